This is an optimization exercise on Yosys and OpenROAD, whose aim is small area and few clock cycles, not a production implementation.
Where RTL was checked, it was by simulation tests only, not by an equivalence proof against the original.
Order is by start time. A run may have started before the one above it ended, and the first run may already hold edits.
Some runs may be left out. An edit can pass the tests and still lose a function that they never use.
Function not checked in runs 8, 12 and 13: the RTL went through the layout flow alone.
Power and IR drop assume default switching activity.

==> flow/design.v <==
module pff_emitter (
    input  wire        clk,
    input  wire        rst,
    input  wire        start,
    input  wire [15:0] req_x0,
    input  wire [15:0] req_y0,
    input  wire [15:0] req_x1,
    input  wire [15:0] req_y1,
    input  wire [15:0] req_color,
    output wire        idle,
    output reg         tok_valid,
    output reg         tok_cmd,
    output reg  [7:0]  tok_byte,
    output reg         tok_last,
    input  wire        tok_ready
);
    reg        busy;
    reg [3:0]  seq;       
    reg        lo_half;   
    reg [15:0] x0, y0, x1, y1, color;
    reg [15:0] col, row;
    wire [15:0] wlast = x1 - x0;    
    wire [15:0] hlast = y1 - y0;    
    wire        row_end = (col == wlast);
    assign idle = !busy;
    always @(*) begin
        tok_valid = busy;
        tok_cmd   = 1'b0;
        tok_byte  = 8'h00;
        tok_last  = 1'b0;
        case (seq)
            4'd0:  begin tok_cmd = 1'b1; tok_byte = 8'h2A; tok_last = 1'b1; end
            4'd1:  tok_byte = x0[15:8];
            4'd2:  tok_byte = x0[7:0];
            4'd3:  tok_byte = x1[15:8];
            4'd4:  begin tok_byte = x1[7:0]; tok_last = 1'b1; end
            4'd5:  begin tok_cmd = 1'b1; tok_byte = 8'h2B; tok_last = 1'b1; end
            4'd6:  tok_byte = y0[15:8];
            4'd7:  tok_byte = y0[7:0];
            4'd8:  tok_byte = y1[15:8];
            4'd9:  begin tok_byte = y1[7:0]; tok_last = 1'b1; end
            4'd10: begin tok_cmd = 1'b1; tok_byte = 8'h2C; tok_last = 1'b1; end
            default: begin
                if (lo_half) begin
                    tok_byte = color[7:0];
                    tok_last = row_end;
                end else begin
                    tok_byte = color[15:8];
                end
            end
        endcase
    end
    always @(posedge clk) begin
        if (rst) begin
            busy    <= 1'b0;
            seq     <= 4'd0;
            lo_half <= 1'b0;
            col     <= 16'd0;
            row     <= 16'd0;
        end else if (!busy) begin
            if (start) begin
                busy    <= 1'b1;
                seq     <= 4'd0;
                lo_half <= 1'b0;
                col     <= 16'd0;
                row     <= 16'd0;
                x0      <= req_x0;
                y0      <= req_y0;
                x1      <= req_x1;
                y1      <= req_y1;
                color   <= req_color;
            end
        end else if (tok_ready) begin
            if (seq != 4'd11) begin
                seq <= seq + 4'd1;
            end else if (!lo_half) begin
                lo_half <= 1'b1;
            end else begin
                lo_half <= 1'b0;
                if (row_end) begin
                    col <= 16'd0;
                    if (row == hlast)
                        busy <= 1'b0;
                    else
                        row <= row + 16'd1;
                end else begin
                    col <= col + 16'd1;
                end
            end
        end
    end
endmodule
module pff_raster (
    input  wire        clk,
    input  wire        rst,
    input  wire        cmd_valid,
    input  wire [31:0] cmd_data,
    output wire        cmd_ready,
    output wire        tok_valid,
    output wire        tok_cmd,
    output wire [7:0]  tok_byte,
    output wire        tok_last,
    input  wire        tok_ready,
    input  wire        err_clear,
    output wire        err,
    output reg  [3:0]  err_code,
    output reg  [31:0] err_cmd
);
    localparam OP_NOP     = 8'h00;
    localparam OP_SETGEOM = 8'h01;
    localparam OP_PIXEL   = 8'h10;
    localparam OP_FILL    = 8'h11;
    localparam OP_LINE    = 8'h12;
    localparam OP_RECT    = 8'h13;
    localparam OP_CIRCLE  = 8'h14;
    localparam E_ILLEGAL = 4'd2;
    localparam E_ARG     = 4'd4;
    localparam E_RANGE   = 4'd5;
    localparam S_IDLE   = 3'd0;
    localparam S_OP1    = 3'd1;
    localparam S_OP2    = 3'd2;
    localparam S_CHECK  = 3'd3;
    localparam S_ISSUE  = 3'd4;
    localparam S_FINISH = 3'd5;
    localparam S_HALT   = 3'd6;
    reg [2:0]  state;
    reg [31:0] hdr;
    reg [31:0] w1, w2;
    reg [15:0] g_width, g_height, g_offx, g_offy;
    wire [7:0]  op     = hdr[31:24];
    wire [15:0] color  = hdr[15:0];
    wire        filled = hdr[16];
    assign cmd_ready = (state == S_IDLE) || (state == S_OP1) || (state == S_OP2);
    assign err       = (state == S_HALT);
    wire   cmd_take  = cmd_valid && cmd_ready;
    wire [7:0] in_op = cmd_data[31:24];
    reg        in_legal;
    reg [1:0]  in_nops;    
    always @(*) begin
        in_legal = 1'b0;
        in_nops  = 2'd0;
        case (in_op)
            OP_NOP:     begin in_legal = (cmd_data[23:0]  == 24'd0); in_nops = 2'd0; end
            OP_SETGEOM: begin in_legal = (cmd_data[23:0]  == 24'd0); in_nops = 2'd2; end
            OP_PIXEL:   begin in_legal = (cmd_data[23:16] == 8'd0);  in_nops = 2'd1; end
            OP_FILL:    begin in_legal = (cmd_data[23:16] == 8'd0);  in_nops = 2'd0; end
            OP_LINE:    begin in_legal = (cmd_data[23:16] == 8'd0);  in_nops = 2'd2; end
            OP_RECT:    begin in_legal = (cmd_data[23:17] == 7'd0);  in_nops = 2'd2; end
            OP_CIRCLE:  begin in_legal = (cmd_data[23:17] == 7'd0);  in_nops = 2'd2; end
            default:    begin in_legal = 1'b0;                       in_nops = 2'd0; end
        endcase
    end
    wire signed [15:0] p0x = w1[15:0];
    wire signed [15:0] p0y = w1[31:16];
    wire signed [15:0] p1x = w2[15:0];
    wire signed [15:0] p1y = w2[31:16];
    wire        [15:0] rad = w2[15:0];
    wire signed [15:0] min_x = (p0x < p1x) ? p0x : p1x;
    wire signed [15:0] max_x = (p0x < p1x) ? p1x : p0x;
    wire signed [15:0] min_y = (p0y < p1y) ? p0y : p1y;
    wire signed [15:0] max_y = (p0y < p1y) ? p1y : p0y;
    reg signed [17:0] bx_lo, bx_hi, by_lo, by_hi;
    always @(*) begin
        case (op)
            OP_PIXEL: begin
                bx_lo = p0x; bx_hi = p0x; by_lo = p0y; by_hi = p0y;
            end
            OP_FILL: begin
                bx_lo = 18'sd0; by_lo = 18'sd0;
                bx_hi = $signed({2'b00, g_width})  - 18'sd1;
                by_hi = $signed({2'b00, g_height}) - 18'sd1;
            end
            OP_CIRCLE: begin
                bx_lo = p0x - $signed({2'b00, rad});
                bx_hi = p0x + $signed({2'b00, rad});
                by_lo = p0y - $signed({2'b00, rad});
                by_hi = p0y + $signed({2'b00, rad});
            end
            default: begin    
                bx_lo = min_x; bx_hi = max_x; by_lo = min_y; by_hi = max_y;
            end
        endcase
    end
    wire signed [18:0] cx_lo = bx_lo + $signed({3'b000, g_offx});
    wire signed [18:0] cx_hi = bx_hi + $signed({3'b000, g_offx});
    wire signed [18:0] cy_lo = by_lo + $signed({3'b000, g_offy});
    wire signed [18:0] cy_hi = by_hi + $signed({3'b000, g_offy});
    wire range_ok = (cx_lo >= 0) && (cx_hi <= 19'sd65535) &&
                    (cy_lo >= 0) && (cy_hi <= 19'sd65535);
    wire fill_arg_bad = (op == OP_FILL) && ((g_width == 16'd0) || (g_height == 16'd0));
    reg [15:0]        ln_x, ln_y, ln_x1, ln_y1;
    reg [15:0]        ln_dx, ln_dy;
    reg               ln_sx, ln_sy;       
    reg signed [19:0] ln_err;
    wire signed [16:0] ln_ddx = p1x - p0x;
    wire signed [16:0] ln_ddy = p1y - p0y;
    wire        [16:0] ln_adx = ln_ddx[16] ? -ln_ddx : ln_ddx;
    wire        [16:0] ln_ady = ln_ddy[16] ? -ln_ddy : ln_ddy;
    wire signed [20:0] ln_e2 = {ln_err, 1'b0};
    wire ln_stepx = ln_e2 > -$signed({5'd0, ln_dy});
    wire ln_stepy = ln_e2 <  $signed({5'd0, ln_dx});
    wire ln_last  = (ln_x == ln_x1) && (ln_y == ln_y1);
    reg [15:0] rc_xa, rc_xb, rc_ya, rc_yb;
    reg [1:0]  rc_edge;
    reg [15:0] rc_pos;
    wire rc_edge_end = (rc_edge[1] == 1'b0) ? (rc_pos == rc_xb) : (rc_pos == rc_yb);
    reg [15:0]        ci_cx, ci_cy;
    reg signed [17:0] ci_x, ci_y;
    reg signed [23:0] ci_err;
    reg [2:0]         ci_k;
    wire               ci_step_end = filled ? (ci_k == 3'd3) : (ci_k == 3'd7);
    wire signed [17:0] ci_y_n   = ci_y + 18'sd1;
    wire signed [23:0] ci_err_a = ci_err + 24'sd1 + {{5{ci_y_n[17]}}, ci_y_n, 1'b0};
    wire signed [23:0] ci_test  = {ci_err_a - {{6{ci_x[17]}}, ci_x}, 1'b0} + 24'sd1;
    wire               ci_dec   = ci_test > 0;
    wire signed [17:0] ci_x_n   = ci_dec ? ci_x - 18'sd1 : ci_x;
    wire signed [23:0] ci_err_n = ci_dec ? ci_err_a + 24'sd1 - {{5{ci_x_n[17]}}, ci_x_n, 1'b0}
                                         : ci_err_a;
    wire               ci_done  = ci_x_n < ci_y_n;
    wire [15:0] cxp = ci_cx + ci_x[15:0];
    wire [15:0] cxm = ci_cx - ci_x[15:0];
    wire [15:0] cyp = ci_cy + ci_y[15:0];
    wire [15:0] cym = ci_cy - ci_y[15:0];
    wire [15:0] cxpy = ci_cx + ci_y[15:0];
    wire [15:0] cxmy = ci_cx - ci_y[15:0];
    wire [15:0] cypx = ci_cy + ci_x[15:0];
    wire [15:0] cymx = ci_cy - ci_x[15:0];
    reg [15:0] r_x0, r_y0, r_x1, r_y1;
    reg        r_last;
    always @(*) begin
        r_x0 = 16'd0; r_y0 = 16'd0; r_x1 = 16'd0; r_y1 = 16'd0;
        r_last = 1'b1;
        case (op)
            OP_PIXEL: begin
                r_x0 = p0x; r_y0 = p0y; r_x1 = p0x; r_y1 = p0y;
            end
            OP_FILL: begin
                r_x1 = g_width - 16'd1; r_y1 = g_height - 16'd1;
            end
            OP_LINE: begin
                r_x0 = ln_x; r_y0 = ln_y; r_x1 = ln_x; r_y1 = ln_y;
                r_last = ln_last;
            end
            OP_RECT: begin
                if (filled) begin
                    r_x0 = rc_xa; r_y0 = rc_ya; r_x1 = rc_xb; r_y1 = rc_yb;
                end else begin
                    case (rc_edge)
                        2'd0: begin r_x0 = rc_pos; r_y0 = rc_ya; end
                        2'd1: begin r_x0 = rc_pos; r_y0 = rc_yb; end
                        2'd2: begin r_x0 = rc_xa;  r_y0 = rc_pos; end
                        default: begin r_x0 = rc_xb; r_y0 = rc_pos; end
                    endcase
                    r_x1 = r_x0; r_y1 = r_y0;
                    r_last = (rc_edge == 2'd3) && rc_edge_end;
                end
            end
            OP_CIRCLE: begin
                if (filled) begin
                    case (ci_k[1:0])
                        2'd0: begin r_x0 = cxm;  r_x1 = cxp;  r_y0 = cyp;  end
                        2'd1: begin r_x0 = cxm;  r_x1 = cxp;  r_y0 = cym;  end
                        2'd2: begin r_x0 = cxmy; r_x1 = cxpy; r_y0 = cypx; end
                        default: begin r_x0 = cxmy; r_x1 = cxpy; r_y0 = cymx; end
                    endcase
                    r_y1 = r_y0;
                end else begin
                    case (ci_k)
                        3'd0: begin r_x0 = cxp;  r_y0 = cyp;  end
                        3'd1: begin r_x0 = cxpy; r_y0 = cypx; end
                        3'd2: begin r_x0 = cxmy; r_y0 = cypx; end
                        3'd3: begin r_x0 = cxm;  r_y0 = cyp;  end
                        3'd4: begin r_x0 = cxm;  r_y0 = cym;  end
                        3'd5: begin r_x0 = cxmy; r_y0 = cymx; end
                        3'd6: begin r_x0 = cxpy; r_y0 = cymx; end
                        default: begin r_x0 = cxp; r_y0 = cym; end
                    endcase
                    r_x1 = r_x0; r_y1 = r_y0;
                end
                r_last = ci_step_end && ci_done;
            end
            default: ;
        endcase
    end
    wire em_idle;
    wire em_start = (state == S_ISSUE) && em_idle;
    pff_emitter u_emit (
        .clk       (clk),
        .rst       (rst),
        .start     (em_start),
        .req_x0    (r_x0 + g_offx),
        .req_y0    (r_y0 + g_offy),
        .req_x1    (r_x1 + g_offx),
        .req_y1    (r_y1 + g_offy),
        .req_color (color),
        .idle      (em_idle),
        .tok_valid (tok_valid),
        .tok_cmd   (tok_cmd),
        .tok_byte  (tok_byte),
        .tok_last  (tok_last),
        .tok_ready (tok_ready)
    );
    always @(posedge clk) begin
        if (rst) begin
            state    <= S_IDLE;
            err_code <= 4'd0;
            err_cmd  <= 32'd0;
            g_width  <= 16'd0;
            g_height <= 16'd0;
            g_offx   <= 16'd0;
            g_offy   <= 16'd0;
        end else begin
            case (state)
                S_IDLE: begin
                    if (cmd_take) begin
                        hdr <= cmd_data;
                        if (!in_legal) begin
                            err_code <= E_ILLEGAL;
                            err_cmd  <= cmd_data;
                            state    <= S_HALT;
                        end else if (in_nops == 2'd0) begin
                            state <= (in_op == OP_NOP) ? S_IDLE : S_CHECK;
                        end else begin
                            state <= S_OP1;
                        end
                    end
                end
                S_OP1: begin
                    if (cmd_take) begin
                        w1    <= cmd_data;
                        state <= (op == OP_PIXEL) ? S_CHECK : S_OP2;
                    end
                end
                S_OP2: begin
                    if (cmd_take) begin
                        w2 <= cmd_data;
                        if (op == OP_SETGEOM) begin
                            g_width  <= w1[15:0];
                            g_height <= w1[31:16];
                            g_offx   <= cmd_data[15:0];
                            g_offy   <= cmd_data[31:16];
                            state    <= S_IDLE;
                        end else if (op == OP_CIRCLE && cmd_data[31:16] != 16'd0) begin
                            err_code <= E_ILLEGAL;
                            err_cmd  <= hdr;
                            state    <= S_HALT;
                        end else begin
                            state <= S_CHECK;
                        end
                    end
                end
                S_CHECK: begin
                    if (fill_arg_bad) begin
                        err_code <= E_ARG;
                        err_cmd  <= hdr;
                        state    <= S_HALT;
                    end else if (!range_ok) begin
                        err_code <= E_RANGE;
                        err_cmd  <= hdr;
                        state    <= S_HALT;
                    end else begin
                        ln_x    <= p0x;
                        ln_y    <= p0y;
                        ln_x1   <= p1x;
                        ln_y1   <= p1y;
                        ln_dx   <= ln_adx[15:0];
                        ln_dy   <= ln_ady[15:0];
                        ln_sx   <= (p0x < p1x);
                        ln_sy   <= (p0y < p1y);
                        ln_err  <= $signed({4'd0, ln_adx[15:0]}) - $signed({4'd0, ln_ady[15:0]});
                        rc_xa   <= min_x;
                        rc_xb   <= max_x;
                        rc_ya   <= min_y;
                        rc_yb   <= max_y;
                        rc_edge <= 2'd0;
                        rc_pos  <= min_x;
                        ci_cx   <= p0x;
                        ci_cy   <= p0y;
                        ci_x    <= $signed({2'b00, rad});
                        ci_y    <= 18'sd0;
                        ci_err  <= 24'sd0;
                        ci_k    <= 3'd0;
                        state   <= S_ISSUE;
                    end
                end
                S_ISSUE: begin
                    if (em_idle) begin
                        if (r_last)
                            state <= S_FINISH;
                        case (op)
                            OP_LINE: begin
                                if (ln_stepx) ln_x <= ln_sx ? ln_x + 16'd1 : ln_x - 16'd1;
                                if (ln_stepy) ln_y <= ln_sy ? ln_y + 16'd1 : ln_y - 16'd1;
                                ln_err <= ln_err
                                        - (ln_stepx ? $signed({4'd0, ln_dy}) : 20'sd0)
                                        + (ln_stepy ? $signed({4'd0, ln_dx}) : 20'sd0);
                            end
                            OP_RECT: begin
                                if (rc_edge_end) begin
                                    rc_edge <= rc_edge + 2'd1;
                                    rc_pos  <= (rc_edge == 2'd0) ? rc_xa : rc_ya;
                                end else begin
                                    rc_pos  <= rc_pos + 16'd1;
                                end
                            end
                            OP_CIRCLE: begin
                                if (ci_step_end) begin
                                    ci_k   <= 3'd0;
                                    ci_y   <= ci_y_n;
                                    ci_x   <= ci_x_n;
                                    ci_err <= ci_err_n;
                                end else begin
                                    ci_k <= ci_k + 3'd1;
                                end
                            end
                            default: ;
                        endcase
                    end
                end
                S_FINISH: begin
                    if (em_idle)
                        state <= S_IDLE;
                end
                S_HALT: begin
                    if (err_clear) begin
                        err_code <= 4'd0;
                        err_cmd  <= 32'd0;
                        state    <= S_IDLE;
                    end
                end
                default: state <= S_IDLE;
            endcase
        end
    end
endmodule
==> flow/run.sh <==
#!/bin/bash
# synth_recipe.tcl (not shown) runs the flow's synth.tcl, then flattens the netlist and writes it again
# the make line also repeats each setting of config.mk as NAME=value (left out here)
make -C /OpenROAD-flow-scripts/flow DESIGN_CONFIG=/design/flow/config.mk WORK_HOME=/design/flow/orfs CLKGATE_MAP_FILE= SYNTH_SCRIPT=/design/flow/synth_recipe.tcl finish
==> flow/config.mk <==
export PLATFORM = sky130hd
export DESIGN_NAME = pff_raster
export DESIGN_NICKNAME = pff_raster
export VERILOG_FILES = /design/flow/design.v
export SDC_FILE = /design/flow/constraint.sdc
export NUM_CORES = 4
export LEC_CHECK = 0
export CAP_MARGIN = 20
export CORE_MARGIN = 2
export CORE_UTILIZATION = 40
export PLACE_DENSITY = 0.6
export SLEW_MARGIN = 20
==> flow/constraint.sdc <==
create_clock -name core_clock -period 11.0 [get_ports {clk}]
set_input_delay 2.2000 -clock core_clock [delete_from_list [all_inputs] [get_ports {clk}]]
set_output_delay 2.2000 -clock core_clock [all_outputs]
set_load 0.01 [all_outputs]
==> impl_metrics.yaml, run 1 <==
placement:
  dp_hpwl_um: 184500
  placedInstanceArea_mm2: 0.05877
  dp_slack_ns: 1.310
  place.gp.congestion: 1.087
  io_buffers: 84
cells_and_area:
  fin_area_mm2: 0.06151
  ff_latch_area_mm2: 0.01692
  multi_input_area_mm2: 0.03584
  nNetsFinal: 7277
  syn_to_final_growth_pct: 10.58
  drive_above_1_share_pct: 5.424
  fillers: 13612
route:
  drt_iter0_drc: 6514
  vias: 52155
  antenna_left: 0
  wl_per_cell_um: 27.92
  drc_errors: 0
  drt_wl_total_um: 236200
  via_per_inst: 6.166
  dr.pass1.iters: 9
synthesis:
  avgSynthCellArea_um2: 8.447
  post_synth_num_cell_types: 105
  synth_edf_count: 470
  synth_area_mm2: 0.05562
  yosysSeqAreaShare_pct: 30.41
  synthTopCellsByArea: "edfxtp_1 25%, ha_1 14%, xnor2_1 6.0%, dfxtp_1 5.0%, a21oi_1 5.0%"
  synth_top_area_cell: "edfxtp_1"
  synth_fp_nets: 7270
  synthArstFlopShare_pct: 0
  ys_ff_latch: 610
  yosysTopAreaCellShare_pct: 25.37
  yosysWarnings: 2
  synthFlopType: "edfxtp_1"
  netlist_instances: 6585
cts:
  cts_tree: "done"
  ctsHoldBuffers: 0
  htreeDepth: 3
  clock_latency_ns: 0.73
  cts_sinks: 610
  postCtsSetupRepairBufs: 0
  cts.clk_slew.worst_paths_ns: 0.07
  cts_buffers: 78
  cts.path.max_buffers: 3
  cts_root_buf: "clkbuf_16"
  cts_resized: 0
sta:
  final.setup.tns_ns: 0
  relSlewSlack_pct: 14.93
  hold_viol_final: 0
  period_share_pct: 89.48
  setup_viol: 0
  fmax_mhz: 101.6
  rsz0062_at_grt: "false"
  setup_ws_ns: 1.158
  skew_ns: 0.06450
  tightest_slew_ns: 1.273
  maxSlewViolCount: 0
  finalCriticalPeriod_ns: 9.842
critical_path:
  arrival_ns: 10.30
  criticalPathCategory: "reg2reg"
  cpMaxStageDelayCell: "o311ai_0"
  max_stage_delay_ns: 0.54
  crit_required_ns: 11.46
  crit_fanout: 9
  endpoint_kind: "flop"
  rrSetupSlack_ns: 1.16
  startpoint_type: "flop"
flow_run:
  max-cap-violations: 0
global_routing:
  grt_pass1_wl_um: 336900
  grt_antenna_before_repair: 10
  first_global_vias: 48465
  grt_max_degree: 117
  grt-ovfl-total: 0
  grtUsageTotal_pct: 32.39
pwr:
  ir_drop_mv: 0.1339
  pwr-share-comb_pct: 53.2
  switching_share_pct: 44.90
  p_leak_uw: 0.02531
  internal_power_uw: 7176
  p_per_area_mw_per_mm2: 211.7
  clockPowerShare_pct: 21.0
  p_switching_uw: 5848
  seqPwrFrac_pct: 25.8
die:
  die_y_um: 376.9
  core_area_mm2: 0.1378
  die-area_mm2: 0.1421
  die_x_um: 376.9
  io_pins: 86
  start_util_pct: 40.36
  rows: 136
outcome:
  status: "finished clean"
min_path:
  hold_path_class: "reg2reg"
==> kinds of logic after synthesis <==
family                   Yosys count  synth area share (%)
XOR/XNOR                         545                 8.672
AO/OA/AOI/OAI                   1870                 21.48
other                              1              0.006742
adder cells (fa/ha/maj)          648                 15.18
flip-flops                       610                 30.41
AND/OR/NAND/NOR                 1998                 16.53
buffers and inverters            791                 5.498
multiplexers                     122                 2.213
==> cells in the final DEF (no fill, tap or decap), drive strengths merged, types with 55 or more instances in the layout <==
cell / instances
buf: 129
clkdlybuf4s50: 83
nor2b: 92
edfxtp: 470
clkbuf: 99
dfxtp: 140
nor2: 577
o21ai: 440
nand4: 55
a22oi: 55
xnor2: 385
nand3: 124
nor3: 109
a21oi: 560
inv: 508
ha: 603
a31oi: 62
nand2: 702
a211oi: 70
xor2: 158
mux2i: 114
nand2b: 65
a21o: 94
o21a: 64
==> stage by stage <==
| step | instances | total power (µW) | utilization (%) | hold WS (ns) |
|---|---|---|---|---|
| CTS | 8448 | 12870 | 44.59 | 0.4430 |
| global route | 8450 | 13740 | 44.61 | 0.4542 |
| floorplan | 6585 | 7975 | - | 0.4262 |
| detailed placement | 8304 | 10110 | 42.64 | 0.4349 |
| finish | 8458 | 13020 | 44.62 | 0.4490 |
| global placement | 8302 | 10050 | 42.60 | 0.4362 |
==> critical path, delay by kind of cell, from the launching register on <==
family	cells	cell delay [ns]
flip-flops	1	0.51
adder cells (fa/ha/maj)	4	1.14
buffers and inverters	2	0.34
AO/OA/AOI/OAI	15	4.03
XOR/XNOR	5	1.50
AND/OR/NAND/NOR	11	2.08
==> power groups by stage <==
| stage | registers, µW | logic (µW) | clock network [µW] |
|---|---|---|---|
| after floorplan | 3260 | 4710 | 0 |
| after global placement | 3390 | 6660 | 0 |
| after detailed placement | 3390 | 6720 | 0 |
| after CTS | 3340 | 6770 | 2760 |
| after global routing | 3370 | 7520 | 2850 |
| final | 3360 | 6930 | 2730 |
==> worst paths after layout <==
check | endpoint | cells past startpoint | from
worst max-delay path | ci_err[22]$_SDFFCE_PN0P_ | 37 | ci_y[2]$_SDFFCE_PN0P_
worst min-delay path | u_emit.color[14]$_DFFE_PP_ | 0 | hdr[14]$_DFFE_PP_
worst min register to register | u_emit.color[14]$_DFFE_PP_ | 0 | hdr[14]$_DFFE_PP_
worst max register to register | ci_err[22]$_SDFFCE_PN0P_ | 37 | ci_y[2]$_SDFFCE_PN0P_
==> layout make-up <==
class | instances | share of cell area [%]
repair buffers | 213 | 3.100
clock buffers | 98 | 3.411
multi-input cells | 5184 | 58.26
diodes | 8 | 0.03255
clock inverters | 46 | 0.9581
flip-flops and latches | 610 | 27.50
well taps | 1794 | 3.649
inverters | 505 | 3.082
==> Yosys cell counts (61+ instances only) <==
library cell / n
a211oi_1: 70
inv_1: 498
nor2b_1: 92
mux2i_1: 114
a21o_1: 94
nor2_1: 576
ha_1: 603
o21ai_0: 427
a31oi_1: 61
edfxtp_1: 470
dfxtp_1: 140
xor2_1: 157
o21a_1: 64
a21oi_1: 558
nand3_1: 124
nor3_1: 106
nand2b_1: 65
xnor2_1: 383
nand2_1: 702
clkbuf_1: 235
==> registers in the layout (all words and copies together) (netlist names), 18 cells and up <==
name	count
ci_y	18
w1	32
ci_x	18
ci_err	23
err_cmd	32
ln_err	20
w2	32
hdr	32
==> routing by layer <==
layer	vias to the layer above	share of wire [%]	wire, µm	GRT usage (%)
met1	25088	42	98430	43.08
met5	-	0.041	98	0
met2	2806	41	96060	46.65
met4	14	5.9	13900	16.35
li1	23695	-	-	-
met3	552	12	27690	10.63
Testbench counts, summed over its fixed seeds: cycles 510,659.
==> inputs of run 2 (changes only) <==
==> flow/design.v (replaced) <==
module pff_raster (
    input  wire        clk,
    input  wire        rst,
    input  wire        cmd_valid,
    input  wire [31:0] cmd_data,
    output wire        cmd_ready,
    output wire        tok_valid,
    output wire        tok_cmd,
    output wire [7:0]  tok_byte,
    output wire        tok_last,
    input  wire        tok_ready,
    input  wire        err_clear,
    output wire        err,
    output wire [3:0]  err_code,
    output wire [31:0] err_cmd
);
    localparam S_HDR = 3'd0, S_W1 = 3'd1, S_W2 = 3'd2, S_SET = 3'd3,
               S_EMIT = 3'd4, S_ERR = 3'd5;
    reg [2:0]  state;
    reg [1:0]  ph;           
    reg [3:0]  seq;          
    reg [31:0] hdr;
    reg [1:0]  ecode;        
    reg [15:0] gx, gy;       
    reg [15:0] fw, fh;       
    reg        gz;           
    reg [15:0] X, Y, X1, Y1;
    reg [16:0] XB, YB;       
    reg [17:0] E;            
    reg [15:0] CA, CB;       
    reg [2:0]  k;            
    reg [1:0]  redge;         
    reg        ok0, fx, fy, lastf, cdone, cbad;
    wire [3:0] ty  = {hdr[28], hdr[26:24]};
    wire t_geom    = (ty == 4'b0001);
    wire t_pixel   = (ty == 4'b1000);
    wire t_fill    = (ty == 4'b1001);
    wire t_line    = (ty == 4'b1010);
    wire t_rect    = (ty == 4'b1011);
    wire t_circ    = (ty == 4'b1100);
    wire filled    = hdr[16];
    wire fillmode  = t_fill | ((t_rect | t_circ) & filled);   
    wire rowsmode  = t_fill | (t_rect & filled);              
    wire [7:0] in_op = cmd_data[31:24];
    reg        in_legal;
    always @(*) begin
        case (in_op)
            8'h00, 8'h01: in_legal = (cmd_data[23:0]  == 24'd0);
            8'h10, 8'h11, 8'h12: in_legal = (cmd_data[23:16] == 8'd0);
            8'h13, 8'h14: in_legal = (cmd_data[23:17] == 7'd0);
            default: in_legal = 1'b0;
        endcase
    end
    assign cmd_ready = (state == S_HDR) || (state == S_W1) || (state == S_W2);
    wire take = cmd_valid && cmd_ready;
    assign err = (state == S_ERR);
    assign err_code = err ? ((ecode == 2'd0) ? 4'd2 : (ecode == 2'd1) ? 4'd4 : 4'd5) : 4'd0;
    assign err_cmd  = err ? hdr : 32'd0;
    wire set_fill = (state == S_SET) && t_fill;
    wire a_fw     = set_fill && (ph == 2'd0);
    wire a_zero   = set_fill && (ph != 2'd0);
    wire b_ones   = (state == S_W1) && t_geom;
    wire [15:0] iax = a_fw ? fw : a_zero ? 16'd0 : cmd_data[15:0];
    wire [15:0] iay = a_fw ? fh : a_zero ? 16'd0 : cmd_data[31:16];
    wire        sax = !a_fw && !a_zero && cmd_data[15];
    wire        say = !a_fw && !a_zero && cmd_data[31];
    wire [15:0] ibx = b_ones ? 16'hFFFF : gx;
    wire [15:0] iby = b_ones ? 16'hFFFF : gy;
    wire [16:0] ix  = {1'b0, iax} + {1'b0, ibx};
    wire [16:0] iy  = {1'b0, iay} + {1'b0, iby};
    wire okx = (ix[16] == sax);
    wire oky = (iy[16] == say);
    wire [15:0] ingX = ix[15:0];
    wire [15:0] ingY = iy[15:0];
    wire [16:0] dX = {1'b0, ingX} - {1'b0, X};
    wire [16:0] dY = {1'b0, ingY} - {1'b0, Y};
    wire decx = t_line && XB[16];
    wire decy = t_line && YB[16];
    wire [15:0] Xpm = decx ? X - 16'd1 : X + 16'd1;
    wire [15:0] Ypm = decy ? Y - 16'd1 : Y + 16'd1;
    wire eqx = (X == X1);
    wire eqy = (Y == Y1);
    reg  [19:0] le_a, le_b;
    reg         le_c;
    wire [19:0] dxs = {{3{XB[16]}}, XB};
    wire [19:0] dys = {{3{YB[16]}}, YB};
    wire        nx = XB[16], ny = YB[16];
    always @(*) begin
        le_a = {{2{E[17]}}, E};
        le_b = dxs ^ {20{nx}};
        le_c = nx;
        case (seq)
            4'd5: begin le_a = {E[17], E, 1'b0}; le_b = dys ^ {20{ny}};  le_c = ny;  end   
            4'd6: begin le_a = {E[17], E, 1'b0}; le_b = dxs ^ {20{~nx}}; le_c = ~nx; end   
            4'd7: begin le_b = dys ^ {20{~ny}}; le_c = ~ny; end                             
            default: ;                                                                      
        endcase
        if (state == S_SET) begin
            if (ph == 2'd0) le_a = 20'd0;                                                   
            else begin le_b = dys ^ {20{~ny}}; le_c = ~ny; end                              
        end
    end
    wire [19:0] le_s = le_a + le_b + {19'd0, le_c};
    reg        c_by, c_offb, c_neg;
    always @(*) begin
        c_by = 1'b0; c_offb = 1'b0; c_neg = 1'b0;
        if (state == S_SET) begin
            c_by = ph[1]; c_neg = ph[0];
        end else begin
            case (seq)
                4'd0: begin
                    if (filled) begin c_offb = k[1]; c_neg = 1'b1; end
                    else begin
                        c_offb = (k == 3'd1) || (k == 3'd2) || (k == 3'd5) || (k == 3'd6);
                        c_neg  = (k == 3'd2) || (k == 3'd3) || (k == 3'd4) || (k == 3'd5);
                    end
                end
                4'd1: begin c_offb = k[1]; end
                default: begin
                    c_by = 1'b1;
                    if (filled) begin c_offb = ~k[1]; c_neg = k[0]; end
                    else begin
                        c_offb = !((k == 3'd1) || (k == 3'd2) || (k == 3'd5) || (k == 3'd6));
                        c_neg  = k[2];
                    end
                end
            endcase
        end
    end
    wire [15:0] c_base = c_by ? YB[15:0] : XB[15:0];
    wire [15:0] c_off  = c_offb ? CB : CA;
    wire [16:0] c_sum  = {1'b0, c_base} + {1'b0, c_off ^ {16{c_neg}}} + {16'd0, c_neg};
    wire        c_bad  = c_neg ? !c_sum[16] : c_sum[16];
    wire [15:0]        cy_n   = CB + 16'd1;
    wire signed [17:0] ce_a   = $signed(E) + $signed({1'b0, cy_n, 1'b1});
    wire signed [18:0] ce_t   = $signed({ce_a[17], ce_a}) - $signed({3'b0, CA});
    wire               c_dec  = !ce_t[18];
    wire [15:0]        cx_n   = c_dec ? CA - 16'd1 : CA;
    wire signed [17:0] ce_n   = c_dec ? ce_a + 18'sd1 - $signed({1'b0, cx_n, 1'b0}) : ce_a;
    wire               c_fin  = ($signed({1'b0, CA}) - $signed({16'd0, c_dec})) < $signed({1'b0, cy_n});
    wire               c_kend = filled ? (k[1:0] == 2'd3) : (k == 3'd7);
    wire [15:0] wx1 = fillmode ? X1 : X;
    wire [15:0] wy1 = rowsmode ? Y1 : Y;
    reg  [7:0]  tb;
    reg         tc, tl;
    always @(*) begin
        tc = 1'b0; tl = 1'b0; tb = 8'h00;
        case (seq)
            4'd0:  begin tc = 1'b1; tb = 8'h2A; tl = 1'b1; end
            4'd1:  tb = X[15:8];
            4'd2:  tb = X[7:0];
            4'd3:  tb = wx1[15:8];
            4'd4:  begin tb = wx1[7:0]; tl = 1'b1; end
            4'd5:  begin tc = 1'b1; tb = 8'h2B; tl = 1'b1; end
            4'd6:  tb = Y[15:8];
            4'd7:  tb = Y[7:0];
            4'd8:  tb = wy1[15:8];
            4'd9:  begin tb = wy1[7:0]; tl = 1'b1; end
            4'd10: begin tc = 1'b1; tb = 8'h2C; tl = 1'b1; end
            4'd11: tb = hdr[15:8];
            default: begin tb = hdr[7:0]; tl = !fillmode || eqx; end
        endcase
    end
    assign tok_valid = (state == S_EMIT);
    assign tok_cmd   = tc;
    assign tok_byte  = tb;
    assign tok_last  = tl;
    wire acc      = (state == S_EMIT) && tok_ready;
    wire row_more = fillmode && !eqx;
    wire rows_more = rowsmode && !eqy;
    wire rect_end = acc && (seq == 4'd12) && !row_more && !rows_more;
    always @(posedge clk) begin
        if (rst) begin
            state <= S_HDR;
            gx <= 16'd0; gy <= 16'd0;
            gz <= 1'b1;
        end else begin
            case (state)
                S_HDR: if (take) begin
                    hdr <= cmd_data;
                    ph  <= 2'd0;
                    seq <= 4'd0;
                    if (!in_legal) begin
                        ecode <= 2'd0; state <= S_ERR;
                    end else if (in_op == 8'h00) begin
                        state <= S_HDR;
                    end else if (in_op == 8'h11) begin
                        if (gz) begin ecode <= 2'd1; state <= S_ERR; end
                        else state <= S_SET;
                    end else
                        state <= S_W1;
                end
                S_W1: if (take) begin
                    if (t_geom) begin
                        fw <= ingX; fh <= ingY;
                        gz <= !ix[16] || !iy[16];
                        state <= S_W2;
                    end else begin
                        X <= ingX; Y <= ingY;
                        XB <= {1'b0, ingX}; YB <= {1'b0, ingY};
                        ok0 <= okx && oky;
                        if (t_pixel) begin
                            if (okx && oky) state <= S_EMIT;
                            else begin ecode <= 2'd2; state <= S_ERR; end
                        end else
                            state <= S_W2;
                    end
                end
                S_W2: if (take) begin
                    if (t_geom) begin
                        gx <= cmd_data[15:0]; gy <= cmd_data[31:16];
                        state <= S_HDR;
                    end else if (t_circ) begin
                        CA <= cmd_data[15:0]; CB <= 16'd0; E <= 18'd0; k <= 3'd0;
                        cbad <= 1'b0;
                        if (cmd_data[31:16] != 16'd0) begin ecode <= 2'd0; state <= S_ERR; end
                        else if (!ok0) begin ecode <= 2'd2; state <= S_ERR; end
                        else state <= S_SET;
                    end else if (!(ok0 && okx && oky)) begin
                        ecode <= 2'd2; state <= S_ERR;
                    end else if (t_line) begin
                        X1 <= ingX; Y1 <= ingY;
                        XB <= dX; YB <= dY;
                        state <= S_SET;
                    end else begin    
                        redge <= 2'd0;
                        if (dX[16]) begin X <= ingX; XB <= {1'b0, ingX}; X1 <= X; end
                        else X1 <= ingX;
                        if (dY[16]) begin Y <= ingY; YB <= {1'b0, ingY}; Y1 <= Y; end
                        else Y1 <= ingY;
                        state <= S_EMIT;
                    end
                end
                S_SET: begin
                    ph <= ph + 2'd1;
                    if (t_fill) begin
                        if (ph == 2'd0) begin
                            X1 <= ingX; Y1 <= ingY;
                            if (!(okx && oky)) begin ecode <= 2'd2; state <= S_ERR; end
                        end else begin
                            X <= ingX; Y <= ingY; XB <= {1'b0, ingX};
                            state <= S_EMIT;
                        end
                    end else if (t_line) begin
                        E <= le_s[17:0];
                        if (ph == 2'd1) state <= S_EMIT;
                    end else begin    
                        if (c_bad || cbad) cbad <= 1'b1;
                        if (ph == 2'd3) begin
                            if (c_bad || cbad) begin ecode <= 2'd2; state <= S_ERR; end
                            else state <= S_EMIT;
                        end
                    end
                end
                S_EMIT: if (tok_ready) begin
                    if (seq != 4'd12) seq <= seq + 4'd1;
                    else if (row_more || rows_more) seq <= 4'd11;
                    else seq <= 4'd0;
                    if (seq == 4'd12) begin
                        if (row_more) X <= Xpm;
                        else if (rows_more) begin
                            X <= XB[15:0]; Y <= Ypm;
                        end
                    end
                    if (t_line) begin
                        case (seq)
                            4'd5: begin lastf <= eqx && eqy; fx <= !le_s[19] && (le_s != 20'd0); end
                            4'd6: fy <= le_s[19];
                            4'd7: if (fx) begin E <= le_s[17:0]; X <= Xpm; end
                            4'd8: if (fy) E <= le_s[17:0];
                            4'd10: if (fy) Y <= Ypm;
                            default: ;
                        endcase
                    end
                    if (t_rect && !filled) begin
                        case (seq)
                            4'd5: lastf <= redge[1] ? eqy : eqx;
                            4'd7: begin
                                if (!lastf) begin
                                    if (!redge[1]) X <= Xpm;
                                end else if (redge == 2'd2) X <= X1;
                                else X <= XB[15:0];
                            end
                            4'd10: begin
                                if (!lastf) begin
                                    if (redge[1]) Y <= Ypm;
                                end else if (redge == 2'd0) Y <= Y1;
                                else Y <= YB[15:0];
                            end
                            default: ;
                        endcase
                    end
                    if (t_circ) begin
                        case (seq)
                            4'd0: X <= c_sum[15:0];
                            4'd1: X1 <= c_sum[15:0];
                            4'd5: Y <= c_sum[15:0];
                            4'd7: if (c_kend) begin
                                CA <= cx_n; CB <= cy_n; E <= ce_n; cdone <= c_fin;
                            end
                            default: ;
                        endcase
                    end
                    if (rect_end) begin
                        k <= c_kend ? 3'd0 : k + 3'd1;
                        if (t_rect && !filled && lastf) redge <= redge + 2'd1;
                        if (t_pixel || fillmode && !t_circ ||
                            t_line && lastf ||
                            t_rect && lastf && (redge == 2'd3) ||
                            t_circ && c_kend && cdone)
                            state <= S_HDR;
                    end
                end
                S_ERR: if (err_clear) state <= S_HDR;
                default: state <= S_HDR;
            endcase
        end
    end
endmodule
==> run 2 against run 1 <==
Net effect: still clean; final cell count decreased by 54%; die area decreased by 54%; final area decreased by 54%; wire length decreased by 55%; sequential cell count decreased by 343; critical path type unchanged.
==> impl_metrics.yaml, run 2 <==
route:
  drt_iter0_drc: 2549
  antenna_left: 0
  via_per_inst: 6.219
  vias: 24285
  drt_wl_total_um: 105300
  wl_per_cell_um: 26.97
  drc_errors: 0
  dr.pass1.iters: 6
min_path:
  hold_path_class: "reg2reg"
  holdCritStartpoint: "gy[13]$_SDFFE_PP0P_"
critical_path:
  max_stage_delay_ns: 0.64
  crit_required_ns: 11.30
  arrival_ns: 8.63
  cpMaxStageDelayCell: "edfxtp_1"
  r2r-start: "CB[0]$_SDFFCE_PN0P_"
  crit_fanout: 28
  endpoint_kind: "flop"
  criticalPathCategory: "reg2reg"
  critPathLaunch: "CB[0]$_SDFFCE_PN0P_"
  startpoint_type: "flop"
cts:
  cts_buffers: 36
  htreeDepth: 2
  clock_latency_ns: 0.60
  cts_tree: "done"
  cts_root_buf: "clkbuf_16"
  ctsHoldBuffers: 0
  cts.path.max_buffers: 3
  cts.clk_slew.worst_paths_ns: 0.06
  cts_sinks: 267
  cts_resized: 0
  postCtsSetupRepairBufs: 0
global_routing:
  grtUsageTotal_pct: 31.36
  grt_pass1_wl_um: 155000
  grt_max_degree: 56
  grt_antenna_before_repair: 4
  grt-ovfl-total: 0
  first_global_vias: 23546
sta:
  finalCriticalPeriod_ns: 8.330
  setup_viol: 0
  rsz0062_at_grt: "false"
  period_share_pct: 75.73
  tightest_slew_ns: 1.189
  hold_viol_final: 0
  hold_slack_ns: 0.4443
  maxSlewViolCount: 0
  skew_ns: 0.04314
  fmax_mhz: 120.0
  final.setup.tns_ns: 0
  relSlewSlack_pct: 20.45
cells_and_area:
  syn_to_final_growth_pct: 12.42
  final_cell_mix: "322 x nand2_1, 257 x a21oi_1, 231 x edfxtp_1, 228 x nor2_1, 226 x ha_1"
  nNetsFinal: 3304
  layout_commonest_cell: "nand2_1"
  drive_above_1_share_pct: 6.867
  largestRegisters: "hdr (32), E (18)"
  regMostFlops: "hdr"
  largest_reg_flops: 32
synthesis:
  avgSynthCellArea_um2: 8.518
  post_synth_num_cell_types: 96
  synthFlopType: "edfxtp_1"
  synth_area_mm2: 0.02544
  synthTopCellsByArea: "edfxtp_1 27%, ha_1 11%, xnor2_1 5.3%, a21oi_1 5.1%, nand2_1 4.8%"
  synth.most_common_cell: "nand2_1"
  ys_ff_latch: 267
  yosysTopAreaCellShare_pct: 27.27
  synth_fp_nets: 3260
  yosysWarnings: 1
  synth_edf_count: 231
  yosysSeqAreaShare_pct: 30.10
  netlist_instances: 2986
  synthTopCellsByCount: "323 x nand2_1, 260 x a21oi_1, 232 x nor2_1"
  synth_top_area_cell: "edfxtp_1"
  synthArstFlopShare_pct: 0
die:
  io_pins: 86
  die-area_mm2: 0.06562
  start_util_pct: 40.40
  die_x_um: 256.2
  die_y_um: 256.2
  rows: 92
  core_area_mm2: 0.06297
flow_run:
  max-cap-violations: 0
outcome:
  status: "finished clean"
placement:
  io_buffers: 84
  dp_hpwl_um: 80880
  place.gp.congestion: 1.025
pwr:
  p_leak_uw: 0.01149
  ir_drop_mv: 0.1582
  p_per_area_mw_per_mm2: 204.0
[run 2: changes by cell type after synthesis, moves of 239 or more]
cell      change
a21oi_1     -298
edfxtp_1    -239
inv_1       -337
o21ai_0     -242
nor2_1      -344
ha_1        -377
nand2_1     -379
[run 2: layout make-up]
cell class,instances,area (µm²)
multi-input combinational,2416,16720
fill,6187,34370
timing repair buffer,146,1308
clock buffer,50,1036
tap,846,1059
clock inverter,16,198.9
antenna,1,2.502
inverter,163,611.8
sequential,267,7657
[run 2: path summary, 6_finish.rpt]
path,cells after the start,end,slack (ns)
max reg2reg,34,E[17]$_DFFE_PP_,2.67
min,2,gy[13]$_SDFFE_PP0P_,0.44
min reg2reg,2,gy[13]$_SDFFE_PP0P_,0.44
max,34,E[17]$_DFFE_PP_,2.67
[run 2: stage by stage]
step,util [%],setup WS [ns],area (µm²),total power (µW),cells
floorplan,-,3.294,25440,3365,2986
global placement,43.37,2.601,27310,4429,3836
detailed placement,43.40,2.428,27330,4482,3836
CTS,45.37,2.656,28560,5752,3902
global route,45.41,1.912,28590,6094,3904
finish,45.41,2.670,28590,5834,3905
[run 2: metal layers]
layer	track usage [%]	wire length, µm	vias to the layer above
li1	-	-	11056
met1	38.68	40980	11666
met3	7.246	9634	328
met5	0	47	-
met4	19.59	7675	8
met2	49.54	46980	1227
[run 2: power breakdown]
| part | switching [µW] | internal, µW | total, µW |
|---|---|---|---|
| Clock | 524 | 737 | 1260 |
| Sequential | 232 | 1300 | 1530 |
| Combinational | 1970 | 1070 | 3040 |
| Total | 2720 | 3110 | 5830 |
[run 2: cells by family (layout without fill, tap and decap cells)]
logic type,Yosys count,after routing,synth area share (%)
AND/OR/NAND/NOR,926,926,17.18
AO/OA/AOI/OAI,893,893,22.98
buffers and inverters,303,375,4.594
flip-flops,267,267,30.10
XOR/XNOR,246,246,8.471
adder cells (fa/ha/maj),237,237,11.98
multiplexers,113,113,4.673
other,1,2,0.01474
[run 2: worst max-delay path, delay by kind of cell, from the launching register on]
kind	cells	cell delay (ns)
compound gates	17	3.69
xor+xnor	4	0.92
fa+ha+maj	5	1.64
buf+inv	2	0.53
flops	1	0.64
simple gates	6	0.61
Testbench counts for the RTL of run 2, summed over its fixed seeds: cycles 491,708.
==> inputs of run 3 (changes only) <==
==> flow/design.v (replaced) <==
module pff_raster (
    input  wire        clk,
    input  wire        rst,
    input  wire        cmd_valid,
    input  wire [31:0] cmd_data,
    output wire        cmd_ready,
    output wire        tok_valid,
    output wire        tok_cmd,
    output wire [7:0]  tok_byte,
    output wire        tok_last,
    input  wire        tok_ready,
    input  wire        err_clear,
    output wire        err,
    output wire [3:0]  err_code,
    output wire [31:0] err_cmd
);
    localparam S_HDR = 3'd0, S_W1 = 3'd1, S_W2 = 3'd2, S_SET = 3'd3,
               S_EMIT = 3'd4, S_ERR = 3'd5;
    reg [2:0]  state;
    reg [3:0]  ph;           
    reg [3:0]  seq;          
    reg [31:0] hdr;
    reg [1:0]  ecode;        
    reg [15:0] gx, gy;       
    reg [15:0] fw, fh;       
    reg [15:0] X, Y, X1, Y1;
    reg [16:0] XB, YB;
    reg [17:0] E;            
    reg [2:0]  k;            
    reg [1:0]  redge;        
    reg        step, xmaj, lastf, bad, abad, cdec, cpar, cf0, swx, swy, nrow;
    wire [3:0] ty  = {hdr[28], hdr[26:24]};
    wire t_geom    = (ty == 4'b0001);
    wire t_pixel   = (ty == 4'b1000);
    wire t_fill    = (ty == 4'b1001);
    wire t_line    = (ty == 4'b1010);
    wire t_rect    = (ty == 4'b1011);
    wire t_circ    = (ty == 4'b1100);
    wire filled    = hdr[16];
    wire fillmode  = t_fill | ((t_rect | t_circ) & filled);   
    wire rowsmode  = t_fill | (t_rect & filled);              
    wire outline   = t_rect & !filled;
    wire [7:0] in_op = cmd_data[31:24];
    reg        in_legal;
    always @(*) begin
        case (in_op)
            8'h00, 8'h01: in_legal = (cmd_data[23:0]  == 24'd0);
            8'h10, 8'h11, 8'h12: in_legal = (cmd_data[23:16] == 8'd0);
            8'h13, 8'h14: in_legal = (cmd_data[23:17] == 7'd0);
            default: in_legal = 1'b0;
        endcase
    end
    assign cmd_ready = (state == S_HDR) || (state == S_W1) || (state == S_W2);
    wire take = cmd_valid && cmd_ready;
    assign err = (state == S_ERR);
    assign err_code = err ? ((ecode == 2'd0) ? 4'd2 : (ecode == 2'd1) ? 4'd4 : 4'd5) : 4'd0;
    assign err_cmd  = hdr;     
    wire emit = (state == S_EMIT);
    wire set  = (state == S_SET);
    wire eqx = (X == X1);
    wire eqy = (Y == Y1);
    wire seq_x = (seq >= 4'd1) && (seq <= 4'd4);     
    wire seq_y = (seq >= 4'd6) && (seq <= 4'd9);     
    wire c_kend = filled ? (k[1:0] == 2'd3) : (k == 3'd7);
    localparam A_X = 3'd0, A_X1 = 3'd1, A_Y = 3'd2, A_Y1 = 3'd3, A_E = 3'd4, A_0 = 3'd5, A_C = 3'd6;
    localparam B_0 = 3'd0, B_GX = 3'd1, B_GY = 3'd2, B_XB = 3'd3, B_YB = 3'd4;
    reg [2:0] asel, bsel;
    reg       aext, bext, binv, bcin;
    wire      mj_y = !xmaj;
    wire      n_xb = XB[16], n_yb = YB[16];
    wire      n_mj = xmaj ? n_xb : n_yb;
    wire      n_mn = xmaj ? n_yb : n_xb;
    wire      k_mid = (k == 3'd1) || (k == 3'd2) || (k == 3'd5) || (k == 3'd6);
    reg       c_offy, c_neg;
    always @(*) begin
        if (seq_y) begin
            if (filled) begin c_offy = ~k[1]; c_neg = k[0]; end
            else        begin c_offy = ~k_mid; c_neg = k[2]; end
        end else begin
            if (filled) begin c_offy = k[1]; c_neg = (seq == 4'd1) || (seq == 4'd2); end
            else        begin c_offy = k_mid; c_neg = (k == 3'd2) || (k == 3'd3) || (k == 3'd4) || (k == 3'd5); end
        end
    end
    always @(*) begin
        asel = A_0; bsel = B_0; aext = 1'b0; bext = 1'b0; binv = 1'b0; bcin = 1'b0;
        if (!set && !emit) begin
            asel = A_C;                                    
        end else if (set) begin
            if (t_pixel) begin
                asel = ph[0] ? A_Y : A_X; bsel = ph[0] ? B_GY : B_GX; aext = 1'b1;
            end else if (t_fill) begin
                case (ph[2:0])
                    3'd0: begin asel = A_X1; binv = 1'b1; end           
                    3'd1: begin asel = A_Y1; binv = 1'b1; end           
                    3'd2: begin asel = A_X1; bsel = B_GX; end           
                    3'd3: begin asel = A_Y1; bsel = B_GY; end
                    default: ;                                          
                endcase
            end else if (t_circ) begin
                case (ph[2:0])
                    3'd0: begin asel = A_Y; bsel = B_GY; aext = 1'b1; end     
                    3'd1: begin asel = A_X; bsel = B_GX; aext = 1'b1; end
                    3'd2: begin asel = A_Y; bsel = B_XB; binv = 1'b1; bcin = 1'b1; end
                    3'd3: begin asel = A_Y; bsel = B_XB; end
                    3'd4: begin asel = A_Y1; bsel = B_XB; binv = 1'b1; bcin = 1'b1; end
                    3'd5: begin asel = A_Y1; bsel = B_XB; end
                    3'd6: begin bsel = B_XB; binv = 1'b1; end                 
                    default: ;                                                
                endcase
            end else begin    
                case (ph)
                    4'd0: asel = A_Y;                                         
                    4'd1: begin asel = A_X;  bsel = B_GX; aext = 1'b1; end
                    4'd2: begin asel = A_X1; bsel = B_GX; aext = 1'b1; end
                    4'd3: begin asel = A_Y;  bsel = B_GY; aext = 1'b1; end
                    4'd4: begin asel = A_Y1; bsel = B_GY; aext = 1'b1; end
                    4'd5: begin asel = A_X1; bsel = B_XB; aext = 1'b1; bext = 1'b1; binv = 1'b1; bcin = 1'b1; end
                    4'd6: begin asel = A_Y1; bsel = B_YB; aext = 1'b1; bext = 1'b1; binv = 1'b1; bcin = 1'b1; end
                    default: begin
                        if (t_line) begin
                            case (ph)
                                4'd7: begin bsel = B_XB; bext = 1'b1; binv = n_xb; bcin = n_xb; end
                                4'd8: begin asel = A_E; bsel = B_YB; bext = 1'b1; binv = ~n_yb; bcin = ~n_yb; end
                                4'd9: begin bsel = mj_y ? B_YB : B_XB; bext = 1'b1; binv = n_mj; bcin = n_mj; end
                                default: begin asel = A_E; bsel = mj_y ? B_XB : B_YB; bext = 1'b1; binv = ~n_mn; bcin = ~n_mn; end
                            endcase
                        end else begin    
                            case (ph)
                                4'd7:  asel = swx ? A_X1 : A_X;
                                4'd8:  begin if (swx) bsel = B_XB; else asel = A_X1; end
                                4'd9:  asel = A_X;
                                4'd10: asel = swy ? A_Y1 : A_Y;
                                4'd11: begin if (swy) bsel = B_YB; else asel = A_Y1; end
                                default: asel = A_Y;
                            endcase
                        end
                    end
                endcase
            end
        end else if (seq_x || seq_y) begin            
            if (t_circ) begin
                asel = seq_y ? A_Y1 : A_Y;
                bsel = c_offy ? B_YB : B_XB;
                binv = c_offy ? c_neg : ~c_neg; bcin = c_neg;
            end else if (seq_y) begin
                asel = (seq[3] && rowsmode) ? A_Y1 : A_Y;
                bsel = B_GY;
            end else begin
                asel = (seq[2] || seq[1] && seq[0]) && fillmode ? A_X1 : A_X;
                bsel = B_GX;
            end
        end else if (seq == 4'd12) begin              
            asel = (fillmode && !eqx) ? A_X : A_Y;
            bcin = 1'b1;
        end else if (seq == 4'd11) begin
            if (t_line) begin                         
                asel = A_E; bsel = mj_y ? B_YB : B_XB; bext = 1'b1; binv = n_mj; bcin = n_mj;
            end else
                bsel = B_XB;                          
        end else if (t_line) begin
            case (seq)
                4'd0:  begin asel = A_E; bsel = mj_y ? B_XB : B_YB; bext = 1'b1; binv = ~n_mn; bcin = ~n_mn; end
                4'd5:  begin asel = A_X; binv = n_xb; bcin = ~n_xb; end
                default: begin asel = A_Y; binv = n_yb; bcin = ~n_yb; end
            endcase
        end else if (t_circ) begin
            case (seq)
                4'd0: begin
                    if (k == 3'd0) begin bsel = B_XB; bcin = cdec; end        
                    else begin asel = A_E; bcin = k[1] ? cdec : cpar; end
                end
                4'd5: begin
                    asel = A_E;
                    if (k == 3'd0) begin bsel = B_YB; bcin = 1'b1; end                
                    else begin bsel = cdec ? B_XB : B_0; bext = 1'b1; bcin = cdec; end   
                end
                default: begin                                                       
                    if (c_kend) begin bsel = B_YB; bcin = 1'b1; end                   
                    else begin asel = A_E; bcin = (k == 3'd0) || cdec; end
                end
            endcase
        end else begin                                
            if (seq == 4'd5) begin
                if (!lastf) begin asel = A_X; bcin = 1'b1; end
                else if (redge == 2'd2) asel = A_X1;
                else bsel = B_XB;
            end else begin
                if (!lastf) begin asel = A_Y; bcin = 1'b1; end
                else if (redge == 2'd0) asel = A_Y1;
                else bsel = B_YB;
            end
        end
    end
    reg [17:0] ra;
    reg [16:0] mb;
    always @(*) begin
        case (asel)
            A_X:  ra = {{2{aext & X[15]}}, X};
            A_X1: ra = {{2{aext & X1[15]}}, X1};
            A_Y:  ra = {{2{aext & Y[15]}}, Y};
            A_Y1: ra = {{2{aext & Y1[15]}}, Y1};
            A_E:  ra = E;
            A_C:  ra = {2'b00, cmd_data[15:0]};
            default: ra = 18'd0;
        endcase
        case (bsel)
            B_GX: mb = {1'b0, gx};
            B_GY: mb = {1'b0, gy};
            B_XB: mb = XB;
            B_YB: mb = YB;
            default: mb = 17'd0;
        endcase
    end
    wire [17:0] rb = {bext & mb[16], bext & mb[16], mb[15:0]} ^ {18{binv}};
    wire [17:0] R  = ra + rb + {17'd0, bcin};
    wire        r_ok = (R[17:16] == 2'b00);
    wire        ceq = (~XB[15:0] == YB[15:0]);
    wire        c_fin = cf0 || (cdec && ceq);
    reg  [7:0]  tb;
    reg         tc, tl;
    always @(*) begin
        tc = 1'b0; tl = 1'b0; tb = R[15:8];
        case (seq)
            4'd0:  begin tc = 1'b1; tb = 8'h2A; tl = 1'b1; end
            4'd2, 4'd7: tb = R[7:0];
            4'd4, 4'd9: begin tb = R[7:0]; tl = 1'b1; end
            4'd5:  begin tc = 1'b1; tb = 8'h2B; tl = 1'b1; end
            4'd10: begin tc = 1'b1; tb = 8'h2C; tl = 1'b1; end
            4'd11: tb = hdr[15:8];
            4'd12: begin tb = hdr[7:0]; tl = !fillmode || eqx; end
            default: ;
        endcase
    end
    assign tok_valid = emit;
    assign tok_cmd   = tc;
    assign tok_byte  = tb;
    assign tok_last  = tl;
    wire row_more  = fillmode && !eqx;
    wire rows_more = rowsmode && !eqy;
    wire rect_end  = emit && tok_ready && (seq == 4'd12) && !row_more && !rows_more;
    always @(posedge clk) begin
        if (rst) begin
            state <= S_HDR;
            gx <= 16'd0; gy <= 16'd0;
            fw <= 16'd0; fh <= 16'd0;
        end else begin
            case (state)
                S_HDR: if (take) begin
                    hdr <= cmd_data;
                    ph  <= 4'd0;
                    seq <= 4'd0;
                    nrow <= 1'b0;
                    bad <= 1'b0; abad <= 1'b0;
                    X1 <= fw; Y1 <= fh;
                    if (!in_legal) begin
                        ecode <= 2'd0; state <= S_ERR;
                    end else if (in_op == 8'h00)
                        state <= S_HDR;
                    else if (in_op == 8'h11)
                        state <= S_SET;
                    else
                        state <= S_W1;
                end
                S_W1: if (take) begin
                    if (t_geom) begin
                        fw <= cmd_data[15:0]; fh <= cmd_data[31:16];
                        state <= S_W2;
                    end else begin
                        X <= R[15:0]; XB <= {R[15], R[15:0]};
                        Y <= cmd_data[31:16];
                        state <= t_pixel ? S_SET : S_W2;
                    end
                end
                S_W2: if (take) begin
                    redge <= 2'd0;
                    k <= 3'd0;
                    cdec <= 1'b0;
                    if (t_geom) begin
                        gx <= cmd_data[15:0]; gy <= cmd_data[31:16];
                        state <= S_HDR;
                    end else if (t_circ) begin
                        XB <= {1'b0, R[15:0]};
                        if (cmd_data[31:16] != 16'd0) begin ecode <= 2'd0; state <= S_ERR; end
                        else state <= S_SET;
                    end else begin
                        X1 <= R[15:0]; Y1 <= cmd_data[31:16];
                        state <= S_SET;
                    end
                end
                S_SET: begin
                    ph <= ph + 4'd1;
                    if (t_pixel) begin
                        if (!r_ok) bad <= 1'b1;
                        if (ph[0]) begin
                            if (!r_ok || bad) begin ecode <= 2'd2; state <= S_ERR; end
                            else state <= S_EMIT;
                        end
                    end else if (t_fill) begin
                        case (ph[2:0])
                            3'd0: begin X1 <= R[15:0]; if (R[16]) abad <= 1'b1; end    
                            3'd1: begin Y1 <= R[15:0]; if (R[16]) abad <= 1'b1; end
                            3'd2: if (!r_ok) bad <= 1'b1;
                            3'd3: begin
                                if (abad) begin ecode <= 2'd1; state <= S_ERR; end
                                else if (!r_ok || bad) begin ecode <= 2'd2; state <= S_ERR; end
                            end
                            3'd4: begin X <= R[15:0]; XB <= R[16:0]; end
                            default: begin Y <= R[15:0]; state <= S_EMIT; end
                        endcase
                    end else if (t_circ) begin
                        if (!ph[2] || ph[2:0] == 3'd4) begin
                            if (!r_ok) bad <= 1'b1;
                        end
                        case (ph[2:0])
                            3'd0: Y1 <= R[15:0];
                            3'd1: Y <= R[15:0];
                            3'd5: if (!r_ok || bad) begin ecode <= 2'd2; state <= S_ERR; end
                            3'd6: begin XB <= {1'b1, R[15:0]}; E <= {R[17], R[17:1]}; cpar <= R[0]; end
                            3'd7: begin YB <= R[16:0]; state <= S_EMIT; end
                            default: ;
                        endcase
                    end else if (ph == 4'd0) begin
                        YB <= {R[15], R[15:0]};
                    end else if (ph <= 4'd4) begin
                        if (!r_ok) bad <= 1'b1;
                        if (ph == 4'd4 && (!r_ok || bad)) begin ecode <= 2'd2; state <= S_ERR; end
                    end else if (t_line) begin
                        case (ph)
                            4'd5: XB <= R[16:0];
                            4'd6: YB <= R[16:0];
                            4'd7: E <= R;
                            4'd8: xmaj <= !R[17];
                            4'd9: E <= {R[17], R[17:1]};
                            default: begin E <= R; state <= S_EMIT; end
                        endcase
                    end else begin    
                        case (ph)
                            4'd5: swx <= R[17];
                            4'd6: begin
                                swy <= R[17];
                                if (!swx && !R[17]) state <= S_EMIT;
                            end
                            4'd7:  X <= R[15:0];
                            4'd8:  X1 <= R[15:0];
                            4'd9:  XB <= R[16:0];
                            4'd10: Y <= R[15:0];
                            4'd11: Y1 <= R[15:0];
                            default: begin YB <= R[16:0]; state <= S_EMIT; end
                        endcase
                    end
                end
                S_EMIT: if (tok_ready) begin
                    if (seq != 4'd12) seq <= seq + 4'd1;
                    else if (row_more || rows_more) seq <= 4'd11;
                    else seq <= 4'd0;
                    if (seq == 4'd12) begin
                        if (row_more) X <= R[15:0];
                        else if (rows_more) Y <= R[15:0];
                        nrow <= !row_more && rows_more;
                    end
                    if (seq == 4'd11 && nrow) X <= R[15:0];
                    if (t_line) begin
                        case (seq)
                            4'd0: begin lastf <= eqx && eqy; step <= E[17]; E <= R; end
                            4'd5: if (xmaj || step) X <= R[15:0];
                            4'd10: if (!xmaj || step) Y <= R[15:0];
                            4'd11: if (step) E <= R;
                            default: ;
                        endcase
                    end
                    if (outline) begin
                        case (seq)
                            4'd0: lastf <= redge[1] ? eqy : eqx;
                            4'd5: if (lastf || !redge[1]) X <= R[15:0];
                            4'd10: if (lastf || redge[1]) Y <= R[15:0];
                            default: ;
                        endcase
                    end
                    if (t_circ) begin
                        case (seq)
                            4'd0: begin
                                if (k == 3'd0) begin
                                    XB <= {1'b1, R[15:0]};
                                    cdec <= !E[17] || (E[16:1] == 16'hFFFF);    
                                end else if (k == 3'd1 || k == 3'd2)
                                    E <= R;
                                if (k == 3'd2) cpar <= ~cpar;
                            end
                            4'd2: X <= R[15:0];
                            4'd4: X1 <= R[15:0];
                            4'd5: begin
                                if (k[2:1] == 2'b00) E <= R;
                                cf0 <= ceq;
                            end
                            4'd10: begin
                                if (c_kend) YB <= {1'b0, R[15:0]};
                                else if (k[2:1] == 2'b00) E <= R;
                            end
                            default: ;
                        endcase
                    end
                    if (rect_end) begin
                        k <= c_kend ? 3'd0 : k + 3'd1;
                        if (outline && lastf) redge <= redge + 2'd1;
                        if (t_pixel || fillmode && !t_circ ||
                            t_line && lastf ||
                            outline && lastf && (redge == 2'd3) ||
                            t_circ && c_kend && c_fin)
                            state <= S_HDR;
                    end
                end
                S_ERR: if (err_clear) state <= S_HDR;
                default: state <= S_HDR;
            endcase
        end
    end
endmodule
==> run 3 against run 2 <==
Net effect: clock power fell by about 20%; wire length is 36% lower; final area shrank 34%; final cell count is 37% lower; power decreased by 16%; clock skew down 0.016 ns; count of clock-buffer cells in the layout fell by 11; die area decreased by 35%; worst hold slack better by 0.0097 ns; sequential power shrank 5%; first-iteration DRC count down 30%.
==> impl_metrics.yaml, run 3 <==
outcome:
  status: "finished clean"
critical_path:
  crit_fanout: 26
  r2r_cells: 26
  crit_required_ns: 8.80
  arrival_ns: 7.97
  rrSetupSlack_ns: 2.83
  startpoint_type: "flop"
  criticalPathCategory: "reg2out"
  endpoint_kind: "primary output"
synthesis:
  synth.most_common_cell: "nand2_1"
  synthTopCellsByArea: "edfxtp_1 32%, dfxtp_1 8.2%, nand2_1 6.8%, a21oi_1 4.9%, o21ai_0 4.9%"
  yosysSeqAreaShare_pct: 40.28
  synth_edf_count: 174
  synthArstFlopShare_pct: 0
  netlist_instances: 1862
  post_synth_num_cell_types: 94
  ys_ff_latch: 241
  synth_area_mm2: 0.01630
  yosysWarnings: 1
  synthFlopType: "edfxtp_1"
  synthTopCellsByCount: "297 x nand2_1, 174 x edfxtp_1, 158 x a21oi_1, 158 x o21ai_0, 120 x nor2_1"
  yosysTopAreaCellShare_pct: 32.05
  synth_fp_nets: 1937
  synth_top_area_cell: "edfxtp_1"
  avgSynthCellArea_um2: 8.756
route:
  drt_wl_total_um: 66890
  via_per_inst: 6.354
  antenna_left: 0
  drt_iter0_drc: 1786
  wl_per_cell_um: 27.28
  dr.pass1.iters: 6
  vias: 15579
  drc_errors: 0
cts:
  cts_root_buf: "clkbuf_16"
  postCtsSetupRepairBufs: 0
  cts_tree: "done"
  cts.clk_slew.worst_paths_ns: 0.06
  htreeDepth: 1
  cts.path.max_buffers: 3
  clock_latency_ns: 0.58
  cts_buffers: 30
  ctsHoldBuffers: 0
  cts_sinks: 241
  cts_resized: 0
cells_and_area:
  fin_area_mm2: 0.01882
  drive_above_1_share_pct: 10.28
  ff_latch_area_mm2: 0.006568
  final_cell_mix: "296 x nand2_1, 174 x edfxtp_1, 157 x o21ai_0, 157 x a21oi_1, 119 x nor2_1"
  nNetsFinal: 1977
  fillers: 3891
  largestRegisters: "hdr (32), E (18)"
  regMostFlops: "hdr"
  layout_commonest_cell: "nand2_1"
  syn_to_final_growth_pct: 15.44
  multi_input_area_mm2: 0.009081
  largest_reg_flops: 32
placement:
  dp_hpwl_um: 48420
  place.gp.congestion: 0.9794
  dp_slack_ns: 1.525
  placedInstanceArea_mm2: 0.01780
  io_buffers: 84
min_path:
  worstHoldPathCells: 2
  hold_path_class: "reg2reg"
global_routing:
  grt-ovfl-total: 0
  first_global_vias: 14993
  grt_pass1_wl_um: 99750
  grt_max_degree: 66
  grtUsageTotal_pct: 31.67
  grt_antenna_before_repair: 0
die:
  die_y_um: 205.9
  die_x_um: 205.9
  die-area_mm2: 0.04239
  core_area_mm2: 0.04001
  start_util_pct: 40.75
  io_pins: 86
  rows: 73
pwr:
  p_per_area_mw_per_mm2: 260.8
  p_leak_uw: 0.006588
  ir_drop_mv: 0.1620
sta:
  finalCriticalPeriod_ns: 10.17
  period_share_pct: 92.42
  tightest_slew_ns: 1.282
  skew_ns: 0.02669
  hold_viol_final: 0
  setup_ws_ns: 0.8334
  setup_viol: 0
  relSlewSlack_pct: 13.75
  final.setup.tns_ns: 0
  rsz0062_at_grt: "false"
  maxSlewViolCount: 0
  fmax_mhz: 98.36
flow_run:
  max-cap-violations: 0
-- run 3: kinds of logic (layout without fill, tap and decap cells) --
kind of cell / after synthesis / count (layout) / synth area share (%)
muxes: 105 / 105 / 6.700
and+or+nand+nor: 645 / 645 / 18.70
buffers and inverters: 192 / 256 / 4.682
adders and majority gates: 38 / 38 / 3.008
DFF: 241 / 241 / 40.28
xor gates and xnor gates: 85 / 85 / 4.774
AOI/OAI and AO/OA: 555 / 555 / 21.83
other: 1 / 2 / 0.02300
-- run 3: routing by layer --
metal	track usage, %	wire length, µm
met2	50.91	30800
met4	14.90	3536
met1	42.58	27790
met3	3.784	4769
met5	0	0
-- run 3: final timing paths --
| kind | start | endpoint |
|---|---|---|
| worst min-delay path | fh[9]$_SDFFE_PP0P_ | fh[9]$_SDFFE_PP0P_ |
| worst min register to register | fh[9]$_SDFFE_PP0P_ | fh[9]$_SDFFE_PP0P_ |
| worst max-delay path | seq[3]$_SDFFCE_PN0P_ | tok_byte[6] |
| worst max register to register | seq[3]$_SDFFCE_PN0P_ | ecode[1]$_SDFFCE_PN0P_ |
-- run 3: stage by stage --
step	hold slack (ns)	total power [µW]	util [%]	cells
global route	0.4690	5125	47.04	2451
global placement	0.4427	3829	44.47	2395
detailed placement	0.4473	3848	44.49	2395
finish	0.4540	4908	47.04	2452
CTS	0.4558	4856	47.02	2451
floorplan	0.4360	2824	-	1862
-- run 3: cell type report --
cell class	count	share of cell area, %
repair buffers	145	6.874
clock buffers	39	4.494
clock inverters	17	0.8842
multi-input cells	1429	48.25
flip-flops and latches	241	34.90
diodes	1	0.01330
well taps	525	3.490
inverters	55	1.097
-- run 3: where the power goes --
group	total [µW]	switching, µW	internal (µW)
combinational	2460	1650	807
clock	1010	413	592
sequential	1450	157	1290
-- run 3: worst max-delay path: stages, from the launching register on --
cell and delay [ns]:
edfxtp_1 1.02, and3b_1 0.81, o21a_1 0.26, nor3_1 0.08
o21a_1 0.17, a211oi_2 0.39, nor3_4 0.13, nor3_2 0.73
nand2_1 0.12, o21ai_0 0.11, a22oi_1 0.10, xor2_1 0.20
fa_1 0.22, inv_1 0.07, fa_1 0.48, a211o_1 0.35
a21oi_1 0.21, o21a_1 0.15, o21ai_0 0.23, a31o_2 0.31
a21oi_1 0.18, xnor2_1 0.18, inv_1 0.09, o21ai_0 0.22
clkdlybuf4s50_1 0.59
Testbench counts for the RTL of run 3, summed over its fixed seeds: cycles 496,792.
==> inputs of run 4 (changes only) <==
--- a/flow/config.mk
+++ b/flow/config.mk
@@ -7,2 +7,3 @@
 export LEC_CHECK = 0
+export ABC_AREA = 1
 export CAP_MARGIN = 20
@@ -10,2 +11,5 @@
 export CORE_UTILIZATION = 40
+export CTS_BUF_LIST = sky130_fd_sc_hd__clkbuf_16
+export CTS_CLUSTER_DIAMETER = 80
+export CTS_CLUSTER_SIZE = 24
 export PLACE_DENSITY = 0.6
==> run 4 against run 3 <==
Net effect: still clean on timing, DRC and antenna; register-to-register slack improved by 0.57 ns; sequential power decreased by 5%; sequential cell count did not move; clock skew up 0.014 ns; combinational power is 16% lower; critical path depth up 4.
==> impl_metrics.yaml, run 4 <==
pwr:
  p_switching_uw: 2025
  ir_drop_mv: 0.1156
  clockPowerShare_pct: 17.8
  switching_share_pct: 48.30
  pwr-share-comb_pct: 49.1
  internal_power_uw: 2167
  p_per_area_mw_per_mm2: 231.3
  p_leak_uw: 0.007560
  seqPwrFrac_pct: 33.0
synthesis:
  yosysTopAreaCellShare_pct: 32.71
  netlist_instances: 2149
  synth_top_area_cell: "edfxtp_1"
  synth_fp_nets: 2224
  synthTopCellsByArea: "edfxtp_1 33%, nand2_1 12%, dfxtp_1 8.4%, o21ai_0 6.8%, inv_1 6.0%"
  synth.most_common_cell: "nand2_1"
  yosysWarnings: 1
  synth_area_mm2: 0.01598
  yosysSeqAreaShare_pct: 41.10
  post_synth_num_cell_types: 59
  synthArstFlopShare_pct: 0
  ys_ff_latch: 241
  synth_edf_count: 174
  avgSynthCellArea_um2: 7.434
  synthTopCellsByCount: "522 x nand2_1, 257 x inv_1, 216 x o21ai_0"
  synthFlopType: "edfxtp_1"
critical_path:
  startpoint_type: "flop"
  crit_fanout: 17
  arrival_ns: 7.94
  critPathLaunch: "hdr[24]$_DFFE_PP_"
  crit_required_ns: 8.80
  cpMaxStageDelayCell: "xor2_1"
  r2r-start: "state[0]$_SDFFE_PP0P_"
  endpoint_kind: "primary output"
  criticalPathCategory: "reg2out"
  max_stage_delay_ns: 0.72
  timing.critical_path.mode_cell: "nand2_1"
cells_and_area:
  nNetsFinal: 2284
  multi_input_area_mm2: 0.008063
  regMostFlops: "hdr"
  largestRegisters: "hdr (32), E (18)"
  fin_area_mm2: 0.01812
  fillers: 4031
  syn_to_final_growth_pct: 13.46
  ff_latch_area_mm2: 0.006566
  layoutNonFillerInstCount: 2749
  post-route-util_pct: 45.83
  drive_above_1_share_pct: 6.751
  largest_reg_flops: 32
  layout_commonest_cell: "nand2_1"
  final_cell_mix: "522 x nand2_1, 259 x inv_1, 216 x o21ai_0, 175 x nor2_1, 174 x edfxtp_1"
cts:
  cts.clk_slew.worst_paths_ns: 0.09
  cts_buffers: 19
  postCtsSetupRepairBufs: 0
  ctsHoldBuffers: 0
  cts_root_buf: "clkbuf_16"
  cts_sinks: 241
  cts.path.max_buffers: 3
  clock_latency_ns: 0.56
  cts_tree: "done"
  cts_resized: 0
  htreeDepth: 1
sta:
  period_share_pct: 92.18
  rsz0062_at_grt: "false"
  skew_ns: 0.04058
  maxSlewViolCount: 0
  relSlewSlack_pct: 11.94
  setup_viol: 0
  finalCriticalPeriod_ns: 10.14
  tightest_slew_ns: 1.304
  final.setup.tns_ns: 0
  hold_viol_final: 0
  fmax_mhz: 98.63
die:
  start_util_pct: 40.39
  die-area_mm2: 0.04155
  rows: 73
  io_pins: 86
  die_x_um: 203.8
  die_y_um: 203.8
  core_area_mm2: 0.03955
route:
  wl_per_cell_um: 25.64
  drt_wl_total_um: 70470
  antenna_left: 0
  dr.pass1.iters: 6
  vias: 16492
  drt_iter0_drc: 2124
  via_per_inst: 5.999
  drc_errors: 0
global_routing:
  met1_usage_pct: 49.16
  first_global_vias: 14935
  top_usage_layer: "met1"
  grt_max_degree: 56
  grt-ovfl-total: 0
  grt_antenna_before_repair: 0
  grtUsageTotal_pct: 33.42
  grt_pass1_wl_um: 101500
  grt_use_met2_pct: 48.77
  grt_use_met3_pct: 6.154
flow_run:
  max-cap-violations: 0
min_path:
  hold_path_class: "reg2reg"
  holdCritStartpoint: "gy[10]$_SDFFE_PP0P_"
outcome:
  status: "finished clean"
placement:
  place.gp.congestion: 1.047
  dp_hpwl_um: 54350
  dp.cells: 2713
  placedInstanceArea_mm2: 0.01748
  io_buffers: 84
## run 4: cell type report
cell class,count,share of cell area [%]
multi-input cells,1540,44.48
flip-flops and latches,241,36.23
repair buffers,121,6.171
inverters,286,5.923
well taps,525,3.624
clock buffers,19,2.623
clock inverters,15,0.9181
diodes,2,0.02761
## run 4: final timing paths
kind / depth (start not counted) / to / slack (ns)
max reg2reg: 25 / ecode[0]$_SDFFCE_PN0P_ / 3.40
min reg2reg: 2 / gy[10]$_SDFFE_PP0P_ / 0.47
min: 2 / gy[10]$_SDFFE_PP0P_ / 0.47
max: 28 / tok_byte[7] / 0.86
## run 4: kinds of logic (layout without fill, tap and decap cells)
group	Yosys count	after routing	share of synthesized area, %
other cells	1	3	0.02347
fa+ha+maj	38	38	3.070
flops	241	241	41.10
simple gates	933	933	24.95
buf+inv	368	441	8.796
compound gates	521	521	19.49
xor+xnor	47	47	2.577
## run 4: through the flow
| step | setup WS, ns | hold WS (ns) | power, µW |
|---|---|---|---|
| detailed placement | 1.513 | 0.4615 | 3390 |
| CTS | 1.079 | 0.4755 | 4131 |
| global route | 0.4606 | 0.5003 | 4379 |
| finish | 0.8606 | 0.4713 | 4192 |
| floorplan | 3.781 | 0.4410 | 2498 |
| global placement | 1.531 | 0.4507 | 3386 |
## run 4: layer usage
layer	vias up	part of all wire, %
met1	7926	44
met4	0	3.7
met3	125	11
li1	7482	-
met2	959	41
met5	-	0
## run 4: power groups by stage
stage | combinational (µW) | sequential [µW] | clock [µW]
2_1_floorplan | 1140 | 1360 | 0
3_3_place_gp | 1990 | 1400 | 0
3_5_place_dp | 1990 | 1400 | 0
4_1_cts | 2000 | 1380 | 755
5_1_grt | 2200 | 1400 | 785
6_report | 2060 | 1380 | 748
## run 4: worst max-delay path, delay by kind of cell, from the launching register on
| family | cells | cell delay [ns] |
|---|---|---|
| AOI/OAI and AO/OA | 8 | 1.77 |
| xor gates and xnor gates | 1 | 0.72 |
| adders and majority gates | 1 | 0.43 |
| buffers and inverters | 5 | 1.47 |
| DFF | 1 | 0.50 |
| and+or+nand+nor | 13 | 2.48 |
==> inputs of run 5 (changes only) <==
--- a/flow/config.mk
+++ b/flow/config.mk
@@ -12,4 +12,4 @@
 export CTS_BUF_LIST = sky130_fd_sc_hd__clkbuf_16
-export CTS_CLUSTER_DIAMETER = 80
-export CTS_CLUSTER_SIZE = 24
+export CTS_CLUSTER_DIAMETER = 60
+export CTS_CLUSTER_SIZE = 16
 export PLACE_DENSITY = 0.6
==> run 5 against run 4 <==
Net effect: still clean on timing, DRC and antenna; sequential cell count unchanged; worst setup slack worse by 0.056 ns; critical path depth unchanged; count of clock-buffer cells in the layout up 11; final cell count up 0.80%; synthesized cell count unchanged; sequential share of layout area down 0.85 points; power up 7.4%; largest power group unchanged.
==> impl_metrics.yaml, run 5 <==
global_routing:
  grt-ovfl-total: 0
  grtUsageTotal_pct: 33.54
  first_global_vias: 15135
  grt_max_degree: 56
  grt_pass1_wl_um: 102000
  top_usage_layer: "met1"
  grt_antenna_before_repair: 2
  met1_usage_pct: 48.97
  grt_use_met3_pct: 6.665
  grt_use_met2_pct: 48.34
cts:
  cts_root_buf: "clkbuf_16"
  cts.clk_slew.worst_paths_ns: 0.07
  cts.path.max_buffers: 3
  clock_latency_ns: 0.62
  cts_sinks: 241
  cts_tree: "done"
  htreeDepth: 1
  cts_buffers: 30
  cts_resized: 0
  postCtsSetupRepairBufs: 0
  ctsHoldBuffers: 0
route:
  vias: 16567
  antenna_left: 0
  drc_errors: 0
  drt_wl_total_um: 70760
  wl_per_cell_um: 25.54
  drt_iter0_drc: 2036
  dr.pass1.iters: 6
  via_per_inst: 5.979
critical_path:
  max_stage_delay_ns: 0.75
  r2r-start: "state[0]$_SDFFE_PP0P_"
  arrival_ns: 7.99
  cpMaxStageDelayCell: "xor2_1"
  timing.critical_path.mode_cell: "nand2_1"
  endpoint_kind: "primary output"
  crit_required_ns: 8.80
  crit_fanout: 17
  startpoint_type: "flop"
  criticalPathCategory: "reg2out"
  critPathLaunch: "hdr[24]$_DFFE_PP_"
sta:
  finalCriticalPeriod_ns: 10.19
  setup_viol: 0
  rsz0062_at_grt: "false"
  period_share_pct: 92.68
  skew_ns: 0.03080
  relSlewSlack_pct: 14.68
  maxSlewViolCount: 0
  tightest_slew_ns: 1.264
  final.setup.tns_ns: 0
  setup_ws_ns: 0.8051
  hold_viol_final: 0
  fmax_mhz: 98.09
pwr:
  p_leak_uw: 0.007758
  p_per_area_mw_per_mm2: 242.5
  ir_drop_mv: 0.1203
synthesis:
  yosysTopAreaCellShare_pct: 32.71
  synth-simple-area-share_pct: 24.95
  synth_top_area_cell: "edfxtp_1"
  yosysWarnings: 1
  yosysSeqAreaShare_pct: 41.10
  synthArstFlopShare_pct: 0
  synth_fp_nets: 2224
  synth-compound-area-share_pct: 19.49
  yosys.area_share.adder_pct: 3.070
  synth_edf_count: 174
  synthTopCellsByArea: "edfxtp_1 33%, nand2_1 12%, dfxtp_1 8.4%, o21ai_0 6.8%, inv_1 6.0%"
  avgSynthCellArea_um2: 7.434
  synthFlopType: "edfxtp_1"
  synth.most_common_cell: "nand2_1"
  synthTopCellsByCount: "522 x nand2_1, 257 x inv_1, 216 x o21ai_0"
  synth.area.mux_share_pct: 0
  netlist_instances: 2149
  ys_ff_latch: 241
  synth_comb_area_leader: "simple AND/OR/NAND/NOR gates"
  synthXorXnorAreaFrac_pct: 2.577
  synth_area_mm2: 0.01598
  post_synth_num_cell_types: 59
cells_and_area:
  layoutNonFillerInstCount: 2771
  largestRegisters: "hdr (32), E (18)"
  regMostFlops: "hdr"
  largest_reg_flops: 32
  fillers: 4008
  final_cell_mix: "522 x nand2_1, 260 x inv_1, 216 x o21ai_0, 175 x nor2_1, 174 x edfxtp_1"
  layout_commonest_cell: "nand2_1"
  drive_above_1_share_pct: 7.620
  nNetsFinal: 2295
  syn_to_final_growth_pct: 16.17
die:
  core_area_mm2: 0.03955
  io_pins: 86
  die-area_mm2: 0.04155
  die_x_um: 203.8
  start_util_pct: 40.39
  rows: 73
  die_y_um: 203.8
placement:
  io_buffers: 84
  place.gp.congestion: 1.047
  dp_hpwl_um: 54350
  dp.cells: 2713
  dp_slack_ns: 1.513
flow_run:
  max-cap-violations: 0
min_path:
  hold_path_class: "reg2reg"
  holdCritStartpoint: "gy[10]$_SDFFE_PP0P_"
outcome:
  status: "finished clean"
run 5: changes by cell type in the layout (fill, tap and decap cells not counted), sizes merged:
cell      previous run  this run
bufinv               0         1
clkbuf              19        30
clkinv              10        17
clkinvlp             0         3
run 5: metal layers:
layer | up-vias | share of wire, %
met5 | - | 0.049
met4 | 2 | 4.0
met3 | 139 | 11
met2 | 921 | 41
met1 | 7985 | 44
li1 | 7520 | -
run 5: path summary, 6_finish.rpt:
kind                             to  depth (start not counted)  slack, ns
max                     tok_byte[7]                         28       0.81
min             gy[10]$_SDFFE_PP0P_                          2       0.47
max reg2reg  ecode[0]$_SDFFCE_PN0P_                         25       3.38
min reg2reg     gy[10]$_SDFFE_PP0P_                          2       0.47
run 5: kinds of logic after synthesis:
kind of cell	after synthesis
AOI/OAI and AO/OA	521
xor gates and xnor gates	47
adders and majority gates	38
buffers and inverters	368
DFF	241
other	1
and+or+nand+nor	933
run 5: per-stage QoR:
stage          hold slack (ns)  util, %  total power [µW]  cell area, µm²
5_1_grt                 0.4969    46.91              4685           18550
3_3_place_gp            0.4507    44.19              3386           17480
4_1_cts                 0.4722    46.91              4435           18550
3_5_place_dp            0.4615    44.19              3390           17480
2_1_floorplan           0.4410        -              2498           15980
6_report                0.4689    46.92              4501           18560
run 5: worst max-delay path: cells and delay by family, from the launching register on:
family          cells  cell delay (ns)
simple gates       13             2.32
compound gates      8             1.92
buf+inv             5             1.47
xor+xnor            1             0.75
flops               1             0.49
fa+ha+maj           1             0.41
run 5: cell type report:
type                    count  area (µm²)  share of cell area, %
clock inverters            26       324.1                  1.746
inverters                 286        1074                  5.785
well taps                 525       656.9                  3.540
flip-flops and latches    241        6566                  35.38
diodes                      2       5.005                0.02697
repair buffers            121        1119                  6.027
multi-input cells        1540        8063                  43.45
clock buffers              30       750.7                  4.045
run 5: where the power goes:
part           switching (µW)  internal [µW]
logic                    1490            571
registers                 133           1250
clock network             493            557
==> inputs of run 6 (changes only) <==
--- a/flow/config.mk
+++ b/flow/config.mk
@@ -10,7 +10,7 @@
 export CORE_MARGIN = 2
-export CORE_UTILIZATION = 40
+export CORE_UTILIZATION = 55
 export CTS_BUF_LIST = sky130_fd_sc_hd__clkbuf_16
-export CTS_CLUSTER_DIAMETER = 60
-export CTS_CLUSTER_SIZE = 16
-export PLACE_DENSITY = 0.6
+export CTS_CLUSTER_DIAMETER = 80
+export CTS_CLUSTER_SIZE = 24
+export PLACE_DENSITY = 0.7
 export SLEW_MARGIN = 20
==> run 6 against run 5 <==
Net effect: still clean on timing, DRC and antenna; sequential power barely moved; synthesized cell count did not move; via count rose by 2.2%; count of clock-buffer cells in the layout fell by 13; register-to-register slack got worse by 0.05 ns; worst hold slack improved by 0.0064 ns; final cell count fell by 6.2%; sequential cell count did not move; highest routed layer is now met4.
==> impl_metrics.yaml, run 6 <==
synthesis:
  synth_fp_nets: 2224
  synth_edf_count: 174
  post_synth_num_cell_types: 59
  yosysSeqAreaShare_pct: 41.10
  synthTopCellsByCount: "522 x nand2_1, 257 x inv_1, 216 x o21ai_0"
  synthTopCellsByArea: "edfxtp_1 33%, nand2_1 12%, dfxtp_1 8.4%, o21ai_0 6.8%, inv_1 6.0%"
  yosysWarnings: 1
  yosysTopAreaCellShare_pct: 32.71
  ys_ff_latch: 241
  netlist_instances: 2149
  synthArstFlopShare_pct: 0
  synth_area_mm2: 0.01598
  synthFlopType: "edfxtp_1"
  avgSynthCellArea_um2: 7.434
  synth.most_common_cell: "nand2_1"
  synth_top_area_cell: "edfxtp_1"
route:
  dr.pass1.iters: 8
  vias: 16939
  via_per_inst: 6.518
  drt_wl_total_um: 66450
  drt_iter0_drc: 2918
  drc_errors: 0
  wl_per_cell_um: 25.57
  antenna_left: 0
critical_path:
  crit_fanout: 17
  rrSetupSlack_ns: 3.33
  worst-path-stages: 27
  critPathLaunch: "hdr[24]$_DFFE_PP_"
  r2r-start: "state[1]$_SDFFE_PP0P_"
  crit_buf_inv: 3
  criticalPathCategory: "reg2out"
  startpoint_type: "flop"
  max_stage_delay_ns: 0.88
  critPathCapture: "tok_byte[7]"
  r2r_end: "ecode[1]$_SDFFCE_PN0P_"
  crit_required_ns: 8.80
  timing.critical_path.mode_cell: "nand2_1"
  crit_family: "simple AND/OR/NAND/NOR gates"
  r2r_cells: 28
  arrival_ns: 7.78
  cpMaxStageDelayCell: "xor2_1"
  endpoint_kind: "primary output"
cts:
  clock_latency_ns: 0.53
  ctsHoldBuffers: 0
  cts_root_buf: "clkbuf_16"
  cts_tree: "done"
  cts_resized: 0
  cts_buffers: 17
  postCtsSetupRepairBufs: 0
  htreeDepth: 1
  cts.path.max_buffers: 3
  cts.clk_slew.worst_paths_ns: 0.09
  cts_sinks: 241
pwr:
  ir_drop_mv: 0.1618
  totalPowerFinal_uw: 4103
  p_per_area_mw_per_mm2: 229.8
  p_leak_uw: 0.007512
sta:
  final.setup.tns_ns: 0
  period_share_pct: 90.74
  maxSlewViolCount: 0
  rsz0062_at_grt: "false"
  finalCriticalPeriod_ns: 9.981
  fmax_mhz: 100.2
  setup_viol: 0
  skew_ns: 0.02556
  tightest_slew_ns: 1.253
  hold_viol_final: 0
  relSlewSlack_pct: 15.42
die:
  rows: 62
  die_x_um: 174.4
  die-area_mm2: 0.03043
  io_pins: 86
  die_y_um: 174.4
  start_util_pct: 55.81
  core_area_mm2: 0.02863
placement:
  io_buffers: 84
  dp_hpwl_um: 50540
  place.gp.congestion: 1.081
cells_and_area:
  regMostFlops: "hdr"
  multi_input_area_mm2: 0.008068
  antenna_cells: 0
  final_cell_mix: "522 x nand2_1, 261 x inv_1, 216 x o21ai_0, 174 x edfxtp_1, 174 x nor2_1"
  fillers: 2541
  drive_above_1_share_pct: 6.411
  syn_to_final_growth_pct: 11.76
  layout_commonest_cell: "nand2_1"
  largestRegisters: "hdr (32), E (18)"
  nNetsFinal: 2279
  ff_latch_area_mm2: 0.006566
  largest_reg_flops: 32
outcome:
  status: "finished clean"
global_routing:
  first_global_vias: 15177
  grt_antenna_before_repair: 0
  grtUsageTotal_pct: 42.67
  grt-ovfl-total: 0
  grt_max_degree: 50
  grt_pass1_wl_um: 97080
min_path:
  hold_path_class: "reg2reg"
  worstHoldPathCells: 2
flow_run:
  max-cap-violations: 0
-- run 6: final cells by class --
type / count / share of cell area, %
clock inverter: 13 / 0.8059
multi-input combinational: 1540 / 45.19
clock buffer: 17 / 2.383
inverter: 286 / 6.013
sequential: 241 / 36.78
timing repair buffer: 118 / 6.139
tap: 384 / 2.691
-- run 6: per-layer routing --
layer / track usage (%) / vias up / part of all wire (%)
met5: 0 / - / 0
met4: 16.21 / 0 / 4.7
met3: 12.27 / 193 / 16
met2: 60.93 / 1407 / 41
met1: 61.09 / 7873 / 39
li1: - / 7466 / -
-- run 6: worst min-delay path by stage --
stage                         from                  end  slack [ns]
2_1_floorplan   gy[0]$_SDFFE_PP0P_   gy[0]$_SDFFE_PP0P_        0.44
3_3_place_gp    gy[7]$_SDFFE_PP0P_   gy[7]$_SDFFE_PP0P_        0.45
3_5_place_dp    gy[7]$_SDFFE_PP0P_   gy[7]$_SDFFE_PP0P_        0.46
4_1_cts        gy[10]$_SDFFE_PP0P_  gy[10]$_SDFFE_PP0P_        0.48
5_1_grt         gy[1]$_SDFFE_PP0P_   gy[1]$_SDFFE_PP0P_        0.50
6_report       gy[12]$_SDFFE_PP0P_  gy[12]$_SDFFE_PP0P_        0.48
-- run 6: report_power, final --
group	leakage, µW	internal, µW	switching (µW)
clock	0.000286	305	380
sequential	0.00216	1250	139
combinational	0.00507	562	1470
total	0.00751	2120	1980
-- run 6: worst register-to-register path, delay by kind of cell (launching register included) --
family | cells | cell delay [ns]
adder cells (fa/ha/maj) | 2 | 0.69
AND/OR/NAND/NOR | 14 | 2.46
AO/OA/AOI/OAI | 5 | 1.98
XOR/XNOR | 1 | 0.69
flip-flops | 1 | 0.38
buffers and inverters | 6 | 1.17
-- run 6: logic make-up after synthesis --
| kind of cell | after synthesis | share of synthesized area, % |
|---|---|---|
| other | 1 | 0.02347 |
| and+or+nand+nor | 933 | 24.95 |
| adders and majority gates | 38 | 3.070 |
| AOI/OAI and AO/OA | 521 | 19.49 |
| DFF | 241 | 41.10 |
| buffers and inverters | 368 | 8.796 |
| xor gates and xnor gates | 47 | 2.577 |
-- run 6: through the flow --
step | utilization (%) | setup WS (ns) | cells | hold slack, ns | area (µm²)
after floorplan | - | 3.781 | 2149 | 0.4410 | 15980
after global placement | 60.35 | 1.885 | 2569 | 0.4532 | 17280
after detailed placement | 60.35 | 1.844 | 2569 | 0.4573 | 17280
after CTS | 62.34 | 1.308 | 2599 | 0.4750 | 17850
after global routing | 62.37 | 0.7769 | 2599 | 0.4966 | 17850
final | 62.37 | 1.019 | 2599 | 0.4753 | 17850
==> inputs of run 7 (changes only) <==
==> flow/flow/run.sh (new file) <==
#!/bin/bash
# The standard layout (standard.sh) with two changes: the input and output
# ports get sky130 buf_1 buffers (the standard buffer_ports picks a larger
# delay cell), and the clock tree is built from clkbuf_16 sink clusters of up
# to 24 flip-flops without dummy loads. make's full output goes to
# standard.log in the work folder; ORFS keeps each step's log under orfs/logs.
set -euo pipefail
export BUFFER_PORTS_ARGS="-buffer_cell sky130_fd_sc_hd__buf_1"
export CTS_ARGS="-sink_clustering_enable -repair_clock_nets -dont_use_dummy_load -sink_clustering_size 24 -sink_clustering_max_diameter 80 -buf_list sky130_fd_sc_hd__clkbuf_16"
bash standard.sh > standard.log 2>&1
==> flow/standard.sh (new file) <==
#!/bin/bash
# synth_recipe.tcl (not shown) runs the flow's synth.tcl, then flattens the netlist and writes it again
# the make line also repeats each setting of config.mk as NAME=value (left out here)
make -C /OpenROAD-flow-scripts/flow DESIGN_CONFIG=/design/flow/config.mk WORK_HOME=/design/flow/orfs CLKGATE_MAP_FILE= SYNTH_SCRIPT=/design/flow/synth_recipe.tcl "${@:-finish}"
--- a/flow/config.mk
+++ b/flow/config.mk
@@ -10,7 +10,4 @@
 export CORE_MARGIN = 2
-export CORE_UTILIZATION = 55
-export CTS_BUF_LIST = sky130_fd_sc_hd__clkbuf_16
-export CTS_CLUSTER_DIAMETER = 80
-export CTS_CLUSTER_SIZE = 24
-export PLACE_DENSITY = 0.7
+export CORE_UTILIZATION = 40
+export PLACE_DENSITY = 0.6
 export SLEW_MARGIN = 20
removed: flow/run.sh
==> run 7 against run 6 <==
Net effect: fmax is 2.3% higher; sequential share of layout area up 0.72 points; sequential power about the same; clock skew grew 0.034 ns; critical path depth down 1; via count is 3.1% lower; count of clock-buffer cells in the layout up 5; die area increased by 37%; final area is 1.9% lower; global-route usage is 8.9 points lower; register-to-register slack better by 0.05 ns; critical endpoint unchanged; largest cell class unchanged; largest power group unchanged.
==> impl_metrics.yaml, run 7 <==
synthesis:
  synthArstFlopShare_pct: 0
  synth.most_common_cell: "nand2_1"
  yosysTopAreaCellShare_pct: 32.71
  synthFlopType: "edfxtp_1"
  netlist_instances: 2149
  synth_fp_nets: 2224
  synthTopCellsByArea: "edfxtp_1 33%, nand2_1 12%, dfxtp_1 8.4%, o21ai_0 6.8%, inv_1 6.0%"
  post_synth_num_cell_types: 59
  synth_edf_count: 174
  synth_area_mm2: 0.01598
  yosysSeqAreaShare_pct: 41.10
  ys_ff_latch: 241
  avgSynthCellArea_um2: 7.434
  synthTopCellsByCount: "522 x nand2_1, 257 x inv_1, 216 x o21ai_0"
  synth_top_area_cell: "edfxtp_1"
  yosysWarnings: 1
cts:
  ctsHoldBuffers: 0
  cts_resized: 0
  cts_buffers: 22
  cts.clk_slew.worst_paths_ns: 0.09
  htreeDepth: 1
  postCtsSetupRepairBufs: 0
  cts_root_buf: "clkbuf_16"
  cts_tree: "done"
  cts_sinks: 241
  clock_latency_ns: 0.57
  cts.path.max_buffers: 3
sta:
  skew_ns: 0.05916
  finalCriticalPeriod_ns: 9.752
  rsz0062_at_grt: "false"
  setup_ws_ns: 1.248
  hold_viol_final: 0
  period_share_pct: 88.66
  final.setup.tns_ns: 0
  relSlewSlack_pct: 32.67
  tightest_slew_ns: 1.004
  setup_viol: 0
  fmax_mhz: 102.5
  maxSlewViolCount: 0
placement:
  io_buffers: 84
  place.gp.congestion: 1.006
  dp.cells: 2712
  dp_slack_ns: 1.947
  dp_hpwl_um: 54380
cells_and_area:
  drive_above_1_share_pct: 6.471
  syn_to_final_growth_pct: 9.610
  post-route-util_pct: 44.28
  nNetsFinal: 2287
  largest_reg_flops: 32
  final_cell_mix: "522 x nand2_1, 257 x inv_1, 216 x o21ai_0, 174 x edfxtp_1, 173 x nor2_1"
  layout_commonest_cell: "nand2_1"
  regMostFlops: "hdr"
  fillers: 4002
  largestRegisters: "hdr (32), E (18)"
  layoutNonFillerInstCount: 2736
die:
  die-area_mm2: 0.04155
  core_area_mm2: 0.03955
  io_pins: 86
  rows: 73
  die_y_um: 203.8
  start_util_pct: 40.39
  die_x_um: 203.8
flow_run:
  max-cap-violations: 0
critical_path:
  arrival_ns: 7.55
  max_stage_delay_ns: 0.69
  crit_fanout: 33
  crit_required_ns: 8.80
  cpMaxStageDelayCell: "xor2_1"
  criticalPathCategory: "reg2out"
  startpoint_type: "flop"
  endpoint_kind: "primary output"
route:
  highest_layer: "met5"
  wl_met1_um: 30650
  drt_wl_total_um: 70900
  vias: 16411
  dr.pass1.iters: 6
  met2_length_um: 29530
  wl_per_cell_um: 25.91
  drc_errors: 0
  via_per_inst: 5.998
  drt_iter0_drc: 2121
  wl_met3_um: 8174
  antenna_left: 0
outcome:
  status: "finished clean"
global_routing:
  grtUsageTotal_pct: 33.74
  grt_antenna_before_repair: 1
  grt_pass1_wl_um: 102000
  grt-ovfl-total: 0
  first_global_vias: 14989
  grt_max_degree: 50
pwr:
  p_per_area_mw_per_mm2: 232.5
  p_leak_uw: 0.007283
  ir_drop_mv: 0.1126
min_path:
  hold_path_class: "reg2reg"
run 7: layer usage:
metal | up-vias | GRT usage, %
li1 | 7474 | -
met1 | 7831 | 48.42
met2 | 973 | 48.64
met3 | 131 | 8.992
met4 | 2 | 11.86
met5 | - | 0
run 7: cells by family (layout without fill, tap and decap cells):
logic type,after synthesis,in the layout,synth area share [%]
fa+ha+maj,38,38,3.070
xor+xnor,47,47,2.577
flops,241,241,41.10
compound gates,521,521,19.49
simple gates,933,933,24.95
other cells,1,2,0.02347
buf+inv,368,429,8.796
run 7: through the flow:
step / hold slack (ns) / power [µW] / area [µm²]
after floorplan: 0.4410 / 2498 / 15980
after global placement: 0.4658 / 3303 / 16950
after detailed placement: 0.4774 / 3306 / 16950
after CTS: 0.4915 / 4010 / 17500
after global routing: 0.5024 / 4266 / 17510
final: 0.4935 / 4071 / 17510
run 7: path summary, 6_finish.rpt:
check                                           start                endpoint  slack [ns]  cells past startpoint
worst max-delay path            state[0]$_SDFFE_PP0P_             tok_byte[7]        1.25                     26
worst min-delay path               gy[4]$_SDFFE_PP0P_      gy[4]$_SDFFE_PP0P_        0.49                      2
worst min register to register     gy[4]$_SDFFE_PP0P_      gy[4]$_SDFFE_PP0P_        0.49                      2
worst max register to register  state[1]$_SDFFE_PP0P_  ecode[1]$_SDFFCE_PN0P_        3.38                     29
run 7: power breakdown:
part           leakage, µW  switching (µW)  total, µW  internal [µW]
logic              0.00486            1490       1980            495
registers          0.00216             133       1390           1250
clock network     0.000271             354        705            351
total              0.00728            1970       4070           2100
run 7: worst max-delay path: cells and delay by family (launching register included):
family	cells	cell delay, ns
AOI/OAI and AO/OA	8	1.96
xor gates and xnor gates	1	0.69
adders and majority gates	1	0.39
buffers and inverters	6	1.31
DFF	1	0.37
and+or+nand+nor	10	2.23
run 7: layout make-up:
class / instances / area [µm²] / area share (%)
sequential: 241 / 6566 / 37.50
tap: 525 / 656.9 / 3.751
clock buffer: 22 / 550.5 / 3.144
timing repair buffer: 121 / 593.1 / 3.387
antenna: 1 / 2.502 / 0.01429
inverter: 286 / 1074 / 6.131
multi-input combinational: 1540 / 8068 / 46.07
==> inputs of run 8 (changes only) <==
--- a/flow/design.v
+++ b/flow/design.v
@@ -19,6 +19,5 @@
     reg [2:0]  state;
-    reg [3:0]  ph;           
     reg [3:0]  seq;          
-    reg [31:0] hdr;
-    reg [1:0]  ecode;        
+    reg [3:0]  hty;
+    reg [16:0] hlo;
     reg [15:0] gx, gy;       
@@ -29,5 +28,4 @@
     reg [2:0]  k;            
-    reg [1:0]  redge;        
-    reg        step, xmaj, lastf, bad, abad, cdec, cpar, cf0, swx, swy, nrow;
-    wire [3:0] ty  = {hdr[28], hdr[26:24]};
+    reg        step, xmaj, lastf, swx, nrow;
+    wire [3:0] ty  = hty;
     wire t_geom    = (ty == 4'b0001);
@@ -38,3 +36,3 @@
     wire t_circ    = (ty == 4'b1100);
-    wire filled    = hdr[16];
+    wire filled    = hlo[16];
     wire fillmode  = t_fill | ((t_rect | t_circ) & filled);   
@@ -55,4 +53,4 @@
     assign err = (state == S_ERR);
-    assign err_code = err ? ((ecode == 2'd0) ? 4'd2 : (ecode == 2'd1) ? 4'd4 : 4'd5) : 4'd0;
-    assign err_cmd  = hdr;     
+    assign err_code = err ? ((k[1:0] == 2'd0) ? 4'd2 : (k[1:0] == 2'd1) ? 4'd4 : 4'd5) : 4'd0;
+    assign err_cmd  = {E[10:8], hty[3], E[7], hty[2:0], E[6:0], hlo};
     wire emit = (state == S_EMIT);
@@ -89,5 +87,5 @@
             if (t_pixel) begin
-                asel = ph[0] ? A_Y : A_X; bsel = ph[0] ? B_GY : B_GX; aext = 1'b1;
+                asel = seq[0] ? A_Y : A_X; bsel = seq[0] ? B_GY : B_GX; aext = 1'b1;
             end else if (t_fill) begin
-                case (ph[2:0])
+                case (seq[2:0])
                     3'd0: begin asel = A_X1; binv = 1'b1; end           
@@ -96,6 +94,7 @@
                     3'd3: begin asel = A_Y1; bsel = B_GY; end
-                    default: ;                                          
+                    3'd4: bsel = B_GX;
+                    default: bsel = B_GY;
                 endcase
             end else if (t_circ) begin
-                case (ph[2:0])
+                case (seq[2:0])
                     3'd0: begin asel = A_Y; bsel = B_GY; aext = 1'b1; end     
@@ -110,16 +109,15 @@
             end else begin    
-                case (ph)
-                    4'd0: asel = A_Y;                                         
-                    4'd1: begin asel = A_X;  bsel = B_GX; aext = 1'b1; end
-                    4'd2: begin asel = A_X1; bsel = B_GX; aext = 1'b1; end
-                    4'd3: begin asel = A_Y;  bsel = B_GY; aext = 1'b1; end
-                    4'd4: begin asel = A_Y1; bsel = B_GY; aext = 1'b1; end
-                    4'd5: begin asel = A_X1; bsel = B_XB; aext = 1'b1; bext = 1'b1; binv = 1'b1; bcin = 1'b1; end
-                    4'd6: begin asel = A_Y1; bsel = B_YB; aext = 1'b1; bext = 1'b1; binv = 1'b1; bcin = 1'b1; end
+                case (seq)
+                    4'd0: begin asel = A_X;  bsel = B_GX; aext = 1'b1; end
+                    4'd1: begin asel = A_X1; bsel = B_GX; aext = 1'b1; end
+                    4'd2: begin asel = A_Y;  bsel = B_GY; aext = 1'b1; end
+                    4'd3: begin asel = A_Y1; bsel = B_GY; aext = 1'b1; end
+                    4'd4: begin asel = A_X1; bsel = B_XB; binv = 1'b1; bcin = 1'b1; end
+                    4'd5: begin asel = A_Y1; bsel = B_YB; binv = 1'b1; bcin = 1'b1; end
                     default: begin
                         if (t_line) begin
-                            case (ph)
-                                4'd7: begin bsel = B_XB; bext = 1'b1; binv = n_xb; bcin = n_xb; end
-                                4'd8: begin asel = A_E; bsel = B_YB; bext = 1'b1; binv = ~n_yb; bcin = ~n_yb; end
-                                4'd9: begin bsel = mj_y ? B_YB : B_XB; bext = 1'b1; binv = n_mj; bcin = n_mj; end
+                            case (seq)
+                                4'd6: begin bsel = B_XB; bext = 1'b1; binv = n_xb; bcin = n_xb; end
+                                4'd7: begin asel = A_E; bsel = B_YB; bext = 1'b1; binv = ~n_yb; bcin = ~n_yb; end
+                                4'd8: begin bsel = mj_y ? B_YB : B_XB; bext = 1'b1; binv = n_mj; bcin = n_mj; end
                                 default: begin asel = A_E; bsel = mj_y ? B_XB : B_YB; bext = 1'b1; binv = ~n_mn; bcin = ~n_mn; end
@@ -127,8 +125,8 @@
                         end else begin    
-                            case (ph)
-                                4'd7:  asel = swx ? A_X1 : A_X;
-                                4'd8:  begin if (swx) bsel = B_XB; else asel = A_X1; end
-                                4'd9:  asel = A_X;
-                                4'd10: asel = swy ? A_Y1 : A_Y;
-                                4'd11: begin if (swy) bsel = B_YB; else asel = A_Y1; end
+                            case (seq)
+                                4'd6:  asel = swx ? A_X1 : A_X;
+                                4'd7:  begin if (swx) bsel = B_XB; else asel = A_X1; end
+                                4'd8:  asel = A_X;
+                                4'd9:  asel = nrow ? A_Y1 : A_Y;
+                                4'd10: begin if (nrow) bsel = B_YB; else asel = A_Y1; end
                                 default: asel = A_Y;
@@ -144,9 +142,6 @@
                 binv = c_offy ? c_neg : ~c_neg; bcin = c_neg;
-            end else if (seq_y) begin
+            end else if (seq_y)
                 asel = (seq[3] && rowsmode) ? A_Y1 : A_Y;
-                bsel = B_GY;
-            end else begin
+            else
                 asel = (seq[2] || seq[1] && seq[0]) && fillmode ? A_X1 : A_X;
-                bsel = B_GX;
-            end
         end else if (seq == 4'd12) begin              
@@ -168,4 +163,4 @@
                 4'd0: begin
-                    if (k == 3'd0) begin bsel = B_XB; bcin = cdec; end        
-                    else begin asel = A_E; bcin = k[1] ? cdec : cpar; end
+                    if (k == 3'd0) begin bsel = B_XB; bcin = step; end        
+                    else begin asel = A_E; bcin = k[1] ? step : xmaj; end
                 end
@@ -174,3 +169,3 @@
                     if (k == 3'd0) begin bsel = B_YB; bcin = 1'b1; end                
-                    else begin bsel = cdec ? B_XB : B_0; bext = 1'b1; bcin = cdec; end   
+                    else begin bsel = step ? B_XB : B_0; bext = 1'b1; bcin = step; end   
                 end
@@ -178,3 +173,3 @@
                     if (c_kend) begin bsel = B_YB; bcin = 1'b1; end                   
-                    else begin asel = A_E; bcin = (k == 3'd0) || cdec; end
+                    else begin asel = A_E; bcin = (k == 3'd0) || step; end
                 end
@@ -184,3 +179,3 @@
                 if (!lastf) begin asel = A_X; bcin = 1'b1; end
-                else if (redge == 2'd2) asel = A_X1;
+                else if (k[1:0] == 2'd2) asel = A_X1;
                 else bsel = B_XB;
@@ -188,3 +183,3 @@
                 if (!lastf) begin asel = A_Y; bcin = 1'b1; end
-                else if (redge == 2'd0) asel = A_Y1;
+                else if (k[1:0] == 2'd0) asel = A_Y1;
                 else bsel = B_YB;
@@ -217,3 +212,3 @@
     wire        ceq = (~XB[15:0] == YB[15:0]);
-    wire        c_fin = cf0 || (cdec && ceq);
+    wire        c_fin = lastf || (step && ceq);
     reg  [7:0]  tb;
@@ -228,4 +223,4 @@
             4'd10: begin tc = 1'b1; tb = 8'h2C; tl = 1'b1; end
-            4'd11: tb = hdr[15:8];
-            4'd12: begin tb = hdr[7:0]; tl = !fillmode || eqx; end
+            4'd11: tb = hlo[15:8];
+            4'd12: begin tb = hlo[7:0]; tl = !fillmode || eqx; end
             default: ;
@@ -248,10 +243,11 @@
                 S_HDR: if (take) begin
-                    hdr <= cmd_data;
-                    ph  <= 4'd0;
+                    hty <= {cmd_data[28], cmd_data[26:24]};
+                    hlo <= cmd_data[16:0];
+                    E[10:0] <= {cmd_data[31:29], cmd_data[27], cmd_data[23:17]};
                     seq <= 4'd0;
                     nrow <= 1'b0;
-                    bad <= 1'b0; abad <= 1'b0;
+                    lastf <= 1'b0; swx <= 1'b0;
                     X1 <= fw; Y1 <= fh;
                     if (!in_legal) begin
-                        ecode <= 2'd0; state <= S_ERR;
+                        k[1:0] <= 2'd0; state <= S_ERR;
                     end else if (in_op == 8'h00)
@@ -274,5 +270,4 @@
                 S_W2: if (take) begin
-                    redge <= 2'd0;
                     k <= 3'd0;
-                    cdec <= 1'b0;
+                    step <= 1'b0;
                     if (t_geom) begin
@@ -282,3 +277,3 @@
                         XB <= {1'b0, R[15:0]};
-                        if (cmd_data[31:16] != 16'd0) begin ecode <= 2'd0; state <= S_ERR; end
+                        if (cmd_data[31:16] != 16'd0) begin k[1:0] <= 2'd0; state <= S_ERR; end
                         else state <= S_SET;
@@ -290,60 +285,66 @@
                 S_SET: begin
-                    ph <= ph + 4'd1;
+                    seq <= seq + 4'd1;
                     if (t_pixel) begin
-                        if (!r_ok) bad <= 1'b1;
-                        if (ph[0]) begin
-                            if (!r_ok || bad) begin ecode <= 2'd2; state <= S_ERR; end
-                            else state <= S_EMIT;
+                        if (!r_ok) lastf <= 1'b1;
+                        if (seq[0]) Y <= R[15:0]; else X <= R[15:0];
+                        if (seq[0]) begin
+                            if (!r_ok || lastf) begin k[1:0] <= 2'd2; state <= S_ERR; end
+                            else begin state <= S_EMIT; seq <= 4'd0; end
                         end
                     end else if (t_fill) begin
-                        case (ph[2:0])
-                            3'd0: begin X1 <= R[15:0]; if (R[16]) abad <= 1'b1; end    
-                            3'd1: begin Y1 <= R[15:0]; if (R[16]) abad <= 1'b1; end
-                            3'd2: if (!r_ok) bad <= 1'b1;
+                        case (seq[2:0])
+                            3'd0: begin X1 <= R[15:0]; if (R[16]) swx <= 1'b1; end    
+                            3'd1: begin Y1 <= R[15:0]; if (R[16]) swx <= 1'b1; end
+                            3'd2: begin X1 <= R[15:0]; if (!r_ok) lastf <= 1'b1; end
                             3'd3: begin
-                                if (abad) begin ecode <= 2'd1; state <= S_ERR; end
-                                else if (!r_ok || bad) begin ecode <= 2'd2; state <= S_ERR; end
+                                Y1 <= R[15:0];
+                                if (swx) begin k[1:0] <= 2'd1; state <= S_ERR; end
+                                else if (!r_ok || lastf) begin k[1:0] <= 2'd2; state <= S_ERR; end
                             end
                             3'd4: begin X <= R[15:0]; XB <= R[16:0]; end
-                            default: begin Y <= R[15:0]; state <= S_EMIT; end
+                            default: begin Y <= R[15:0]; begin state <= S_EMIT; seq <= 4'd0; end end
                         endcase
                     end else if (t_circ) begin
-                        if (!ph[2] || ph[2:0] == 3'd4) begin
-                            if (!r_ok) bad <= 1'b1;
+                        if (!seq[2] || seq[2:0] == 3'd4) begin
+                            if (!r_ok) lastf <= 1'b1;
                         end
-                        case (ph[2:0])
+                        case (seq[2:0])
                             3'd0: Y1 <= R[15:0];
                             3'd1: Y <= R[15:0];
-                            3'd5: if (!r_ok || bad) begin ecode <= 2'd2; state <= S_ERR; end
-                            3'd6: begin XB <= {1'b1, R[15:0]}; E <= {R[17], R[17:1]}; cpar <= R[0]; end
-                            3'd7: begin YB <= R[16:0]; state <= S_EMIT; end
+                            3'd5: if (!r_ok || lastf) begin k[1:0] <= 2'd2; state <= S_ERR; end
+                            3'd6: begin XB <= {1'b1, R[15:0]}; E <= {R[17], R[17:1]}; xmaj <= R[0]; end
+                            3'd7: begin YB <= R[16:0]; begin state <= S_EMIT; seq <= 4'd0; end end
                             default: ;
                         endcase
-                    end else if (ph == 4'd0) begin
-                        YB <= {R[15], R[15:0]};
-                    end else if (ph <= 4'd4) begin
-                        if (!r_ok) bad <= 1'b1;
-                        if (ph == 4'd4 && (!r_ok || bad)) begin ecode <= 2'd2; state <= S_ERR; end
+                    end else if (seq <= 4'd3) begin
+                        case (seq[1:0])
+                            2'd0: begin X <= R[15:0]; XB <= R[16:0]; end
+                            2'd1: X1 <= R[15:0];
+                            2'd2: begin Y <= R[15:0]; YB <= R[16:0]; end
+                            default: Y1 <= R[15:0];
+                        endcase
+                        if (!r_ok) lastf <= 1'b1;
+                        if (seq == 4'd3 && (!r_ok || lastf)) begin k[1:0] <= 2'd2; state <= S_ERR; end
                     end else if (t_line) begin
-                        case (ph)
-                            4'd5: XB <= R[16:0];
-                            4'd6: YB <= R[16:0];
-                            4'd7: E <= R;
-                            4'd8: xmaj <= !R[17];
-                            4'd9: E <= {R[17], R[17:1]};
-                            default: begin E <= R; state <= S_EMIT; end
+                        case (seq)
+                            4'd4: XB <= R[16:0];
+                            4'd5: YB <= R[16:0];
+                            4'd6: E <= R;
+                            4'd7: xmaj <= !R[17];
+                            4'd8: E <= {R[17], R[17:1]};
+                            default: begin E <= R; begin state <= S_EMIT; seq <= 4'd0; end end
                         endcase
                     end else begin    
-                        case (ph)
-                            4'd5: swx <= R[17];
-                            4'd6: begin
-                                swy <= R[17];
-                                if (!swx && !R[17]) state <= S_EMIT;
+                        case (seq)
+                            4'd4: swx <= R[17];
+                            4'd5: begin
+                                nrow <= R[17];
+                                if (!swx && !R[17]) begin state <= S_EMIT; seq <= 4'd0; end
                             end
-                            4'd7:  X <= R[15:0];
-                            4'd8:  X1 <= R[15:0];
-                            4'd9:  XB <= R[16:0];
-                            4'd10: Y <= R[15:0];
-                            4'd11: Y1 <= R[15:0];
-                            default: begin YB <= R[16:0]; state <= S_EMIT; end
+                            4'd6:  X <= R[15:0];
+                            4'd7:  X1 <= R[15:0];
+                            4'd8:  XB <= R[16:0];
+                            4'd9:  Y <= R[15:0];
+                            4'd10: Y1 <= R[15:0];
+                            default: begin YB <= R[16:0]; nrow <= 1'b0; state <= S_EMIT; seq <= 4'd0; end
                         endcase
@@ -372,5 +373,5 @@
                         case (seq)
-                            4'd0: lastf <= redge[1] ? eqy : eqx;
-                            4'd5: if (lastf || !redge[1]) X <= R[15:0];
-                            4'd10: if (lastf || redge[1]) Y <= R[15:0];
+                            4'd0: lastf <= k[1:0][1] ? eqy : eqx;
+                            4'd5: if (lastf || !k[1:0][1]) X <= R[15:0];
+                            4'd10: if (lastf || k[1:0][1]) Y <= R[15:0];
                             default: ;
@@ -383,6 +384,6 @@
                                     XB <= {1'b1, R[15:0]};
-                                    cdec <= !E[17] || (E[16:1] == 16'hFFFF);    
+                                    step <= !E[17] || (E[16:1] == 16'hFFFF);    
                                 end else if (k == 3'd1 || k == 3'd2)
                                     E <= R;
-                                if (k == 3'd2) cpar <= ~cpar;
+                                if (k == 3'd2) xmaj <= ~xmaj;
                             end
@@ -392,3 +393,3 @@
                                 if (k[2:1] == 2'b00) E <= R;
-                                cf0 <= ceq;
+                                lastf <= ceq;
                             end
@@ -402,7 +403,7 @@
                     if (rect_end) begin
-                        k <= c_kend ? 3'd0 : k + 3'd1;
-                        if (outline && lastf) redge <= redge + 2'd1;
+                        if (t_circ) k <= c_kend ? 3'd0 : k + 3'd1;
+                        if (outline && lastf) k[1:0] <= k[1:0] + 2'd1;
                         if (t_pixel || fillmode && !t_circ ||
                             t_line && lastf ||
-                            outline && lastf && (redge == 2'd3) ||
+                            outline && lastf && (k[1:0] == 2'd3) ||
                             t_circ && c_kend && c_fin)
==> run 8 against run 7 <==
Net effect: wire length rose by 9.7%; critical path type unchanged; critical endpoint is now tok_byte[6]; still clean; power up 10%; clock skew grew 0.018 ns; worst hold slack worse by 0.0054 ns; via count up 1.5%; die area shrank 2.6%; highest routed layer is now met4; largest cell class unchanged.
==> impl_metrics.yaml, run 8 <==
synthesis:
  post_synth_num_cell_types: 64
  ys_ff_latch: 216
  yosysSeqAreaShare_pct: 37.40
  synth_area_mm2: 0.01555
  yosysWarnings: 1
  synth.area.mux_share_pct: 0.06437
  synth_top_area_cell: "edfxtp_1"
  synth.most_common_cell: "nand2_1"
  synth-compound-area-share_pct: 20.28
  yosysTopAreaCellShare_pct: 28.77
  synth_comb_area_leader: "simple AND/OR/NAND/NOR gates"
  synthXorXnorAreaFrac_pct: 2.478
  yosys.area_share.adder_pct: 2.671
  synthArstFlopShare_pct: 0
  netlist_instances: 2139
  synth-simple-area-share_pct: 27.65
  synth_fp_nets: 2208
  avgSynthCellArea_um2: 7.270
  synthTopCellsByCount: "452 x nand2_1, 236 x inv_1, 223 x nor2_1"
  synth_edf_count: 149
  synthTopCellsByArea: "edfxtp_1 29%, nand2_1 11%, dfxtp_1 8.6%, o21ai_0 6.9%, inv_1 5.7%"
  synthFlopType: "edfxtp_1"
global_routing:
  grt_max_degree: 67
  grt_antenna_before_repair: 3
  grt-ovfl-total: 0
  grtUsageTotal_pct: 37.73
  first_global_vias: 15202
  grt_pass1_wl_um: 110700
route:
  drc_errors: 0
  antenna_left: 0
  dr.pass1.iters: 6
  vias: 16652
  wl_per_cell_um: 28.81
  drt_wl_total_um: 77760
  via_per_inst: 6.170
  drt_iter0_drc: 2775
sta:
  fmax_mhz: 98.85
  relSlewSlack_pct: 27.86
  rsz0062_at_grt: "false"
  maxSlewViolCount: 0
  skew_ns: 0.07731
  finalCriticalPeriod_ns: 10.12
  final.setup.tns_ns: 0
  setup_viol: 0
  period_share_pct: 91.96
  tightest_slew_ns: 1.076
  hold_viol_final: 0
cells_and_area:
  layoutNonFillerInstCount: 2699
  post-route-util_pct: 43.63
  syn_to_final_growth_pct: 7.933
  fillers: 4032
  nNetsFinal: 2248
  layout_commonest_cell: "nand2_1"
  regMostFlops: "E"
  drive_above_1_share_pct: 7.395
  final_cell_mix: "452 x nand2_1, 235 x inv_1, 221 x nor2_1, 215 x o21ai_0, 149 x edfxtp_1"
  largest_reg_flops: 18
critical_path:
  timing.critical_path.mode_cell: "nand2_1"
  cpMaxStageDelayCell: "ha_1"
  r2r-start: "seq[0]$_DFFE_PP_"
  startpoint_type: "flop"
  max_stage_delay_ns: 0.53
  arrival_ns: 7.92
  r2r_cells: 28
  critPathCapture: "tok_byte[6]"
  rrSetupSlack_ns: 3.17
  endpoint_kind: "primary output"
  crit_fanout: 18
  criticalPathCategory: "reg2out"
  critPathLaunch: "seq[0]$_DFFE_PP_"
  r2r_end: "k[1]$_DFFE_PP_"
  crit_required_ns: 8.80
cts:
  cts_buffers: 17
  htreeDepth: 1
  cts.path.max_buffers: 3
  ctsHoldBuffers: 0
  cts_root_buf: "clkbuf_16"
  cts_resized: 0
  postCtsSetupRepairBufs: 0
  cts.clk_slew.worst_paths_ns: 0.07
  cts_tree: "done"
  clock_latency_ns: 0.55
  cts_sinks: 216
pwr:
  clockPowerShare_pct: 12.8
  p_leak_uw: 0.006908
  ir_drop_mv: 0.1325
  p_switching_uw: 2429
  internal_power_uw: 2048
  switching_share_pct: 54.25
  pwr-share-comb_pct: 57.4
  p_per_area_mw_per_mm2: 266.7
  seqPwrFrac_pct: 29.8
placement:
  dp_hpwl_um: 60140
  place.gp.congestion: 1.069
  dp.cells: 2678
  io_buffers: 84
die:
  start_util_pct: 40.43
  rows: 72
  die_x_um: 201.2
  die-area_mm2: 0.04047
  io_pins: 86
  core_area_mm2: 0.03847
  die_y_um: 201.2
outcome:
  status: "finished clean"
min_path:
  hold_path_class: "reg2reg"
flow_run:
  max-cap-violations: 0
-- run 8: cell count changes after synthesis, sizes merged, moves of 7 or more --
| cell | delta |
|---|---|
| clkbuf | -10 |
| o211ai | +13 |
| xnor2 | +14 |
| or2 | +7 |
| a21oi | -18 |
| xor2 | -17 |
| nand2 | -61 |
| nand3 | +50 |
| buf | +24 |
| edfxtp | -25 |
| inv | -20 |
| o2111ai | -9 |
| nor2 | +50 |
-- run 8: layer usage --
metal  GRT usage [%]  up-vias  wire (µm)
li1                -     7429          -
met1           56.74     7942      34100
met2           52.16     1128      30760
met3           10.74      153      10440
met4           10.40        0       2465
met5               0        -          0
-- run 8: power by group through the flow --
stage / registers, µW / logic (µW) / clock network [µW]
6_report: 1340 / 2570 / 571
3_3_place_gp: 1340 / 2470 / 0
3_5_place_dp: 1340 / 2460 / 0
4_1_cts: 1330 / 2470 / 574
2_1_floorplan: 1270 / 1450 / 0
5_1_grt: 1350 / 2720 / 598
-- run 8: cell families (layout without fill, tap and decap cells) --
logic type | after synthesis | count (layout)
compound gates | 519 | 519
xor+xnor | 44 | 44
fa+ha+maj | 32 | 32
buf+inv | 360 | 398
flops | 216 | 216
mux | 1 | 1
other cells | 1 | 5
simple gates | 966 | 966
-- run 8: metrics by stage --
step | cell area, µm² | setup WS (ns) | total power, µW | hold WS [ns]
3_5_place_dp | 16350 | 1.621 | 3807 | 0.4717
3_3_place_gp | 16350 | 1.774 | 3814 | 0.4633
2_1_floorplan | 15550 | 3.063 | 2712 | 0.4554
5_1_grt | 16770 | 0.3602 | 4664 | 0.5114
4_1_cts | 16770 | 1.041 | 4374 | 0.4883
6_report | 16780 | 0.8841 | 4477 | 0.4882
-- run 8: worst max-delay path: cells and delay by family (launching register included) --
kind	cells	cell delay, ns
xor gates and xnor gates	1	0.13
DFF	1	0.52
buffers and inverters	6	1.37
adders and majority gates	3	1.49
and+or+nand+nor	18	2.80
AOI/OAI and AO/OA	8	1.07
-- run 8: cell type report --
cell class              count  area, µm²  area share [%]
flip-flops and latches    216       5816           34.65
well taps                 518      648.1           3.861
multi-input cells        1563       8322           49.58
clock buffers              17      425.4           2.534
diodes                      4      10.01         0.05963
inverters                 264       1001           5.963
repair buffers            117      563.0           3.354
-- run 8: how the worst min path moves through the flow --
stage | startpoint | end | slack (ns) | cells past startpoint
after floorplan | fw[10]$_SDFFE_PP0P_ | fw[10]$_SDFFE_PP0P_ | 0.46 | 2
after global placement | fw[14]$_SDFFE_PP0P_ | fw[14]$_SDFFE_PP0P_ | 0.46 | 2
after detailed placement | fw[7]$_SDFFE_PP0P_ | fw[7]$_SDFFE_PP0P_ | 0.47 | 2
after CTS | fw[7]$_SDFFE_PP0P_ | fw[7]$_SDFFE_PP0P_ | 0.49 | 2
after global routing | fw[0]$_SDFFE_PP0P_ | fw[0]$_SDFFE_PP0P_ | 0.51 | 2
final | fw[7]$_SDFFE_PP0P_ | fw[7]$_SDFFE_PP0P_ | 0.49 | 2
==> inputs of run 9 (changes only) <==
--- a/flow/design.v
+++ b/flow/design.v
@@ -24,5 +24,6 @@
     reg [15:0] fw, fh;       
+    reg        gz;           
     reg [15:0] X, Y, X1, Y1;
     reg [16:0] XB, YB;
-    reg [17:0] E;            
+    reg [16:0] E;            
     reg [2:0]  k;            
@@ -84,6 +85,7 @@
         if (!set && !emit) begin
-            asel = A_C;                                    
+            asel = A_C; aext = 1'b1;
+            if (!(t_circ && state == S_W2)) bsel = B_GX;
         end else if (set) begin
             if (t_pixel) begin
-                asel = seq[0] ? A_Y : A_X; bsel = seq[0] ? B_GY : B_GX; aext = 1'b1;
+                asel = A_Y; bsel = B_GY; aext = 1'b1;
             end else if (t_fill) begin
@@ -100,3 +102,3 @@
                     3'd0: begin asel = A_Y; bsel = B_GY; aext = 1'b1; end     
-                    3'd1: begin asel = A_X; bsel = B_GX; aext = 1'b1; end
+                    3'd1: asel = A_X;                                         
                     3'd2: begin asel = A_Y; bsel = B_XB; binv = 1'b1; bcin = 1'b1; end
@@ -110,8 +112,6 @@
                 case (seq)
-                    4'd0: begin asel = A_X;  bsel = B_GX; aext = 1'b1; end
-                    4'd1: begin asel = A_X1; bsel = B_GX; aext = 1'b1; end
-                    4'd2: begin asel = A_Y;  bsel = B_GY; aext = 1'b1; end
-                    4'd3: begin asel = A_Y1; bsel = B_GY; aext = 1'b1; end
-                    4'd4: begin asel = A_X1; bsel = B_XB; binv = 1'b1; bcin = 1'b1; end
-                    4'd5: begin asel = A_Y1; bsel = B_YB; binv = 1'b1; bcin = 1'b1; end
+                    4'd0: begin asel = A_Y;  bsel = B_GY; aext = 1'b1; end
+                    4'd1: begin asel = A_Y1; bsel = B_GY; aext = 1'b1; end
+                    4'd2: begin asel = A_X1; bsel = B_XB; binv = 1'b1; bcin = 1'b1; end
+                    4'd3: begin asel = A_Y1; bsel = B_YB; binv = 1'b1; bcin = 1'b1; end
                     default: begin
@@ -119,5 +119,5 @@
                             case (seq)
-                                4'd6: begin bsel = B_XB; bext = 1'b1; binv = n_xb; bcin = n_xb; end
-                                4'd7: begin asel = A_E; bsel = B_YB; bext = 1'b1; binv = ~n_yb; bcin = ~n_yb; end
-                                4'd8: begin bsel = mj_y ? B_YB : B_XB; bext = 1'b1; binv = n_mj; bcin = n_mj; end
+                                4'd4: begin bsel = B_XB; bext = 1'b1; binv = n_xb; bcin = n_xb; end
+                                4'd5: begin asel = A_E; bsel = B_YB; bext = 1'b1; binv = ~n_yb; bcin = ~n_yb; end
+                                4'd6: begin bsel = mj_y ? B_YB : B_XB; bext = 1'b1; binv = n_mj; bcin = n_mj; end
                                 default: begin asel = A_E; bsel = mj_y ? B_XB : B_YB; bext = 1'b1; binv = ~n_mn; bcin = ~n_mn; end
@@ -126,7 +126,7 @@
                             case (seq)
-                                4'd6:  asel = swx ? A_X1 : A_X;
-                                4'd7:  begin if (swx) bsel = B_XB; else asel = A_X1; end
-                                4'd8:  asel = A_X;
-                                4'd9:  asel = nrow ? A_Y1 : A_Y;
-                                4'd10: begin if (nrow) bsel = B_YB; else asel = A_Y1; end
+                                4'd4:  asel = swx ? A_X1 : A_X;
+                                4'd5:  begin if (swx) bsel = B_XB; else asel = A_X1; end
+                                4'd6:  asel = A_X;
+                                4'd7:  asel = nrow ? A_Y1 : A_Y;
+                                4'd8:  begin if (nrow) bsel = B_YB; else asel = A_Y1; end
                                 default: asel = A_Y;
@@ -151,3 +151,3 @@
             if (t_line) begin                         
-                asel = A_E; bsel = mj_y ? B_YB : B_XB; bext = 1'b1; binv = n_mj; bcin = n_mj;
+                asel = A_E; bsel = mj_y ? B_XB : B_YB; bext = 1'b1; binv = ~n_mn; bcin = ~n_mn;
             end else
@@ -156,3 +156,6 @@
             case (seq)
-                4'd0:  begin asel = A_E; bsel = mj_y ? B_XB : B_YB; bext = 1'b1; binv = ~n_mn; bcin = ~n_mn; end
+                4'd0:  begin                          
+                    asel = A_E;
+                    if (E[16]) begin bsel = mj_y ? B_YB : B_XB; bext = 1'b1; binv = n_mj; bcin = n_mj; end
+                end
                 4'd5:  begin asel = A_X; binv = n_xb; bcin = ~n_xb; end
@@ -196,4 +199,4 @@
             A_Y1: ra = {{2{aext & Y1[15]}}, Y1};
-            A_E:  ra = E;
-            A_C:  ra = {2'b00, cmd_data[15:0]};
+            A_E:  ra = {E[16], E};
+            A_C:  ra = {{2{aext & cmd_data[15]}}, cmd_data[15:0]};
             default: ra = 18'd0;
@@ -239,3 +242,3 @@
             gx <= 16'd0; gy <= 16'd0;
-            fw <= 16'd0; fh <= 16'd0;
+            gz <= 1'b1;
         end else begin
@@ -248,3 +251,3 @@
                     nrow <= 1'b0;
-                    lastf <= 1'b0; swx <= 1'b0;
+                    lastf <= 1'b0; swx <= gz;
                     X1 <= fw; Y1 <= fh;
@@ -261,7 +264,8 @@
                     if (t_geom) begin
-                        fw <= cmd_data[15:0]; fh <= cmd_data[31:16];
+                        fw <= cmd_data[15:0]; fh <= cmd_data[31:16]; gz <= 1'b0;
                         state <= S_W2;
                     end else begin
-                        X <= R[15:0]; XB <= {R[15], R[15:0]};
+                        X <= R[15:0]; XB <= R[16:0];
                         Y <= cmd_data[31:16];
+                        if (!r_ok) lastf <= 1'b1;
                         state <= t_pixel ? S_SET : S_W2;
@@ -281,2 +285,3 @@
                         X1 <= R[15:0]; Y1 <= cmd_data[31:16];
+                        if (!r_ok) lastf <= 1'b1;
                         state <= S_SET;
@@ -287,8 +292,5 @@
                     if (t_pixel) begin
-                        if (!r_ok) lastf <= 1'b1;
-                        if (seq[0]) Y <= R[15:0]; else X <= R[15:0];
-                        if (seq[0]) begin
-                            if (!r_ok || lastf) begin k[1:0] <= 2'd2; state <= S_ERR; end
-                            else begin state <= S_EMIT; seq <= 4'd0; end
-                        end
+                        Y <= R[15:0];
+                        if (!r_ok || lastf) begin k[1:0] <= 2'd2; state <= S_ERR; end
+                        else begin state <= S_EMIT; seq <= 4'd0; end
                     end else if (t_fill) begin
@@ -314,3 +316,3 @@
                             3'd5: if (!r_ok || lastf) begin k[1:0] <= 2'd2; state <= S_ERR; end
-                            3'd6: begin XB <= {1'b1, R[15:0]}; E <= {R[17], R[17:1]}; xmaj <= R[0]; end
+                            3'd6: begin XB <= {1'b1, R[15:0]}; E <= R[17:1]; xmaj <= R[0]; end
                             3'd7: begin YB <= R[16:0]; begin state <= S_EMIT; seq <= 4'd0; end end
@@ -318,19 +320,15 @@
                         endcase
-                    end else if (seq <= 4'd3) begin
-                        case (seq[1:0])
-                            2'd0: begin X <= R[15:0]; XB <= R[16:0]; end
-                            2'd1: X1 <= R[15:0];
-                            2'd2: begin Y <= R[15:0]; YB <= R[16:0]; end
-                            default: Y1 <= R[15:0];
-                        endcase
+                    end else if (seq <= 4'd1) begin
+                        if (seq[0]) Y1 <= R[15:0];
+                        else begin Y <= R[15:0]; YB <= R[16:0]; end
                         if (!r_ok) lastf <= 1'b1;
-                        if (seq == 4'd3 && (!r_ok || lastf)) begin k[1:0] <= 2'd2; state <= S_ERR; end
+                        if (seq[0] && (!r_ok || lastf)) begin k[1:0] <= 2'd2; state <= S_ERR; end
                     end else if (t_line) begin
                         case (seq)
-                            4'd4: XB <= R[16:0];
-                            4'd5: YB <= R[16:0];
-                            4'd6: E <= R;
-                            4'd7: xmaj <= !R[17];
-                            4'd8: E <= {R[17], R[17:1]};
-                            default: begin E <= R; begin state <= S_EMIT; seq <= 4'd0; end end
+                            4'd2: XB <= R[16:0];
+                            4'd3: YB <= R[16:0];
+                            4'd4: E <= R[16:0];
+                            4'd5: xmaj <= !R[17];
+                            4'd6: E <= R[17:1];
+                            default: begin E <= R[16:0]; state <= S_EMIT; seq <= 4'd0; end
                         endcase
@@ -338,4 +336,4 @@
                         case (seq)
-                            4'd4: swx <= R[17];
-                            4'd5: begin
+                            4'd2: swx <= R[17];
+                            4'd3: begin
                                 nrow <= R[17];
@@ -343,7 +341,7 @@
                             end
-                            4'd6:  X <= R[15:0];
-                            4'd7:  X1 <= R[15:0];
-                            4'd8:  XB <= R[16:0];
-                            4'd9:  Y <= R[15:0];
-                            4'd10: Y1 <= R[15:0];
+                            4'd4: X <= R[15:0];
+                            4'd5: X1 <= R[15:0];
+                            4'd6: XB <= R[16:0];
+                            4'd7: Y <= R[15:0];
+                            4'd8: Y1 <= R[15:0];
                             default: begin YB <= R[16:0]; nrow <= 1'b0; state <= S_EMIT; seq <= 4'd0; end
@@ -364,6 +362,6 @@
                         case (seq)
-                            4'd0: begin lastf <= eqx && eqy; step <= E[17]; E <= R; end
+                            4'd0: begin lastf <= eqx && eqy; step <= E[16]; E <= R[16:0]; end
                             4'd5: if (xmaj || step) X <= R[15:0];
                             4'd10: if (!xmaj || step) Y <= R[15:0];
-                            4'd11: if (step) E <= R;
+                            4'd11: E <= R[16:0];
                             default: ;
@@ -384,5 +382,5 @@
                                     XB <= {1'b1, R[15:0]};
-                                    step <= !E[17] || (E[16:1] == 16'hFFFF);    
+                                    step <= !E[16] || (E[15:1] == 15'h7FFF);    
                                 end else if (k == 3'd1 || k == 3'd2)
-                                    E <= R;
+                                    E <= R[16:0];
                                 if (k == 3'd2) xmaj <= ~xmaj;
@@ -392,3 +390,3 @@
                             4'd5: begin
-                                if (k[2:1] == 2'b00) E <= R;
+                                if (k[2:1] == 2'b00) E <= R[16:0];
                                 lastf <= ceq;
@@ -397,3 +395,3 @@
                                 if (c_kend) YB <= {1'b0, R[15:0]};
-                                else if (k[2:1] == 2'b00) E <= R;
+                                else if (k[2:1] == 2'b00) E <= R[16:0];
                             end
--- a/flow/config.mk
+++ b/flow/config.mk
@@ -7,3 +7,2 @@
 export LEC_CHECK = 0
-export ABC_AREA = 1
 export CAP_MARGIN = 20
==> run 9 against run 8 <==
Net effect: critical path depth decreased by 14; global-route usage decreased by 3.3 points; combinational power decreased by 12%; clock skew increased by 0.016 ns; power decreased by 10%; die area decreased by 2.3%.
==> impl_metrics.yaml, run 9 <==
cells_and_area:
  nNetsFinal: 1742
  fillers: 3754
  syn_to_final_growth_pct: 8.723
  final_cell_mix: "200 x nand2_1, 180 x edfxtp_1, 132 x a21oi_1, 109 x o21ai_0, 83 x buf_1"
  layout_commonest_cell: "nand2_1"
  drive_above_1_share_pct: 10.05
  fin_area_mm2: 0.01651
sta:
  relSlewSlack_pct: 25.95
  hold_viol_final: 0
  setup_viol: 0
  period_share_pct: 92.84
  fmax_mhz: 97.92
  skew_ns: 0.09370
  final.setup.tns_ns: 0
  setup_ws_ns: 0.7876
  finalCriticalPeriod_ns: 10.21
  tightest_slew_ns: 1.104
  maxSlewViolCount: 0
  rsz0062_at_grt: "false"
placement:
  placedInstanceArea_mm2: 0.01610
  dp_hpwl_um: 50530
  io_buffers: 84
  place.gp.congestion: 1.006
  dp_slack_ns: 1.536
die:
  core_area_mm2: 0.03749
  rows: 71
  die_y_um: 198.9
  io_pins: 86
  die_x_um: 198.9
  start_util_pct: 40.52
  die-area_mm2: 0.03955
critical_path:
  criticalPathCategory: "reg2out"
  startpoint_type: "flop"
  crit_family: "simple AND/OR/NAND/NOR gates"
  arrival_ns: 8.01
  crit_fanout: 34
  cpMaxStageDelayCell: "or3_1"
  crit_buf_inv: 4
  crit_required_ns: 8.80
  crit_path_cell_trace: "inv_1, ha_1, nand3b_1, nor3_1, nor2_1, o311a_1, o21a_1, buf_4, or3_1, o211ai_1, xor2_1, fa_1, inv_1, fa_1, a211oi_1, o211a_1, nor3b_1, o21ai_0, mux2i_1, nand2_1, a221o_1, buf_1"
  max_stage_delay_ns: 0.72
  endpoint_kind: "primary output"
synthesis:
  synthArstFlopShare_pct: 0
  ys_ff_latch: 216
  post_synth_num_cell_types: 85
  yosysSeqAreaShare_pct: 40.33
  synthFlopType: "edfxtp_1"
  netlist_instances: 1642
  synth.most_common_cell: "nand2_1"
  synth_top_area_cell: "edfxtp_1"
  yosysTopAreaCellShare_pct: 35.58
  avgSynthCellArea_um2: 9.251
  synth_fp_nets: 1711
  synthTopCellsByArea: "edfxtp_1 36%, nand2_1 4.9%, dfxtp_1 4.7%, a21oi_1 4.4%, mux2i_1 4.0%"
  yosysWarnings: 1
  synth_edf_count: 180
  synth_area_mm2: 0.01519
  synthTopCellsByCount: "200 x nand2_1, 180 x edfxtp_1, 133 x a21oi_1"
global_routing:
  grt_antenna_before_repair: 1
  grt-ovfl-total: 0
  grt_pass1_wl_um: 97770
  grtUsageTotal_pct: 34.47
  first_global_vias: 13412
  grt_max_degree: 49
route:
  drc_errors: 0
  drt_wl_total_um: 68590
  drt_iter0_drc: 2280
  wl_per_cell_um: 31.39
  dr.pass1.iters: 8
  via_per_inst: 6.681
  antenna_left: 0
  vias: 14597
cts:
  cts_root_buf: "clkbuf_16"
  clock_latency_ns: 0.53
  cts_sinks: 216
  cts.path.max_buffers: 3
  postCtsSetupRepairBufs: 0
  cts_resized: 0
  cts_tree: "done"
  ctsHoldBuffers: 0
  cts.clk_slew.worst_paths_ns: 0.09
  cts_buffers: 16
  htreeDepth: 1
pwr:
  internal_power_uw: 2048
  clockPowerShare_pct: 13.6
  ir_drop_mv: 0.1185
  seqPwrFrac_pct: 30.6
  pwr-share-comb_pct: 55.8
  p_leak_uw: 0.005605
  p_per_area_mw_per_mm2: 244.0
  switching_share_pct: 49.17
  p_switching_uw: 1981
flow_run:
  max-cap-violations: 0
outcome:
  status: "finished clean"
min_path:
  hold_path_class: "reg2reg"
run 9: changes by cell type in the layout (fill, tap and decap cells not counted), sizes merged, moves of 34 or more:
cell,previous run,this run
buf,117,151
inv,261,26
mux2,0,42
mux2i,1,61
nand2,475,200
nand3,148,28
nor2,243,84
o21ai,226,114
run 9: worst register-to-register path, delay by kind of cell, from the launching register on:
family                     cells  cell delay, ns
buffers and inverters          2            0.44
and+or+nand+nor                6            2.62
adders and majority gates      2            0.93
DFF                            1            0.58
AOI/OAI and AO/OA              9            3.25
run 9: path summary, 6_finish.rpt:
kind	start	end	slack, ns	cells after the start
min	gy[15]$_SDFFE_PP0P_	gy[15]$_SDFFE_PP0P_	0.46	2
min reg2reg	gy[15]$_SDFFE_PP0P_	gy[15]$_SDFFE_PP0P_	0.46	2
max reg2reg	seq[1]$_DFFE_PP_	k[1]$_DFFE_PP_	2.72	19
max	seq[1]$_DFFE_PP_	tok_byte[6]	0.79	22
run 9: per-stage QoR:
stage | utilization [%] | instances | hold slack (ns) | power (µW)
6_report | 44.05 | 2185 | 0.4612 | 4030
5_1_grt | 44.03 | 2182 | 0.4869 | 4171
3_3_place_gp | 42.95 | 2166 | 0.4438 | 3393
4_1_cts | 44.02 | 2182 | 0.4655 | 3935
2_1_floorplan | - | 1642 | 0.4357 | 2498
3_5_place_dp | 42.95 | 2166 | 0.4529 | 3392
run 9: power groups by stage:
stage	sequential, µW	clock (µW)	combinational (µW)
after floorplan	1180	0	1310
after global placement	1240	0	2150
after detailed placement	1250	0	2150
after CTS	1230	551	2160
after global routing	1240	576	2350
final	1230	547	2250
run 9: final cells by class:
class | count | area [µm²] | share of cell area [%]
diodes | 3 | 7.507 | 0.04546
clock buffers | 16 | 400.4 | 2.424
inverters | 26 | 97.59 | 0.5910
multi-input cells | 1261 | 8417 | 50.97
flip-flops and latches | 216 | 6126 | 37.09
well taps | 511 | 639.4 | 3.872
repair buffers | 152 | 827.0 | 5.008
run 9: kinds of logic (layout without fill, tap and decap cells):
family | Yosys count | count (layout) | synth area share (%)
fa+ha+maj | 32 | 32 | 2.735
buf+inv | 165 | 194 | 4.843
compound gates | 542 | 542 | 24.21
mux | 103 | 103 | 7.133
other cells | 1 | 4 | 0.02469
simple gates | 502 | 502 | 16.05
xor+xnor | 81 | 81 | 4.671
flops | 216 | 216 | 40.33
run 9: layer usage:
metal	GRT usage, %	part of all wire [%]	wire, µm	vias to the layer above
met1	51.84	44	30040	7148
li1	-	-	-	6336
met5	0	0	0	-
met4	9.812	3.3	2267	0
met3	9.156	13	8576	116
met2	47.82	40	27710	997
Testbench counts for the RTL of run 9, summed over its fixed seeds: cycles 495,175.
==> inputs of run 10 (changes only) <==
--- a/flow/config.mk
+++ b/flow/config.mk
@@ -7,2 +7,3 @@
 export LEC_CHECK = 0
+export ABC_AREA = 1
 export CAP_MARGIN = 20
==> run 10 against run 9 <==
Net effect: worst hold slack improved by 0.030 ns; worst setup slack better by 0.41 ns; register-to-register slack gained 0.52 ns; critical path depth up 10; largest cell class unchanged; die area shrank 1.5%; global-route usage is 3.1 points higher; still clean on timing, DRC and antenna; clock power rose by 12%; wire length grew 7.6%; core utilization up 0.27 points; sequential cell count unchanged; count of clock-buffer cells in the layout increased by 3.
==> impl_metrics.yaml, run 10 <==
outcome:
  status: "finished clean"
cells_and_area:
  fillers: 3816
  fin_area_mm2: 0.01627
  antenna_cells: 0
  ff_latch_area_mm2: 0.006126
  multi_input_area_mm2: 0.007631
  layout_commonest_cell: "nand2_1"
  drive_above_1_share_pct: 5.868
  syn_to_final_growth_pct: 8.795
  final_cell_mix: "534 x nand2_1, 203 x inv_1, 199 x nor2_1, 180 x edfxtp_1, 167 x o21ai_0"
  nNetsFinal: 2150
cts:
  clock_latency_ns: 0.53
  cts_buffers: 19
  cts.path.max_buffers: 3
  cts_root_buf: "clkbuf_16"
  cts_resized: 0
  cts_sinks: 216
  ctsHoldBuffers: 0
  htreeDepth: 1
  cts.clk_slew.worst_paths_ns: 0.06
  postCtsSetupRepairBufs: 0
  cts_tree: "done"
synthesis:
  netlist_instances: 2023
  synth.most_common_cell: "nand2_1"
  ys_ff_latch: 216
  synthFlopType: "edfxtp_1"
  synthTopCellsByCount: "534 x nand2_1, 205 x nor2_1, 203 x inv_1"
  avgSynthCellArea_um2: 7.391
  synth_fp_nets: 2092
  yosysSeqAreaShare_pct: 40.97
  synthTopCellsByArea: "edfxtp_1 36%, nand2_1 13%, o21ai_0 5.6%, nor2_1 5.1%, inv_1 5.1%"
  post_synth_num_cell_types: 61
  synth_area_mm2: 0.01495
  synthArstFlopShare_pct: 0
  yosysTopAreaCellShare_pct: 36.15
  yosysWarnings: 1
  synth_top_area_cell: "edfxtp_1"
  synth_edf_count: 180
critical_path:
  startpoint_type: "flop"
  rrSetupSlack_ns: 3.24
  cpMaxStageDelayCell: "nor2_1"
  endpoint_kind: "primary output"
  crit_required_ns: 8.80
  max_stage_delay_ns: 0.78
  crit_fanout: 13
  r2r_cells: 33
  criticalPathCategory: "reg2out"
  arrival_ns: 7.61
  timing.critical_path.mode_cell: "nand2_1"
global_routing:
  grt_pass1_wl_um: 104300
  grt-ovfl-total: 0
  grt_max_degree: 54
  grtUsageTotal_pct: 37.61
  grt_antenna_before_repair: 4
  first_global_vias: 14357
pwr:
  p_switching_uw: 2359
  p_per_area_mw_per_mm2: 274.2
  clockPowerShare_pct: 13.7
  switching_share_pct: 52.89
  internal_power_uw: 2101
  seqPwrFrac_pct: 31.8
  totalPowerFinal_uw: 4460
  ir_drop_mv: 0.1614
  p_leak_uw: 0.006861
  pwr-share-comb_pct: 54.5
sta:
  setup_viol: 0
  hold_viol_final: 0
  rsz0062_at_grt: "false"
  final.setup.tns_ns: 0
  skew_ns: 0.05688
  maxSlewViolCount: 0
  hold_slack_ns: 0.4910
  period_share_pct: 89.15
  relSlewSlack_pct: 21.91
  tightest_slew_ns: 1.161
  finalCriticalPeriod_ns: 9.807
  fmax_mhz: 102.0
flow_run:
  max-cap-violations: 0
route:
  vias: 15792
  drt_iter0_drc: 2341
  antenna_left: 0
  via_per_inst: 6.200
  drc_errors: 0
  wl_per_cell_um: 28.97
  drt_wl_total_um: 73780
  dr.pass1.iters: 5
die:
  io_pins: 86
  die_y_um: 197.3
  rows: 70
  core_area_mm2: 0.03670
  die_x_um: 197.3
  start_util_pct: 40.74
  die-area_mm2: 0.03894
placement:
  placedInstanceArea_mm2: 0.01579
  place.gp.congestion: 1.028
  dp_hpwl_um: 58150
  io_buffers: 84
min_path:
  hold_path_class: "reg2reg"
  worstHoldPathCells: 2
run 10: cell types whose count changed in the layout (fill, tap and decap cells not counted), sizes merged, moves of 28 or more:
cell	delta
buf	-28
inv	+193
mux2	-42
mux2i	-61
nand2	+340
nand3	+114
nor2	+132
o211ai	-31
o21ai	+81
xnor2	-37
run 10: final timing paths:
check | start | to
worst min-delay path | gz$_SDFFE_PP1P_ | gz$_SDFFE_PP1P_
worst max register to register | seq[1]$_DFFE_PP_ | seq[3]$_DFFE_PP_
worst min register to register | gz$_SDFFE_PP1P_ | gz$_SDFFE_PP1P_
worst max-delay path | seq[1]$_DFFE_PP_ | tok_byte[6]
run 10: metal layers:
layer	global-route usage [%]	vias to the layer above	share of wire [%]
met2	52.54	1081	40
met1	56.69	7595	43
li1	-	6978	-
met5	0	-	0
met4	10.80	0	3.4
met3	9.476	138	13
run 10: cell families after synthesis:
kind of cell,count (synthesis),share of synthesized area [%]
buffers and inverters,310,8.494
AND/OR/NAND/NOR,978,27.65
adder cells (fa/ha/maj),32,2.778
other,1,0.02508
AO/OA/AOI/OAI,431,16.86
XOR/XNOR,55,3.222
flip-flops,216,40.97
run 10: layout make-up:
class,count,area share [%]
clock buffer,19,2.923
inverter,224,5.169
multi-input combinational,1497,46.91
sequential,216,37.66
tap,468,3.600
timing repair buffer,123,3.738
run 10: metrics by stage:
stage / setup slack (ns) / instances / util [%]
detailed placement: 1.985 / 2528 / 43.02
global route: 0.8395 / 2547 / 44.33
floorplan: 4.313 / 2023 / -
global placement: 2.035 / 2528 / 43.01
CTS: 1.429 / 2547 / 44.31
finish: 1.193 / 2547 / 44.33
run 10: worst max-delay path, delay by kind of cell (launching register included):
kind                     cells  cell delay, ns
AND/OR/NAND/NOR             18            3.81
buffers and inverters        7            1.44
adder cells (fa/ha/maj)      3            0.87
AO/OA/AOI/OAI                4            0.50
flip-flops                   1            0.46
run 10: power by group through the flow:
stage / Combinational [µW] / Sequential [µW] / Clock (µW)
floorplan: 1330 / 1320 / 0
CTS: 2320 / 1410 / 613
detailed placement: 2320 / 1420 / 0
finish: 2430 / 1420 / 611
global placement: 2330 / 1430 / 0
global route: 2560 / 1430 / 633
==> inputs of run 11 (changes only) <==
--- a/flow/flow/run.sh
+++ b/flow/flow/run.sh
@@ -8,3 +8,3 @@
 export BUFFER_PORTS_ARGS="-buffer_cell sky130_fd_sc_hd__buf_1"
-export CTS_ARGS="-sink_clustering_enable -repair_clock_nets -dont_use_dummy_load -sink_clustering_size 24 -sink_clustering_max_diameter 80 -buf_list sky130_fd_sc_hd__clkbuf_16"
+export CTS_ARGS="-sink_clustering_enable -repair_clock_nets -dont_use_dummy_load -sink_clustering_size 30 -sink_clustering_max_diameter 100 -buf_list sky130_fd_sc_hd__clkbuf_16"
 bash standard.sh > standard.log 2>&1
--- a/flow/config.mk
+++ b/flow/config.mk
@@ -8,3 +8,3 @@
 export ABC_AREA = 1
-export CAP_MARGIN = 20
+export CAP_MARGIN = 10
 export CORE_MARGIN = 2
@@ -12,2 +12,2 @@
 export PLACE_DENSITY = 0.6
-export SLEW_MARGIN = 20
+export SLEW_MARGIN = 10
==> run 11 against run 10 <==
Net effect: sequential cell count unchanged; first-iteration DRC count increased by 2.2%; power decreased by 2.1%; synthesized cell count unchanged; sequential share of layout area increased by 0.24 points; combinational power about the same; clock power decreased by 13%; area after synthesis unchanged; global-route usage decreased by 0.15 points; core utilization decreased by 0.28 points; sequential power about the same; non-clock buffer count increased by 1; highest routed layer unchanged.
==> impl_metrics.yaml, run 11 <==
sta:
  tightest_slew_ns: 1.181
  setup_viol: 0
  setup_ws_ns: 1.213
  rsz0062_at_grt: "false"
  relSlewSlack_pct: 20.54
  hold_viol_final: 0
  period_share_pct: 88.97
  finalCriticalPeriod_ns: 9.787
  skew_ns: 0.09933
  final.setup.tns_ns: 0
  fmax_mhz: 102.2
  maxSlewViolCount: 0
global_routing:
  grt_pass1_wl_um: 104300
  grtUsageTotal_pct: 37.46
  met1_usage_pct: 56.40
  grt_antenna_before_repair: 4
  grt_use_met2_pct: 52.84
  grt_max_degree: 54
  grt-ovfl-total: 0
  first_global_vias: 14259
  grt_use_met3_pct: 9.373
  top_usage_layer: "met1"
route:
  wl_per_cell_um: 28.83
  vias: 15737
  dr.pass1.iters: 6
  drt_iter0_drc: 2392
  drc_errors: 0
  via_per_inst: 6.186
  drt_wl_total_um: 73350
  antenna_left: 0
critical_path:
  crit_fanout: 16
  timing.critical_path.mode_cell: "nand2_1"
  criticalPathCategory: "reg2out"
  r2r-start: "seq[1]$_DFFE_PP_"
  crit_required_ns: 8.80
  r2r_cells: 37
  r2r_end: "seq[3]$_DFFE_PP_"
  startpoint_type: "flop"
  cpMaxStageDelayCell: "nor2_1"
  arrival_ns: 7.59
  endpoint_kind: "primary output"
  rrSetupSlack_ns: 3.25
  max_stage_delay_ns: 0.74
cts:
  cts_root_buf: "clkbuf_16"
  cts.path.max_buffers: 3
  clock_latency_ns: 0.54
  postCtsSetupRepairBufs: 0
  cts_buffers: 15
  htreeDepth: 1
  ctsHoldBuffers: 0
  cts_sinks: 216
  cts_tree: "done"
  cts.clk_slew.worst_paths_ns: 0.09
  cts_resized: 0
pwr:
  p_leak_uw: 0.006813
  ir_drop_mv: 0.1285
  pwr-share-comb_pct: 55.3
  seqPwrFrac_pct: 32.4
  p_per_area_mw_per_mm2: 270.0
  clockPowerShare_pct: 12.2
  internal_power_uw: 2039
  switching_share_pct: 53.28
  p_switching_uw: 2326
placement:
  dp_slack_ns: 2.007
  dp.cells: 2529
  io_buffers: 84
  place.gp.congestion: 1.028
  dp_hpwl_um: 58170
synthesis:
  netlist_instances: 2023
  yosysWarnings: 1
  avgSynthCellArea_um2: 7.391
  synthTopCellsByCount: "534 x nand2_1, 205 x nor2_1, 203 x inv_1"
  synth_fp_nets: 2092
  synth_top_area_cell: "edfxtp_1"
  synth_edf_count: 180
  yosysSeqAreaShare_pct: 40.97
  synthFlopType: "edfxtp_1"
  synth.most_common_cell: "nand2_1"
  synth_area_mm2: 0.01495
  ys_ff_latch: 216
  synthArstFlopShare_pct: 0
  synthTopCellsByArea: "edfxtp_1 36%, nand2_1 13%, o21ai_0 5.6%, nor2_1 5.1%, inv_1 5.1%"
  yosysTopAreaCellShare_pct: 36.15
  post_synth_num_cell_types: 61
die:
  rows: 70
  core_area_mm2: 0.03670
  die_x_um: 197.3
  io_pins: 86
  die_y_um: 197.3
  start_util_pct: 40.74
  die-area_mm2: 0.03894
cells_and_area:
  final_cell_mix: "534 x nand2_1, 203 x inv_1, 199 x nor2_1, 180 x edfxtp_1, 167 x o21ai_0"
  fillers: 3809
  nNetsFinal: 2147
  antenna_cells: 0
  post-route-util_pct: 44.05
  syn_to_final_growth_pct: 8.109
  layoutNonFillerInstCount: 2544
  drive_above_1_share_pct: 5.684
  layout_commonest_cell: "nand2_1"
min_path:
  holdCritStartpoint: "gz$_SDFFE_PP1P_"
  worstHoldPathCells: 2
  min_to: "gz$_SDFFE_PP1P_"
  hold_path_class: "reg2reg"
flow_run:
  max-cap-violations: 0
outcome:
  status: "finished clean"
run 11: cell types whose count changed in the layout (fill, tap and decap cells not counted):
cell,before,now
a2111oi_1,1,0
nor2_4,6,5
nor2_2,11,12
a2111oi_0,4,5
buf_1,84,85
clkbuf_16,19,15
run 11: metrics by stage:
stage	hold WS, ns	cell area, µm²	power [µW]
6_report	0.4955	16160	4365
5_1_grt	0.5103	16160	4539
3_3_place_gp	0.4703	15790	3754
2_1_floorplan	0.4496	14950	2650
4_1_cts	0.4950	16160	4261
3_5_place_dp	0.4785	15790	3737
run 11: worst max-delay path by stage:
| stage | start | end | slack, ns | depth (start not counted) |
|---|---|---|---|---|
| after global routing | seq[0]$_DFFE_PP_ | tok_byte[6] | 0.91 | 36 |
| after floorplan | seq[0]$_DFFE_PP_ | tok_byte[4] | 4.31 | 33 |
| after CTS | seq[0]$_DFFE_PP_ | tok_byte[6] | 1.53 | 36 |
| final | seq[1]$_DFFE_PP_ | tok_byte[6] | 1.21 | 36 |
| after detailed placement | seq[0]$_DFFE_PP_ | tok_byte[6] | 2.01 | 35 |
| after global placement | seq[3]$_DFFE_PP_ | tok_byte[6] | 2.04 | 31 |
run 11: power by group through the flow:
stage          Clock [µW]  Sequential [µW]  Combinational [µW]
2_1_floorplan           0             1320                1330
3_3_place_gp            0             1430                2330
3_5_place_dp            0             1420                2310
4_1_cts               535             1400                2320
5_1_grt               560             1430                2550
6_report              534             1420                2420
run 11: cells by family after synthesis:
group                    count (synthesis)  synth area share (%)
flip-flops                             216                 40.97
buffers and inverters                  310                 8.494
adder cells (fa/ha/maj)                 32                 2.778
AND/OR/NAND/NOR                        978                 27.65
other                                    1               0.02508
XOR/XNOR                                55                 3.222
AO/OA/AOI/OAI                          431                 16.86
run 11: layout make-up:
cell class / count / area, µm² / share of cell area (%)
clock buffer: 15 / 375.4 / 2.322
timing repair buffer: 124 / 611.8 / 3.785
sequential: 216 / 6126 / 37.90
multi-input combinational: 1497 / 7625 / 47.17
tap: 468 / 585.6 / 3.623
inverter: 224 / 840.8 / 5.202
run 11: worst max-delay path: cells and delay by family, from the launching register on:
kind	cells	cell delay, ns
flip-flops	1	0.46
adder cells (fa/ha/maj)	3	0.89
AND/OR/NAND/NOR	21	3.67
AO/OA/AOI/OAI	3	0.40
buffers and inverters	9	1.69
run 11: per-layer routing:
layer  vias up  share of wire [%]
li1       6993                  -
met1      7537                 43
met2      1094                 40
met3       113                 13
met4         0                3.0
met5         -                  0
==> inputs of run 12 (changes only) <==
--- a/flow/design.v
+++ b/flow/design.v
@@ -55,3 +55,3 @@
     assign err_code = err ? ((k[1:0] == 2'd0) ? 4'd2 : (k[1:0] == 2'd1) ? 4'd4 : 4'd5) : 4'd0;
-    assign err_cmd  = {E[10:8], hty[3], E[7], hty[2:0], E[6:0], hlo};
+    assign err_cmd  = {Y[15:13] & {3{k[2]}}, hty[3], Y[11] & k[2], hty[2:0], Y[7:1] & {7{k[2]}}, hlo};
     wire emit = (state == S_EMIT);
@@ -191,3 +191,3 @@
     end
-    reg [17:0] ra;
+    reg [16:0] ra;
     reg [16:0] mb;
@@ -195,11 +195,11 @@
         case (asel)
-            A_X:  ra = {{2{aext & X[15]}}, X};
-            A_X1: ra = {{2{aext & X1[15]}}, X1};
-            A_Y:  ra = {{2{aext & Y[15]}}, Y};
-            A_Y1: ra = {{2{aext & Y1[15]}}, Y1};
-            A_E:  ra = {E[16], E};
-            A_C:  ra = {{2{aext & cmd_data[15]}}, cmd_data[15:0]};
-            default: ra = 18'd0;
+            A_X:  ra = {aext & X[15], X};
+            A_X1: ra = {aext & X1[15], X1};
+            A_Y:  ra = {aext & Y[15], Y};
+            A_Y1: ra = {aext & Y1[15], Y1};
+            A_E:  ra = E;
+            A_C:  ra = {aext & cmd_data[15], cmd_data[15:0]};
+            default: ra = 17'd0;
         endcase
-        case (bsel)
+        case ((gz && (bsel == B_GX || bsel == B_GY)) ? B_0 : bsel)
             B_GX: mb = {1'b0, gx};
@@ -211,5 +211,5 @@
     end
-    wire [17:0] rb = {bext & mb[16], bext & mb[16], mb[15:0]} ^ {18{binv}};
-    wire [17:0] R  = ra + rb + {17'd0, bcin};
-    wire        r_ok = (R[17:16] == 2'b00);
+    wire [16:0] rb = {bext & mb[16], mb[15:0]} ^ {17{binv}};
+    wire [16:0] R  = ra + rb + {16'd0, bcin};
+    wire        r_ok = !R[16];
     wire        ceq = (~XB[15:0] == YB[15:0]);
@@ -241,3 +241,2 @@
             state <= S_HDR;
-            gx <= 16'd0; gy <= 16'd0;
             gz <= 1'b1;
@@ -248,3 +247,3 @@
                     hlo <= cmd_data[16:0];
-                    E[10:0] <= {cmd_data[31:29], cmd_data[27], cmd_data[23:17]};
+                    Y <= cmd_data[31:16];
                     seq <= 4'd0;
@@ -254,3 +253,3 @@
                     if (!in_legal) begin
-                        k[1:0] <= 2'd0; state <= S_ERR;
+                        k <= 3'b100; state <= S_ERR;
                     end else if (in_op == 8'h00)
@@ -267,3 +266,3 @@
                     end else begin
-                        X <= R[15:0]; XB <= R[16:0];
+                        X <= R[15:0]; XB <= R;
                         Y <= cmd_data[31:16];
@@ -281,3 +280,3 @@
                         XB <= {1'b0, R[15:0]};
-                        if (cmd_data[31:16] != 16'd0) begin k[1:0] <= 2'd0; state <= S_ERR; end
+                        if (cmd_data[31:16] != 16'd0) begin k <= {1'b0, 2'd0}; state <= S_ERR; end
                         else state <= S_SET;
@@ -293,3 +292,3 @@
                         Y <= R[15:0];
-                        if (!r_ok || lastf) begin k[1:0] <= 2'd2; state <= S_ERR; end
+                        if (!r_ok || lastf) begin k <= {1'b0, 2'd2}; state <= S_ERR; end
                         else begin state <= S_EMIT; seq <= 4'd0; end
@@ -302,6 +301,6 @@
                                 Y1 <= R[15:0];
-                                if (swx) begin k[1:0] <= 2'd1; state <= S_ERR; end
-                                else if (!r_ok || lastf) begin k[1:0] <= 2'd2; state <= S_ERR; end
+                                if (swx) begin k <= {1'b0, 2'd1}; state <= S_ERR; end
+                                else if (!r_ok || lastf) begin k <= {1'b0, 2'd2}; state <= S_ERR; end
                             end
-                            3'd4: begin X <= R[15:0]; XB <= R[16:0]; end
+                            3'd4: begin X <= R[15:0]; XB <= R; end
                             default: begin Y <= R[15:0]; begin state <= S_EMIT; seq <= 4'd0; end end
@@ -315,5 +314,5 @@
                             3'd1: Y <= R[15:0];
-                            3'd5: if (!r_ok || lastf) begin k[1:0] <= 2'd2; state <= S_ERR; end
-                            3'd6: begin XB <= {1'b1, R[15:0]}; E <= R[17:1]; xmaj <= R[0]; end
-                            3'd7: begin YB <= R[16:0]; begin state <= S_EMIT; seq <= 4'd0; end end
+                            3'd5: if (!r_ok || lastf) begin k <= {1'b0, 2'd2}; state <= S_ERR; end
+                            3'd6: begin XB <= {1'b1, R[15:0]}; E <= {R[16], R[16:1]}; xmaj <= R[0]; end
+                            3'd7: begin YB <= R; begin state <= S_EMIT; seq <= 4'd0; end end
                             default: ;
@@ -322,13 +321,13 @@
                         if (seq[0]) Y1 <= R[15:0];
-                        else begin Y <= R[15:0]; YB <= R[16:0]; end
+                        else begin Y <= R[15:0]; YB <= R; end
                         if (!r_ok) lastf <= 1'b1;
-                        if (seq[0] && (!r_ok || lastf)) begin k[1:0] <= 2'd2; state <= S_ERR; end
+                        if (seq[0] && (!r_ok || lastf)) begin k <= {1'b0, 2'd2}; state <= S_ERR; end
                     end else if (t_line) begin
                         case (seq)
-                            4'd2: XB <= R[16:0];
-                            4'd3: YB <= R[16:0];
-                            4'd4: E <= R[16:0];
-                            4'd5: xmaj <= !R[17];
-                            4'd6: E <= R[17:1];
-                            default: begin E <= R[16:0]; state <= S_EMIT; seq <= 4'd0; end
+                            4'd2: XB <= R;
+                            4'd3: YB <= R;
+                            4'd4: E <= R;
+                            4'd5: xmaj <= !R[16];
+                            4'd6: E <= {R[16], R[16:1]};
+                            default: begin E <= R; state <= S_EMIT; seq <= 4'd0; end
                         endcase
@@ -336,6 +335,6 @@
                         case (seq)
-                            4'd2: swx <= R[17];
+                            4'd2: swx <= R[16];
                             4'd3: begin
-                                nrow <= R[17];
-                                if (!swx && !R[17]) begin state <= S_EMIT; seq <= 4'd0; end
+                                nrow <= R[16];
+                                if (!swx && !R[16]) begin state <= S_EMIT; seq <= 4'd0; end
                             end
@@ -343,6 +342,6 @@
                             4'd5: X1 <= R[15:0];
-                            4'd6: XB <= R[16:0];
+                            4'd6: XB <= R;
                             4'd7: Y <= R[15:0];
                             4'd8: Y1 <= R[15:0];
-                            default: begin YB <= R[16:0]; nrow <= 1'b0; state <= S_EMIT; seq <= 4'd0; end
+                            default: begin YB <= R; nrow <= 1'b0; state <= S_EMIT; seq <= 4'd0; end
                         endcase
@@ -362,6 +361,6 @@
                         case (seq)
-                            4'd0: begin lastf <= eqx && eqy; step <= E[16]; E <= R[16:0]; end
+                            4'd0: begin lastf <= eqx && eqy; step <= E[16]; E <= R; end
                             4'd5: if (xmaj || step) X <= R[15:0];
                             4'd10: if (!xmaj || step) Y <= R[15:0];
-                            4'd11: E <= R[16:0];
+                            4'd11: E <= R;
                             default: ;
@@ -371,5 +370,5 @@
                         case (seq)
-                            4'd0: lastf <= k[1:0][1] ? eqy : eqx;
-                            4'd5: if (lastf || !k[1:0][1]) X <= R[15:0];
-                            4'd10: if (lastf || k[1:0][1]) Y <= R[15:0];
+                            4'd0: lastf <= k[1] ? eqy : eqx;
+                            4'd5: if (lastf || !k[1]) X <= R[15:0];
+                            4'd10: if (lastf || k[1]) Y <= R[15:0];
                             default: ;
@@ -384,3 +383,3 @@
                                 end else if (k == 3'd1 || k == 3'd2)
-                                    E <= R[16:0];
+                                    E <= R;
                                 if (k == 3'd2) xmaj <= ~xmaj;
@@ -390,3 +389,3 @@
                             4'd5: begin
-                                if (k[2:1] == 2'b00) E <= R[16:0];
+                                if (k[2:1] == 2'b00) E <= R;
                                 lastf <= ceq;
@@ -395,3 +394,3 @@
                                 if (c_kend) YB <= {1'b0, R[15:0]};
-                                else if (k[2:1] == 2'b00) E <= R[16:0];
+                                else if (k[2:1] == 2'b00) E <= R;
                             end
--- a/flow/flow/run.sh
+++ b/flow/flow/run.sh
@@ -8,3 +8,3 @@
 export BUFFER_PORTS_ARGS="-buffer_cell sky130_fd_sc_hd__buf_1"
-export CTS_ARGS="-sink_clustering_enable -repair_clock_nets -dont_use_dummy_load -sink_clustering_size 30 -sink_clustering_max_diameter 100 -buf_list sky130_fd_sc_hd__clkbuf_16"
+export CTS_ARGS="-sink_clustering_enable -repair_clock_nets -dont_use_dummy_load -sink_clustering_size 24 -sink_clustering_max_diameter 80 -buf_list sky130_fd_sc_hd__clkbuf_16"
 bash standard.sh > standard.log 2>&1
--- a/flow/config.mk
+++ b/flow/config.mk
@@ -8,3 +8,3 @@
 export ABC_AREA = 1
-export CAP_MARGIN = 10
+export CAP_MARGIN = 20
 export CORE_MARGIN = 2
@@ -12,2 +12,2 @@
 export PLACE_DENSITY = 0.6
-export SLEW_MARGIN = 10
+export SLEW_MARGIN = 20
==> run 12 against run 11 <==
Net effect: fmax decreased by 4.6%; first-iteration DRC count decreased by 12%; global-route usage decreased by 3.0 points; clock power increased by 11%; via count decreased by 3.6%; wire length decreased by 8.3%; combinational power about the same; sequential cell count unchanged; clock skew decreased by 0.038 ns; largest cell class unchanged; highest routed layer unchanged.
==> impl_metrics.yaml, run 12 <==
sta:
  final.setup.tns_ns: 0
  maxSlewViolCount: 0
  fmax_mhz: 97.50
  hold_viol_final: 0
  finalCriticalPeriod_ns: 10.26
  setup_viol: 0
  hold_slack_ns: 0.5257
  rsz0062_at_grt: "false"
  tightest_slew_ns: 1.155
  skew_ns: 0.06106
  period_share_pct: 93.24
  relSlewSlack_pct: 22.32
synthesis:
  avgSynthCellArea_um2: 7.992
  synthArstFlopShare_pct: 0
  synth_area_mm2: 0.01495
  netlist_instances: 1871
  yosysWarnings: 1
  yosysTopAreaCellShare_pct: 42.57
  synth.most_common_cell: "nand2_1"
  post_synth_num_cell_types: 59
  ys_ff_latch: 216
  synth_top_area_cell: "edfxtp_1"
  synth_edf_count: 212
  yosysSeqAreaShare_pct: 43.11
  synthTopCellsByCount: "432 x nand2_1, 241 x inv_1, 212 x edfxtp_1"
  synthTopCellsByArea: "edfxtp_1 43%, nand2_1 11%, inv_1 6.0%, nor2_1 4.3%, o21ai_0 4.2%"
  synthFlopType: "edfxtp_1"
  synth_fp_nets: 1939
pwr:
  clockPowerShare_pct: 13.5
  internal_power_uw: 2121
  p_leak_uw: 0.006759
  switching_share_pct: 51.85
  p_switching_uw: 2283
  pwr-share-comb_pct: 55.3
  p_per_area_mw_per_mm2: 270.1
  seqPwrFrac_pct: 31.2
  ir_drop_mv: 0.1318
global_routing:
  grt_max_degree: 37
  first_global_vias: 14194
  grt_antenna_before_repair: 1
  grt-ovfl-total: 0
  grt_pass1_wl_um: 97310
  grtUsageTotal_pct: 34.41
cells_and_area:
  antenna_cells: 0
  layout_commonest_cell: "nand2_1"
  syn_to_final_growth_pct: 9.054
  final_cell_mix: "432 x nand2_1, 241 x inv_1, 212 x edfxtp_1, 167 x nor2_1, 124 x o21ai_0"
  layoutNonFillerInstCount: 2409
  drive_above_1_share_pct: 7.213
  nNetsFinal: 2011
flow_run:
  max-cap-violations: 0
placement:
  io_buffers: 84
  dp.cells: 2391
  place.gp.congestion: 1.061
  dp_hpwl_um: 51470
critical_path:
  r2r_end: "k[2]$_DFFE_PP_"
  crit_required_ns: 8.80
  r2r-start: "seq[0]$_DFFE_PP_"
  timing.critical_path.mode_cell: "nand2_1"
  arrival_ns: 8.06
  criticalPathCategory: "reg2out"
  max_stage_delay_ns: 0.66
  crit_fanout: 16
  endpoint_kind: "primary output"
  r2r_cells: 27
  cpMaxStageDelayCell: "edfxtp_1"
  startpoint_type: "flop"
  rrSetupSlack_ns: 3.04
cts:
  cts_root_buf: "clkbuf_16"
  htreeDepth: 1
  cts.clk_slew.worst_paths_ns: 0.05
  ctsHoldBuffers: 0
  clock_latency_ns: 0.54
  postCtsSetupRepairBufs: 0
  cts_sinks: 216
  cts_tree: "done"
  cts_buffers: 18
  cts_resized: 0
  cts.path.max_buffers: 3
die:
  rows: 70
  die_y_um: 197.3
  io_pins: 86
  die-area_mm2: 0.03895
  die_x_um: 197.3
  start_util_pct: 40.75
  core_area_mm2: 0.03670
route:
  wl_per_cell_um: 27.91
  dr.pass1.iters: 6
  vias: 15175
  antenna_left: 0
  via_per_inst: 6.299
  drc_errors: 0
  drt_iter0_drc: 2099
  drt_wl_total_um: 67230
outcome:
  status: "finished clean"
min_path:
  min_to: "state[2]$_SDFFE_PP0P_"
  hold_path_class: "reg2reg"
  holdCritStartpoint: "state[2]$_SDFFE_PP0P_"
  worstHoldPathCells: 2
## run 12: how the worst max path moves through the flow
| stage | from | endpoint | slack (ns) | cells past startpoint |
|---|---|---|---|---|
| 2_1_floorplan | seq[0]$_DFFE_PP_ | tok_byte[6] | 2.98 | 37 |
| 3_3_place_gp | seq[0]$_DFFE_PP_ | tok_byte[6] | 1.70 | 32 |
| 3_5_place_dp | seq[0]$_DFFE_PP_ | tok_byte[6] | 1.57 | 36 |
| 4_1_cts | seq[0]$_DFFE_PP_ | tok_byte[6] | 1.02 | 36 |
| 5_1_grt | seq[0]$_DFFE_PP_ | tok_byte[6] | 0.28 | 36 |
| 6_report | seq[0]$_DFFE_PP_ | tok_byte[6] | 0.74 | 36 |
## run 12: logic make-up after synthesis
family | count (synthesis) | share of synthesized area (%)
and+or+nand+nor | 832 | 24.61
adders and majority gates | 31 | 2.694
other | 1 | 0.02508
muxes | 1 | 0.07530
buffers and inverters | 330 | 8.803
xor gates and xnor gates | 44 | 2.577
DFF | 216 | 43.11
AOI/OAI and AO/OA | 416 | 18.11
## run 12: area by class of cell
cell class              instances  area [µm²]
well taps                     468       585.6
clock buffers                  18       450.4
inverters                     264       998.5
repair buffers                118       570.5
flip-flops and latches        216        6446
multi-input cells            1325        7256
fillers                      3693       20390
## run 12: worst max-delay path: cells and delay by family, from the launching register on
kind | cells | cell delay (ns)
and+or+nand+nor | 21 | 2.69
xor gates and xnor gates | 1 | 0.20
adders and majority gates | 3 | 1.40
buffers and inverters | 4 | 1.35
AOI/OAI and AO/OA | 7 | 1.23
DFF | 1 | 0.66
## run 12: power groups by stage
stage	Sequential, µW	Clock (µW)	Combinational, µW
finish	1370	593	2440
global route	1390	623	2610
CTS	1370	598	2340
detailed placement	1390	0	2340
global placement	1390	0	2340
floorplan	1310	0	1450
## run 12: per-layer routing
layer / global-route usage (%) / part of all wire (%) / routed length (µm) / vias up
met1: 50.73 / 43 / 28910 / 7321
met2: 49.39 / 41 / 27550 / 1068
li1: - / - / - / 6635
met4: 12.36 / 3.8 / 2583 / 0
met3: 7.376 / 12 / 8192 / 151
met5: 0 / 0 / 0 / -
## run 12: stage by stage
step	setup slack (ns)	instance area (µm²)	total power (µW)	utilization (%)
after floorplan	2.977	14950	2760	-
after global placement	1.703	15860	3722	43.21
after detailed placement	1.570	15860	3722	43.21
after CTS	1.021	16310	4309	44.44
after global routing	0.2830	16310	4621	44.44
final	0.7436	16310	4404	44.44
==> inputs of run 13 (changes only) <==
==> flow/flow/run.sh (replaced) <==
#!/bin/bash
set -euo pipefail
rm -rf scripts_abc
cp -r "$FLOW_HOME/scripts" scripts_abc
cp flow/abc_area.script scripts_abc/abc_area.script
export SCRIPTS_DIR="$PWD/scripts_abc"
export BUFFER_PORTS_ARGS="-buffer_cell sky130_fd_sc_hd__buf_1"
export CTS_ARGS="-sink_clustering_enable -repair_clock_nets -dont_use_dummy_load -sink_clustering_size 30 -sink_clustering_max_diameter 100 -buf_list sky130_fd_sc_hd__clkbuf_16"
bash standard.sh > standard.log 2>&1
==> flow/flow/abc_area.script (new file) <==
&get -n
&st
&dch -f
&nf -R 1000 -p
&st
&dch -f
&nf -R 1000 -p
&st
&dch -f
&nf -R 1000 -p
&st
&dch -f
&nf -R 1000 -p
&st
&dch -f
&nf -R 1000 -p
&put
--- a/flow/config.mk
+++ b/flow/config.mk
@@ -8,3 +8,3 @@
 export ABC_AREA = 1
-export CAP_MARGIN = 20
+export CAP_MARGIN = 10
 export CORE_MARGIN = 2
@@ -12,2 +12,2 @@
 export PLACE_DENSITY = 0.6
-export SLEW_MARGIN = 20
+export SLEW_MARGIN = 10
==> run 13 against run 12 <==
Net effect: still clean on timing, DRC and antenna; via count shrank 14%; combinational power shrank 23%; final cell count shrank 19%; die area shrank 11%; critical path depth shrank 1; non-clock buffer count grew 32; core utilization grew 1.6 points; wire length shrank 13%; fmax shrank 1.9%; critical path type unchanged; largest cell class unchanged.
==> impl_metrics.yaml, run 13 <==
outcome:
  status: "finished clean"
route:
  via_per_inst: 6.689
  antenna_left: 0
  drc_errors: 0
  vias: 13071
  drt_iter0_drc: 2110
  dr.pass1.iters: 12
  drt_wl_total_um: 58400
  wl_per_cell_um: 29.89
cts:
  cts.path.max_buffers: 3
  cts_buffers: 13
  ctsHoldBuffers: 0
  cts_resized: 0
  cts_root_buf: "clkbuf_16"
  cts_tree: "done"
  htreeDepth: 1
  cts.clk_slew.worst_paths_ns: 0.11
  clock_latency_ns: 0.52
  postCtsSetupRepairBufs: 0
  cts_sinks: 216
placement:
  io_buffers: 84
  dp_slack_ns: 1.281
  place.gp.congestion: 1.083
  dp_hpwl_um: 43560
  dp.cells: 1941
die:
  die_y_um: 185.8
  rows: 66
  die-area_mm2: 0.03450
  io_pins: 86
  die_x_um: 185.8
  core_area_mm2: 0.03254
  start_util_pct: 40.61
sta:
  fmax_mhz: 95.65
  setup_viol: 0
  finalCriticalPeriod_ns: 10.45
  hold_viol_final: 0
  period_share_pct: 95.04
  skew_ns: 0.1004
  maxSlewViolCount: 0
  final.setup.tns_ns: 0
  setup_ws_ns: 0.5454
  tightest_slew_ns: 1.110
  rsz0062_at_grt: "false"
  relSlewSlack_pct: 26.03
critical_path:
  crit_buf_inv: 5
  timing.critical_path.mode_cell: "a21oi_1"
  endpoint_kind: "primary output"
  worst-path-stages: 35
  max_stage_delay_ns: 0.56
  startpoint_type: "flop"
  r2r_cells: 38
  crit_required_ns: 8.80
  cpMaxStageDelayCell: "a211oi_1"
  criticalPathCategory: "reg2out"
  crit_family: "compound AO/OA/AOI/OAI gates"
  crit_fanout: 16
  arrival_ns: 8.25
cells_and_area:
  final_cell_mix: "212 x edfxtp_1, 184 x nand2_1, 128 x nor2_1, 109 x a21oi_1, 107 x o21ai_0"
  syn_to_final_growth_pct: 13.33
  nNetsFinal: 1582
  layout_commonest_cell: "edfxtp_1"
  antenna_cells: 0
  layoutNonFillerInstCount: 1954
  drive_above_1_share_pct: 6.283
global_routing:
  grt_max_degree: 43
  grtUsageTotal_pct: 33.67
  grt_pass1_wl_um: 84250
  first_global_vias: 12596
  grt_antenna_before_repair: 0
  grt-ovfl-total: 0
synthesis:
  synthFlopType: "edfxtp_1"
  post_synth_num_cell_types: 57
  yosysWarnings: 1
  netlist_instances: 1351
  synthArstFlopShare_pct: 0
  synth_fp_nets: 1419
  synthTopCellsByCount: "212 x edfxtp_1, 184 x nand2_1, 130 x nor2_1"
  yosysSeqAreaShare_pct: 48.78
  synth_area_mm2: 0.01321
  synth_edf_count: 212
  synthTopCellsByArea: "edfxtp_1 48%, nand2_1 5.2%, a21oi_1 4.1%, o21ai_0 4.1%, nor2_1 3.7%"
  yosysTopAreaCellShare_pct: 48.18
  synth.most_common_cell: "edfxtp_1"
  synth_top_area_cell: "edfxtp_1"
  ys_ff_latch: 216
  avgSynthCellArea_um2: 9.781
pwr:
  p_per_area_mw_per_mm2: 250.3
  p_leak_uw: 0.005072
  totalPowerFinal_uw: 3748
  ir_drop_mv: 0.1394
flow_run:
  max-cap-violations: 0
min_path:
  worstHoldPathCells: 1
  hold_path_class: "reg2reg"
-- run 13: cell count changes after synthesis, sizes merged, moves of 21 or more --
cell    delta
a21oi     +28
a222oi    +37
a22oi     +22
buf       -25
clkbuf    -39
clkinv    +54
inv      -261
nand2    -263
nand3     -63
nor2      -63
o21ai     -25
o221ai    -21
xnor2     +31
xor2      -21
-- run 13: cells by family after synthesis --
family                     share of synthesized area, %
buffers and inverters                             1.733
DFF                                               48.78
and+or+nand+nor                                   17.04
AOI/OAI and AO/OA                                 23.89
xor gates and xnor gates                          3.579
other                                           0.02838
adders and majority gates                         3.049
muxes                                             1.894
-- run 13: layer usage --
metal	up-vias	global-route usage, %	wire, µm
met4	0	22.61	4559
met3	216	4.461	4923
li1	5637	-	-
met2	913	54.11	26820
met5	-	0	0
met1	6305	42.43	22100
-- run 13: cell type report --
cell class / count / area (µm²)
Timing Repair Buffer: 150 / 810.8
Clock buffer: 13 / 325.3
Tap cell: 442 / 553.0
Sequential cell: 216 / 6446
Fill cell: 3156 / 17560
Inverter: 57 / 214.0
Multi-Input combinational cell: 1076 / 6626
-- run 13: path summary, 6_finish.rpt --
| check | from | to | slack [ns] |
|---|---|---|---|
| max | hty[3]$_DFFE_PP_ | tok_byte[6] | 0.55 |
| min | fw[1]$_DFFE_PP_ | X1[1]$_DFFE_PP_ | 0.53 |
| max reg2reg | hty[3]$_DFFE_PP_ | k[1]$_DFFE_PP_ | 1.43 |
| min reg2reg | fw[1]$_DFFE_PP_ | X1[1]$_DFFE_PP_ | 0.53 |
-- run 13: power by group --
| part | switching, µW | leakage, µW | total, µW | internal [µW] |
|---|---|---|---|---|
| registers | 197 | 0.00197 | 1380 | 1190 |
| clock network | 274 | 0.000160 | 487 | 213 |
| logic | 1290 | 0.00294 | 1880 | 586 |
| total | 1760 | 0.00507 | 3750 | 1990 |
-- run 13: through the flow --
stage / utilization, % / cell area (µm²) / hold WS (ns)
final: 46.03 / 14980 / 0.5343
after detailed placement: 45.03 / 14650 / 0.5043
after global routing: 46.03 / 14980 / 0.5472
after global placement: 45.03 / 14650 / 0.5007
after CTS: 46.03 / 14980 / 0.5339
after floorplan: - / 13210 / 0.4817
==> inputs of run 14 (changes only) <==
--- a/flow/design.v
+++ b/flow/design.v
@@ -26,3 +26,3 @@
     reg [15:0] X, Y, X1, Y1;
-    reg [16:0] XB, YB;
+    reg [15:0] XB, YB;
     reg [16:0] E;            
@@ -68,3 +68,4 @@
     wire      mj_y = !xmaj;
-    wire      n_xb = XB[16], n_yb = YB[16];
+    wire      n_xb = swx, n_yb = nrow;
+    wire      sxb = t_circ | swx;      
     wire      n_mj = xmaj ? n_xb : n_yb;
@@ -206,4 +207,4 @@
             B_GY: mb = {1'b0, gy};
-            B_XB: mb = XB;
-            B_YB: mb = YB;
+            B_XB: mb = {sxb, XB};
+            B_YB: mb = {nrow, YB};
             default: mb = 17'd0;
@@ -266,3 +267,3 @@
                     end else begin
-                        X <= R[15:0]; XB <= R;
+                        X <= R[15:0]; XB <= R[15:0];
                         Y <= cmd_data[31:16];
@@ -279,3 +280,3 @@
                     end else if (t_circ) begin
-                        XB <= {1'b0, R[15:0]};
+                        XB <= R[15:0];
                         if (cmd_data[31:16] != 16'd0) begin k <= {1'b0, 2'd0}; state <= S_ERR; end
@@ -304,3 +305,3 @@
                             end
-                            3'd4: begin X <= R[15:0]; XB <= R; end
+                            3'd4: begin X <= R[15:0]; XB <= R[15:0]; end
                             default: begin Y <= R[15:0]; begin state <= S_EMIT; seq <= 4'd0; end end
@@ -315,4 +316,4 @@
                             3'd5: if (!r_ok || lastf) begin k <= {1'b0, 2'd2}; state <= S_ERR; end
-                            3'd6: begin XB <= {1'b1, R[15:0]}; E <= {R[16], R[16:1]}; xmaj <= R[0]; end
-                            3'd7: begin YB <= R; begin state <= S_EMIT; seq <= 4'd0; end end
+                            3'd6: begin XB <= R[15:0]; E <= {R[16], R[16:1]}; xmaj <= R[0]; end
+                            3'd7: begin YB <= R[15:0]; begin state <= S_EMIT; seq <= 4'd0; end end
                             default: ;
@@ -321,3 +322,3 @@
                         if (seq[0]) Y1 <= R[15:0];
-                        else begin Y <= R[15:0]; YB <= R; end
+                        else begin Y <= R[15:0]; YB <= R[15:0]; end
                         if (!r_ok) lastf <= 1'b1;
@@ -326,4 +327,4 @@
                         case (seq)
-                            4'd2: XB <= R;
-                            4'd3: YB <= R;
+                            4'd2: begin XB <= R[15:0]; swx <= R[16]; end
+                            4'd3: begin YB <= R[15:0]; nrow <= R[16]; end
                             4'd4: E <= R;
@@ -342,6 +343,6 @@
                             4'd5: X1 <= R[15:0];
-                            4'd6: XB <= R;
+                            4'd6: XB <= R[15:0];
                             4'd7: Y <= R[15:0];
                             4'd8: Y1 <= R[15:0];
-                            default: begin YB <= R; nrow <= 1'b0; state <= S_EMIT; seq <= 4'd0; end
+                            default: begin YB <= R[15:0]; nrow <= 1'b0; state <= S_EMIT; seq <= 4'd0; end
                         endcase
@@ -356,5 +357,5 @@
                         else if (rows_more) Y <= R[15:0];
-                        nrow <= !row_more && rows_more;
+                        if (rowsmode) nrow <= !row_more && rows_more;
                     end
-                    if (seq == 4'd11 && nrow) X <= R[15:0];
+                    if (seq == 4'd11 && rowsmode && nrow) X <= R[15:0];
                     if (t_line) begin
@@ -380,3 +381,3 @@
                                 if (k == 3'd0) begin
-                                    XB <= {1'b1, R[15:0]};
+                                    XB <= R[15:0];
                                     step <= !E[16] || (E[15:1] == 15'h7FFF);    
@@ -393,3 +394,3 @@
                             4'd10: begin
-                                if (c_kend) YB <= {1'b0, R[15:0]};
+                                if (c_kend) YB <= R[15:0];
                                 else if (k[2:1] == 2'b00) E <= R;
--- a/flow/config.mk
+++ b/flow/config.mk
@@ -11,2 +11,3 @@
 export CORE_UTILIZATION = 40
+export GPL_TIMING_DRIVEN = 0
 export PLACE_DENSITY = 0.6
==> run 14 against run 13 <==
Net effect: still clean; first-iteration DRC count increased by 26%; global-route usage decreased by 2.1 points; non-clock buffer count decreased by 30; wire length decreased by 7.0%; via count decreased by 2.8%; area after synthesis decreased by 1.7%.
==> impl_metrics.yaml, run 14 <==
outcome:
  status: "finished clean"
cells_and_area:
  final_cell_mix: "210 x edfxtp_1, 177 x nand2_1, 138 x nor2_1, 120 x a21oi_1, 112 x o21ai_0"
  layout_commonest_cell: "edfxtp_1"
  syn_to_final_growth_pct: 14.33
  layoutNonFillerInstCount: 1894
  fillers: 3076
  nNetsFinal: 1529
  largestRegisters: "E (17), hlo (17)"
  drive_above_1_share_pct: 7.402
  antenna_cells: 0
critical_path:
  startpoint_type: "flop"
  arrival_ns: 8.42
  cpMaxStageDelayCell: "nor3b_2"
  crit_required_ns: 8.80
  r2r_end: "state[1]$_SDFFE_PP0P_"
  r2r_cells: 33
  timing.critical_path.mode_cell: "a21oi_1"
  crit_fanout: 29
  criticalPathCategory: "reg2out"
  max_stage_delay_ns: 0.62
  endpoint_kind: "primary output"
  rrSetupSlack_ns: 0.72
  r2r-start: "hty[0]$_DFFE_PP_"
global_routing:
  first_global_vias: 11520
  grt_pass1_wl_um: 78840
  grt_max_degree: 52
  grt-ovfl-total: 0
  grtUsageTotal_pct: 31.58
  grt_antenna_before_repair: 0
route:
  antenna_left: 0
  drt_wl_total_um: 54300
  via_per_inst: 6.707
  drc_errors: 0
  dr.pass1.iters: 8
  wl_per_cell_um: 28.67
  drt_iter0_drc: 2656
  vias: 12704
cts:
  clock_latency_ns: 0.50
  ctsHoldBuffers: 0
  cts.clk_slew.worst_paths_ns: 0.12
  cts_root_buf: "clkbuf_16"
  cts_tree: "done"
  cts_buffers: 12
  htreeDepth: 1
  cts.path.max_buffers: 3
  cts_sinks: 214
synthesis:
  synth.most_common_cell: "edfxtp_1"
  synthFlopType: "edfxtp_1"
  synth_area_mm2: 0.01299
  synth_fp_nets: 1397
  synthTopCellsByCount: "210 x edfxtp_1, 180 x nand2_1, 153 x nor2_1"
  post_synth_num_cell_types: 59
  synthTopCellsByArea: "edfxtp_1 49%, nand2_1 5.2%, a21oi_1 4.7%, nor2_1 4.4%, o21ai_0 4.4%"
  synth_edf_count: 210
  yosysSeqAreaShare_pct: 49.15
  ys_ff_latch: 214
  yosysWarnings: 1
  yosysTopAreaCellShare_pct: 48.53
  netlist_instances: 1329
  avgSynthCellArea_um2: 9.777
  synth_top_area_cell: "edfxtp_1"
  synthArstFlopShare_pct: 0
pwr:
  p_per_area_mw_per_mm2: 280.2
  p_leak_uw: 0.004876
  ir_drop_mv: 0.09988
die:
  start_util_pct: 40.86
  die-area_mm2: 0.03394
  core_area_mm2: 0.03180
  rows: 65
  io_pins: 86
  die_x_um: 184.2
  die_y_um: 184.2
min_path:
  holdCritStartpoint: "fw[9]$_DFFE_PP_"
  worstHoldPathCells: 1
  min_to: "X1[9]$_DFFE_PP_"
  hold_path_class: "reg2reg"
sta:
  skew_ns: 0.05997
  setup_viol: 0
  finalCriticalPeriod_ns: 10.62
  maxSlewViolCount: 0
  period_share_pct: 96.55
  rsz0062_at_grt: "false"
  hold_slack_ns: 0.5346
  fmax_mhz: 94.16
  hold_viol_final: 0
  tightest_slew_ns: 1.334
  relSlewSlack_pct: 10.40
placement:
  place.gp.congestion: 0.9620
  dp_hpwl_um: 40280
  dp.cells: 1873
  io_buffers: 84
flow_run:
  max-cap-violations: 0
-- run 14: changes by cell type after synthesis, sizes merged, moves of 14 or more --
cell | previous run | this run
a21oi | 109 | 123
a222oi | 37 | 55
a22o | 17 | 1
a22oi | 42 | 12
nand3 | 42 | 26
nor2 | 130 | 153
-- run 14: how the worst max path moves through the flow --
stage / startpoint / end / slack [ns]
detailed placement: seq[2]$_DFFE_PP_ / tok_byte[4] / -0.99
floorplan: state[0]$_SDFFE_PP0P_ / tok_byte[4] / 0.51
finish: hty[0]$_DFFE_PP_ / tok_byte[4] / 0.38
CTS: seq[0]$_DFFE_PP_ / tok_byte[7] / 0.04
global route: seq[0]$_DFFE_PP_ / tok_byte[6] / 0.06
global placement: state[0]$_SDFFE_PP0P_ / tok_byte[4] / -4.74
-- run 14: critical path: cells and delay by family, from the launching register on --
family	cells	cell delay [ns]
buffers and inverters	2	0.33
DFF	1	0.57
and+or+nand+nor	9	2.95
xor gates and xnor gates	2	0.40
adders and majority gates	2	0.96
AOI/OAI and AO/OA	13	2.74
-- run 14: power by group --
part	internal, µW	switching (µW)
combinational	716	1550
clock	197	266
sequential	1220	206
-- run 14: per-layer routing --
metal,vias up,part of all wire [%],GRT usage [%]
met5,-,0,0
met1,6197,43,48.66
met3,65,12,6.837
li1,5510,-,-
met2,932,43,45.90
met4,0,1.7,4.960
-- run 14: per-stage QoR --
step | power [µW] | setup slack, ns | area (µm²) | utilization (%) | TNS, ns
after floorplan | 2683 | 0.5088 | 12990 | - | 0
after global placement | 3460 | -4.742 | 13850 | 43.56 | -255.57
after detailed placement | 3535 | -0.9940 | 14330 | 45.05 | -5.285
after CTS | 4041 | 0.03979 | 14760 | 46.42 | 0
after global routing | 4360 | 0.06359 | 14860 | 46.72 | 0
final | 4162 | 0.3796 | 14860 | 46.72 | 0
-- run 14: final cells by class --
class	count	area (µm²)	area share (%)
flip-flops and latches	214	6386	42.99
well taps	435	544.3	3.664
plain buffers	2	15.01	0.1011
inverters	53	211.5	1.423
repair buffers	118	700.7	4.717
clock buffers	12	300.3	2.021
multi-input cells	1060	6698	45.09
-- run 14: logic make-up (layout without fill, tap and decap cells) --
kind of cell / count (synthesis) / count (layout) / share of synthesized area [%]
buffers and inverters: 55 / 185 / 1.647
adder cells (fa/ha/maj): 31 / 31 / 3.101
multiplexers: 15 / 15 / 1.242
other: 1 / 1 / 0.02886
AO/OA/AOI/OAI: 466 / 466 / 24.19
flip-flops: 214 / 214 / 49.15
AND/OR/NAND/NOR: 491 / 491 / 16.87
XOR/XNOR: 56 / 56 / 3.775
-- run 14: timing repair --
item,CTS,global route
gates resized for setup,27,21
pin swaps,2,2
endpoints found under the setup margin,11,10
setup buffers,6,3
Testbench counts for the RTL of run 14, summed over its fixed seeds: cycles 495,175.
==> inputs of run 15 (changes only) <==
==> flow/flow/run.sh (replaced) <==
#!/bin/bash
set -euo pipefail
rm -rf scripts_abc
cp -r "$FLOW_HOME/scripts" scripts_abc
cp flow/abc_area.script scripts_abc/abc_area.script
export SCRIPTS_DIR="$PWD/scripts_abc"
export BUFFER_PORTS_ARGS="-buffer_cell sky130_fd_sc_hd__buf_1"
export CTS_ARGS="-sink_clustering_enable -repair_clock_nets -dont_use_dummy_load -sink_clustering_size 24 -sink_clustering_max_diameter 80 -buf_list sky130_fd_sc_hd__clkbuf_16"
bash standard.sh > standard.log 2>&1
==> run 15 against run 14 <==
Net effect: count of clock-buffer cells in the layout rose by 4; critical endpoint unchanged; still clean; wire length rose by 0.21%; sequential power barely moved; final cell count rose by 0.21%; sequential cell count did not move; highest routed layer unchanged.
==> impl_metrics.yaml, run 15 <==
pwr:
  clockPowerShare_pct: 12.7
  p_leak_uw: 0.004926
  pwr-share-comb_pct: 53.6
  p_per_area_mw_per_mm2: 283.7
  seqPwrFrac_pct: 33.7
  ir_drop_mv: 0.1124
  internal_power_uw: 2200
  p_switching_uw: 2044
  switching_share_pct: 48.16
sta:
  skew_ns: 0.06141
  final.setup.tns_ns: 0
  maxSlewViolCount: 0
  period_share_pct: 97.08
  rsz0062_at_grt: "false"
  finalCriticalPeriod_ns: 10.68
  relSlewSlack_pct: 9.914
  fmax_mhz: 93.64
  tightest_slew_ns: 1.342
  hold_viol_final: 0
  setup_viol: 0
cts:
  clock_latency_ns: 0.52
  cts_tree: "done"
  cts_buffers: 16
  cts_root_buf: "clkbuf_16"
  cts.path.max_buffers: 3
  htreeDepth: 1
  cts_sinks: 214
  ctsHoldBuffers: 0
  cts.clk_slew.worst_paths_ns: 0.09
cells_and_area:
  final_cell_mix: "210 x edfxtp_1, 177 x nand2_1, 138 x nor2_1, 119 x a21oi_1, 112 x o21ai_0"
  antenna_cells: 0
  layout_commonest_cell: "edfxtp_1"
  largestRegisters: "E (17), hlo (17)"
  post-route-util_pct: 47.04
  syn_to_final_growth_pct: 15.13
  fillers: 3055
  nNetsFinal: 1533
  drive_above_1_share_pct: 7.724
die:
  io_pins: 86
  die_x_um: 184.2
  start_util_pct: 40.86
  core_area_mm2: 0.03180
  die-area_mm2: 0.03394
  rows: 65
  die_y_um: 184.2
min_path:
  holdCritStartpoint: "fh[2]$_DFFE_PP_"
  hold_path_class: "reg2reg"
synthesis:
  post_synth_num_cell_types: 59
  synth.most_common_cell: "edfxtp_1"
  synthTopCellsByArea: "edfxtp_1 49%, nand2_1 5.2%, a21oi_1 4.7%, nor2_1 4.4%, o21ai_0 4.4%"
  synth_area_mm2: 0.01299
  netlist_instances: 1329
  synthFlopType: "edfxtp_1"
  synth_top_area_cell: "edfxtp_1"
  synthArstFlopShare_pct: 0
  yosysSeqAreaShare_pct: 49.15
  synthTopCellsByCount: "210 x edfxtp_1, 180 x nand2_1, 153 x nor2_1"
  yosysWarnings: 1
  synth_edf_count: 210
  ys_ff_latch: 214
  synth_fp_nets: 1397
  yosysTopAreaCellShare_pct: 48.53
  avgSynthCellArea_um2: 9.777
route:
  drc_errors: 0
  drt_wl_total_um: 54420
  drt_iter0_drc: 2479
  via_per_inst: 6.683
  vias: 12685
  antenna_left: 0
  dr.pass1.iters: 7
  wl_per_cell_um: 28.67
critical_path:
  cpMaxStageDelayCell: "edfxtp_1"
  criticalPathCategory: "reg2out"
  timing.critical_path.mode_cell: "a21oi_1"
  arrival_ns: 8.48
  critPathLaunch: "seq[0]$_DFFE_PP_"
  crit_required_ns: 8.80
  r2r-start: "seq[0]$_DFFE_PP_"
  max_stage_delay_ns: 0.49
  startpoint_type: "flop"
  endpoint_kind: "primary output"
  crit_fanout: 18
placement:
  dp_hpwl_um: 40280
  place.gp.congestion: 0.9620
  io_buffers: 84
global_routing:
  grt-ovfl-total: 0
  grt_antenna_before_repair: 1
  grtUsageTotal_pct: 31.63
  grt_pass1_wl_um: 78940
  grt_max_degree: 52
  first_global_vias: 11601
outcome:
  status: "finished clean"
flow_run:
  max-cap-violations: 0
-- run 15: cell count changes in the layout (fill, tap and decap cells not counted), sizes merged --
cell    previous run  this run
clkbuf            12        16
-- run 15: worst paths after layout --
kind	endpoint	slack (ns)	cells after the start
max	tok_byte[4]	0.32	33
min	Y1[2]$_DFFE_PP_	0.53	1
max reg2reg	state[1]$_SDFFE_PP0P_	0.74	38
min reg2reg	Y1[2]$_DFFE_PP_	0.53	1
-- run 15: cell families (layout without fill, tap and decap cells) --
kind of cell	after synthesis	in the layout	synth area share (%)
AOI/OAI and AO/OA	466	466	24.19
other	1	1	0.02886
and+or+nand+nor	491	491	16.87
DFF	214	214	49.15
xor gates and xnor gates	56	56	3.775
adders and majority gates	31	31	3.101
muxes	15	15	1.242
buffers and inverters	55	189	1.647
-- run 15: layout make-up --
class                           instances  area (µm²)  share of cell area, %
Multi-Input combinational cell       1060        6701                  44.80
Inverter                               53       211.5                  1.414
Sequential cell                       214        6386                  42.69
Clock buffer                           16       400.4                  2.676
Tap cell                              435       544.3                  3.638
Timing Repair Buffer                  118       700.7                  4.684
Buffer                                  2       15.01                 0.1004
-- run 15: power groups by stage --
stage                     registers [µW]  clock network, µW  logic [µW]
after CTS                           1420                540        2160
after floorplan                     1370                  0        1310
after global routing                1450                564        2430
after detailed placement            1450                  0        2080
final                               1430                539        2270
after global placement              1460                  0        2000
-- run 15: layer usage --
| metal | vias up | wire length [µm] | track usage (%) |
|---|---|---|---|
| li1 | 5519 | - | - |
| met1 | 6217 | 23690 | 48.38 |
| met2 | 893 | 23150 | 46.48 |
| met3 | 56 | 6751 | 6.718 |
| met4 | 0 | 820 | 5.024 |
| met5 | - | 0 | 0 |
-- run 15: worst max-delay path: cells and delay by family, from the launching register on --
| family | cells | cell delay, ns |
|---|---|---|
| compound gates | 16 | 3.59 |
| xor+xnor | 2 | 0.47 |
| fa+ha+maj | 3 | 1.25 |
| buf+inv | 4 | 0.74 |
| flops | 1 | 0.49 |
| mux | 1 | 0.31 |
| simple gates | 7 | 1.15 |
-- run 15: per-stage QoR --
stage	cells	setup slack [ns]	hold slack (ns)	power, µW	area [µm²]
after floorplan	1329	0.5088	0.4772	2683	12990
after global placement	1848	-4.742	0.5095	3460	13850
after detailed placement	1873	-0.9940	0.5109	3535	14330
after CTS	1895	0.01882	0.5336	4121	14860
after global routing	1898	0.009623	0.5513	4439	14960
final	1898	0.3213	0.5350	4244	14960
-- run 15: timing repair --
action                                  CTS  global route
setup buffers                             6             3
pin swaps                                 2             2
endpoints found under the hold margin     0             0
endpoints found under the setup margin   11            10
resized for setup                        27            20
==> inputs of run 16 (changes only) <==
==> flow/flow/run.sh (replaced) <==
#!/bin/bash
set -euo pipefail
rm -rf scripts_abc
cp -r "$FLOW_HOME/scripts" scripts_abc
cp flow/abc_area.script scripts_abc/abc_area.script
export SCRIPTS_DIR="$PWD/scripts_abc"
export BUFFER_PORTS_ARGS="-buffer_cell sky130_fd_sc_hd__buf_1"
export CTS_ARGS="-sink_clustering_enable -repair_clock_nets -dont_use_dummy_load -sink_clustering_size 30 -sink_clustering_max_diameter 100 -buf_list sky130_fd_sc_hd__clkbuf_16"
bash standard.sh > standard.log 2>&1
--- a/flow/config.mk
+++ b/flow/config.mk
@@ -10,5 +10,5 @@
 export CORE_MARGIN = 2
-export CORE_UTILIZATION = 40
+export CORE_UTILIZATION = 55
 export GPL_TIMING_DRIVEN = 0
-export PLACE_DENSITY = 0.6
+export PLACE_DENSITY = 0.7
 export SLEW_MARGIN = 10
==> run 16 against run 15 <==
Net effect: register-to-register slack about the same; combinational power is essentially flat; sequential share of layout area is 0.69 points higher; critical path depth decreased by 5; die area fell by 27%; core utilization is 16 points higher; fmax rose by 1.3%; critical path type unchanged; largest power group unchanged.
==> impl_metrics.yaml, run 16 <==
critical_path:
  arrival_ns: 8.34
  criticalPathCategory: "reg2out"
  crit_required_ns: 8.80
  startpoint_type: "flop"
  cpMaxStageDelayCell: "nor2b_2"
  endpoint_kind: "primary output"
  timing.critical_path.mode_cell: "a21oi_1"
  max_stage_delay_ns: 0.79
  crit_family: "compound AO/OA/AOI/OAI gates"
  crit_buf_inv: 2
  crit_fanout: 16
placement:
  dp_slack_ns: -1.202
  place.gp.congestion: 1.005
  placedInstanceArea_mm2: 0.01420
  dp_hpwl_um: 39430
  io_buffers: 84
flow_run:
  max-cap-violations: 0
route:
  drt_wl_total_um: 53450
  vias: 13128
  drt_iter0_drc: 2579
  dr.pass1.iters: 10
  wl_per_cell_um: 30.00
  drc_errors: 0
  antenna_left: 0
  via_per_inst: 7.367
cells_and_area:
  fillers: 1974
  fin_area_mm2: 0.01472
  layout_commonest_cell: "edfxtp_1"
  syn_to_final_growth_pct: 13.30
  largestRegisters: "E (17), hlo (17)"
  nNetsFinal: 1533
  drive_above_1_share_pct: 7.519
  final_cell_mix: "210 x edfxtp_1, 177 x nand2_1, 139 x nor2_1, 121 x a21oi_1, 112 x o21ai_0"
  antenna_cells: 0
  post-route-util_pct: 63.10
die:
  rows: 56
  die_y_um: 157.7
  die_x_um: 157.7
  die-area_mm2: 0.02487
  io_pins: 86
  start_util_pct: 55.69
  core_area_mm2: 0.02333
cts:
  cts_buffers: 11
  ctsHoldBuffers: 0
  cts.path.max_buffers: 3
  cts_sinks: 214
  clock_latency_ns: 0.48
  cts_root_buf: "clkbuf_16"
  htreeDepth: 1
  cts_tree: "done"
  cts.clk_slew.worst_paths_ns: 0.11
synthesis:
  synthFlopType: "edfxtp_1"
  yosysTopAreaCellShare_pct: 48.53
  synthTopCellsByCount: "210 x edfxtp_1, 180 x nand2_1, 153 x nor2_1"
  synth.most_common_cell: "edfxtp_1"
  synth_area_mm2: 0.01299
  post_synth_num_cell_types: 59
  synth_fp_nets: 1397
  synthArstFlopShare_pct: 0
  netlist_instances: 1329
  synth_edf_count: 210
  ys_ff_latch: 214
  synthTopCellsByArea: "edfxtp_1 49%, nand2_1 5.2%, a21oi_1 4.7%, nor2_1 4.4%, o21ai_0 4.4%"
  yosysSeqAreaShare_pct: 49.15
  avgSynthCellArea_um2: 9.777
  yosysWarnings: 1
  synth_top_area_cell: "edfxtp_1"
global_routing:
  grt_antenna_before_repair: 1
  grt_pass1_wl_um: 76730
  grt_max_degree: 52
  grtUsageTotal_pct: 41.91
  first_global_vias: 11973
  grt-ovfl-total: 0
sta:
  rsz0062_at_grt: "false"
  setup_viol: 0
  fmax_mhz: 94.83
  relSlewSlack_pct: 14.48
  setup_ws_ns: 0.4551
  hold_slack_ns: 0.5478
  finalCriticalPeriod_ns: 10.54
  skew_ns: 0.04286
  period_share_pct: 95.86
  maxSlewViolCount: 0
  hold_viol_final: 0
  tightest_slew_ns: 1.274
pwr:
  ir_drop_mv: 0.2089
  p_leak_uw: 0.004913
  p_per_area_mw_per_mm2: 283.2
outcome:
  status: "finished clean"
min_path:
  hold_path_class: "reg2reg"
## run 16: cell count changes in the layout (fill, tap and decap cells not counted), moves of 2 or more
cell	before	now
clkbuf_16	16	11
a21oi_2	4	2
buf_4	19	22
or2_0	5	3
a21oi_1	119	121
or2_1	1	3
## run 16: power breakdown
part           switching, µW  internal, µW
logic                   1580           723
registers                209          1220
clock network            253           182
## run 16: cell type report
cell class | count | area (µm²) | share of cell area [%]
multi-input combinational | 1060 | 6690 | 45.44
buffer | 2 | 15.01 | 0.1020
tap | 319 | 399.1 | 2.711
timing repair buffer | 123 | 748.2 | 5.082
clock buffer | 11 | 275.3 | 1.870
sequential | 214 | 6386 | 43.38
inverter | 53 | 207.7 | 1.411
## run 16: per-stage QoR
| stage | power (µW) | instances | TNS (ns) |
|---|---|---|---|
| after global placement | 3421 | 1732 | -218.88 |
| after CTS | 4000 | 1778 | 0 |
| after floorplan | 2683 | 1329 | 0 |
| after detailed placement | 3527 | 1760 | -7.905 |
| final | 4169 | 1782 | 0 |
| after global routing | 4317 | 1782 | 0 |
## run 16: final timing paths
| path | start | endpoint | slack (ns) | cells past startpoint |
|---|---|---|---|---|
| setup reg to reg | seq[1]$_DFFE_PP_ | state[1]$_SDFFE_PP0P_ | 0.73 | 36 |
| setup / recovery | hty[2]$_DFFE_PP_ | tok_byte[5] | 0.46 | 28 |
| hold reg to reg | fw[3]$_DFFE_PP_ | X1[3]$_DFFE_PP_ | 0.55 | 1 |
| hold / removal | fw[3]$_DFFE_PP_ | X1[3]$_DFFE_PP_ | 0.55 | 1 |
## run 16: routing by layer
layer	vias up	global-route usage (%)	part of all wire (%)
met2	1212	58.41	41
met4	0	11.52	3.3
met3	143	13.41	18
met1	6257	62.51	39
met5	-	0	0
li1	5516	-	-
## run 16: kinds of logic after synthesis
| logic type | share of synthesized area [%] |
|---|---|
| simple gates | 16.87 |
| compound gates | 24.19 |
| flops | 49.15 |
| xor+xnor | 3.775 |
| buf+inv | 1.647 |
| fa+ha+maj | 3.101 |
| mux | 1.242 |
| other cells | 0.02886 |
## run 16: timing repair
action	in CTS	in global routing
pin swaps	3	2
hold endpoints to repair	0	0
setup endpoints to repair	14	12
gates cloned	0	0
gates resized for setup	22	29
setup buffers	7	3
==> inputs of run 17 (changes only) <==
==> flow/flow/run.sh (replaced) <==
#!/bin/bash
set -euo pipefail
rm -rf scripts_abc
cp -r "$FLOW_HOME/scripts" scripts_abc
cp flow/abc_area.script scripts_abc/abc_area.script
export SCRIPTS_DIR="$PWD/scripts_abc"
export BUFFER_PORTS_ARGS="-buffer_cell sky130_fd_sc_hd__buf_1"
export CTS_ARGS="-sink_clustering_enable -repair_clock_nets -dont_use_dummy_load -sink_clustering_size 24 -sink_clustering_max_diameter 80 -buf_list sky130_fd_sc_hd__clkbuf_16"
bash standard.sh > standard.log 2>&1
==> run 17 against run 16 <==
Net effect: still clean on timing, DRC and antenna; count of clock-buffer cells in the layout increased by 3; sequential cell count did not move; power is 1.7% higher; non-clock buffer count is 2 higher; highest routed layer unchanged.
==> impl_metrics.yaml, run 17 <==
route:
  vias: 13202
  wl_per_cell_um: 29.86
  dr.pass1.iters: 10
  drc_errors: 0
  drt_wl_total_um: 53370
  drt_iter0_drc: 2526
  antenna_left: 0
  via_per_inst: 7.388
die:
  rows: 56
  start_util_pct: 55.69
  die-area_mm2: 0.02487
  die_x_um: 157.7
  io_pins: 86
  die_y_um: 157.7
  core_area_mm2: 0.02333
critical_path:
  crit_required_ns: 8.80
  r2r_end: "state[1]$_SDFFE_PP0P_"
  cpMaxStageDelayCell: "nor2b_1"
  criticalPathCategory: "reg2out"
  r2r_cells: 34
  timing.critical_path.mode_cell: "a21oi_1"
  arrival_ns: 8.37
  r2r-start: "hty[2]$_DFFE_PP_"
  endpoint_kind: "primary output"
  max_stage_delay_ns: 0.61
  crit_fanout: 17
  rrSetupSlack_ns: 0.73
  startpoint_type: "flop"
flow_run:
  max-cap-violations: 0
cts:
  cts.path.max_buffers: 3
  cts.clk_slew.worst_paths_ns: 0.10
  cts_tree: "done"
  cts_sinks: 214
  cts_root_buf: "clkbuf_16"
  cts_buffers: 14
  htreeDepth: 1
  clock_latency_ns: 0.51
placement:
  dp.cells: 1760
  place.gp.congestion: 1.005
  io_buffers: 84
  dp_hpwl_um: 39430
sta:
  skew_ns: 0.05256
  rsz0062_at_grt: "false"
  setup_viol: 0
  hold_slack_ns: 0.5427
  tightest_slew_ns: 1.208
  finalCriticalPeriod_ns: 10.57
  hold_viol_final: 0
  maxSlewViolCount: 0
  relSlewSlack_pct: 19.26
  period_share_pct: 96.10
  fmax_mhz: 94.60
synthesis:
  yosysSeqAreaShare_pct: 49.15
  synthTopCellsByArea: "edfxtp_1 49%, nand2_1 5.2%, a21oi_1 4.7%, nor2_1 4.4%, o21ai_0 4.4%"
  avgSynthCellArea_um2: 9.777
  synth_edf_count: 210
  yosysTopAreaCellShare_pct: 48.53
  post_synth_num_cell_types: 59
  synthTopCellsByCount: "210 x edfxtp_1, 180 x nand2_1, 153 x nor2_1"
  yosysWarnings: 1
  synthArstFlopShare_pct: 0
  synth_fp_nets: 1397
  synth_area_mm2: 0.01299
  synthFlopType: "edfxtp_1"
  synth.most_common_cell: "edfxtp_1"
  ys_ff_latch: 214
  synth_top_area_cell: "edfxtp_1"
  netlist_instances: 1329
global_routing:
  first_global_vias: 11953
  grt_pass1_wl_um: 76680
  grtUsageTotal_pct: 42.00
  grt-ovfl-total: 0
  grt_max_degree: 52
  grt_antenna_before_repair: 1
pwr:
  ir_drop_mv: 0.1480
  p_leak_uw: 0.004950
  p_per_area_mw_per_mm2: 286.1
  totalPowerFinal_uw: 4239
cells_and_area:
  final_cell_mix: "210 x edfxtp_1, 177 x nand2_1, 138 x nor2_1, 120 x a21oi_1, 112 x o21ai_0"
  largestRegisters: "E (17), hlo (17)"
  antenna_cells: 0
  layout_commonest_cell: "edfxtp_1"
  drive_above_1_share_pct: 8.038
  layoutNonFillerInstCount: 1787
  nNetsFinal: 1538
  syn_to_final_growth_pct: 14.00
  fillers: 1966
min_path:
  hold_path_class: "reg2reg"
  holdCritStartpoint: "fw[3]$_DFFE_PP_"
  min_to: "X1[3]$_DFFE_PP_"
  worstHoldPathCells: 1
outcome:
  status: "finished clean"
## run 17: cell counts after synthesis
No cell type changed its count.
## run 17: worst max path at each step
stage                          startpoint          end
floorplan           state[0]$_SDFFE_PP0P_  tok_byte[4]
global placement    state[0]$_SDFFE_PP0P_  tok_byte[4]
detailed placement       seq[2]$_DFFE_PP_  tok_byte[4]
CTS                      seq[0]$_DFFE_PP_  tok_byte[5]
global route             seq[0]$_DFFE_PP_  tok_byte[6]
finish                   hty[2]$_DFFE_PP_  tok_byte[5]
## run 17: layout make-up
type	count	area, µm²	area share, %
Buffer	2	15.01	0.1014
Clock buffer	14	350.3	2.365
Inverter	53	207.7	1.402
Multi-Input combinational cell	1060	6691	45.17
Sequential cell	214	6386	43.11
Tap cell	319	399.1	2.694
Timing Repair Buffer	125	763.2	5.152
## run 17: cell families after synthesis
kind of cell               after synthesis  synth area share [%]
other                                    1               0.02886
muxes                                   15                 1.242
DFF                                    214                 49.15
AOI/OAI and AO/OA                      466                 24.19
adders and majority gates               31                 3.101
buffers and inverters                   55                 1.647
and+or+nand+nor                        491                 16.87
xor gates and xnor gates                56                 3.775
## run 17: metal layers
layer	share of wire (%)	GRT usage, %
met1	39	62.23
met2	41	58.24
met3	17	14.51
met4	3.0	11.43
met5	0	0
## run 17: repair_timing
item,4_1_cts,5_1_grt
hold buffers,0,0
endpoints found under the setup margin,14,11
pin swaps,3,2
endpoints found under the hold margin,0,0
setup buffers,7,5
resized for setup,21,30
## run 17: through the flow
stage               instance area (µm²)  setup TNS [ns]  setup slack (ns)  util, %
finish                            14810               0            0.4287    63.49
global route                      14810               0          0.004056    63.49
CTS                               14670               0           0.05363    62.85
detailed placement                14200          -7.905            -1.202    60.84
global placement                  13710         -218.88            -4.454    58.75
floorplan                         12990               0            0.5088        -
## run 17: where the power goes
part | leakage (µW) | switching (µW) | internal (µW) | total (µW)
sequential | 0.00195 | 210 | 1220 | 1430
combinational | 0.00282 | 1570 | 728 | 2300
clock | 0.000173 | 274 | 228 | 502
## run 17: critical path: cells and delay by family (launching register included)
family / cells / cell delay, ns
simple gates: 8 / 2.72
compound gates: 18 / 3.76
xor+xnor: 1 / 0.27
buf+inv: 2 / 0.36
fa+ha+maj: 1 / 0.26
flops: 1 / 0.48
==> inputs of run 18 (changes only) <==
==> flow/flow/run.sh (replaced) <==
#!/bin/bash
set -euo pipefail
rm -rf scripts_abc
cp -r "$FLOW_HOME/scripts" scripts_abc
cp flow/abc_area.script scripts_abc/abc_area.script
export SCRIPTS_DIR="$PWD/scripts_abc"
export BUFFER_PORTS_ARGS="-buffer_cell sky130_fd_sc_hd__buf_1"
export CTS_ARGS="-sink_clustering_enable -repair_clock_nets -dont_use_dummy_load -sink_clustering_size 30 -sink_clustering_max_diameter 100 -buf_list sky130_fd_sc_hd__clkbuf_16 -root_buf sky130_fd_sc_hd__clkbuf_8 -tree_buf sky130_fd_sc_hd__clkbuf_8"
bash standard.sh > standard.log 2>&1
--- a/flow/config.mk
+++ b/flow/config.mk
@@ -10,5 +10,5 @@
 export CORE_MARGIN = 2
-export CORE_UTILIZATION = 55
+export CORE_UTILIZATION = 40
 export GPL_TIMING_DRIVEN = 0
-export PLACE_DENSITY = 0.7
+export PLACE_DENSITY = 0.6
 export SLEW_MARGIN = 10
==> run 18 against run 17 <==
Net effect: highest routed layer unchanged; combinational power barely moved; critical path depth decreased by 1; power down 2.5%; still clean; critical path type unchanged.
==> impl_metrics.yaml, run 18 <==
synthesis:
  synthFlopType: "edfxtp_1"
  synth_area_mm2: 0.01299
  synth.area.mux_share_pct: 1.242
  ys_ff_latch: 214
  post_synth_num_cell_types: 59
  synth_top_area_cell: "edfxtp_1"
  yosys.area_share.adder_pct: 3.101
  synth.most_common_cell: "edfxtp_1"
  yosysSeqAreaShare_pct: 49.15
  synth_fp_nets: 1397
  yosysTopAreaCellShare_pct: 48.53
  synthXorXnorAreaFrac_pct: 3.775
  synth-compound-area-share_pct: 24.19
  synthTopCellsByArea: "edfxtp_1 49%, nand2_1 5.2%, a21oi_1 4.7%, nor2_1 4.4%, o21ai_0 4.4%"
  avgSynthCellArea_um2: 9.777
  yosysWarnings: 1
  synth-simple-area-share_pct: 16.87
  synth_comb_area_leader: "compound AO/OA/AOI/OAI gates"
  netlist_instances: 1329
  synth_edf_count: 210
  synthArstFlopShare_pct: 0
  synthTopCellsByCount: "210 x edfxtp_1, 180 x nand2_1, 153 x nor2_1"
pwr:
  internal_power_uw: 2113
  pwr-share-comb_pct: 54.9
  switching_share_pct: 48.88
  ir_drop_mv: 0.1016
  p_leak_uw: 0.004862
  p_per_area_mw_per_mm2: 278.8
  clockPowerShare_pct: 10.5
  p_switching_uw: 2021
  seqPwrFrac_pct: 34.6
critical_path:
  timing.critical_path.mode_cell: "a21oi_1"
  r2r_end: "state[1]$_SDFFE_PP0P_"
  r2r-start: "hty[0]$_DFFE_PP_"
  crit_fanout: 29
  rrSetupSlack_ns: 0.80
  arrival_ns: 8.42
  startpoint_type: "flop"
  r2r_cells: 34
  criticalPathCategory: "reg2out"
  cpMaxStageDelayCell: "nor3b_2"
  endpoint_kind: "primary output"
  crit_required_ns: 8.80
  max_stage_delay_ns: 0.63
min_path:
  min_to: "X1[9]$_DFFE_PP_"
  hold_path_class: "reg2reg"
  worstHoldPathCells: 1
  holdCritStartpoint: "fw[9]$_DFFE_PP_"
sta:
  hold_viol_final: 0
  finalCriticalPeriod_ns: 10.62
  rsz0062_at_grt: "false"
  relSlewSlack_pct: 8.989
  period_share_pct: 96.50
  fmax_mhz: 94.20
  maxSlewViolCount: 0
  tightest_slew_ns: 1.355
  setup_viol: 0
  skew_ns: 0.06833
route:
  drt_iter0_drc: 2640
  via_per_inst: 6.668
  drc_errors: 0
  antenna_left: 0
  dr.pass1.iters: 11
  drt_wl_total_um: 54070
  vias: 12629
  wl_per_cell_um: 28.55
cts:
  cts_buffers: 12
  cts_tree: "done"
  cts.path.max_buffers: 3
  cts_sinks: 214
  cts.clk_slew.worst_paths_ns: 0.12
  clock_latency_ns: 0.54
  ctsHoldBuffers: 0
  htreeDepth: 1
  cts_root_buf: "clkbuf_8"
placement:
  place.gp.congestion: 0.9620
  placedInstanceArea_mm2: 0.01433
  dp_hpwl_um: 40280
  io_buffers: 84
  dp.cells: 1873
cells_and_area:
  fin_area_mm2: 0.01483
  layout_commonest_cell: "edfxtp_1"
  ff_latch_area_mm2: 0.006386
  final_cell_mix: "210 x edfxtp_1, 177 x nand2_1, 138 x nor2_1, 119 x a21oi_1, 112 x o21ai_0"
  nNetsFinal: 1529
  layoutNonFillerInstCount: 1894
  drive_above_1_share_pct: 7.471
  largestRegisters: "E (17), hlo (17)"
  syn_to_final_growth_pct: 14.10
  fillers: 3076
  multi_input_area_mm2: 0.006701
  antenna_cells: 0
die:
  die-area_mm2: 0.03394
  start_util_pct: 40.86
  rows: 65
  io_pins: 86
  die_x_um: 184.2
  die_y_um: 184.2
  core_area_mm2: 0.03180
global_routing:
  grt-ovfl-total: 0
  grt_max_degree: 52
  grt_pass1_wl_um: 78930
  first_global_vias: 11523
  grt_antenna_before_repair: 0
  grtUsageTotal_pct: 31.60
outcome:
  status: "finished clean"
flow_run:
  max-cap-violations: 0
run 18: cell counts after synthesis:
No cell type changed its count.
run 18: kinds of logic (layout without fill, tap and decap cells):
logic type | after synthesis | after routing
compound gates | 466 | 466
fa+ha+maj | 31 | 31
xor+xnor | 56 | 56
mux | 15 | 15
flops | 214 | 214
simple gates | 491 | 491
buf+inv | 55 | 185
other cells | 1 | 1
run 18: final cells by class:
class	instances	share of cell area, %
buffer	2	0.1013
multi-input combinational	1060	45.20
inverter	53	1.426
tap	435	3.671
timing repair buffer	118	4.726
sequential	214	43.08
clock buffer	12	1.798
run 18: timing repair:
item / in CTS / in global routing
resized for setup: 28 / 21
endpoints found under the setup margin: 11 / 11
endpoints found under the hold margin: 0 / 0
pin swaps: 2 / 2
setup buffers: 6 / 3
run 18: worst max-delay path: cells and delay by family, from the launching register on:
family	cells	cell delay, ns
AND/OR/NAND/NOR	11	3.14
AO/OA/AOI/OAI	12	2.51
buffers and inverters	2	0.33
flip-flops	1	0.57
adder cells (fa/ha/maj)	2	0.96
XOR/XNOR	2	0.39
run 18: through the flow:
stage / power [µW] / setup slack, ns / utilization (%) / hold slack [ns] / TNS, ns
after floorplan: 2683 / 0.5088 / - / 0.4772 / 0
after global placement: 3460 / -4.742 / 43.56 / 0.5095 / -255.57
after detailed placement: 3535 / -0.9940 / 45.05 / 0.5109 / -5.285
after CTS: 4015 / 0.005771 / 46.33 / 0.5417 / 0
after global routing: 4336 / 0.02053 / 46.62 / 0.5602 / 0
final: 4134 / 0.3846 / 46.62 / 0.5359 / 0
run 18: power by group through the flow:
stage	logic, µW	registers (µW)	clock network (µW)
floorplan	1310	1370	0
global placement	2000	1460	0
detailed placement	2080	1450	0
CTS	2160	1420	435
global route	2430	1450	459
finish	2270	1430	434
run 18: worst max-delay path by stage:
| stage | startpoint | end | slack, ns | cells after the start |
|---|---|---|---|---|
| finish | hty[0]$_DFFE_PP_ | tok_byte[4] | 0.38 | 29 |
| global route | seq[0]$_DFFE_PP_ | tok_byte[6] | 0.02 | 35 |
| CTS | seq[0]$_DFFE_PP_ | tok_byte[5] | 0.006 | 35 |
| detailed placement | seq[2]$_DFFE_PP_ | tok_byte[4] | -0.99 | 29 |
| global placement | state[0]$_SDFFE_PP0P_ | tok_byte[4] | -4.74 | 26 |
| floorplan | state[0]$_SDFFE_PP0P_ | tok_byte[4] | 0.51 | 25 |
run 18: layer usage:
layer | wire [µm] | vias to the layer above | part of all wire, % | global-route usage (%)
met3 | 7005 | 60 | 13 | 6.837
met4 | 892 | 0 | 1.6 | 4.960
li1 | - | 5512 | - | -
met1 | 23350 | 6136 | 43 | 48.71
met2 | 22820 | 921 | 42 | 45.92
met5 | 0 | - | 0 | 0

## re-timing with driven ports
How much do the figures lean on ideal ports? The routed layouts below were timed once more, with nothing changed but the port constraints. Step 1 sets driving cells, clkbuf_16 on the clock port and buf_2 on the other inputs (assumed; they add their load-dependent delay and slew). Step 2, shift: input delay + t, output delay - t, t = (earliest + latest rising clock arrival at the registers) / 2. This alone moves slack from input paths to output paths. Slacks: no drivers / after step 1 / after step 2; pairs: no drivers / after step 1.
run | t (ns) | setup WS [ns] | hold WS [ns] | worst data-port slew with drivers (ns)
run 1 | 0.769 | 1.158 / 1.158 / 1.158 | 0.449 / 0.449 / 0.449 | 0.06
run 2 | 0.635 | 2.670 / 2.670 / 2.607 | 0.444 / 0.444 / 0.444 | 0.14
run 3 | 0.623 | 0.833 / 0.777 / 1.400 | 0.454 / 0.454 / 0.454 | 0.04
run 4 | 0.599 | 0.861 / 0.801 / 1.338 | 0.471 / 0.471 / 0.471 | 0.04
run 5 | 0.660 | 0.805 / 0.750 / 1.397 | 0.469 / 0.469 / 0.469 | 0.04
run 6 | 0.569 | 1.019 / 0.968 / 1.537 | 0.475 / 0.475 / 0.475 | 0.05
run 7 | 0.603 | 1.248 / 1.187 / 1.790 | 0.494 / 0.494 / 0.494 | 0.03
run 8 | 0.567 | 0.884 / 0.829 / 1.396 | 0.488 / 0.488 / 0.488 | 0.07
run 9 | 0.541 | 0.788 / 0.732 / 1.273 | 0.461 / 0.461 / 0.461 | 0.04
run 10 | 0.559 | 1.193 / 1.139 / 1.698 | 0.491 / 0.491 / 0.491 | 0.03
run 11 | 0.543 | 1.213 / 1.157 / 1.700 | 0.496 / 0.496 / 0.496 | 0.03
run 12 | 0.564 | 0.744 / 0.691 / 1.255 | 0.526 / 0.526 / 0.526 | 0.04
run 13 | 0.524 | 0.545 / 0.491 / 1.016 | 0.534 / 0.534 / 0.534 | 0.03
run 14 | 0.522 | 0.380 / 0.326 / 0.715 | 0.535 / 0.535 / 0.535 | 0.03
run 15 | 0.541 | 0.321 / 0.267 / 0.736 | 0.535 / 0.535 / 0.535 | 0.03
run 16 | 0.512 | 0.455 / 0.406 / 0.732 | 0.548 / 0.548 / 0.548 | 0.05
run 17 | 0.534 | 0.429 / 0.380 / 0.730 | 0.543 / 0.543 / 0.543 | 0.05
run 18 | 0.557 | 0.385 / 0.336 / 0.796 | 0.536 / 0.536 / 0.536 | 0.03
After both steps setup and hold are still met in every run listed. For run 2, which loses most, drivers alone change the setup slack by 0.000 ns; drivers and shift together by -0.063 ns.
